Source: an optimization exercise on an open RTL-to-GDS flow (aim: small area, a short achievable clock period and few clock cycles per item). Production flows keep margins and buffers that such runs may drop.
Where RTL was checked, it was by simulation tests only, not by an equivalence proof against the original.
Runs are listed by start time; runs that overlapped did not see each other's results, and the first one shown may already differ from the original design.
Not every run is shown, and edits may drop behaviour that the tests do not exercise.
Only the layout flow was run in runs 4, 5, 7, 11, 13, 14, 17, 19 and 20; the RTL was not checked for function there.
Power and IR drop assume default switching activity.

### design.v
module lz77_block_encoder (
    input  wire        clk,
    input  wire        rst,         
    input  wire        in_valid,
    output wire        in_ready,
    input  wire [7:0]  in_data,
    input  wire        in_last,
    output wire        tok_valid,
    input  wire        tok_ready,
    output wire        tok_match,   
    output wire [7:0]  tok_value,   
    output wire [11:0] tok_dist,    
    output wire        tok_last     
);
    localparam integer N = 128;
    reg        in_rdy_r;
    reg        main_v, main_l;
    reg  [7:0] main_d;
    reg        skid_v, skid_l;
    reg  [7:0] skid_d;
    wire in_fire = in_valid & in_rdy_r;
    assign in_ready = in_rdy_r;
    reg  [7:0] H [1:N-1];
    reg  [6:0] qpos;                  
    wire       blk_end = main_l | (qpos == 7'd127);
    reg          vA;
    reg  [N-1:1] eA;
    reg  [7:0]   bA;
    reg          lastA;
    wire [N-1:1] e_next;
    genvar gd;
    generate
        for (gd = 1; gd < N; gd = gd + 1) begin : g_cmp
            assign e_next[gd] = (H[gd] == main_d) && (qpos >= gd);
        end
    endgenerate
    reg  [N-1:1] X1, X2;
    reg          M;                   
    reg  [1:0]   pend;                
    reg  [6:0]   L;                   
    reg  [7:0]   b1, b2;              
    reg  [1:0]   f;                   
    reg          fl_match;
    reg  [7:0]   flA, flB;
    reg          ov, sv;
    reg  [16:0]  o_tok, s_tok;
    wire         room = ~sv;
    wire         pop  = ov & tok_ready;
    wire [6:0]   far_d;
    wire [127:0] pv = {X2, 1'b0};
    wire [63:0] a1;  wire [63:0]  i1;
    wire [31:0] a2;  wire [63:0]  i2;
    wire [15:0] a3;  wire [47:0]  i3;
    wire [7:0]  a4;  wire [31:0]  i4;
    wire [3:0]  a5;  wire [19:0]  i5;
    wire [1:0]  a6;  wire [11:0]  i6;
    genvar g;
    generate
        for (g = 0; g < 64; g = g + 1) begin : l1
            assign a1[g] = pv[2*g+1] | pv[2*g];
            assign i1[g] = pv[2*g+1];
        end
        for (g = 0; g < 32; g = g + 1) begin : l2
            assign a2[g] = a1[2*g+1] | a1[2*g];
            assign i2[2*g+1:2*g] = a1[2*g+1] ? {1'b1, i1[2*g+1]} : {1'b0, i1[2*g]};
        end
        for (g = 0; g < 16; g = g + 1) begin : l3
            assign a3[g] = a2[2*g+1] | a2[2*g];
            assign i3[3*g+2:3*g] = a2[2*g+1] ? {1'b1, i2[4*g+3:4*g+2]} : {1'b0, i2[4*g+1:4*g]};
        end
        for (g = 0; g < 8; g = g + 1) begin : l4
            assign a4[g] = a3[2*g+1] | a3[2*g];
            assign i4[4*g+3:4*g] = a3[2*g+1] ? {1'b1, i3[6*g+5:6*g+3]} : {1'b0, i3[6*g+2:6*g]};
        end
        for (g = 0; g < 4; g = g + 1) begin : l5
            assign a5[g] = a4[2*g+1] | a4[2*g];
            assign i5[5*g+4:5*g] = a4[2*g+1] ? {1'b1, i4[8*g+7:8*g+4]} : {1'b0, i4[8*g+3:8*g]};
        end
        for (g = 0; g < 2; g = g + 1) begin : l6
            assign a6[g] = a5[2*g+1] | a5[2*g];
            assign i6[6*g+5:6*g] = a5[2*g+1] ? {1'b1, i5[10*g+9:10*g+5]} : {1'b0, i5[10*g+4:10*g]};
        end
    endgenerate
    assign far_d = a6[1] ? {1'b1, i6[11:6]} : {1'b0, i6[5:0]};
    wire [N-1:1] and_v = X2 & eA;
    wire         any   = |and_v;
    wire         eval  = M | (pend == 2'd2);
    wire         cont  = eval & any;
    wire flush_fire = (f != 2'd0) & room;
    wire B_ok       = (f == 2'd0) | (flush_fire & (~lastA | (f == 2'd1)));
    wire B_fire     = vA & room & B_ok;
    wire A_fire     = main_v & (~vA | B_fire);
    wire       emit_n   = B_fire & eval & ~any;
    wire [16:0] tok_n   = M ? {1'b0, 1'b1, 1'b0, L, far_d}
                            : {1'b0, 1'b0, b2, 7'd0};
    wire [16:0] tok_f   = fl_match  ? {1'b1, 1'b1, 1'b0, L, far_d}
                        : (f == 2'd2) ? {1'b0, 1'b0, flA, 7'd0}
                                      : {1'b1, 1'b0, flB, 7'd0};
    wire        wr      = flush_fire | emit_n;
    wire [16:0] tok_w   = flush_fire ? tok_f : tok_n;
    wire [1:0] pend_nx = M ? 2'd1 : (pend == 2'd2) ? 2'd2 : pend + 2'd1;
    assign tok_valid = ov;
    assign tok_last  = o_tok[16];
    assign tok_match = o_tok[15];
    assign tok_value = o_tok[14:7];
    assign tok_dist  = {5'd0, o_tok[6:0]};
    integer k;
    always @(posedge clk) begin
        if (A_fire) begin
            H[1] <= main_d;
            for (k = 2; k < N; k = k + 1) H[k] <= H[k-1];
            eA    <= e_next;
            bA    <= main_d;
            lastA <= blk_end;
        end
        if (B_fire) begin
            X1 <= eA;
            X2 <= cont ? and_v : (X1 & eA);
            b1 <= bA;
            b2 <= b1;
            if (cont) L <= M ? L + 7'd1 : 7'd3;
            if (lastA) begin
                flA <= b1;
                flB <= bA;
                fl_match <= cont;
            end
        end
    end
    always @(posedge clk) begin
        if (skid_v) begin
            if (A_fire) begin
                main_d <= skid_d;
                main_l <= skid_l;
            end
        end else if (in_fire) begin
            if (~main_v | A_fire) begin
                main_d <= in_data;
                main_l <= in_last;
            end else begin
                skid_d <= in_data;
                skid_l <= in_last;
            end
        end
    end
    always @(posedge clk) begin
        if (wr) begin
            if (ov & ~pop) s_tok <= tok_w;
            else           o_tok <= tok_w;
        end else if (pop & sv) begin
            o_tok <= s_tok;
        end
    end
    always @(posedge clk) begin
        if (rst) begin
            in_rdy_r <= 1'b1;
            main_v   <= 1'b0;
            skid_v   <= 1'b0;
            qpos     <= 7'd0;
            vA       <= 1'b0;
            M        <= 1'b0;
            pend     <= 2'd0;
            f        <= 2'd0;
            ov       <= 1'b0;
            sv       <= 1'b0;
        end else begin
            if (skid_v) begin
                if (A_fire) begin
                    skid_v   <= 1'b0;
                    in_rdy_r <= 1'b1;
                end
            end else if (in_fire) begin
                if (~main_v | A_fire) begin
                    main_v <= 1'b1;
                end else begin
                    skid_v   <= 1'b1;
                    in_rdy_r <= 1'b0;
                end
            end else if (A_fire) begin
                main_v <= 1'b0;
            end
            if (A_fire) begin
                qpos <= blk_end ? 7'd0 : qpos + 7'd1;
                vA   <= 1'b1;
            end else if (B_fire) begin
                vA   <= 1'b0;
            end
            if (B_fire) begin
                if (lastA) begin
                    M    <= 1'b0;
                    pend <= 2'd0;
                end else begin
                    M    <= cont;
                    pend <= pend_nx;
                end
            end
            if (B_fire & lastA)
                f <= cont ? 2'd1 : pend_nx;
            else if (flush_fire)
                f <= f - 2'd1;
            if (wr) begin
                if (ov & ~pop) sv <= 1'b1;
                else           ov <= 1'b1;
            end else if (pop) begin
                if (sv) sv <= 1'b0;
                else    ov <= 1'b0;
            end
        end
    end
endmodule
### run.sh
#!/bin/bash
# synth_recipe.tcl (not shown) runs the flow's synth.tcl, then flattens the netlist and writes it again
# the make line also repeats each setting of config.mk as NAME=value (left out here)
make -C /OpenROAD-flow-scripts/flow DESIGN_CONFIG=/design/flow/config.mk WORK_HOME=/design/flow/orfs CLKGATE_MAP_FILE= SYNTH_SCRIPT=/design/flow/synth_recipe.tcl finish
### config.mk
export PLATFORM = sky130hd
export DESIGN_NAME = lz77_block_encoder
export DESIGN_NICKNAME = lz77_block_encoder
export VERILOG_FILES = /design/flow/design.v
export SDC_FILE = /design/flow/constraint.sdc
export NUM_CORES = 4
export LEC_CHECK = 0
export CAP_MARGIN = 20
export CORE_MARGIN = 2
export CORE_UTILIZATION = 40
export SLEW_MARGIN = 20
### constraint.sdc
create_clock -name core_clock -period 10.0 [get_ports {clk}]
set_input_delay 2.0000 -clock core_clock [delete_from_list [all_inputs] [get_ports {clk}]]
set_output_delay 2.0000 -clock core_clock [all_outputs]
set_load 0.01 [all_outputs]
==> impl_metrics.yaml, run 1 <==
place:
  place_congestion: 0.929
  dp_hpwl_um: 106000
  io_buffers: 31
drt:
  wl_um: 162000
  drc: 0
  drt_iter0_drc: 3600
  firstDrtPassIters: 6
  postRouteAntennaNets: 0
  vias: 34000
  wl_per_cell_um: 26.0
  via_per_inst: 5.46
floorplan:
  design.die.area_um2: 161000
  die_x_um: 401
  core.rowCount: 145
  core_um2: 156000
  start_util: 0.403
  die_h_um: 401
  pin_count: 37
sta:
  worst_pin_slew_ns: 1.18
  fmax_mhz: 226
  hold_ws_ns: 0.442
  fin_crit_ns: 4.42
  finalCritPeriodShare: 0.442
  slew-limit-headroom: 0.209
  final_max_slew_viol_count: 0
  finClkSkew_ns: 0.0207
  hold_viol: 0
  setup_violations: 0
  fin_tns_setup_ns: 0
  rsz0062_at_grt: "no"
synthesis:
  synthTopCellsByArea: "edfxtp_1, xnor2_1, xor2_1"
  synth_cells: 3945
  ys_types: 64
  yosysWarnings: 2
  seq_area_frac_synth: 0.715
  ys_ff_latch: 1508
  synth_edf_count: 1490
  yosysTopAreaCell: "edfxtp_1"
  postSynth.asyncResetShare: 0
  syn-mean-instance-area_um2: 16.0
  ys.flop_type: "edfxtp_1"
  synth_top_area_frac: 0.710
  syn-cell-area_um2: 63100
clock_tree:
  root_buffer: "clkbuf_16"
  cts_tree: "built"
  clk_pin_slew_ns: 0.06
  clkLatencyLatePin_ns: 0.79
  cts_buffer_depth: 3
  numCtsBuffers: 158
  cts.sinks: 1508
  cts_resized: 0
  cts_setup_buffers: 0
  h-tree-depth: 4
  holdBufCountCts: 0
power_and_ir_drop:
  p_per_area_nw_per_um2: 213
  leakage_nw: 22.9
  ir_drop_uv: 163
  power_w: 0.0151
run:
  cap_violations: 0
global_route:
  grt_pass1_wl_um: 237000
  grt_overflow: 0
  antenna_found_initial: 5
  grt_pass1_vias: 33300
  grt_max_degree: 203
  grt.total_usage: 0.199
setup_path:
  rr_endpoint: "H[41][2]"
  criticalPathCategory: "reg2reg"
  rr_startpoint: "f[0]"
  r2r_setup_slack_ns: 5.58
  critPathArrivalTime_ns: 4.82
  reg2reg_depth: 9
  worstPathRequired_ns: 10.40
  end_kind: "register"
  worstSetupStartpointType: "register"
  crit_fanout: 202
layout:
  fill_cells: 13600
  areaGrowthSynthToFinish_pct: 12.4
  drive_above_1_share: 0.0724
  layout_common_cells: "edfxtp_1, xnor2_1, xor2_1"
  regArea_um2: 45100
  layout.nets: 4058
  multi_input_area_um2: 17100
  final_common_cell: "edfxtp_1"
worst_hold_path:
  holdPathStages: 0
  min_to: "flA[1]"
  hp-class: "reg2reg"
  hp-start: "b1[1]"
status:
  outcome: "no timing/DRC/antenna violations"
## report_power, final
group / switching, W / internal (W) / total (W)
Clock: 0.00243 / 0.00334 / 0.00578
Combinational: 0.000831 / 0.000540 / 0.00137
Sequential: 0.000362 / 0.00756 / 0.00793
Total: 0.00362 / 0.0114 / 0.0151
## worst max-delay path by stage
| stage | start | slack (ns) | cells past startpoint | endpoint |
|---|---|---|---|---|
| floorplan | f[0] | 0.97 | 9 | o_tok[0] |
| global placement | main_d[1] | 5.59 | 7 | eA[111] |
| detailed placement | f[0] | 5.64 | 9 | H[40][7] |
| CTS | f[0] | 5.62 | 9 | H[41][2] |
| global route | f[0] | 5.28 | 9 | H[39][6] |
| finish | f[0] | 5.58 | 9 | H[41][2] |
## metal layers
metal,routed length [µm],GRT usage
met5,13,0
met3,9970,0.0311
met4,4070,0.0575
met1,74200,0.296
met2,73500,0.302
## synth_stat cells, types with 5 or more instances
cell       count
a21oi_1       74
ha_1           9
nor3_1        68
a21o_1         6
a31oi_1        5
a2111oi_0      5
nand4_1      187
a221oi_1      35
and2_1         9
a211oi_1      32
o21bai_1      16
nand2b_1      18
dfxtp_1       18
or2_2          5
nand2_1       51
or4_1          5
clkbuf_1      84
inv_1         36
nor4b_1       10
xor2_1       323
mux2_2        10
edfxtp_1    1490
nand3_1       28
o2111ai_1     19
nor2b_1      138
a22o_1        31
nor2_1        90
o21ai_0       18
buf_1         57
buf_4          7
nor4_1       123
mux2_1        16
buf_6         11
mux2i_1      135
or3_1          8
buf_2          9
xnor2_1      704
o31ai_1       10
## cell families after synthesis
logic type                 synth area share
and+or+nand+nor                      0.0675
DFF                                   0.715
adders and majority gates           0.00179
xor gates and xnor gates              0.143
muxes                                0.0261
AOI/OAI and AO/OA                    0.0325
other                             0.0000595
buffers and inverters                0.0142
## worst max-delay path, stage by stage (launching register included)
cell and delay [ns]:
dfxtp_1 0.32, inv_1 0.13, ha_1 0.20, nor2_1 0.07, a21o_1 0.27, nand2_1 0.21, nand2_1 0.31, clkinv_16 0.53
buf_12 0.74, buf_4 0.93
## cell type report
cell class / count / share of cell area
Timing Repair Buffer: 95 / 0.0128
Clock inverter: 71 / 0.00950
Inverter: 38 / 0.00249
Clock buffer: 210 / 0.0607
Antenna cell: 1 / 0.0000353
Multi-Input combinational cell: 2235 / 0.242
Sequential cell: 1508 / 0.637
Tap cell: 2058 / 0.0363
## stage by stage
stage,instance area [µm²],util,setup WS (ns),cells
finish,70900,0.453,5.58,6216
global placement,65900,0.421,5.59,5933
CTS,70800,0.453,5.62,6215
detailed placement,65900,0.421,5.64,5934
floorplan,63100,-,0.974,3949
global route,70800,0.453,5.28,6215
## registers in the layout (all words and copies together), names as in the netlist, 7 cells and up
| name | count |
|---|---|
| skid_d | 8 |
| b2 | 8 |
| X2 | 127 |
| bA | 8 |
| s_tok | 17 |
| main_d | 8 |
| X1 | 127 |
| o_tok | 17 |
| H | 1008 |
| L | 7 |
| flB | 8 |
| flA | 8 |
| eA | 127 |
| qpos | 7 |
| b1 | 8 |
Testbench counts, summed over its fixed seeds: cycles 43,506, bytes 43,472.
==> run 2: changes to the inputs <==
--- a/design.v
+++ b/design.v
@@ -23,10 +23,6 @@
     reg  [7:0] H [1:N-1];
     reg  [6:0] qpos;                  
     wire       blk_end = main_l | (qpos == 7'd127);
-    reg          vA;
-    reg  [N-1:1] eA;
-    reg  [7:0]   bA;
-    reg          lastA;
     wire [N-1:1] e_next;
     genvar gd;
     generate
@@ -38,7 +34,8 @@
     reg          M;                   
     reg  [1:0]   pend;                
     reg  [6:0]   L;                   
-    reg  [7:0]   b1, b2;              
+    wire [7:0]   b1 = H[1];           
+    wire [7:0]   b2 = H[2];           
     reg  [1:0]   f;                   
     reg          fl_match;
     reg  [7:0]   flA, flB;
@@ -82,14 +79,14 @@
         end
     endgenerate
     assign far_d = a6[1] ? {1'b1, i6[11:6]} : {1'b0, i6[5:0]};
-    wire [N-1:1] and_v = X2 & eA;
+    wire [N-1:1] and_v = X2 & e_next;
     wire         any   = |and_v;
     wire         eval  = M | (pend == 2'd2);
     wire         cont  = eval & any;
     wire flush_fire = (f != 2'd0) & room;
-    wire B_ok       = (f == 2'd0) | (flush_fire & (~lastA | (f == 2'd1)));
-    wire B_fire     = vA & room & B_ok;
-    wire A_fire     = main_v & (~vA | B_fire);
+    wire B_ok       = (f == 2'd0) | (flush_fire & (~blk_end | (f == 2'd1)));
+    wire B_fire     = main_v & room & B_ok;
+    wire A_fire     = B_fire;
     wire       emit_n   = B_fire & eval & ~any;
     wire [16:0] tok_n   = M ? {1'b0, 1'b1, 1'b0, L, far_d}
                             : {1'b0, 1'b0, b2, 7'd0};
@@ -106,22 +103,15 @@
     assign tok_dist  = {5'd0, o_tok[6:0]};
     integer k;
     always @(posedge clk) begin
-        if (A_fire) begin
+        if (B_fire) begin
             H[1] <= main_d;
             for (k = 2; k < N; k = k + 1) H[k] <= H[k-1];
-            eA    <= e_next;
-            bA    <= main_d;
-            lastA <= blk_end;
-        end
-        if (B_fire) begin
-            X1 <= eA;
-            X2 <= cont ? and_v : (X1 & eA);
-            b1 <= bA;
-            b2 <= b1;
+            X1 <= e_next;
+            X2 <= cont ? and_v : (X1 & e_next);
             if (cont) L <= M ? L + 7'd1 : 7'd3;
-            if (lastA) begin
+            if (blk_end) begin
                 flA <= b1;
-                flB <= bA;
+                flB <= main_d;
                 fl_match <= cont;
             end
         end
@@ -156,7 +146,6 @@
             main_v   <= 1'b0;
             skid_v   <= 1'b0;
             qpos     <= 7'd0;
-            vA       <= 1'b0;
             M        <= 1'b0;
             pend     <= 2'd0;
             f        <= 2'd0;
@@ -178,14 +167,9 @@
             end else if (A_fire) begin
                 main_v <= 1'b0;
             end
-            if (A_fire) begin
+            if (B_fire) begin
                 qpos <= blk_end ? 7'd0 : qpos + 7'd1;
-                vA   <= 1'b1;
-            end else if (B_fire) begin
-                vA   <= 1'b0;
-            end
-            if (B_fire) begin
-                if (lastA) begin
+                if (blk_end) begin
                     M    <= 1'b0;
                     pend <= 2'd0;
                 end else begin
@@ -193,7 +177,7 @@
                     pend <= pend_nx;
                 end
             end
-            if (B_fire & lastA)
+            if (B_fire & blk_end)
                 f <= cont ? 2'd1 : pend_nx;
             else if (flush_fire)
                 f <= f - 2'd1;
==> run 2 against run 1 <==
  * Highest routed layer unchanged
  * Utilization is 0.21 points lower
  * Sequential power is 8.3% higher
  * Synthesized cell count is 0.84% lower
  * Design area is 6.0% lower
  * Fmax is 28% lower
  * Global-route usage is 0.52 points higher
  * Setup slack worse by 1.7 ns
  * Area after synthesis is 5.8% lower
  * Critical path depth is 3 higher
  * Non-clock buffer count is 21 higher
  * Still clean
==> impl_metrics.yaml, run 2 <==
status:
  outcome: "no timing/DRC/antenna violations"
clock_tree:
  cts.sinks: 1363
  root_buffer: "clkbuf_16"
  numCtsBuffers: 145
  clkLatencyLatePin_ns: 0.79
  h-tree-depth: 4
  cts_buffer_depth: 3
  cts_setup_buffers: 0
  cts_tree: "built"
  holdBufCountCts: 0
  cts_resized: 0
  clk_pin_slew_ns: 0.06
drt:
  firstDrtPassIters: 7
  wl_per_cell_um: 25.9
  wl_met2_um: 70100
  wl_um: 157000
  drc: 0
  postRouteAntennaNets: 0
  vias: 33500
  wl_met3_um: 12300
  wl_met1_um: 69800
  routed.top_layer: "met5"
  drt_iter0_drc: 3899
  via_per_inst: 5.54
setup_path:
  rr_endpoint: "o_tok[13]"
  criticalPathCategory: "reg2reg"
  cpPeakStageDelay_ns: 1.01
  crit_chain: "buf_4, or4_1, nor4_1, nor4_1, buf_4, a22o_1, a221o_1, a211oi_1, and4b_1, nand4_1, nor2b_2, a21oi_2"
  crit_fanout: 25
  critPathArrivalTime_ns: 6.49
  r2r_setup_slack_ns: 3.89
  worstSetupStartpointType: "register"
  rr_startpoint: "qpos[4]"
  end_kind: "register"
  reg2reg_depth: 12
  worstPathRequired_ns: 10.38
  slowest_stage: "nor4_1"
layout:
  top_register: "H"
  antenna_cells: 0
  layout.nets: 4020
  final_common_cell: "edfxtp_1"
  fin_area_um2: 66600
  drive_above_1_share: 0.0820
  largest_register_ffs: 1016
  layout_common_cells: "edfxtp_1, xnor2_1, xor2_1"
  areaGrowthSynthToFinish_pct: 12.1
  reg_top3: "H (1016), X1 (127), X2 (127)"
synthesis:
  synth.most_common_cell: "edfxtp_1"
  synth_common_cells: "edfxtp_1, xnor2_1, xor2_1"
  yosysWarnings: 2
  seq_area_frac_synth: 0.686
  syn-mean-instance-area_um2: 15.2
  ys_ff_latch: 1363
  ys_types: 77
  postSynth.asyncResetShare: 0
  yosysTopAreaCell: "edfxtp_1"
  ys.flop_type: "edfxtp_1"
  synth_edf_count: 1346
  synth_top_area_frac: 0.680
  synth_cells: 3912
  syn-cell-area_um2: 59400
  synthTopCellsByArea: "edfxtp_1, xnor2_1, xor2_1"
worst_hold_path:
  holdPathStages: 0
  min_to: "H[90][5]"
  hp-start: "H[89][5]"
  hp-class: "reg2reg"
floorplan:
  design.die.area_um2: 152000
  die_h_um: 389
  core_um2: 148000
  pin_count: 37
  core.rowCount: 141
  start_util: 0.402
  die_x_um: 389
sta:
  finalCritPeriodShare: 0.611
  hold_viol: 0
  rsz0062_at_grt: "no"
  slew-limit-headroom: 0.174
  worst_pin_slew_ns: 1.22
  fin_tns_setup_ns: 0
  finClkSkew_ns: 0.0359
  hold_ws_ns: 0.449
  final_max_slew_viol_count: 0
  fin_crit_ns: 6.11
  fmax_mhz: 164
  setup_violations: 0
global_route:
  grt_pass1_vias: 32600
  grt_pass1_wl_um: 229000
  antenna_found_initial: 6
  grt.total_usage: 0.204
  grt_overflow: 0
  grt_max_degree: 166
run:
  cap_violations: 0
place:
  io_buffers: 31
  dp_hpwl_um: 106000
  place_congestion: 0.966
  placed_cell_area_um2: 62000
power_and_ir_drop:
  ir_drop_uv: 159
  p_per_area_nw_per_um2: 250
  leakage_nw: 20.8
  power_w: 0.0166
## run 2: cell count changes in the layout (fill, tap and decap cells not counted), moves of 27 or more
cell      before   now
nand2_1       51    79
nor3_1        67    96
edfxtp_1    1490  1346
nand3_1       28    57
a221oi_1      35     8
## run 2: per-layer routing
layer / vias up / global-route usage
li1: 14800 / -
met1: 17200 / 0.295
met2: 1304 / 0.307
met3: 250 / 0.0435
met4: 2 / 0.0650
met5: - / 0
## run 2: cell type report
cell class                      instances  area [µm²]
Clock buffer                          186        3930
Clock inverter                         75         608
Fill cell                           12900       81100
Inverter                               47         203
Multi-Input combinational cell       2325       17600
Sequential cell                      1363       40800
Tap cell                             1930        2410
Timing Repair Buffer                  116        1090
## run 2: critical path: cells and delay by family (launching register included)
kind            cells  cell delay, ns
simple gates        6            3.03
buf+inv             2            0.59
flops               1            0.49
compound gates      4            1.58
## run 2: metrics by stage
step	setup slack, ns	utilization	std cells
after CTS	3.96	0.451	6042
after global routing	3.80	0.451	6042
after floorplan	2.51	-	3916
final	3.89	0.451	6042
after global placement	4.04	0.420	5780
after detailed placement	3.99	0.420	5781
## run 2: where the power goes
group          internal (W)  switching (W)  total, W
registers           0.00783       0.000755   0.00859
clock network       0.00296        0.00227   0.00523
logic               0.00107        0.00175   0.00282
total                0.0119        0.00477    0.0166
## run 2: worst max path at each step
stage / from / end / depth (start not counted)
finish: qpos[4] / o_tok[13] / 12
global route: qpos[4] / o_tok[16] / 12
CTS: qpos[4] / o_tok[10] / 12
detailed placement: qpos[4] / o_tok[9] / 12
global placement: qpos[4] / o_tok[10] / 12
floorplan: qpos[5] / skid_d[0] / 8
## run 2: kinds of logic after synthesis
logic type               Yosys count  synth area share
multiplexers                     158            0.0272
adder cells (fa/ha/maj)            9           0.00190
buffers and inverters            228            0.0197
AND/OR/NAND/NOR                  846            0.0794
flip-flops                      1363             0.686
XOR/XNOR                        1026             0.151
other                              1         0.0000631
AO/OA/AOI/OAI                    281            0.0345
Testbench counts for the RTL of run 2, summed over its fixed seeds: cycles 43,498, bytes 43,472.
==> run 3: changes to the inputs <==
==> flow/run.sh (new file) <==
#!/bin/bash
# Standard ORFS layout, with timing repair aiming for extra setup slack.
set -euo pipefail
bash standard.sh SETUP_SLACK_MARGIN=6.5 finish > standard.log 2>&1
==> standard.sh (new file) <==
#!/bin/bash
# synth_recipe.tcl (not shown) runs the flow's synth.tcl, then flattens the netlist and writes it again
# the make line also repeats each setting of config.mk as NAME=value (left out here)
make -C /OpenROAD-flow-scripts/flow DESIGN_CONFIG=/design/flow/config.mk WORK_HOME=/design/flow/orfs CLKGATE_MAP_FILE= SYNTH_SCRIPT=/design/flow/synth_recipe.tcl "${@:-finish}"
removed: run.sh
==> run 3 against run 2 <==
  * Fmax grew 44%
  * Via count grew 6.0%
  * First-iteration DRC count grew 20%
  * Critical path type unchanged
  * Largest power group unchanged
==> impl_metrics.yaml, run 3 <==
status:
  outcome: "no timing/DRC/antenna violations"
sta:
  hold_ws_ns: 0.446
  fin_tns_setup_ns: 0
  setup_violations: 0
  worst_pin_slew_ns: 1.10
  fin_crit_ns: 4.24
  finalCritPeriodShare: 0.424
  fmax_mhz: 236
  hold_viol: 0
  rsz0062_at_grt: "yes"
  final_max_slew_viol_count: 0
  finClkSkew_ns: 0.0340
  slew-limit-headroom: 0.264
synthesis:
  yosysTopAreaCell: "edfxtp_1"
  synthTopCellsByArea: "edfxtp_1, xnor2_1, xor2_1"
  ys_ff_latch: 1363
  synth_cells: 3912
  seq_area_frac_synth: 0.686
  yosysWarnings: 2
  ys.flop_type: "edfxtp_1"
  syn-mean-instance-area_um2: 15.2
  synth.most_common_cell: "edfxtp_1"
  synth_comb_area_leader: "XOR/XNOR gates"
  synth-compound-area-share: 0.0345
  synth_simple_gate_area_frac: 0.0794
  syn-cell-area_um2: 59400
  synthXorXnorAreaFrac: 0.151
  synth_top_area_frac: 0.680
  synth_mux_area_frac: 0.0272
  synth_edf_count: 1346
  synth_common_cells: "edfxtp_1, xnor2_1, xor2_1"
  postSynth.asyncResetShare: 0
  ys_types: 77
  synth_adder_area_share: 0.00190
floorplan:
  start_util: 0.402
  core.rowCount: 141
  design.die.area_um2: 152000
  die_x_um: 389
  pin_count: 37
  die_h_um: 389
  core_um2: 148000
layout:
  areaGrowthSynthToFinish_pct: 19.9
  layout_common_cells: "edfxtp_1, xnor2_1, xor2_1"
  multi_input_area_um2: 18900
  final_common_cell: "edfxtp_1"
  reg_top3: "H (1016), X1 (127), X2 (127)"
  drive_above_1_share: 0.165
  largest_register_ffs: 1016
  top_register: "H"
  fin_area_um2: 71200
  final_cells: 6214
  regArea_um2: 40800
  fill_cells: 12300
  layout.nets: 4184
global_route:
  grt_max_degree: 133
  grt_pass1_vias: 34400
  grt.total_usage: 0.234
  grt_pass1_wl_um: 254000
  antenna_found_initial: 5
  grt_overflow: 0
place:
  dp_hpwl_um: 105000
  placed_cells_incl_taps: 5765
  io_buffers: 31
  place_congestion: 0.951
  placed_cell_area_um2: 62000
clock_tree:
  numCtsBuffers: 146
  root_buffer: "clkbuf_16"
  cts_buffer_depth: 3
  clk_pin_slew_ns: 0.06
  clkLatencyLatePin_ns: 0.78
  cts.sinks: 1363
  cts_tree: "built"
  h-tree-depth: 4
drt:
  wl_per_cell_um: 29.0
  routed.top_layer: "met4"
  wl_um: 180000
  wl_met1_um: 76700
  postRouteAntennaNets: 0
  drt_iter0_drc: 4664
  wl_met2_um: 79500
  vias: 35500
  drc: 0
  wl_met3_um: 17000
  via_per_inst: 5.71
  firstDrtPassIters: 8
power_and_ir_drop:
  p_int_w: 0.0123
  power_switching_w: 0.00518
  leakage_nw: 22.8
  power_w: 0.0174
  clockPowerShare: 0.304
  ir_drop_uv: 155
  p_per_area_nw_per_um2: 245
  swShare: 0.297
  power_frac_comb: 0.205
  seq_power_share: 0.492
setup_path:
  critPathArrivalTime_ns: 4.75
  criticalPathCategory: "reg2reg"
  r2r_setup_slack_ns: 5.76
  end_kind: "register"
  reg2reg_depth: 16
  crit_fanout: 13
  rr_endpoint: "X2[42]"
  rr_startpoint: "qpos[2]"
  worstSetupStartpointType: "register"
  worstPathRequired_ns: 10.51
worst_hold_path:
  hp-start: "H[68][3]"
  min_to: "H[69][3]"
  hp-class: "reg2reg"
  holdPathStages: 0
run:
  cap_violations: 0
## run 3: cell counts after synthesis
No cell type changed its count.
## run 3: cells by family after synthesis
group,after synthesis
AND/OR/NAND/NOR,846
multiplexers,158
other,1
flip-flops,1363
XOR/XNOR,1026
buffers and inverters,228
adder cells (fa/ha/maj),9
AO/OA/AOI/OAI,281
## run 3: worst max path at each step
stage	start	end	slack, ns	cells after the start
after floorplan	qpos[3]	skid_d[0]	4.61	8
after global placement	qpos[1]	X2[82]	3.93	12
after detailed placement	qpos[1]	X2[42]	3.90	12
after CTS	main_d[0]	X2[73]	5.91	18
after global routing	main_d[0]	X2[42]	5.71	22
final	qpos[2]	X2[42]	5.76	16
## run 3: cell type report
class / count / area share
repair inverters: 1 / 0.000228
diodes: 6 / 0.000211
repair buffers: 278 / 0.0604
clock buffers: 179 / 0.0535
well taps: 1930 / 0.0339
multi-input cells: 2325 / 0.266
clock inverters: 85 / 0.0105
inverters: 47 / 0.00290
flip-flops and latches: 1363 / 0.572
## run 3: through the flow
stage | util | setup slack [ns]
after floorplan | - | 4.61
after global placement | 0.420 | 3.93
after detailed placement | 0.420 | 3.90
after CTS | 0.477 | 5.91
after global routing | 0.482 | 5.71
final | 0.482 | 5.76
## run 3: what timing repair did
item	CTS	global route
pin swaps	42	18
setup buffers	92	30
resized for setup	370	79
gates cloned	45	12
endpoints found under the setup margin	1333	491
hold buffers	0	0
## run 3: worst max-delay path: stages, from the launching register on
cell	delay [ns]
dfxtp_2	0.35
buf_12	0.16
or2_2	0.40
nand2_1	0.45
a2111oi_2	0.56
a22oi_1	0.25
and4_1	0.21
and3_1	0.18
and4b_2	0.24
buf_4	0.14
a31oi_4	0.20
buf_12	0.18
buf_8	0.12
buf_12	0.10
buf_16	0.13
mux2i_2	0.24
nor3_2	0.05
## run 3: metal layers
| layer | GRT usage | up-vias |
|---|---|---|
| met5 | 0 | - |
| met4 | 0.0897 | 0 |
| met3 | 0.0475 | 340 |
| met2 | 0.348 | 1800 |
| met1 | 0.336 | 18200 |
| li1 | - | 15100 |
## run 3: power by group through the flow
stage                     sequential (W)  clock, W  combinational [W]
after floorplan                  0.00852         0            0.00205
after global placement           0.00866         0            0.00282
after detailed placement         0.00868         0            0.00284
after CTS                        0.00857   0.00535            0.00346
after global routing             0.00869   0.00557            0.00379
final                            0.00857   0.00530            0.00357
==> run 4: changes to the inputs <==
--- a/design.v
+++ b/design.v
@@ -14,7 +14,7 @@
 );
     localparam integer N = 128;
     reg        in_rdy_r;
-    reg        main_v, main_l;
+    reg        main_v;
     reg  [7:0] main_d;
     reg        skid_v, skid_l;
     reg  [7:0] skid_d;
@@ -22,12 +22,16 @@
     assign in_ready = in_rdy_r;
     reg  [7:0] H [1:N-1];
     reg  [6:0] qpos;                  
-    wire       blk_end = main_l | (qpos == 7'd127);
-    wire [N-1:1] e_next;
+    reg        main_end;              
+    wire       A_fire;                
+    wire       blk_end = main_end;
+    wire [6:0] qpos_nx = A_fire ? (blk_end ? 7'd0 : qpos + 7'd1) : qpos;
+    wire [N-1:1] e_raw, valid;
     genvar gd;
     generate
         for (gd = 1; gd < N; gd = gd + 1) begin : g_cmp
-            assign e_next[gd] = (H[gd] == main_d) && (qpos >= gd);
+            assign e_raw[gd] = (H[gd] == main_d);
+            assign valid[gd] = (qpos >= gd);
         end
     endgenerate
     reg  [N-1:1] X1, X2;
@@ -79,14 +83,13 @@
         end
     endgenerate
     assign far_d = a6[1] ? {1'b1, i6[11:6]} : {1'b0, i6[5:0]};
-    wire [N-1:1] and_v = X2 & e_next;
+    wire [N-1:1] and_v = X2 & e_raw;
     wire         any   = |and_v;
     wire         eval  = M | (pend == 2'd2);
     wire         cont  = eval & any;
     wire flush_fire = (f != 2'd0) & room;
-    wire B_ok       = (f == 2'd0) | (flush_fire & (~blk_end | (f == 2'd1)));
-    wire B_fire     = main_v & room & B_ok;
-    wire A_fire     = B_fire;
+    wire B_fire     = main_v & room & ~(main_end & f[1]);
+    assign A_fire   = B_fire;
     wire       emit_n   = B_fire & eval & ~any;
     wire [16:0] tok_n   = M ? {1'b0, 1'b1, 1'b0, L, far_d}
                             : {1'b0, 1'b0, b2, 7'd0};
@@ -106,8 +109,8 @@
         if (B_fire) begin
             H[1] <= main_d;
             for (k = 2; k < N; k = k + 1) H[k] <= H[k-1];
-            X1 <= e_next;
-            X2 <= cont ? and_v : (X1 & e_next);
+            X1 <= e_raw & valid;
+            X2 <= cont ? and_v : (X1 & e_raw);
             if (cont) L <= M ? L + 7'd1 : 7'd3;
             if (blk_end) begin
                 flA <= b1;
@@ -119,13 +122,13 @@
     always @(posedge clk) begin
         if (skid_v) begin
             if (A_fire) begin
-                main_d <= skid_d;
-                main_l <= skid_l;
+                main_d   <= skid_d;
+                main_end <= skid_l | (qpos_nx == 7'd127);
             end
         end else if (in_fire) begin
             if (~main_v | A_fire) begin
-                main_d <= in_data;
-                main_l <= in_last;
+                main_d   <= in_data;
+                main_end <= in_last | (qpos_nx == 7'd127);
             end else begin
                 skid_d <= in_data;
                 skid_l <= in_last;
@@ -168,7 +171,7 @@
                 main_v <= 1'b0;
             end
             if (B_fire) begin
-                qpos <= blk_end ? 7'd0 : qpos + 7'd1;
+                qpos <= qpos_nx;
                 if (blk_end) begin
                     M    <= 1'b0;
                     pend <= 2'd0;
--- a/config.mk
+++ b/config.mk
@@ -5,6 +5,7 @@
 export SDC_FILE = /design/flow/constraint.sdc
 export NUM_CORES = 4
 export LEC_CHECK = 0
+export ABC_CLOCK_PERIOD_IN_PS = 3000
 export CAP_MARGIN = 20
 export CORE_MARGIN = 2
 export CORE_UTILIZATION = 40
==> run 4 against run 3 <==
  * Still clean on timing, DRC and antenna
  * Synthesized cell count increased by 3.6%
  * Cell count increased by 2.3%
  * Wire length rose by 4.4%
  * Sequential power is 14% lower
  * Sequential cell count unchanged
  * Clock power increased by 1%
  * Total power is 9.8% lower
  * Global-route usage grew 0.97 points
  * Clock-buffer cell count fell by 1
  * Die area increased by 0.31%
  * Fmax rose by 11%
  * Highest routed layer is now met5
==> impl_metrics.yaml, run 4 <==
layout:
  reg_top3: "H (1016), X1 (127), X2 (127)"
  largest_register_ffs: 1016
  fin_area_um2: 73400
  areaGrowthSynthToFinish_pct: 23.1
  multi_input_area_um2: 20800
  regArea_um2: 40800
  layout.nets: 4333
  antenna_cells: 0
  drive_above_1_share: 0.199
  fill_cells: 12400
  final_common_cell: "edfxtp_1"
  layout_common_cells: "edfxtp_1, xor2_1, nor2_1"
  top_register: "H"
setup_path:
  rr_startpoint: "main_d[0]"
  critPathLaunch: "main_d[0]"
  end_kind: "register"
  cpPeakStageDelay_ns: 0.50
  critPathArrivalTime_ns: 4.36
  crit_path_frequent_cell: "buf_12"
  worstSetupStartpointType: "register"
  worstPathRequired_ns: 10.55
  cpLargestDelayFamily: "buffers and inverters"
  r2r_setup_slack_ns: 6.19
  slowest_stage: "nor4_4"
  crit_chain: "buf_12, bufbuf_16, buf_12, xor2_2, nor4_2, nand3_2, o2111ai_4, nor4_4, nand4_1, buf_4, o22ai_4, buf_12, buf_12, buf_12, clkbuf_16, mux2i_1, nor2_1"
  criticalPathCategory: "reg2reg"
  path_buf_inv: 8
  rr_endpoint: "X2[14]"
  crit_fanout: 8
  reg2reg_depth: 17
  cp-endpoint: "X2[14]"
  worst-path-stages: 17
place:
  pre_cts_ws_ns: 3.88
  placed_cell_area_um2: 61700
  place_congestion: 1.02
  io_buffers: 31
  dp_hpwl_um: 102000
sta:
  fmax_mhz: 262
  fin_crit_ns: 3.81
  setup_violations: 0
  fin_tns_setup_ns: 0
  rsz0062_at_grt: "yes"
  finalCritPeriodShare: 0.381
  worst_pin_slew_ns: 1.24
  slew-limit-headroom: 0.163
  hold_viol: 0
  finClkSkew_ns: 0.0393
  hold_ws_ns: 0.456
  layout_setup_ws_ns: 6.19
  final_max_slew_viol_count: 0
synthesis:
  synthTopCellsByArea: "edfxtp_1, xor2_1, nor4_1"
  synth.most_common_cell: "edfxtp_1"
  synth_top_area_frac: 0.678
  syn-mean-instance-area_um2: 14.7
  yosysTopAreaCell: "edfxtp_1"
  synth_edf_count: 1346
  postSynth.asyncResetShare: 0
  seq_area_frac_synth: 0.684
  ys.flop_type: "edfxtp_1"
  synth_common_cells: "edfxtp_1, xor2_1, nor4_1"
  syn-cell-area_um2: 59600
  ys_ff_latch: 1363
  ys_types: 63
  yosysWarnings: 2
  synth_cells: 4051
global_route:
  antenna_found_initial: 7
  grt_max_degree: 181
  grt.total_usage: 0.243
  grt_overflow: 0
  grt_pass1_wl_um: 263000
  grt_pass1_vias: 35200
clock_tree:
  numCtsBuffers: 144
  cts_buffer_depth: 3
  cts.sinks: 1363
  cts_tree: "built"
  holdBufCountCts: 0
  h-tree-depth: 4
  clkLatencyLatePin_ns: 0.80
  clk_pin_slew_ns: 0.07
  root_buffer: "clkbuf_16"
drt:
  drt_iter0_drc: 5151
  via_per_inst: 5.77
  postRouteAntennaNets: 0
  wl_um: 188000
  vias: 36600
  firstDrtPassIters: 7
  drc: 0
  wl_per_cell_um: 29.6
floorplan:
  die_x_um: 390
  start_util: 0.403
  design.die.area_um2: 152000
  core_um2: 148000
  pin_count: 37
  core.rowCount: 141
  die_h_um: 390
worst_hold_path:
  holdPathStages: 0
  hp-class: "reg2reg"
status:
  outcome: "no timing/DRC/antenna violations"
power_and_ir_drop:
  p_per_area_nw_per_um2: 214
  power_w: 0.0157
  ir_drop_uv: 310
  leakage_nw: 22.5
run:
  cap_violations: 0
==> run 4: cell count changes after synthesis, sizes merged, moves of 123 or more <==
| cell | delta |
|---|---|
| nand2 | +123 |
| xor2 | +670 |
| xnor2 | -673 |
| nand4 | -155 |
| nor2 | +143 |
| nor4 | +169 |
==> run 4: per-stage QoR <==
| step | instances | util |
|---|---|---|
| final | 6357 | 0.496 |
| after floorplan | 4055 | - |
| after detailed placement | 5894 | 0.417 |
| after CTS | 6300 | 0.484 |
| after global routing | 6357 | 0.496 |
| after global placement | 5893 | 0.417 |
==> run 4: how the worst min path moves through the flow <==
stage | endpoint | from | slack [ns]
2_1_floorplan | H[1][0] | main_d[0] | 0.45
3_3_place_gp | H[116][5] | H[115][5] | 0.45
3_5_place_dp | H[49][4] | H[48][4] | 0.45
4_1_cts | H[96][2] | H[95][2] | 0.46
5_1_grt | H[96][2] | H[95][2] | 0.46
6_report | H[96][2] | H[95][2] | 0.46
==> run 4: layer usage <==
layer  up-vias  part of all wire  track usage
met1     18900              0.41        0.343
met2      1924              0.44        0.361
li1      15400                 -            -
met3       423              0.10       0.0565
met5         -           0.00076     0.000319
met4        10             0.045        0.102
==> run 4: power by group <==
| group | internal (W) | leakage, nW | switching (W) |
|---|---|---|---|
| combinational | 0.00109 | 9.48 | 0.00192 |
| sequential | 0.00703 | 10.8 | 0.000332 |
| clock | 0.00305 | 2.25 | 0.00232 |
==> run 4: area by class of cell <==
class                           count  area share
Clock inverter                     83      0.0105
Timing Repair Buffer              287      0.0630
Sequential cell                  1363       0.556
Inverter                           51     0.00266
Tap cell                         1930      0.0329
Clock buffer                      178      0.0523
Multi-Input combinational cell   2464       0.283
Timing Repair inverter              1   0.0000682
==> run 4: cells by family after synthesis <==
kind of cell,Yosys count,share of synthesized area
multiplexers,161,0.0276
adder cells (fa/ha/maj),8,0.00168
other,1,0.0000629
AND/OR/NAND/NOR,976,0.0810
AO/OA/AOI/OAI,290,0.0307
XOR/XNOR,1023,0.150
flip-flops,1363,0.684
buffers and inverters,229,0.0248
==> run 4: what timing repair did <==
action	in CTS	in global routing
resized for setup	499	181
setup buffers	87	49
gates cloned	58	8
endpoints found under the setup margin	1020	889
pin swaps	41	49
==> run 4: worst register-to-register path, stage by stage, from the launching register on <==
cell	delay, ns
edfxtp_1	0.43
buf_12	0.19
bufbuf_16	0.33
buf_12	0.16
xor2_2	0.17
nor4_2	0.06
nand3_2	0.19
o2111ai_4	0.24
nor4_4	0.50
nand4_1	0.14
buf_4	0.18
o22ai_4	0.13
buf_12	0.16
buf_12	0.14
buf_12	0.14
clkbuf_16	0.16
mux2i_1	0.21
nor2_1	0.06
==> run 5: changes to the inputs <==
--- a/config.mk
+++ b/config.mk
@@ -8,5 +8,5 @@
 export ABC_CLOCK_PERIOD_IN_PS = 3000
 export CAP_MARGIN = 20
 export CORE_MARGIN = 2
-export CORE_UTILIZATION = 40
+export CORE_UTILIZATION = 65
 export SLEW_MARGIN = 20
==> run 5 against run 4 <==
  * Still clean on timing, DRC and antenna
  * Combinational power increased by 3%
  * Clock power down 6.2%
  * Total power down 1.5%
  * Via count up 2.3%
  * Utilization up 30 points
  * Critical path type unchanged
  * Synthesized cell count unchanged
  * Largest cell class unchanged
  * Critical endpoint is now X2[22]
  * Register-to-register slack got worse by 0.07 ns
==> impl_metrics.yaml, run 5 <==
floorplan:
  start_util: 0.653
  die_x_um: 307
  design.die.area_um2: 94100
  die_h_um: 307
  core.rowCount: 111
  pin_count: 37
  core_um2: 91200
global_route:
  grt_pass1_wl_um: 266000
  antenna_found_initial: 5
  grt.total_usage: 0.402
  grt_max_degree: 177
  grt_pass1_vias: 36800
  grt_overflow: 0
sta:
  slew-limit-headroom: 0.256
  fin_crit_ns: 3.88
  setup_violations: 0
  fmax_mhz: 257
  hold_viol: 0
  finalCritPeriodShare: 0.388
  worst_pin_slew_ns: 1.10
  finClkSkew_ns: 0.0270
  rsz0062_at_grt: "yes"
  hold_ws_ns: 0.461
  final_max_slew_viol_count: 0
  fin_tns_setup_ns: 0
place:
  place_congestion: 0.969
  placed_cells_incl_taps: 5147
  io_buffers: 31
  dp_hpwl_um: 101000
clock_tree:
  root_buffer: "clkbuf_16"
  h-tree-depth: 4
  numCtsBuffers: 142
  cts_buffer_depth: 3
  clkLatencyLatePin_ns: 0.77
  clk_pin_slew_ns: 0.06
  cts_tree: "built"
  cts.sinks: 1363
layout:
  final_common_cell: "edfxtp_1"
  fill_cells: 4961
  final_util: 0.791
  top_register: "H"
  layout_common_cells: "edfxtp_1, xor2_1, nor2_1"
  reg_top3: "H (1016), X1 (127), X2 (127)"
  drive_above_1_share: 0.190
  areaGrowthSynthToFinish_pct: 21.2
  final_cells: 5591
  layout.nets: 4318
  largest_register_ffs: 1016
setup_path:
  critPathArrivalTime_ns: 4.39
  criticalPathCategory: "reg2reg"
  worstSetupStartpointType: "register"
  worstPathRequired_ns: 10.51
  reg2reg_depth: 17
  crit_fanout: 6
  end_kind: "register"
drt:
  via_per_inst: 6.71
  firstDrtPassIters: 6
  postRouteAntennaNets: 0
  wl_per_cell_um: 33.7
  vias: 37500
  drt_iter0_drc: 5718
  wl_um: 188000
  drc: 0
synthesis:
  synth.most_common_cell: "edfxtp_1"
  synth_cells: 4051
  yosysTopAreaCell: "edfxtp_1"
  ys.flop_type: "edfxtp_1"
  ys_types: 63
  synth_top_area_frac: 0.678
  yosysWarnings: 2
  postSynth.asyncResetShare: 0
  synth_edf_count: 1346
  ys_ff_latch: 1363
  synthTopCellsByArea: "edfxtp_1, xor2_1, nor4_1"
  syn-cell-area_um2: 59600
  syn-mean-instance-area_um2: 14.7
  synth_common_cells: "edfxtp_1, xor2_1, nor4_1"
  seq_area_frac_synth: 0.684
power_and_ir_drop:
  p_per_area_nw_per_um2: 215
  leakage_nw: 22.5
  ir_drop_uv: 254
  power_w: 0.0155
worst_hold_path:
  holdPathStages: 0
  hp-class: "reg2reg"
run:
  cap_violations: 0
status:
  outcome: "no timing/DRC/antenna violations"
==> run 5: changes by cell type in the layout (fill, tap and decap cells not counted), moves of 8 or more <==
cell             before  now
dlygate4sd2_1         9   19
buf_4               102   80
xor2_1              911  922
buf_16               59   79
buf_12               46   31
clkdlybuf4s15_1      10    0
xor2_2               91   78
bufinv_16            12    4
==> run 5: cell families (layout without fill, tap and decap cells) <==
kind of cell / after synthesis / count (layout) / share of synthesized area
flip-flops: 1363 / 1363 / 0.684
XOR/XNOR: 1023 / 1023 / 0.150
AND/OR/NAND/NOR: 976 / 978 / 0.0810
AO/OA/AOI/OAI: 290 / 293 / 0.0307
buffers and inverters: 229 / 573 / 0.0248
multiplexers: 161 / 161 / 0.0276
adder cells (fa/ha/maj): 8 / 8 / 0.00168
other: 1 / 6 / 0.0000629
==> run 5: final timing paths <==
path,endpoint,slack (ns),startpoint
setup / recovery,X2[22],6.12,main_d[3]
hold / removal,H[28][7],0.46,H[27][7]
setup reg to reg,X2[22],6.12,main_d[3]
hold reg to reg,H[28][7],0.46,H[27][7]
==> run 5: layer usage <==
layer	GRT usage	vias up	share of wire	wire length (µm)
li1	-	15400	-	-
met1	0.561	19000	0.37	70100
met2	0.604	2511	0.45	84800
met3	0.0934	586	0.12	22400
met4	0.197	4	0.058	10900
met5	0	-	0.00014	26
==> run 5: power by group <==
part           switching [W]  internal [W]  total, W
combinational        0.00198       0.00112   0.00310
clock                0.00221       0.00282   0.00503
sequential          0.000351       0.00702   0.00737
==> run 5: area by class of cell <==
type	count	area, µm²	area share
Tap cell	1186	1480	0.0205
Antenna cell	1	2.50	0.0000347
Inverter	51	195	0.00270
Clock buffer	183	3860	0.0535
Multi-Input combinational cell	2468	20700	0.286
Sequential cell	1363	40800	0.565
Clock inverter	68	444	0.00615
Timing Repair Buffer	271	4770	0.0661
==> run 5: what timing repair did <==
item                                    4_1_cts  5_1_grt
endpoints found under the setup margin     1115      544
hold buffers                                  0        0
setup buffers                               100        7
resized for setup                           622       62
cloned                                       80        5
pin swaps                                    49       31
==> run 5: worst max-delay path, stage by stage (launching register included) <==
cell and delay [ns]:
edfxtp_1 0.42, buf_12 0.18, buf_16 0.17, buf_4 0.19, buf_16 0.17, xor2_2 0.17, nor4_1 0.08, nand2_2 0.19
o2111ai_4 0.14, nor4_4 0.47, nand4_1 0.28, o22ai_4 0.27, buf_12 0.16, buf_12 0.13, buf_12 0.13, buf_16 0.14
mux2i_1 0.23, nor2_1 0.06
==> run 5: per-stage QoR <==
step	setup WS (ns)	instance area, µm²
detailed placement	4.27	60700
finish	6.12	72200
global route	6.04	72200
global placement	4.31	60700
CTS	6.31	71800
floorplan	-10.05	59600
==> run 6: changes to the inputs <==
==> design.v: back to that of run 1 <==
==> run 6 against run 5 <==
  * First-iteration DRC count down 21%
  * Global-route usage down 7.7 points
  * Sequential cell count up 145
  * Design area is 2.8% lower
  * Register-to-register slack improved by 0.22 ns
  * Clock power up 7.2%
  * Still clean
  * Largest power group unchanged
  * Synthesized cell count shrank 2.6%
  * Hold slack worse by 0.024 ns
  * Sequential power increased by 7.5%
  * Clock skew is 0.010 ns higher
  * Clock-buffer cell count is 5 higher
==> impl_metrics.yaml, run 6 <==
synthesis:
  synth_mux_area_frac: 0.0261
  synth_simple_gate_area_frac: 0.0675
  syn-cell-area_um2: 63100
  synth_cells: 3945
  synth_top_area_frac: 0.710
  synth_comb_area_leader: "XOR/XNOR gates"
  synth_edf_count: 1490
  synth_common_cells: "edfxtp_1, xnor2_1, xor2_1"
  synth_adder_area_share: 0.00179
  seq_area_frac_synth: 0.715
  yosysTopAreaCell: "edfxtp_1"
  ys_types: 64
  ys_ff_latch: 1508
  syn-mean-instance-area_um2: 16.0
  synthTopCellsByArea: "edfxtp_1, xnor2_1, xor2_1"
  postSynth.asyncResetShare: 0
  synthXorXnorAreaFrac: 0.143
  synth.most_common_cell: "edfxtp_1"
  ys.flop_type: "edfxtp_1"
  synth-compound-area-share: 0.0325
  yosysWarnings: 2
drt:
  drc: 0
  wl_per_cell_um: 29.6
  drt_iter0_drc: 4499
  vias: 34900
  via_per_inst: 6.42
  firstDrtPassIters: 6
  postRouteAntennaNets: 0
  wl_um: 161000
floorplan:
  start_util: 0.654
  design.die.area_um2: 99500
  pin_count: 37
  die_x_um: 315
  core_um2: 96400
  core.rowCount: 114
  die_h_um: 315
layout:
  drive_above_1_share: 0.0860
  layout.nets: 4057
  fin_area_um2: 70200
  top_register: "H"
  areaGrowthSynthToFinish_pct: 11.3
  largest_register_ffs: 1008
  final_common_cell: "edfxtp_1"
  layout_common_cells: "edfxtp_1, xnor2_1, xor2_1"
setup_path:
  rr_startpoint: "X2[84]"
  worstPathRequired_ns: 10.49
  worstSetupStartpointType: "register"
  crit_fanout: 7
  crit_chain: "nor4_1, nand4_1, or4_1, a221oi_1, a211oi_1, mux2_4"
  critPathLaunch: "X2[84]"
  critPathArrivalTime_ns: 4.15
  cpPeakStageDelay_ns: 0.72
  slowest_stage: "or4_1"
  end_kind: "register"
  criticalPathCategory: "reg2reg"
power_and_ir_drop:
  leakage_nw: 23.0
  p_per_area_nw_per_um2: 210
  ir_drop_uv: 223
sta:
  setup_violations: 0
  finClkSkew_ns: 0.0370
  fmax_mhz: 273
  worst_pin_slew_ns: 1.23
  fin_tns_setup_ns: 0
  slew-limit-headroom: 0.175
  finalCritPeriodShare: 0.366
  hold_ws_ns: 0.437
  fin_crit_ns: 3.66
  hold_viol: 0
  final_max_slew_viol_count: 0
  rsz0062_at_grt: "yes"
global_route:
  grt_pass1_vias: 34200
  grt_max_degree: 196
  antenna_found_initial: 22
  grt_overflow: 0
  grt_pass1_wl_um: 233000
  grt.total_usage: 0.325
worst_hold_path:
  hp-class: "reg2reg"
  hp-start: "b1[7]"
status:
  outcome: "no timing/DRC/antenna violations"
clock_tree:
  root_buffer: "clkbuf_16"
  cts.sinks: 1508
  holdBufCountCts: 0
  cts_buffer_depth: 3
  h-tree-depth: 4
  cts_tree: "built"
  clk_pin_slew_ns: 0.06
  clkLatencyLatePin_ns: 0.77
  numCtsBuffers: 151
place:
  dp_hpwl_um: 105000
  io_buffers: 31
  place_congestion: 0.988
  placed_cell_area_um2: 65100
run:
  cap_violations: 0
[run 6: changes by cell type in the layout (fill, tap and decap cells not counted), moves of 47 or more]
cell,before,now
buf_16,79,3
edfxtp_1,1346,1490
nand2_1,190,50
nand3_1,75,28
nand4_1,13,187
nor2_1,245,89
nor2b_1,8,137
nor4_2,91,18
nor4_4,75,6
xnor2_1,6,704
xor2_1,922,323
xor2_2,78,0
[run 6: logic make-up (layout without fill, tap and decap cells)]
logic type / count (synthesis) / count (layout)
buf+inv: 206 / 409
flops: 1508 / 1508
mux: 161 / 161
simple gates: 749 / 749
compound gates: 284 / 284
fa+ha+maj: 9 / 9
other cells: 1 / 8
xor+xnor: 1027 / 1027
[run 6: per-stage QoR]
step	total power, W	std cells	utilization	setup slack [ns]
after floorplan	0.00895	3949	-	4.10
after global placement	0.00939	5148	0.674	5.45
after detailed placement	0.00945	5152	0.675	5.54
after CTS	0.0148	5425	0.726	6.50
after global routing	0.0152	5428	0.728	6.38
final	0.0147	5431	0.728	6.34
[run 6: worst paths after layout]
path	to	slack, ns	cells after the start
worst max register to register	o_tok[0]	6.34	6
worst min register to register	flA[7]	0.44	0
worst max-delay path	o_tok[0]	6.34	6
worst min-delay path	flA[7]	0.44	0
[run 6: where the power goes]
part	leakage [nW]	switching, W	internal [W]
clock	2.27	0.00235	0.00304
sequential	14.1	0.000363	0.00756
combinational	6.64	0.000859	0.000559
[run 6: cell type report]
cell class | instances | area, µm²
sequential | 1508 | 45100
clock inverter | 82 | 619
clock buffer | 188 | 4000
multi-input combinational | 2235 | 17500
fill | 5979 | 26200
antenna | 3 | 7.51
timing repair buffer | 101 | 1190
inverter | 38 | 173
tap | 1276 | 1600
[run 6: repair_timing]
item                       in CTS  in global routing
gates resized for setup        56                 23
gates cloned                    3                  1
pin swaps                       1                  2
setup buffers                   0                  2
setup endpoints to repair     734                544
[run 6: routing by layer]
layer	up-vias	global-route usage	routed length [µm]
met1	17800	0.473	65700
li1	15000	-	-
met4	16	0.118	5820
met2	1747	0.490	73700
met5	-	0	97
met3	326	0.0736	15500
[run 6: worst max-delay path: cells and delay by family, from the launching register on]
kind / cells / cell delay, ns
flip-flops: 1 / 0.48
AND/OR/NAND/NOR: 3 / 1.98
AO/OA/AOI/OAI: 2 / 0.61
multiplexers: 1 / 0.32
Testbench counts for the RTL of run 6, summed over its fixed seeds: cycles 43,506, bytes 43,472.
==> run 7: changes to the inputs <==
==> design.v: back to that of run 4 <==
--- a/config.mk
+++ b/config.mk
@@ -9,4 +9,7 @@
 export CAP_MARGIN = 20
 export CORE_MARGIN = 2
 export CORE_UTILIZATION = 65
+export CTS_BUF_LIST = sky130_fd_sc_hd__clkbuf_8
+export CTS_CLUSTER_DIAMETER = 60
+export CTS_CLUSTER_SIZE = 16
 export SLEW_MARGIN = 20
==> run 7 against run 6 <==
  * Sequential power decreased by 7.3%
  * Clock-buffer cell count decreased by 75
  * Synthesized cell count increased by 2.7%
  * Highest routed layer unchanged
  * Critical path depth increased by 12
  * Non-clock buffer count increased by 163
  * Critical path type unchanged
==> impl_metrics.yaml, run 7 <==
floorplan:
  core.rowCount: 111
  design.die.area_um2: 94100
  start_util: 0.653
  die_h_um: 307
  pin_count: 37
  die_x_um: 307
  core_um2: 91200
worst_hold_path:
  hp-start: "H[77][0]"
  hp-class: "reg2reg"
  min_to: "H[78][0]"
  holdPathStages: 0
setup_path:
  worstSetupStartpointType: "register"
  slowest_stage: "edfxtp_1"
  r2r_setup_slack_ns: 6.05
  worstPathRequired_ns: 10.57
  cpPeakStageDelay_ns: 0.45
  rr_startpoint: "main_d[7]"
  reg2reg_depth: 18
  crit_chain: "buf_6, buf_16, buf_16, xor2_2, nor4_4, buf_4, nand3_2, nand4_1, nor4_4, nand4_1, buf_6, o22ai_4, buf_12, buf_6, buf_12, buf_16, mux2i_2, nor2_1"
  criticalPathCategory: "reg2reg"
  critPathArrivalTime_ns: 4.52
  end_kind: "register"
  crit_fanout: 8
  rr_endpoint: "X2[37]"
clock_tree:
  cts_buffer_depth: 3
  cts_tree: "built"
  holdBufCountCts: 0
  clk_pin_slew_ns: 0.11
  clkLatencyLatePin_ns: 0.81
  numCtsBuffers: 110
  root_buffer: "clkbuf_8"
  h-tree-depth: 3
  cts.sinks: 1363
synthesis:
  yosysTopAreaCell: "edfxtp_1"
  syn-cell-area_um2: 59600
  postSynth.asyncResetShare: 0
  synth_cells: 4051
  ys_types: 63
  synth_edf_count: 1346
  yosysWarnings: 2
  synthTopCellsByArea: "edfxtp_1, xor2_1, nor4_1"
  ys.flop_type: "edfxtp_1"
  synth_top_area_frac: 0.678
  synth.most_common_cell: "edfxtp_1"
  synth_common_cells: "edfxtp_1, xor2_1, nor4_1"
  ys_ff_latch: 1363
  seq_area_frac_synth: 0.684
  syn-mean-instance-area_um2: 14.7
sta:
  fin_crit_ns: 3.95
  finalCritPeriodShare: 0.395
  finClkSkew_ns: 0.0411
  setup_violations: 0
  slew-limit-headroom: 0.247
  fin_tns_setup_ns: 0
  final_max_slew_viol_count: 0
  rsz0062_at_grt: "yes"
  worst_pin_slew_ns: 1.12
  fmax_mhz: 253
  hold_viol: 0
global_route:
  grt_pass1_wl_um: 252000
  antenna_found_initial: 4
  grt.total_usage: 0.378
  grt_pass1_vias: 35500
  grt_max_degree: 177
  grt_overflow: 0
place:
  place_congestion: 0.969
  dp_hpwl_um: 101000
  io_buffers: 31
drt:
  wl_um: 180000
  postRouteAntennaNets: 0
  wl_per_cell_um: 32.7
  firstDrtPassIters: 6
  drc: 0
  via_per_inst: 6.68
  drt_iter0_drc: 5616
  vias: 36800
layout:
  layout_common_cells: "edfxtp_1, xor2_1, nor2_1"
  largest_register_ffs: 1016
  layout.nets: 4279
  drive_above_1_share: 0.170
  top_register: "H"
  final_util: 0.755
  final_common_cell: "edfxtp_1"
  areaGrowthSynthToFinish_pct: 15.6
  reg_top3: "H (1016), X1 (127), X2 (127)"
status:
  outcome: "no timing/DRC/antenna violations"
power_and_ir_drop:
  p_per_area_nw_per_um2: 196
  ir_drop_uv: 221
  leakage_nw: 21.2
run:
  cap_violations: 0
run 7: changes by cell type in the layout (fill, tap and decap cells not counted), sizes merged, moves of 72 or more:
cell	before	now
xnor2	704	6
nor4	123	284
edfxtp	1490	1346
clkbuf	190	118
nor2	90	249
buf	65	212
nand4	187	13
nand3	28	119
nor2b	138	9
xor2	323	1017
nand2	51	202
run 7: repair_timing:
action / in CTS / in global routing
cloned: 69 / 4
gates resized for setup: 471 / 115
pin swaps: 33 / 35
setup buffers: 73 / 39
setup endpoints to repair: 1115 / 461
run 7: per-layer routing:
layer  up-vias  routed length (µm)  track usage
li1      15300                   -            -
met1     18700               69100        0.545
met2      2318               81600        0.577
met3       484               19100       0.0659
met4         2               10200        0.161
met5         -                  10            0
run 7: worst max-delay path by stage:
stage | startpoint | endpoint | slack (ns) | cells after the start
floorplan | sv | H[100][0] | -10.05 | 3
global placement | main_d[6] | X2[124] | 4.31 | 12
detailed placement | main_d[6] | s_tok[7] | 4.27 | 11
CTS | main_d[7] | X2[5] | 6.24 | 16
global route | main_d[7] | X2[46] | 6.04 | 18
finish | main_d[7] | X2[37] | 6.05 | 18
run 7: cell families (layout without fill, tap and decap cells):
group | Yosys count | count (layout) | synth area share
DFF | 1363 | 1363 | 0.684
xor gates and xnor gates | 1023 | 1023 | 0.150
and+or+nand+nor | 976 | 978 | 0.0810
AOI/OAI and AO/OA | 290 | 293 | 0.0307
buffers and inverters | 229 | 489 | 0.0248
muxes | 161 | 161 | 0.0276
adders and majority gates | 8 | 8 | 0.00168
other | 1 | 7 | 0.0000629
run 7: final cells by class:
type	instances	area, µm²
diodes	2	5.00
clock buffers	113	1560
clock inverters	61	583
fillers	5462	22300
inverters	51	195
multi-input cells	2468	19900
flip-flops and latches	1363	40800
well taps	1186	1480
repair buffers	264	4440
run 7: power breakdown:
part           internal [W]  switching [W]
Sequential          0.00701       0.000335
Combinational       0.00107        0.00188
Clock               0.00129        0.00193
Total               0.00936        0.00414
run 7: critical path: cells and delay by family (launching register included):
kind                   cells  cell delay [ns]
multiplexers               1             0.25
AND/OR/NAND/NOR            6             1.08
buffers and inverters      9             1.46
flip-flops                 1             0.45
XOR/XNOR                   1             0.21
AO/OA/AOI/OAI              1             0.19
run 7: per-stage QoR:
stage               total power (W)  worst slack [ns]  hold WS [ns]  instance area, µm²  instances
global placement            0.00941              4.31         0.449               60700       5146
global route                 0.0138              6.04         0.478               68900       5507
finish                       0.0135              6.05         0.460               68900       5508
CTS                          0.0133              6.24         0.461               67800       5463
floorplan                   0.00957            -10.05         0.446               59600       4055
detailed placement          0.00949              4.27         0.454               60700       5147
==> run 8: changes to the inputs <==
==> design.v: back to that of run 1 <==
==> config.mk (replaced) <==
export PLATFORM = sky130hd
export DESIGN_NAME = lz77_block_encoder
export DESIGN_NICKNAME = lz77_block_encoder
export VERILOG_FILES = /design/flow/design.v
export SDC_FILE = /design/flow/constraint.sdc
export NUM_CORES = 4
export LEC_CHECK = 0
export ABC_AREA = 1
export CAP_MARGIN = 20
export CORE_MARGIN = 2
export CORE_UTILIZATION = 65
export SLEW_MARGIN = 20
==> run 8 against run 7 <==
  * Clock skew down 0.011 ns
  * Sequential share of layout area up 3.9 points
  * Critical endpoint is now eA[76]
  * Setup slack better by 0.53 ns
  * Synthesized cell count up 19%
  * Non-clock buffer count down 167
  * Still clean on timing, DRC and antenna
  * Hold slack worse by 0.014 ns
  * Largest power group unchanged
  * Design area up 3.8%
==> impl_metrics.yaml, run 8 <==
sta:
  fin_crit_ns: 3.42
  fmax_mhz: 293
  slew-limit-headroom: 0.285
  fin_tns_setup_ns: 0
  finalCritPeriodShare: 0.342
  rsz0062_at_grt: "no"
  layout_setup_ws_ns: 6.58
  worst_pin_slew_ns: 1.06
  finClkSkew_ns: 0.0298
  final_max_slew_viol_count: 0
  setup_violations: 0
  hold_viol: 0
setup_path:
  worstSetupStartpointType: "register"
  slowest_stage: "a2111oi_2"
  crit_chain: "buf_4, buf_4, xnor2_1, nand4_1, a2111oi_2"
  crit_fanout: 30
  crit_path_frequent_cell: "buf_4"
  end_kind: "register"
  worstPathRequired_ns: 10.47
  cpPeakStageDelay_ns: 0.72
  criticalPathCategory: "reg2reg"
  critPathArrivalTime_ns: 3.89
clock_tree:
  cts.sinks: 1508
  cts_buffer_depth: 3
  h-tree-depth: 4
  clkLatencyLatePin_ns: 0.77
  clk_pin_slew_ns: 0.06
  root_buffer: "clkbuf_16"
  numCtsBuffers: 152
  cts_tree: "built"
layout:
  top_register: "H"
  drive_above_1_share: 0.129
  areaGrowthSynthToFinish_pct: 9.86
  fill_cells: 6673
  regArea_um2: 45100
  final_cells: 6291
  multi_input_area_um2: 18100
  final_common_cell: "edfxtp_1"
  layout.nets: 4894
  layout_common_cells: "edfxtp_1, nand2_1, xnor2_1"
  largest_register_ffs: 1008
drt:
  drt_iter0_drc: 5094
  vias: 39500
  firstDrtPassIters: 6
  wl_um: 165000
  via_per_inst: 6.28
  drc: 0
  wl_per_cell_um: 26.3
  postRouteAntennaNets: 0
power_and_ir_drop:
  p_per_area_nw_per_um2: 212
  leakage_nw: 24.0
  power_w: 0.0151
  ir_drop_uv: 181
synthesis:
  postSynth.asyncResetShare: 0
  synth_cells: 4813
  synth.most_common_cell: "edfxtp_1"
  syn-cell-area_um2: 65100
  ys.flop_type: "edfxtp_1"
  yosysWarnings: 2
  synth_top_area_frac: 0.687
  synth_edf_count: 1490
  seq_area_frac_synth: 0.692
  synth_common_cells: "edfxtp_1, nand2_1, xnor2_1"
  ys_types: 63
  ys_ff_latch: 1508
  synthTopCellsByArea: "edfxtp_1, xnor2_1, nand2_1"
  syn-mean-instance-area_um2: 13.5
  yosysTopAreaCell: "edfxtp_1"
place:
  place_congestion: 0.924
  pre_cts_ws_ns: 5.70
  io_buffers: 31
  placed_cells_incl_taps: 6004
  dp_hpwl_um: 101000
floorplan:
  start_util: 0.653
  core_um2: 99700
  die_h_um: 321
  pin_count: 37
  die_x_um: 321
  core.rowCount: 116
  design.die.area_um2: 103000
global_route:
  antenna_found_initial: 8
  grt_overflow: 0
  grt_pass1_wl_um: 244000
  grt.total_usage: 0.323
  grt_max_degree: 144
  grt_pass1_vias: 38100
run:
  cap_violations: 0
worst_hold_path:
  hp-class: "reg2reg"
status:
  outcome: "no timing/DRC/antenna violations"
-- run 8: where the power goes --
part / internal (W) / switching (W)
clock network: 0.00312 / 0.00239
registers: 0.00758 / 0.000294
logic: 0.000559 / 0.00119
total: 0.0113 / 0.00387
-- run 8: area by class of cell --
type | instances | area share
Sequential cell | 1508 | 0.630
Multi-Input combinational cell | 2900 | 0.253
Clock buffer | 202 | 0.0579
Tap cell | 1298 | 0.0227
Timing Repair Buffer | 97 | 0.0159
Inverter | 213 | 0.0116
Clock inverter | 71 | 0.00824
Antenna cell | 2 | 0.0000699
-- run 8: worst max-delay path, delay by kind of cell (launching register included) --
kind	cells	cell delay [ns]
AO/OA/AOI/OAI	1	0.72
XOR/XNOR	1	0.19
buffers and inverters	2	1.21
flip-flops	1	0.55
AND/OR/NAND/NOR	1	0.40
-- run 8: what timing repair did --
action,in CTS,in global routing
setup buffers,5,0
setup endpoints to repair,891,93
pin swaps,1,1
hold buffers,0,0
gates cloned,6,1
gates resized for setup,35,6
-- run 8: cells by family after synthesis --
logic type	Yosys count	share of synthesized area
buffers and inverters	411	0.0310
AND/OR/NAND/NOR	1627	0.122
flip-flops	1508	0.692
AO/OA/AOI/OAI	578	0.0613
XOR/XNOR	675	0.0908
multiplexers	4	0.000615
adder cells (fa/ha/maj)	9	0.00173
other	1	0.0000576
-- run 8: per-layer routing --
metal,track usage,share of wire,up-vias
li1,-,-,17600
met1,0.468,0.41,19700
met2,0.488,0.45,1841
met3,0.0662,0.093,348
met4,0.121,0.037,12
met5,0,0.00046,-
-- run 8: path summary, 6_finish.rpt --
check / startpoint / to / slack (ns) / depth (start not counted)
setup / recovery: main_d[1] / eA[76] / 6.58 / 5
hold / removal: b1[1] / b2[1] / 0.45 / 0
setup reg to reg: main_d[1] / eA[76] / 6.58 / 5
hold reg to reg: b1[1] / b2[1] / 0.45 / 0
-- run 8: through the flow --
step,hold slack [ns],utilization,area [µm²]
2_1_floorplan,0.421,-,65200
3_3_place_gp,0.423,0.667,66500
3_5_place_dp,0.432,0.667,66500
4_1_cts,0.446,0.717,71500
5_1_grt,0.455,0.718,71600
6_report,0.446,0.718,71600
Testbench counts for the RTL of run 8, summed over its fixed seeds: cycles 43,506, bytes 43,472.
==> run 9: changes to the inputs <==
--- a/config.mk
+++ b/config.mk
@@ -5,7 +5,6 @@
 export SDC_FILE = /design/flow/constraint.sdc
 export NUM_CORES = 4
 export LEC_CHECK = 0
-export ABC_AREA = 1
 export CAP_MARGIN = 20
 export CORE_MARGIN = 2
 export CORE_UTILIZATION = 65
==> run 9 against run 8 <==
  * Still clean on timing, DRC and antenna
  * Design area fell by 1.9%
  * Sequential cell count is the same
  * Combinational power down 18%
  * Utilization up 1.0 points
  * Sequential share of layout area is 1.2 points higher
  * Clock-buffer cell count shrank 14
  * Critical path depth rose by 1
  * Die area is 3.1% lower
  * Largest cell class unchanged
==> impl_metrics.yaml, run 9 <==
status:
  outcome: "no timing/DRC/antenna violations"
setup_path:
  criticalPathCategory: "reg2reg"
  reg2reg_depth: 6
  critPathArrivalTime_ns: 4.15
  cpLargestDelayFamily: "simple AND/OR/NAND/NOR gates"
  rr_startpoint: "X2[84]"
  crit_chain: "nor4_1, nand4_1, or4_1, a221oi_1, a211oi_1, mux2_4"
  crit_fanout: 7
  slowest_stage: "or4_1"
  worstSetupStartpointType: "register"
  cpPeakStageDelay_ns: 0.72
  rr_endpoint: "o_tok[0]"
  end_kind: "register"
  worstPathRequired_ns: 10.49
  path_buf_inv: 0
  r2r_setup_slack_ns: 6.34
synthesis:
  postSynth.asyncResetShare: 0
  yosysTopAreaCell: "edfxtp_1"
  synthTopCellsByArea: "edfxtp_1, xnor2_1, xor2_1"
  ys.flop_type: "edfxtp_1"
  synth_edf_count: 1490
  synth_top_area_frac: 0.710
  ys_ff_latch: 1508
  syn-cell-area_um2: 63100
  syn-mean-instance-area_um2: 16.0
  ys_types: 64
  seq_area_frac_synth: 0.715
  yosysWarnings: 2
  synth.most_common_cell: "edfxtp_1"
  synth_cells: 3945
  synth_common_cells: "edfxtp_1, xnor2_1, xor2_1"
floorplan:
  start_util: 0.654
  die_h_um: 315
  die_x_um: 315
  core.rowCount: 114
  pin_count: 37
  design.die.area_um2: 99500
  core_um2: 96400
layout:
  fill_cells: 5979
  largest_register_ffs: 1008
  final_common_cell: "edfxtp_1"
  areaGrowthSynthToFinish_pct: 11.3
  layout_common_cells: "edfxtp_1, xnor2_1, xor2_1"
  layout.nets: 4057
  drive_above_1_share: 0.0860
  top_register: "H"
  final_util: 0.728
  final_cells: 5431
drt:
  postRouteAntennaNets: 0
  wl_um: 161000
  drt_iter0_drc: 4499
  vias: 34900
  wl_per_cell_um: 29.6
  firstDrtPassIters: 6
  drc: 0
  via_per_inst: 6.42
worst_hold_path:
  holdPathStages: 0
  min_to: "flA[7]"
  hp-start: "b1[7]"
  hp-class: "reg2reg"
global_route:
  grt_overflow: 0
  grt.total_usage: 0.325
  grt_pass1_wl_um: 233000
  grt_max_degree: 196
  antenna_found_initial: 22
  grt_pass1_vias: 34200
clock_tree:
  cts.sinks: 1508
  numCtsBuffers: 151
  cts_buffer_depth: 3
  h-tree-depth: 4
  clk_pin_slew_ns: 0.06
  cts_tree: "built"
  clkLatencyLatePin_ns: 0.77
  root_buffer: "clkbuf_16"
sta:
  fin_crit_ns: 3.66
  setup_violations: 0
  hold_viol: 0
  fin_tns_setup_ns: 0
  hold_ws_ns: 0.437
  fmax_mhz: 273
  rsz0062_at_grt: "yes"
  final_max_slew_viol_count: 0
  slew-limit-headroom: 0.175
  layout_setup_ws_ns: 6.34
  worst_pin_slew_ns: 1.23
  finClkSkew_ns: 0.0370
  finalCritPeriodShare: 0.366
power_and_ir_drop:
  swShare: 0.243
  power_frac_comb: 0.096
  seq_power_share: 0.538
  ir_drop_uv: 223
  leakage_nw: 23.0
  p_per_area_nw_per_um2: 210
  p_int_w: 0.0112
  clockPowerShare: 0.366
  power_switching_w: 0.00358
run:
  cap_violations: 0
place:
  dp_hpwl_um: 105000
  io_buffers: 31
  place_congestion: 0.988
  pre_cts_ws_ns: 5.54
  placed_cells_incl_taps: 5152
==> run 9: changes by cell type after synthesis, sizes merged, moves of 53 or more <==
| cell | before | now |
|---|---|---|
| o21ai | 232 | 18 |
| or2 | 115 | 5 |
| inv | 209 | 36 |
| o22ai | 54 | 1 |
| nor2 | 310 | 90 |
| nand4 | 125 | 187 |
| buf | 158 | 84 |
| xor2 | 207 | 323 |
| xnor2 | 468 | 704 |
| nand3 | 245 | 28 |
| mux2i | 4 | 135 |
| nand2 | 680 | 51 |
| nor2b | 1 | 138 |
==> run 9: timing repair <==
item | in CTS | in global routing
hold buffers | 0 | 0
resized for setup | 56 | 23
setup buffers | 0 | 2
gates cloned | 3 | 1
pin swaps | 1 | 2
setup endpoints to repair | 734 | 544
==> run 9: cell families (layout without fill, tap and decap cells) <==
logic type               Yosys count  after routing  share of synthesized area
AND/OR/NAND/NOR                  749            749                     0.0675
buffers and inverters            206            409                     0.0142
multiplexers                     161            161                     0.0261
flip-flops                      1508           1508                      0.715
AO/OA/AOI/OAI                    284            284                     0.0325
adder cells (fa/ha/maj)            9              9                    0.00179
XOR/XNOR                        1027           1027                      0.143
other                              1              8                  0.0000595
==> run 9: worst max path at each step <==
stage,startpoint,to,cells after the start
after detailed placement,X2[86],X2[112],9
after global routing,X2[84],o_tok[0],6
final,X2[84],o_tok[0],6
after floorplan,f[0],o_tok[0],9
after global placement,qpos[0],eA[87],5
after CTS,X2[81],o_tok[2],8
==> run 9: worst reg2reg max path, delay by kind of cell (launching register included) <==
kind / cells / cell delay, ns
AND/OR/NAND/NOR: 3 / 1.98
AO/OA/AOI/OAI: 2 / 0.61
flip-flops: 1 / 0.48
multiplexers: 1 / 0.32
==> run 9: power by group through the flow <==
stage / Clock, W / Sequential [W] / Combinational (W)
after floorplan: 0 / 0.00796 / 0.000993
after global placement: 0 / 0.00804 / 0.00136
after detailed placement: 0 / 0.00805 / 0.00140
after CTS: 0.00544 / 0.00793 / 0.00140
after global routing: 0.00568 / 0.00797 / 0.00153
final: 0.00539 / 0.00792 / 0.00142
==> run 9: per-layer routing <==
layer  share of wire  routed length (µm)  track usage  up-vias
li1                -                   -            -    15000
met1            0.41               65700        0.473    17800
met2            0.46               73700        0.490     1747
met3           0.096               15500       0.0736      326
met4           0.036                5820        0.118       16
met5         0.00060                  97            0        -
==> run 9: final cells by class <==
| class | count | area [µm²] | area share |
|---|---|---|---|
| sequential | 1508 | 45100 | 0.643 |
| multi-input combinational | 2235 | 17500 | 0.249 |
| clock buffer | 188 | 4000 | 0.0570 |
| tap | 1276 | 1600 | 0.0227 |
| timing repair buffer | 101 | 1190 | 0.0169 |
| clock inverter | 82 | 619 | 0.00882 |
| inverter | 38 | 173 | 0.00246 |
| antenna | 3 | 7.51 | 0.000107 |
==> run 9: stage by stage <==
stage	power (W)	instance area [µm²]
after floorplan	0.00895	63200
after global placement	0.00939	65000
after detailed placement	0.00945	65100
after CTS	0.0148	70000
after global routing	0.0152	70200
final	0.0147	70200
==> run 10: changes to the inputs <==
--- a/design.v
+++ b/design.v
@@ -14,19 +14,20 @@
 );
     localparam integer N = 128;
     reg        in_rdy_r;
-    reg        main_v, main_l;
+    reg        main_v;
     reg  [7:0] main_d;
+    reg        main_end;              
     reg        skid_v, skid_l;
     reg  [7:0] skid_d;
     wire in_fire = in_valid & in_rdy_r;
     assign in_ready = in_rdy_r;
-    reg  [7:0] H [1:N-1];
-    reg  [6:0] qpos;                  
-    wire       blk_end = main_l | (qpos == 7'd127);
-    reg          vA;
+    reg  [7:0]   H [1:N-1];
+    reg  [6:0]   qpos;                
+    wire         A_fire;
+    reg          vA;                  
     reg  [N-1:1] eA;
-    reg  [7:0]   bA;
     reg          lastA;
+    wire [6:0] qpos_nx = A_fire ? (main_end ? 7'd0 : qpos + 7'd1) : qpos;
     wire [N-1:1] e_next;
     genvar gd;
     generate
@@ -38,7 +39,9 @@
     reg          M;                   
     reg  [1:0]   pend;                
     reg  [6:0]   L;                   
-    reg  [7:0]   b1, b2;              
+    wire [7:0]   b0 = H[1];
+    wire [7:0]   b1 = H[2];
+    wire [7:0]   b2 = H[3];
     reg  [1:0]   f;                   
     reg          fl_match;
     reg  [7:0]   flA, flB;
@@ -46,6 +49,7 @@
     reg  [16:0]  o_tok, s_tok;
     wire         room = ~sv;
     wire         pop  = ov & tok_ready;
+    wire         load_o = ~ov | tok_ready;
     wire [6:0]   far_d;
     wire [127:0] pv = {X2, 1'b0};
     wire [63:0] a1;  wire [63:0]  i1;
@@ -87,15 +91,14 @@
     wire         eval  = M | (pend == 2'd2);
     wire         cont  = eval & any;
     wire flush_fire = (f != 2'd0) & room;
-    wire B_ok       = (f == 2'd0) | (flush_fire & (~lastA | (f == 2'd1)));
-    wire B_fire     = vA & room & B_ok;
-    wire A_fire     = main_v & (~vA | B_fire);
-    wire       emit_n   = B_fire & eval & ~any;
+    wire B_fire     = vA & room & ~(lastA & f[1]);
+    assign A_fire   = main_v & (~vA | B_fire);
+    wire        emit_n  = B_fire & eval & ~any;
     wire [16:0] tok_n   = M ? {1'b0, 1'b1, 1'b0, L, far_d}
                             : {1'b0, 1'b0, b2, 7'd0};
     wire [16:0] tok_f   = fl_match  ? {1'b1, 1'b1, 1'b0, L, far_d}
-                        : (f == 2'd2) ? {1'b0, 1'b0, flA, 7'd0}
-                                      : {1'b1, 1'b0, flB, 7'd0};
+                        : f[1]      ? {1'b0, 1'b0, flA, 7'd0}
+                                    : {1'b1, 1'b0, flB, 7'd0};
     wire        wr      = flush_fire | emit_n;
     wire [16:0] tok_w   = flush_fire ? tok_f : tok_n;
     wire [1:0] pend_nx = M ? 2'd1 : (pend == 2'd2) ? 2'd2 : pend + 2'd1;
@@ -110,18 +113,15 @@
             H[1] <= main_d;
             for (k = 2; k < N; k = k + 1) H[k] <= H[k-1];
             eA    <= e_next;
-            bA    <= main_d;
-            lastA <= blk_end;
+            lastA <= main_end;
         end
         if (B_fire) begin
             X1 <= eA;
             X2 <= cont ? and_v : (X1 & eA);
-            b1 <= bA;
-            b2 <= b1;
             if (cont) L <= M ? L + 7'd1 : 7'd3;
             if (lastA) begin
                 flA <= b1;
-                flB <= bA;
+                flB <= b0;
                 fl_match <= cont;
             end
         end
@@ -129,13 +129,13 @@
     always @(posedge clk) begin
         if (skid_v) begin
             if (A_fire) begin
-                main_d <= skid_d;
-                main_l <= skid_l;
+                main_d   <= skid_d;
+                main_end <= skid_l | (qpos_nx == 7'd127);
             end
         end else if (in_fire) begin
             if (~main_v | A_fire) begin
-                main_d <= in_data;
-                main_l <= in_last;
+                main_d   <= in_data;
+                main_end <= in_last | (qpos_nx == 7'd127);
             end else begin
                 skid_d <= in_data;
                 skid_l <= in_last;
@@ -143,12 +143,10 @@
         end
     end
     always @(posedge clk) begin
-        if (wr) begin
-            if (ov & ~pop) s_tok <= tok_w;
-            else           o_tok <= tok_w;
-        end else if (pop & sv) begin
-            o_tok <= s_tok;
-        end
+        if (load_o)
+            o_tok <= sv ? s_tok : tok_w;
+        if (ov & ~tok_ready & ~sv)
+            s_tok <= tok_w;
     end
     always @(posedge clk) begin
         if (rst) begin
@@ -178,12 +176,11 @@
             end else if (A_fire) begin
                 main_v <= 1'b0;
             end
-            if (A_fire) begin
-                qpos <= blk_end ? 7'd0 : qpos + 7'd1;
-                vA   <= 1'b1;
-            end else if (B_fire) begin
-                vA   <= 1'b0;
-            end
+            qpos <= qpos_nx;
+            if (A_fire)
+                vA <= 1'b1;
+            else if (B_fire)
+                vA <= 1'b0;
             if (B_fire) begin
                 if (lastA) begin
                     M    <= 1'b0;
@@ -197,12 +194,11 @@
                 f <= cont ? 2'd1 : pend_nx;
             else if (flush_fire)
                 f <= f - 2'd1;
-            if (wr) begin
-                if (ov & ~pop) sv <= 1'b1;
-                else           ov <= 1'b1;
-            end else if (pop) begin
-                if (sv) sv <= 1'b0;
-                else    ov <= 1'b0;
+            if (load_o) begin
+                ov <= sv | wr;
+                sv <= 1'b0;
+            end else if (wr) begin
+                sv <= 1'b1;
             end
         end
     end
--- a/config.mk
+++ b/config.mk
@@ -5,7 +5,11 @@
 export SDC_FILE = /design/flow/constraint.sdc
 export NUM_CORES = 4
 export LEC_CHECK = 0
+export ABC_AREA = 1
 export CAP_MARGIN = 20
 export CORE_MARGIN = 2
 export CORE_UTILIZATION = 65
+export CTS_BUF_LIST = sky130_fd_sc_hd__clkbuf_16
+export CTS_CLUSTER_DIAMETER = 100
+export CTS_CLUSTER_SIZE = 28
 export SLEW_MARGIN = 20
==> run 10 against run 9 <==
  * Sequential cell count shrank 16
  * Via count rose by 10%
  * Combinational power up 8%
  * Design area is 4.8% lower
  * Wire length down 0.51%
  * Critical path depth did not move
  * Register-to-register slack gained 0.13 ns
  * Critical endpoint is now eA[25]
  * Largest cell class unchanged
==> impl_metrics.yaml, run 10 <==
status:
  outcome: "no timing/DRC/antenna violations"
power_and_ir_drop:
  ir_drop_uv: 145
  clockPowerShare: 0.243
  seq_power_share: 0.631
  p_int_w: 0.00902
  power_switching_w: 0.00321
  swShare: 0.263
  p_per_area_nw_per_um2: 183
  leakage_nw: 22.3
  power_frac_comb: 0.126
setup_path:
  reg2reg_depth: 6
  crit_fanout: 12
  r2r_setup_slack_ns: 6.47
  worstSetupStartpointType: "register"
  cp-endpoint: "eA[25]"
  end_kind: "register"
  rr_startpoint: "qpos[2]"
  critPathLaunch: "qpos[2]"
  rr_endpoint: "eA[25]"
  worstPathRequired_ns: 10.42
  critPathArrivalTime_ns: 3.95
  criticalPathCategory: "reg2reg"
sta:
  fin_crit_ns: 3.53
  fmax_mhz: 283
  layout_setup_ws_ns: 6.47
  setup_violations: 0
  hold_viol: 0
  worst_pin_slew_ns: 1.19
  fin_tns_setup_ns: 0
  finalCritPeriodShare: 0.353
  slew-limit-headroom: 0.206
  rsz0062_at_grt: "no"
  final_max_slew_viol_count: 0
  finClkSkew_ns: 0.0243
clock_tree:
  cts_tree: "built"
  h-tree-depth: 2
  root_buffer: "clkbuf_16"
  clk_pin_slew_ns: 0.11
  cts_setup_buffers: 0
  cts.sinks: 1492
  cts_buffer_depth: 3
  clkLatencyLatePin_ns: 0.74
  numCtsBuffers: 59
synthesis:
  syn-cell-area_um2: 63600
  ys_ff_latch: 1492
  synth.most_common_cell: "edfxtp_1"
  synth_cells: 4801
  postSynth.asyncResetShare: 0
  synth_edf_count: 1474
  synth_common_cells: "edfxtp_1, nand2_1, xnor2_1"
  ys.flop_type: "edfxtp_1"
  synth_top_area_frac: 0.696
  seq_area_frac_synth: 0.701
  syn-mean-instance-area_um2: 13.3
  yosysTopAreaCell: "edfxtp_1"
  yosysWarnings: 2
  ys_types: 59
  synthTopCellsByArea: "edfxtp_1, xnor2_1, nand2_1"
global_route:
  grt_pass1_wl_um: 233000
  grt_pass1_vias: 36100
  grt_overflow: 0
  grt.total_usage: 0.318
  antenna_found_initial: 3
  grt_max_degree: 186
place:
  dp_hpwl_um: 102000
  placed_cell_area_um2: 65100
  pre_cts_ws_ns: 5.91
  io_buffers: 31
  place_congestion: 0.903
drt:
  wl_um: 160000
  drt_iter0_drc: 5697
  postRouteAntennaNets: 0
  drc: 0
  via_per_inst: 6.33
  vias: 38300
  firstDrtPassIters: 6
  wl_per_cell_um: 26.4
layout:
  top_register: "H"
  final_util: 0.690
  layout_common_cells: "edfxtp_1, nand2_1, xnor2_1"
  fin_area_um2: 66800
  largest_register_ffs: 1016
  final_common_cell: "edfxtp_1"
  drive_above_1_share: 0.0602
  areaGrowthSynthToFinish_pct: 4.97
  layout.nets: 4777
worst_hold_path:
  hp-class: "reg2reg"
floorplan:
  start_util: 0.657
  core_um2: 96900
  design.die.area_um2: 100000
  pin_count: 37
  die_h_um: 317
  core.rowCount: 114
  die_x_um: 317
run:
  cap_violations: 0
run 10: worst min path at each step:
stage | from | cells past startpoint | to | slack, ns
after floorplan | main_d[0] | 0 | H[1][0] | 0.42
after global placement | H[102][6] | 0 | H[103][6] | 0.43
after detailed placement | H[111][6] | 0 | H[112][6] | 0.43
after CTS | H[115][1] | 0 | H[116][1] | 0.45
after global routing | H[115][1] | 0 | H[116][1] | 0.48
final | H[115][1] | 0 | H[116][1] | 0.45
run 10: timing repair:
| item | in CTS | in global routing |
|---|---|---|
| endpoints found under the setup margin | 384 | 206 |
| hold buffers | 0 | 0 |
| gates resized for setup | 29 | 10 |
| pin swaps | 1 | 1 |
| cloned | 2 | 1 |
run 10: power by group through the flow:
stage / sequential, W / combinational (W) / clock (W)
6_report: 0.00772 / 0.00154 / 0.00297
5_1_grt: 0.00777 / 0.00166 / 0.00317
4_1_cts: 0.00772 / 0.00151 / 0.00299
3_5_place_dp: 0.00786 / 0.00152 / 0
3_3_place_gp: 0.00785 / 0.00149 / 0
2_1_floorplan: 0.00781 / 0.00103 / 0
run 10: per-layer routing:
| metal | vias to the layer above | global-route usage | routed length (µm) |
|---|---|---|---|
| li1 | 17100 | - | - |
| met1 | 19100 | 0.480 | 67000 |
| met2 | 1930 | 0.475 | 71300 |
| met3 | 250 | 0.0613 | 16600 |
| met4 | 0 | 0.0934 | 5080 |
| met5 | - | 0 | 0 |
run 10: cell families after synthesis:
| logic type | synth area share |
|---|---|
| other cells | 0.0000589 |
| mux | 0.000315 |
| simple gates | 0.118 |
| buf+inv | 0.0306 |
| fa+ha+maj | 0.00138 |
| compound gates | 0.0535 |
| xor+xnor | 0.0951 |
| flops | 0.701 |
run 10: critical path: stages (launching register included):
cell,delay (ns)
dfxtp_1,0.60
nor2_1,0.26
nand2_1,0.07
nor2_1,0.76
nor2_2,0.47
nor3_1,0.90
nor4_1,0.15
run 10: cell type report:
type | count | area, µm²
tap | 1276 | 1600
antenna | 1 | 2.50
multi-input combinational | 2890 | 17100
clock inverter | 26 | 133
timing repair buffer | 90 | 913
clock buffer | 60 | 1500
inverter | 224 | 872
sequential | 1492 | 44600
fill | 6681 | 30100
run 10: through the flow:
step                      power [W]  hold slack [ns]  std cells
after floorplan             0.00884            0.421       4805
after global placement      0.00933            0.429       5969
after detailed placement    0.00938            0.435       5969
after CTS                    0.0122            0.455       6057
after global routing         0.0126            0.475       6058
final                        0.0122            0.452       6059
Testbench counts for the RTL of run 10, summed over its fixed seeds: cycles 43,506, bytes 43,472.
==> run 11: changes to the inputs <==
--- a/design.v
+++ b/design.v
@@ -28,11 +28,14 @@
     reg  [N-1:1] eA;
     reg          lastA;
     wire [6:0] qpos_nx = A_fire ? (main_end ? 7'd0 : qpos + 7'd1) : qpos;
+    reg  [7:0]  hi_gt, hi_eq;
+    reg  [15:0] lo_ge;
     wire [N-1:1] e_next;
     genvar gd;
     generate
         for (gd = 1; gd < N; gd = gd + 1) begin : g_cmp
-            assign e_next[gd] = (H[gd] == main_d) && (qpos >= gd);
+            assign e_next[gd] = (H[gd] == main_d) &&
+                                (hi_gt[gd / 16] || (hi_eq[gd / 16] && lo_ge[gd % 16]));
         end
     endgenerate
     reg  [N-1:1] X1, X2;
@@ -154,6 +157,9 @@
             main_v   <= 1'b0;
             skid_v   <= 1'b0;
             qpos     <= 7'd0;
+            hi_gt    <= 8'd0;
+            hi_eq    <= 8'd1;
+            lo_ge    <= 16'd1;
             vA       <= 1'b0;
             M        <= 1'b0;
             pend     <= 2'd0;
@@ -177,6 +183,12 @@
                 main_v <= 1'b0;
             end
             qpos <= qpos_nx;
+            for (k = 0; k < 8; k = k + 1) begin
+                hi_gt[k] <= (qpos_nx[6:4] > k);
+                hi_eq[k] <= (qpos_nx[6:4] == k);
+            end
+            for (k = 0; k < 16; k = k + 1)
+                lo_ge[k] <= (qpos_nx[3:0] >= k);
             if (A_fire)
                 vA <= 1'b1;
             else if (B_fire)
--- a/config.mk
+++ b/config.mk
@@ -9,7 +9,7 @@
 export CAP_MARGIN = 20
 export CORE_MARGIN = 2
 export CORE_UTILIZATION = 65
-export CTS_BUF_LIST = sky130_fd_sc_hd__clkbuf_16
-export CTS_CLUSTER_DIAMETER = 100
-export CTS_CLUSTER_SIZE = 28
+export CTS_BUF_LIST = sky130_fd_sc_hd__clkbuf_8
+export CTS_CLUSTER_DIAMETER = 60
+export CTS_CLUSTER_SIZE = 16
 export SLEW_MARGIN = 20
==> run 11 against run 10 <==
  * Clock power up 24%
  * Still clean
  * Total power up 5.1%
  * Clock skew up 0.011 ns
  * First-iteration DRC count down 6.4%
  * Largest power group unchanged
  * Utilization up 0.55 points
==> impl_metrics.yaml, run 11 <==
layout:
  layout_common_cells: "edfxtp_1, nand2_1, xor2_1"
  regArea_um2: 45200
  final_util: 0.695
  fill_cells: 6632
  layout.nets: 4795
  final_cells: 6146
  areaGrowthSynthToFinish_pct: 6.47
  final_common_cell: "edfxtp_1"
  multi_input_area_um2: 17000
  largest_register_ffs: 1016
  drive_above_1_share: 0.0842
  top_register: "H"
setup_path:
  worstPathRequired_ns: 10.50
  end_kind: "register"
  criticalPathCategory: "reg2reg"
  r2r_setup_slack_ns: 6.52
  worstSetupStartpointType: "register"
  crit_fanout: 33
  critPathArrivalTime_ns: 3.98
global_route:
  antenna_found_initial: 11
  grt.total_usage: 0.319
  grt_max_degree: 291
  grt_overflow: 0
  grt_pass1_wl_um: 239000
  grt_pass1_vias: 37600
drt:
  wl_um: 162000
  drt_iter0_drc: 5331
  firstDrtPassIters: 5
  drc: 0
  vias: 39300
  postRouteAntennaNets: 0
  via_per_inst: 6.39
  wl_per_cell_um: 26.3
power_and_ir_drop:
  ir_drop_uv: 132
  p_int_w: 0.00955
  power_switching_w: 0.00330
  power_frac_comb: 0.104
  p_per_area_nw_per_um2: 189
  power_w: 0.0129
  leakage_nw: 22.7
  seq_power_share: 0.609
  clockPowerShare: 0.287
  swShare: 0.257
run:
  cap_violations: 0
floorplan:
  design.die.area_um2: 101000
  die_x_um: 318
  start_util: 0.653
  die_h_um: 318
  core_um2: 98000
  pin_count: 37
  core.rowCount: 115
synthesis:
  syn-cell-area_um2: 64000
  ys.flop_type: "edfxtp_1"
  yosysTopAreaCell: "edfxtp_1"
  seq_area_frac_synth: 0.707
  postSynth.asyncResetShare: 0
  yosysWarnings: 2
  synth_edf_count: 1474
  ys_ff_latch: 1521
  synth_common_cells: "edfxtp_1, nand2_1, xor2_1"
  synthTopCellsByArea: "edfxtp_1, xor2_1, nand2_1"
  synth_top_area_frac: 0.692
  ys_types: 56
  synth.most_common_cell: "edfxtp_1"
  synth_cells: 4772
  syn-mean-instance-area_um2: 13.4
sta:
  hold_viol: 0
  fin_crit_ns: 3.48
  finalCritPeriodShare: 0.348
  rsz0062_at_grt: "no"
  fin_tns_setup_ns: 0
  slew-limit-headroom: 0.284
  setup_violations: 0
  fmax_mhz: 288
  final_max_slew_viol_count: 0
  layout_setup_ws_ns: 6.52
  worst_pin_slew_ns: 1.07
  finClkSkew_ns: 0.0354
clock_tree:
  cts_tree: "built"
  clkLatencyLatePin_ns: 0.83
  cts.sinks: 1521
  holdBufCountCts: 0
  h-tree-depth: 3
  clk_pin_slew_ns: 0.10
  cts_buffer_depth: 3
  numCtsBuffers: 118
  root_buffer: "clkbuf_8"
place:
  pre_cts_ws_ns: 5.81
  io_buffers: 31
  place_congestion: 0.869
  placed_cells_incl_taps: 5938
  dp_hpwl_um: 99300
status:
  outcome: "no timing/DRC/antenna violations"
worst_hold_path:
  hp-class: "reg2reg"
==> run 11: power by group through the flow <==
stage | clock network, W | logic (W) | registers [W]
after CTS | 0.00373 | 0.00132 | 0.00783
after detailed placement | 0 | 0.00133 | 0.00797
after floorplan | 0 | 0.000902 | 0.00791
after global placement | 0 | 0.00130 | 0.00796
after global routing | 0.00395 | 0.00145 | 0.00788
final | 0.00369 | 0.00133 | 0.00783
==> run 11: final timing paths <==
kind | start | to | cells past startpoint
worst max-delay path | main_d[5] | eA[100] | 7
worst min-delay path | H[70][6] | H[71][6] | 0
worst max register to register | main_d[5] | eA[100] | 7
worst min register to register | H[70][6] | H[71][6] | 0
==> run 11: metrics by stage <==
stage               instance area, µm²  hold WS, ns
finish                           68100        0.460
global route                     68100        0.464
CTS                              68000        0.459
detailed placement               65400        0.434
global placement                 65400        0.430
floorplan                        64100        0.421
==> run 11: metal layers <==
layer  wire length (µm)  up-vias  track usage
met5                 66        -            0
met1              66900    19600        0.475
met4               4950        4       0.0998
met3              15900      284       0.0542
met2              73700     1961        0.487
li1                   -    17500            -
==> run 11: cell type report <==
class	instances	area share
Clock inverter	71	0.0112
Timing Repair inverter	1	0.000165
Clock buffer	129	0.0261
Antenna cell	2	0.0000735
Inverter	214	0.0125
Multi-Input combinational cell	2829	0.249
Sequential cell	1521	0.664
Timing Repair Buffer	92	0.0138
Tap cell	1287	0.0236
==> run 11: logic make-up after synthesis <==
logic type,synth area share
buffers and inverters,0.0311
muxes,0.000156
other,0.0000586
and+or+nand+nor,0.107
AOI/OAI and AO/OA,0.0740
xor gates and xnor gates,0.0801
adders and majority gates,0.000978
DFF,0.707
==> run 11: worst max-delay path, stage by stage (launching register included) <==
cell,delay [ns]
edfxtp_1,0.35
buf_4,0.36
buf_4,0.41
buf_4,0.78
xor2_1,0.14
a221oi_1,0.29
nand3_1,0.16
nor4_1,0.64
==> run 11: timing repair <==
item | in CTS | in global routing
hold endpoints to repair | 0 | 0
endpoints found under the setup margin | 525 | 448
gates cloned | 5 | 1
gates resized for setup | 79 | 16
setup buffers | 0 | 0
pin swaps | 1 | 0
==> run 12: changes to the inputs <==
--- a/design.v
+++ b/design.v
@@ -28,14 +28,11 @@
     reg  [N-1:1] eA;
     reg          lastA;
     wire [6:0] qpos_nx = A_fire ? (main_end ? 7'd0 : qpos + 7'd1) : qpos;
-    reg  [7:0]  hi_gt, hi_eq;
-    reg  [15:0] lo_ge;
     wire [N-1:1] e_next;
     genvar gd;
     generate
         for (gd = 1; gd < N; gd = gd + 1) begin : g_cmp
-            assign e_next[gd] = (H[gd] == main_d) &&
-                                (hi_gt[gd / 16] || (hi_eq[gd / 16] && lo_ge[gd % 16]));
+            assign e_next[gd] = (H[gd] == main_d) && (qpos >= gd);
         end
     endgenerate
     reg  [N-1:1] X1, X2;
@@ -157,9 +154,6 @@
             main_v   <= 1'b0;
             skid_v   <= 1'b0;
             qpos     <= 7'd0;
-            hi_gt    <= 8'd0;
-            hi_eq    <= 8'd1;
-            lo_ge    <= 16'd1;
             vA       <= 1'b0;
             M        <= 1'b0;
             pend     <= 2'd0;
@@ -183,12 +177,6 @@
                 main_v <= 1'b0;
             end
             qpos <= qpos_nx;
-            for (k = 0; k < 8; k = k + 1) begin
-                hi_gt[k] <= (qpos_nx[6:4] > k);
-                hi_eq[k] <= (qpos_nx[6:4] == k);
-            end
-            for (k = 0; k < 16; k = k + 1)
-                lo_ge[k] <= (qpos_nx[3:0] >= k);
             if (A_fire)
                 vA <= 1'b1;
             else if (B_fire)
==> run 12 against run 11 <==
  * Setup slack lost 0.057 ns
  * Area after synthesis is 0.55% lower
  * Critical path type unchanged
  * Die area down 0.54%
  * Register-to-register slack got worse by 0.06 ns
  * First-iteration DRC count rose by 5.7%
  * Design area fell by 1.3%
  * Sequential share of layout area is essentially flat
  * Critical path depth decreased by 1
  * Synthesized cell count rose by 0.61%
  * Clock power decreased by 12%
==> impl_metrics.yaml, run 12 <==
clock_tree:
  numCtsBuffers: 112
  clk_pin_slew_ns: 0.11
  clkLatencyLatePin_ns: 0.83
  cts_buffer_depth: 3
  h-tree-depth: 3
  root_buffer: "clkbuf_8"
  cts_tree: "built"
  cts.sinks: 1492
setup_path:
  end_kind: "register"
  crit_fanout: 12
  path_buf_inv: 0
  criticalPathCategory: "reg2reg"
  slowest_stage: "nor3_1"
  crit_chain: "nor2_1, nand2_1, nor2_1, nor2_2, nor3_1, nor4_1"
  critPathArrivalTime_ns: 4.04
  worstSetupStartpointType: "register"
  cpLargestDelayFamily: "simple AND/OR/NAND/NOR gates"
  crit_path_frequent_cell: "nor2_1"
  worstPathRequired_ns: 10.51
  cpPeakStageDelay_ns: 0.88
place:
  pre_cts_ws_ns: 5.91
  io_buffers: 31
  place_congestion: 0.903
  dp_hpwl_um: 102000
  placed_cell_area_um2: 65100
global_route:
  grt_max_degree: 186
  grtUsageMet3: 0.0644
  grt_pass1_vias: 36700
  antenna_found_initial: 7
  grt_use_met2: 0.473
  grt_util_met1: 0.482
  grt_overflow: 0
  grt.total_usage: 0.320
  grt_pass1_wl_um: 234000
  grt-busiest-layer: "met1"
worst_hold_path:
  hp-class: "reg2reg"
layout:
  layout_common_cells: "edfxtp_1, nand2_1, xnor2_1"
  fin_area_um2: 67200
  final_common_cell: "edfxtp_1"
  areaGrowthSynthToFinish_pct: 5.65
  top_register: "H"
  layout.nets: 4830
  drive_above_1_share: 0.0791
  fill_cells: 6648
  largest_register_ffs: 1016
sta:
  worst_pin_slew_ns: 1.25
  fin_crit_ns: 3.53
  final_max_slew_viol_count: 0
  layout_setup_ws_ns: 6.47
  fin_tns_setup_ns: 0
  setup_violations: 0
  fmax_mhz: 283
  finalCritPeriodShare: 0.353
  finClkSkew_ns: 0.0421
  rsz0062_at_grt: "yes"
  slew-limit-headroom: 0.170
  hold_ws_ns: 0.450
  hold_viol: 0
synthesis:
  ys.flop_type: "edfxtp_1"
  synth_common_cells: "edfxtp_1, nand2_1, xnor2_1"
  synth_cells: 4801
  syn-mean-instance-area_um2: 13.3
  yosysWarnings: 2
  ys_ff_latch: 1492
  synth.most_common_cell: "edfxtp_1"
  seq_area_frac_synth: 0.701
  syn-cell-area_um2: 63600
  yosysTopAreaCell: "edfxtp_1"
  postSynth.asyncResetShare: 0
  synthTopCellsByArea: "edfxtp_1, xnor2_1, nand2_1"
  synth_edf_count: 1474
  ys_types: 59
  synth_top_area_frac: 0.696
drt:
  vias: 38900
  wl_per_cell_um: 26.2
  postRouteAntennaNets: 0
  via_per_inst: 6.33
  firstDrtPassIters: 6
  wl_um: 161000
  drt_iter0_drc: 5634
  drc: 0
floorplan:
  core_um2: 96900
  core.rowCount: 114
  die_x_um: 317
  design.die.area_um2: 100000
  pin_count: 37
  start_util: 0.657
  die_h_um: 317
power_and_ir_drop:
  ir_drop_uv: 133
  p_per_area_nw_per_um2: 186
  leakage_nw: 22.5
  power_w: 0.0125
run:
  cap_violations: 0
status:
  outcome: "no timing/DRC/antenna violations"
run 12: where the power goes:
part / internal [W] / switching (W)
Clock: 0.00128 / 0.00199
Sequential: 0.00744 / 0.000278
Combinational: 0.000475 / 0.00106
Total: 0.00919 / 0.00332
run 12: cells by family after synthesis:
| kind of cell | synth area share |
|---|---|
| compound gates | 0.0535 |
| xor+xnor | 0.0951 |
| fa+ha+maj | 0.00138 |
| buf+inv | 0.0306 |
| flops | 0.701 |
| mux | 0.000315 |
| other cells | 0.0000589 |
| simple gates | 0.118 |
run 12: worst paths after layout:
path / cells after the start / endpoint / from / slack (ns)
worst max-delay path: 6 / eA[25] / qpos[2] / 6.47
worst min-delay path: 0 / H[116][1] / H[115][1] / 0.45
worst max register to register: 6 / eA[25] / qpos[2] / 6.47
worst min register to register: 0 / H[116][1] / H[115][1] / 0.45
run 12: through the flow:
step / utilization / instances
after floorplan: - / 4805
after global placement: 0.672 / 5969
after detailed placement: 0.672 / 5969
after CTS: 0.694 / 6143
after global routing: 0.694 / 6145
final: 0.694 / 6145
run 12: what timing repair did:
action / 4_1_cts / 5_1_grt
pin swaps: 1 / 1
setup buffers: 0 / 0
cloned: 2 / 1
endpoints found under the setup margin: 384 / 211
hold buffers: 0 / 0
gates resized for setup: 65 / 12
run 12: final cells by class:
cell class,instances,area (µm²),area share
Antenna cell,1,2.50,0.0000372
Clock buffer,118,1620,0.0242
Clock inverter,54,465,0.00692
Inverter,224,872,0.0130
Multi-Input combinational cell,2890,17100,0.255
Sequential cell,1492,44600,0.664
Tap cell,1276,1600,0.0237
Timing Repair Buffer,90,887,0.0132
run 12: per-layer routing:
| metal | wire length (µm) | vias up |
|---|---|---|
| met2 | 71000 | 1997 |
| li1 | - | 17200 |
| met5 | 46 | - |
| met4 | 5830 | 6 |
| met1 | 67700 | 19300 |
| met3 | 16200 | 302 |
Testbench counts for the RTL of run 12, summed over its fixed seeds: cycles 43,506, bytes 43,472.
==> run 13: changes to the inputs <==
--- a/design.v
+++ b/design.v
@@ -16,6 +16,7 @@
     reg        in_rdy_r;
     reg        main_v;
     reg  [7:0] main_d;
+    reg  [7:0] main_dn;               
     reg        main_end;              
     reg        skid_v, skid_l;
     reg  [7:0] skid_d;
@@ -28,11 +29,15 @@
     reg  [N-1:1] eA;
     reg          lastA;
     wire [6:0] qpos_nx = A_fire ? (main_end ? 7'd0 : qpos + 7'd1) : qpos;
+    reg  [7:0]  hi_gt, hi_eq;
+    reg  [15:0] lo_ge;
     wire [N-1:1] e_next;
     genvar gd;
     generate
         for (gd = 1; gd < N; gd = gd + 1) begin : g_cmp
-            assign e_next[gd] = (H[gd] == main_d) && (qpos >= gd);
+            wire eq = (gd % 2) ? (H[gd] == main_d) : ((H[gd] ^ main_dn) == 8'hff);
+            assign e_next[gd] = eq &&
+                                (hi_gt[gd / 16] || (hi_eq[gd / 16] && lo_ge[gd % 16]));
         end
     endgenerate
     reg  [N-1:1] X1, X2;
@@ -130,11 +135,13 @@
         if (skid_v) begin
             if (A_fire) begin
                 main_d   <= skid_d;
+                main_dn  <= ~skid_d;
                 main_end <= skid_l | (qpos_nx == 7'd127);
             end
         end else if (in_fire) begin
             if (~main_v | A_fire) begin
                 main_d   <= in_data;
+                main_dn  <= ~in_data;
                 main_end <= in_last | (qpos_nx == 7'd127);
             end else begin
                 skid_d <= in_data;
@@ -154,6 +161,9 @@
             main_v   <= 1'b0;
             skid_v   <= 1'b0;
             qpos     <= 7'd0;
+            hi_gt    <= 8'd0;
+            hi_eq    <= 8'd1;
+            lo_ge    <= 16'd1;
             vA       <= 1'b0;
             M        <= 1'b0;
             pend     <= 2'd0;
@@ -177,6 +187,12 @@
                 main_v <= 1'b0;
             end
             qpos <= qpos_nx;
+            for (k = 0; k < 8; k = k + 1) begin
+                hi_gt[k] <= (qpos_nx[6:4] > k);
+                hi_eq[k] <= (qpos_nx[6:4] == k);
+            end
+            for (k = 0; k < 16; k = k + 1)
+                lo_ge[k] <= (qpos_nx[3:0] >= k);
             if (A_fire)
                 vA <= 1'b1;
             else if (B_fire)
==> flow/run.sh (replaced) <==
#!/bin/bash
# Standard ORFS layout (standard.sh) with two changes to how it is
# made: timing repair aims for extra setup slack, and the clock tree uses
# clkbuf_16 for its root and trunk and clkbuf_8 for its leaves.
set -euo pipefail
CTS="-sink_clustering_enable -repair_clock_nets -buf_list sky130_fd_sc_hd__clkbuf_8 -root_buf sky130_fd_sc_hd__clkbuf_16 -tree_buf sky130_fd_sc_hd__clkbuf_16 -sink_clustering_size 14 -sink_clustering_max_diameter 50"
bash standard.sh SETUP_SLACK_MARGIN=6.55 "CTS_ARGS=$CTS" finish > standard.log 2>&1
--- a/config.mk
+++ b/config.mk
@@ -9,7 +9,4 @@
 export CAP_MARGIN = 20
 export CORE_MARGIN = 2
 export CORE_UTILIZATION = 65
-export CTS_BUF_LIST = sky130_fd_sc_hd__clkbuf_8
-export CTS_CLUSTER_DIAMETER = 60
-export CTS_CLUSTER_SIZE = 16
 export SLEW_MARGIN = 20
==> run 13 against run 12 <==
  * Clock-buffer cell count increased by 46
  * Setup slack better by 0.14 ns
  * Non-clock buffer count up 6
  * Fmax increased by 4.0%
  * Design area up 2.5%
  * Synthesized cell count shrank 0.79%
  * Combinational power is 9.8% lower
  * Cell count grew 0.91%
  * Clock skew shrank 0.017 ns
  * Global-route usage is 2.2 points higher
  * Critical path depth decreased by 5
  * Critical path type is now reg2out
  * Largest cell class unchanged
  * Largest power group unchanged
  * Highest routed layer unchanged
==> impl_metrics.yaml, run 13 <==
status:
  outcome: "no timing/DRC/antenna violations"
synthesis:
  synth.most_common_cell: "edfxtp_1"
  synth_cells: 4763
  ys_types: 59
  ys_ff_latch: 1529
  seq_area_frac_synth: 0.710
  synthXorXnorAreaFrac: 0.0814
  syn-mean-instance-area_um2: 13.4
  synthTopCellsByArea: "edfxtp_1, xor2_1, xnor2_1"
  synth_adder_area_share: 0.000977
  yosysTopAreaCell: "edfxtp_1"
  synth-compound-area-share: 0.0731
  synth_edf_count: 1482
  ys.flop_type: "edfxtp_1"
  synth_top_area_frac: 0.695
  syn-cell-area_um2: 64000
  yosysWarnings: 2
  postSynth.asyncResetShare: 0
  synth_mux_area_frac: 0.000156
  synth_comb_area_leader: "simple AND/OR/NAND/NOR gates"
  synth_common_cells: "edfxtp_1, nand2_1, nor2_1, xor2_1, o21ai_0"
  synth_simple_gate_area_frac: 0.106
sta:
  fmax_mhz: 294
  layout_setup_ws_ns: 6.60
  finClkSkew_ns: 0.0254
  worst_pin_slew_ns: 1.25
  rsz0062_at_grt: "yes"
  fin_crit_ns: 3.40
  hold_viol: 0
  final_max_slew_viol_count: 0
  setup_violations: 0
  fin_tns_setup_ns: 0
  finalCritPeriodShare: 0.340
  slew-limit-headroom: 0.168
place:
  pre_cts_ws_ns: 5.83
  place_congestion: 0.908
  placed_cells_incl_taps: 5938
  io_buffers: 31
  dp_hpwl_um: 103000
clock_tree:
  cts_setup_buffers: 0
  root_buffer: "clkbuf_16"
  cts_tree: "built"
  holdBufCountCts: 0
  numCtsBuffers: 146
  h-tree-depth: 4
  cts.sinks: 1529
  clk_pin_slew_ns: 0.09
  clkLatencyLatePin_ns: 0.74
  cts_buffer_depth: 3
setup_path:
  worst-path-stages: 1
  slowest_stage: "edfxtp_1"
  crit_fanout: 1
  path_buf_inv: 1
  worstPathRequired_ns: 8.00
  reg2reg_depth: 11
  crit_chain: "dlygate4sd2_1"
  criticalPathCategory: "reg2out"
  cpPeakStageDelay_ns: 0.37
  end_kind: "output port"
  worstSetupStartpointType: "register"
  critPathArrivalTime_ns: 1.40
  cpLargestDelayFamily: "flip-flops"
layout:
  final_common_cell: "edfxtp_1"
  top_register: "H"
  fill_cells: 6717
  largest_register_ffs: 1016
  areaGrowthSynthToFinish_pct: 7.56
  final_cells: 6201
  drive_above_1_share: 0.0844
  layout_common_cells: "edfxtp_1, nand2_1, xor2_1"
  final_util: 0.703
  layout.nets: 4821
global_route:
  grt_max_degree: 175
  grt_pass1_vias: 38200
  grt_pass1_wl_um: 251000
  grt.total_usage: 0.342
  grt_overflow: 0
  antenna_found_initial: 6
floorplan:
  die_x_um: 318
  die_h_um: 318
  pin_count: 37
  design.die.area_um2: 101000
  core.rowCount: 115
  core_um2: 98000
  start_util: 0.654
power_and_ir_drop:
  power_w: 0.0134
  leakage_nw: 23.0
  p_per_area_nw_per_um2: 195
  ir_drop_uv: 184
drt:
  wl_um: 172000
  firstDrtPassIters: 6
  via_per_inst: 6.46
  drc: 0
  wl_per_cell_um: 27.7
  drt_iter0_drc: 5827
  postRouteAntennaNets: 0
  vias: 40100
worst_hold_path:
  hp-class: "reg2reg"
  holdPathStages: 0
run:
  cap_violations: 0
[run 13: changes by cell type after synthesis, sizes merged, moves of 29 or more]
cell / before / now
xnor2: 426 / 270
o21ai: 232 / 308
a221oi: 40 / 95
dfxtp: 18 / 47
nand4: 122 / 73
nand2: 665 / 597
or2: 100 / 71
xor2: 264 / 325
o2111ai: 27 / 59
[run 13: per-layer routing]
metal | GRT usage | share of wire
met3 | 0.0856 | 0.11
met5 | 0 | 0.00015
met1 | 0.500 | 0.41
met4 | 0.130 | 0.038
met2 | 0.501 | 0.44
[run 13: final timing paths]
| kind | startpoint | endpoint | slack, ns |
|---|---|---|---|
| worst min-delay path | H[23][2] | H[24][2] | 0.45 |
| worst max register to register | eA[74] | X2[86] | 6.64 |
| worst min register to register | H[23][2] | H[24][2] | 0.45 |
| worst max-delay path | o_tok[13] | tok_value[6] | 6.60 |
[run 13: repair_timing]
action | CTS | global route
resized for setup | 36 | 19
cloned | 4 | 0
endpoints found under the setup margin | 281 | 216
pin swaps | 1 | 1
[run 13: area by class of cell]
type,instances,area [µm²],share of cell area
flip-flops and latches,1529,45500,0.660
multi-input cells,2831,16800,0.244
clock buffers,164,2450,0.0355
well taps,1287,1610,0.0234
repair buffers,96,997,0.0145
inverters,198,788,0.0114
clock inverters,89,727,0.0106
repair inverters,1,16.3,0.000236
diodes,6,15.0,0.000218
[run 13: power by group]
part | switching, W | leakage, nW | internal [W]
Combinational | 0.000950 | 7.03 | 0.000428
Clock | 0.00220 | 1.69 | 0.00197
Sequential | 0.000294 | 14.3 | 0.00758
Total | 0.00345 | 23.0 | 0.00998
[run 13: cells by family after synthesis]
family,Yosys count
muxes,1
xor gates and xnor gates,595
DFF,1529
buffers and inverters,410
and+or+nand+nor,1488
other,1
adders and majority gates,5
AOI/OAI and AO/OA,734
[run 13: stage by stage]
stage / hold slack [ns] / area, µm²
floorplan: 0.421 / 64100
global placement: 0.434 / 65500
detailed placement: 0.434 / 65500
CTS: 0.451 / 68800
global route: 0.471 / 68900
finish: 0.447 / 68900
==> run 14: changes to the inputs <==
--- a/design.v
+++ b/design.v
@@ -149,9 +149,9 @@
             end
         end
     end
-    always @(posedge clk) begin
-        if (load_o)
-            o_tok <= sv ? s_tok : tok_w;
+    wire [16:0] o_new = sv ? s_tok : tok_w;
+    always @(posedge clk) begin
+        o_tok <= (o_new & {17{load_o}}) | (o_tok & {17{~load_o}});
         if (ov & ~tok_ready & ~sv)
             s_tok <= tok_w;
     end
--- a/flow/run.sh
+++ b/flow/run.sh
@@ -4,4 +4,4 @@
 # clkbuf_16 for its root and trunk and clkbuf_8 for its leaves.
 set -euo pipefail
 CTS="-sink_clustering_enable -repair_clock_nets -buf_list sky130_fd_sc_hd__clkbuf_8 -root_buf sky130_fd_sc_hd__clkbuf_16 -tree_buf sky130_fd_sc_hd__clkbuf_16 -sink_clustering_size 14 -sink_clustering_max_diameter 50"
-bash standard.sh SETUP_SLACK_MARGIN=6.55 "CTS_ARGS=$CTS" finish > standard.log 2>&1
+bash standard.sh SETUP_SLACK_MARGIN=6.7 "CTS_ARGS=$CTS" finish > standard.log 2>&1
==> run 14 against run 13 <==
  * Combinational power about the same
  * Design area increased by 0.89%
  * Sequential cell count unchanged
  * Critical endpoint is now tok_value[4]
  * Non-clock buffer count increased by 18
  * Hold slack improved by 0.0047 ns
  * Clock skew increased by 0.0045 ns
  * Highest routed layer is now met4
  * Die area increased by 0.23%
  * First-iteration DRC count decreased by 2.4%
  * Fmax increased by 2.0%
==> impl_metrics.yaml, run 14 <==
synthesis:
  synth_cells: 4824
  synthTopCellsByArea: "edfxtp_1, xor2_1, xnor2_1"
  ys_types: 59
  yosysTopAreaCell: "edfxtp_1"
  postSynth.asyncResetShare: 0
  synth_top_area_frac: 0.693
  syn-cell-area_um2: 64200
  synth.most_common_cell: "edfxtp_1"
  yosysWarnings: 2
  syn-mean-instance-area_um2: 13.3
  ys_ff_latch: 1529
  seq_area_frac_synth: 0.708
  synth_edf_count: 1482
  ys.flop_type: "edfxtp_1"
  synth_common_cells: "edfxtp_1, nand2_1, xor2_1"
drt:
  wl_um: 172000
  drc: 0
  postRouteAntennaNets: 0
  via_per_inst: 6.40
  wl_per_cell_um: 27.4
  firstDrtPassIters: 6
  drt_iter0_drc: 5686
  vias: 40200
floorplan:
  pin_count: 37
  core_um2: 98100
  die_h_um: 318
  start_util: 0.654
  design.die.area_um2: 101000
  die_x_um: 318
  core.rowCount: 115
global_route:
  antenna_found_initial: 5
  grt_overflow: 0
  grt_pass1_vias: 38100
  grt_pass1_wl_um: 248000
  grt.total_usage: 0.338
  grt_max_degree: 102
clock_tree:
  cts_buffer_depth: 3
  numCtsBuffers: 146
  clk_pin_slew_ns: 0.09
  h-tree-depth: 4
  cts_tree: "built"
  cts.sinks: 1529
  root_buffer: "clkbuf_16"
  clkLatencyLatePin_ns: 0.75
  holdBufCountCts: 0
layout:
  drive_above_1_share: 0.0919
  layout_common_cells: "edfxtp_1, nand2_1, xor2_1"
  final_cells: 6275
  areaGrowthSynthToFinish_pct: 8.27
  layout.nets: 4902
  final_common_cell: "edfxtp_1"
  largest_register_ffs: 1016
  top_register: "H"
power_and_ir_drop:
  power_w: 0.0136
  p_per_area_nw_per_um2: 195
  seq_power_share: 0.580
  power_switching_w: 0.00345
  leakage_nw: 23.4
  ir_drop_uv: 165
  power_frac_comb: 0.101
  clockPowerShare: 0.319
  p_int_w: 0.0101
  swShare: 0.254
setup_path:
  worstSetupStartpointType: "register"
  end_kind: "output port"
  criticalPathCategory: "reg2out"
  cpPeakStageDelay_ns: 0.44
  critPathArrivalTime_ns: 1.33
  path_buf_inv: 1
  cpLargestDelayFamily: "flip-flops"
  worstPathRequired_ns: 8.00
  crit_fanout: 1
  slowest_stage: "edfxtp_1"
  crit_chain: "buf_2"
sta:
  fin_crit_ns: 3.33
  fmax_mhz: 300
  finClkSkew_ns: 0.0299
  final_max_slew_viol_count: 0
  rsz0062_at_grt: "yes"
  hold_viol: 0
  worst_pin_slew_ns: 1.14
  finalCritPeriodShare: 0.333
  setup_violations: 0
  hold_ws_ns: 0.452
  fin_tns_setup_ns: 0
  slew-limit-headroom: 0.239
place:
  dp_hpwl_um: 104000
  io_buffers: 31
  placed_cells_incl_taps: 5998
  place_congestion: 0.864
status:
  outcome: "no timing/DRC/antenna violations"
worst_hold_path:
  hp-class: "reg2reg"
run:
  cap_violations: 0
[run 14: power by group through the flow]
stage          sequential, W  clock (W)  combinational [W]
6_report             0.00787    0.00434            0.00137
5_1_grt              0.00792    0.00460            0.00148
4_1_cts              0.00787    0.00436            0.00134
3_5_place_dp         0.00802          0            0.00134
3_3_place_gp         0.00801          0            0.00131
2_1_floorplan        0.00801          0           0.000890
[run 14: kinds of logic (layout without fill, tap and decap cells)]
group,Yosys count,after routing,synth area share
DFF,1529,1529,0.708
adders and majority gates,5,5,0.000975
AOI/OAI and AO/OA,704,704,0.0700
and+or+nand+nor,1512,1518,0.107
muxes,4,4,0.000624
other,1,13,0.0000584
xor gates and xnor gates,616,616,0.0841
buffers and inverters,453,599,0.0297
[run 14: routing by layer]
metal	GRT usage	vias up	wire length (µm)
met2	0.499	2267	76600
met3	0.0822	305	21000
met5	0	-	0
met4	0.110	0	4990
li1	-	17700	-
met1	0.500	19900	69200
[run 14: layout make-up]
cell class	instances	area (µm²)
flip-flops and latches	1529	45400
fillers	6733	28600
multi-input cells	2853	17000
clock buffers	164	2450
well taps	1287	1610
repair buffers	114	1210
inverters	239	921
clock inverters	81	857
diodes	7	17.5
repair inverters	1	8.76
[run 14: through the flow]
stage | utilization | worst slack (ns) | area [µm²]
2_1_floorplan | - | -3.03 | 64200
3_3_place_gp | 0.670 | 5.65 | 65800
3_5_place_dp | 0.670 | 5.65 | 65800
4_1_cts | 0.706 | 6.61 | 69300
5_1_grt | 0.708 | 6.62 | 69500
6_report | 0.708 | 6.67 | 69500
[run 14: path summary, 6_finish.rpt]
check | startpoint | cells past startpoint | slack [ns] | endpoint
worst max register to register | main_d[6] | 8 | 6.83 | eA[29]
worst min-delay path | H[83][2] | 0 | 0.45 | H[84][2]
worst min register to register | H[83][2] | 0 | 0.45 | H[84][2]
worst max-delay path | register | 1 | 6.67 | tok_value[4]
[run 14: timing repair]
item,in CTS,in global routing
cloned,10,3
resized for setup,96,11
setup buffers,1,11
setup endpoints to repair,1213,561
pin swaps,2,2
==> run 15: changes to the inputs <==
--- a/design.v
+++ b/design.v
@@ -29,15 +29,14 @@
     reg  [N-1:1] eA;
     reg          lastA;
     wire [6:0] qpos_nx = A_fire ? (main_end ? 7'd0 : qpos + 7'd1) : qpos;
-    reg  [7:0]  hi_gt, hi_eq;
-    reg  [15:0] lo_ge;
-    wire [N-1:1] e_next;
+    reg  [6:0]   qposB;               
+    wire [N-1:1] e_next, validB;
     genvar gd;
     generate
         for (gd = 1; gd < N; gd = gd + 1) begin : g_cmp
-            wire eq = (gd % 2) ? (H[gd] == main_d) : ((H[gd] ^ main_dn) == 8'hff);
-            assign e_next[gd] = eq &&
-                                (hi_gt[gd / 16] || (hi_eq[gd / 16] && lo_ge[gd % 16]));
+            assign e_next[gd] = (gd % 2) ? (H[gd] == main_d)
+                                         : ((H[gd] ^ main_dn) == 8'hff);
+            assign validB[gd] = (qposB >= gd);
         end
     endgenerate
     reg  [N-1:1] X1, X2;
@@ -119,9 +118,10 @@
             for (k = 2; k < N; k = k + 1) H[k] <= H[k-1];
             eA    <= e_next;
             lastA <= main_end;
+            qposB <= qpos;
         end
         if (B_fire) begin
-            X1 <= eA;
+            X1 <= eA & validB;
             X2 <= cont ? and_v : (X1 & eA);
             if (cont) L <= M ? L + 7'd1 : 7'd3;
             if (lastA) begin
@@ -149,9 +149,9 @@
             end
         end
     end
-    wire [16:0] o_new = sv ? s_tok : tok_w;
-    always @(posedge clk) begin
-        o_tok <= (o_new & {17{load_o}}) | (o_tok & {17{~load_o}});
+    always @(posedge clk) begin
+        if (load_o)
+            o_tok <= sv ? s_tok : tok_w;
         if (ov & ~tok_ready & ~sv)
             s_tok <= tok_w;
     end
@@ -161,9 +161,6 @@
             main_v   <= 1'b0;
             skid_v   <= 1'b0;
             qpos     <= 7'd0;
-            hi_gt    <= 8'd0;
-            hi_eq    <= 8'd1;
-            lo_ge    <= 16'd1;
             vA       <= 1'b0;
             M        <= 1'b0;
             pend     <= 2'd0;
@@ -187,12 +184,6 @@
                 main_v <= 1'b0;
             end
             qpos <= qpos_nx;
-            for (k = 0; k < 8; k = k + 1) begin
-                hi_gt[k] <= (qpos_nx[6:4] > k);
-                hi_eq[k] <= (qpos_nx[6:4] == k);
-            end
-            for (k = 0; k < 16; k = k + 1)
-                lo_ge[k] <= (qpos_nx[3:0] >= k);
             if (A_fire)
                 vA <= 1'b1;
             else if (B_fire)
--- a/flow/run.sh
+++ b/flow/run.sh
@@ -4,4 +4,4 @@
 # clkbuf_16 for its root and trunk and clkbuf_8 for its leaves.
 set -euo pipefail
 CTS="-sink_clustering_enable -repair_clock_nets -buf_list sky130_fd_sc_hd__clkbuf_8 -root_buf sky130_fd_sc_hd__clkbuf_16 -tree_buf sky130_fd_sc_hd__clkbuf_16 -sink_clustering_size 14 -sink_clustering_max_diameter 50"
-bash standard.sh SETUP_SLACK_MARGIN=6.7 "CTS_ARGS=$CTS" finish > standard.log 2>&1
+bash standard.sh SETUP_SLACK_MARGIN=6.55 "CTS_ARGS=$CTS" finish > standard.log 2>&1
==> run 15 against run 14 <==
  * Register-to-register slack lost 0.12 ns
  * Total power is 2.7% lower
  * Still clean on timing, DRC and antenna
  * Sequential share of layout area up 0.61 points
  * Setup slack lost 0.063 ns
  * Sequential cell count decreased by 22
  * Critical path type unchanged
  * First-iteration DRC count shrank 25%
==> impl_metrics.yaml, run 15 <==
status:
  outcome: "no timing/DRC/antenna violations"
setup_path:
  rr_startpoint: "sv"
  criticalPathCategory: "reg2out"
  crit_chain: "dlygate4sd2_1"
  cpLargestDelayFamily: "flip-flops"
  critPathArrivalTime_ns: 1.39
  path_buf_inv: 1
  reg2reg_depth: 7
  worstPathRequired_ns: 8.00
  worst-path-stages: 1
  rr_endpoint: "H[9][4]"
  worstSetupStartpointType: "register"
  cp-endpoint: "tok_dist[2]"
  end_kind: "output port"
  r2r_setup_slack_ns: 6.71
  slowest_stage: "edfxtp_1"
  cpPeakStageDelay_ns: 0.38
  critPathLaunch: "o_tok[2]"
  crit_fanout: 1
synthesis:
  seq_area_frac_synth: 0.707
  syn-cell-area_um2: 63800
  synth_edf_count: 1489
  yosysTopAreaCell: "edfxtp_1"
  yosysWarnings: 2
  syn-mean-instance-area_um2: 13.9
  ys_ff_latch: 1507
  ys_types: 46
  synth_top_area_frac: 0.701
  ys.flop_type: "edfxtp_1"
  postSynth.asyncResetShare: 0
  synth_common_cells: "edfxtp_1, xnor2_1, xor2_1"
  synth.most_common_cell: "edfxtp_1"
  synth_cells: 4572
  synthTopCellsByArea: "edfxtp_1, xnor2_1, xor2_1"
floorplan:
  pin_count: 37
  design.die.area_um2: 101000
  core_um2: 97000
  start_util: 0.657
  core.rowCount: 114
  die_x_um: 317
  die_h_um: 317
sta:
  hold_viol: 0
  rsz0062_at_grt: "no"
  setup_violations: 0
  fin_crit_ns: 3.39
  slew-limit-headroom: 0.298
  finalCritPeriodShare: 0.339
  fmax_mhz: 295
  worst_pin_slew_ns: 1.05
  finClkSkew_ns: 0.0289
  fin_tns_setup_ns: 0
  final_max_slew_viol_count: 0
layout:
  layout.nets: 4646
  areaGrowthSynthToFinish_pct: 7.08
  layout_common_cells: "edfxtp_1, xnor2_1, xor2_1"
  drive_above_1_share: 0.0598
  top_register: "H"
  largest_register_ffs: 1016
  antenna_cells: 0
  final_util: 0.704
  final_common_cell: "edfxtp_1"
clock_tree:
  numCtsBuffers: 141
  cts_buffer_depth: 3
  root_buffer: "clkbuf_16"
  holdBufCountCts: 0
  cts.sinks: 1507
  clk_pin_slew_ns: 0.09
  cts_setup_buffers: 0
  h-tree-depth: 4
  clkLatencyLatePin_ns: 0.73
  cts_tree: "built"
drt:
  wl_per_cell_um: 24.6
  via_per_inst: 6.04
  wl_um: 147000
  firstDrtPassIters: 6
  drt_iter0_drc: 4290
  postRouteAntennaNets: 0
  vias: 36100
  drc: 0
global_route:
  grt_pass1_vias: 34500
  grt_max_degree: 177
  antenna_found_initial: 2
  grt_overflow: 0
  grt.total_usage: 0.292
  grt_pass1_wl_um: 216000
worst_hold_path:
  hp-class: "reg2reg"
place:
  io_buffers: 31
  dp_hpwl_um: 88600
  place_congestion: 0.943
power_and_ir_drop:
  p_per_area_nw_per_um2: 193
  ir_drop_uv: 123
  leakage_nw: 23.0
run:
  cap_violations: 0
-- run 15: cell types whose count changed after synthesis, moves of 63 or more --
cell,delta
xor2_1,+177
a221oi_1,-93
nand2_1,-141
xnor2_1,+227
o22ai_1,-63
o21ai_0,-89
nor4_1,-109
nand4_1,+182
-- run 15: power breakdown --
| part | total (W) | internal [W] | switching (W) |
|---|---|---|---|
| logic | 0.00144 | 0.000482 | 0.000957 |
| clock network | 0.00398 | 0.00188 | 0.00210 |
| registers | 0.00779 | 0.00751 | 0.000281 |
-- run 15: cell type report --
class                   instances  area [µm²]
clock buffers                 143        2160
clock inverters                72         731
fillers                      6571       28700
inverters                     192         734
multi-input cells            2709       17100
flip-flops and latches       1507       45100
well taps                    1276        1600
repair buffers                 77         856
-- run 15: metrics by stage --
step	area, µm²	worst slack, ns	cells	total power (W)	hold slack [ns]
floorplan	63800	5.26	4576	0.00887	0.424
detailed placement	65300	6.05	5758	0.00937	0.454
CTS	68200	6.56	5974	0.0133	0.465
global placement	65300	6.09	5758	0.00933	0.449
finish	68300	6.61	5976	0.0132	0.461
global route	68300	6.56	5976	0.0136	0.477
-- run 15: kinds of logic after synthesis --
kind of cell / count (synthesis) / share of synthesized area
compound gates: 362 / 0.0323
other cells: 1 / 0.0000588
simple gates: 1314 / 0.0938
flops: 1507 / 0.707
mux: 2 / 0.000314
buf+inv: 361 / 0.0256
fa+ha+maj: 5 / 0.000981
xor+xnor: 1020 / 0.140
-- run 15: metal layers --
layer  GRT usage  vias up  wire length (µm)
li1            -    16200                 -
met1       0.435    18100             63500
met2       0.459     1462             68800
met3      0.0432      250             11200
met4      0.0776        4              3310
met5           0        -                27
-- run 15: repair_timing --
action	in CTS	in global routing
endpoints found under the setup margin	484	301
resized for setup	27	5
pin swaps	0	1
gates cloned	1	2
-- run 15: worst min-delay path by stage --
stage | from | to | slack, ns | cells after the start
2_1_floorplan | main_d[0] | H[1][0] | 0.42 | 0
3_3_place_gp | H[116][7] | H[117][7] | 0.45 | 0
3_5_place_dp | H[114][5] | H[115][5] | 0.45 | 0
4_1_cts | H[68][5] | H[69][5] | 0.47 | 0
5_1_grt | H[111][2] | H[112][2] | 0.48 | 0
6_report | H[68][5] | H[69][5] | 0.46 | 0
Testbench counts for the RTL of run 15, summed over its fixed seeds: cycles 43,506, bytes 43,472.
==> run 16: changes to the inputs <==
--- a/config.mk
+++ b/config.mk
@@ -8,5 +8,5 @@
 export ABC_AREA = 1
 export CAP_MARGIN = 20
 export CORE_MARGIN = 2
-export CORE_UTILIZATION = 65
+export CORE_UTILIZATION = 78
 export SLEW_MARGIN = 20
==> run 16 against run 15 <==
  * Largest cell class unchanged
  * Clock skew fell by 0.0013 ns
  * Area after synthesis did not move
  * Hold slack barely moved
  * Fmax rose by 0.53%
  * Utilization rose by 13 points
  * Setup slack improved by 0.018 ns
  * Critical endpoint is now X2[124]
  * Design area fell by 0.94%
  * Synthesized cell count did not move
  * Sequential power barely moved
  * Highest routed layer unchanged
  * Register-to-register slack got worse by 0.08 ns
  * Die area fell by 16%
==> impl_metrics.yaml, run 16 <==
sta:
  finClkSkew_ns: 0.0276
  slew-limit-headroom: 0.241
  finalCritPeriodShare: 0.337
  fin_tns_setup_ns: 0
  rsz0062_at_grt: "yes"
  fmax_mhz: 296
  fin_crit_ns: 3.37
  setup_violations: 0
  final_max_slew_viol_count: 0
  hold_viol: 0
  worst_pin_slew_ns: 1.13
synthesis:
  synth.most_common_cell: "edfxtp_1"
  syn-cell-area_um2: 63800
  ys_types: 46
  seq_area_frac_synth: 0.707
  synth_top_area_frac: 0.701
  synth_edf_count: 1489
  syn-mean-instance-area_um2: 13.9
  ys_ff_latch: 1507
  postSynth.asyncResetShare: 0
  yosysTopAreaCell: "edfxtp_1"
  synthTopCellsByArea: "edfxtp_1, xnor2_1, xor2_1"
  ys.flop_type: "edfxtp_1"
  synth_cells: 4572
  yosysWarnings: 2
  synth_common_cells: "edfxtp_1, xnor2_1, xor2_1"
power_and_ir_drop:
  p_per_area_nw_per_um2: 190
  leakage_nw: 22.8
  power_w: 0.0129
  ir_drop_uv: 161
global_route:
  grt_pass1_vias: 36700
  grt.total_usage: 0.347
  antenna_found_initial: 4
  grt_overflow: 0
  grt_max_degree: 208
  grt_pass1_wl_um: 217000
place:
  place_congestion: 0.935
  placed_cell_area_um2: 65000
  io_buffers: 31
  placed_cells_incl_taps: 5542
  dp_hpwl_um: 87400
worst_hold_path:
  min_to: "H[120][1]"
  holdPathStages: 0
  hp-class: "reg2reg"
  hp-start: "H[119][1]"
layout:
  final_util: 0.838
  drive_above_1_share: 0.0562
  fin_area_um2: 67600
  fill_cells: 4033
  layout.nets: 4640
  areaGrowthSynthToFinish_pct: 6.08
  layout_common_cells: "edfxtp_1, xnor2_1, xor2_1"
  largest_register_ffs: 1016
  final_common_cell: "edfxtp_1"
  top_register: "H"
  final_cells: 5740
setup_path:
  reg2reg_depth: 11
  r2r_setup_slack_ns: 6.63
  worstPathRequired_ns: 10.44
  critPathArrivalTime_ns: 3.81
  worstSetupStartpointType: "register"
  end_kind: "register"
  rr_startpoint: "eA[73]"
  crit_fanout: 88
  rr_endpoint: "X2[124]"
  criticalPathCategory: "reg2reg"
floorplan:
  core.rowCount: 104
  core_um2: 80700
  start_util: 0.790
  die_x_um: 290
  pin_count: 37
  die_h_um: 290
  design.die.area_um2: 84100
drt:
  vias: 37200
  wl_per_cell_um: 25.3
  via_per_inst: 6.47
  postRouteAntennaNets: 0
  wl_um: 145000
  drt_iter0_drc: 5167
  firstDrtPassIters: 6
  drc: 0
clock_tree:
  clkLatencyLatePin_ns: 0.72
  cts_buffer_depth: 3
  cts.sinks: 1507
  h-tree-depth: 4
  numCtsBuffers: 134
  clk_pin_slew_ns: 0.09
  cts_tree: "built"
  root_buffer: "clkbuf_16"
run:
  cap_violations: 0
status:
  outcome: "no timing/DRC/antenna violations"
[run 16: through the flow]
stage	hold WS, ns	setup slack [ns]
6_report	0.461	6.63
5_1_grt	0.472	6.54
4_1_cts	0.469	6.56
3_5_place_dp	0.454	6.06
3_3_place_gp	0.448	6.08
2_1_floorplan	0.424	5.26
[run 16: power breakdown]
part	total (W)	internal, W	leakage (nW)	switching, W
logic	0.00145	0.000484	7.39	0.000970
registers	0.00779	0.00751	14.1	0.000284
clock network	0.00361	0.00154	1.32	0.00207
[run 16: logic make-up after synthesis]
family | count (synthesis) | share of synthesized area
flops | 1507 | 0.707
simple gates | 1314 | 0.0938
xor+xnor | 1020 | 0.140
compound gates | 362 | 0.0323
buf+inv | 361 | 0.0256
fa+ha+maj | 5 | 0.000981
mux | 2 | 0.000314
other cells | 1 | 0.0000588
[run 16: worst max path at each step]
stage	start	to	slack, ns	depth (start not counted)
2_1_floorplan	lastA	X1[100]	5.26	3
3_3_place_gp	tok_ready	s_tok[11]	6.08	4
3_5_place_dp	tok_ready	s_tok[11]	6.06	4
4_1_cts	sv	eA[24]	6.56	7
5_1_grt	sv	H[39][4]	6.54	7
6_report	eA[73]	X2[124]	6.63	11
[run 16: critical path, stage by stage, from the launching register on]
cell and delay [ns]:
edfxtp_1 0.44, nand2_1 0.11, nand2_1 0.07, nor2_1 0.15, nand2_1 0.10, nor2_1 0.38, nand2_1 0.12, nor2_1 0.15
nand2_2 0.23, nand2_8 0.46, buf_6 0.55, o21ai_0 0.18
[run 16: area by class of cell]
class,instances,area [µm²],share of cell area
multi-input cells,2709,17100,0.253
inverters,192,739,0.0109
clock buffers,135,2050,0.0303
well taps,1060,1330,0.0196
clock inverters,57,452,0.00668
repair buffers,78,871,0.0129
flip-flops and latches,1507,45100,0.666
diodes,2,5.00,0.0000740
[run 16: metal layers]
layer / part of all wire / vias up / track usage
met2: 0.47 / 2357 / 0.542
li1: - / 16200 / -
met3: 0.11 / 369 / 0.0667
met4: 0.036 / 2 / 0.127
met5: 0.000090 / - / 0
met1: 0.38 / 18200 / 0.498
[run 16: timing repair]
action                                  CTS  global route
hold endpoints to repair                  0             0
setup buffers                             0             0
pin swaps                                 0             1
cloned                                    1             1
gates resized for setup                  25             6
hold buffers                              0             0
endpoints found under the setup margin  713           331
==> run 17: changes to the inputs <==
--- a/design.v
+++ b/design.v
@@ -51,9 +51,11 @@
     reg  [7:0]   flA, flB;
     reg          ov, sv;
     reg  [16:0]  o_tok, s_tok;
+    reg  [16:0]  o_keep_n;            
     wire         room = ~sv;
     wire         pop  = ov & tok_ready;
     wire         load_o = ~ov | tok_ready;
+    wire [16:0]  o_new;
     wire [6:0]   far_d;
     wire [127:0] pv = {X2, 1'b0};
     wire [63:0] a1;  wire [63:0]  i1;
@@ -105,6 +107,7 @@
                                     : {1'b1, 1'b0, flB, 7'd0};
     wire        wr      = flush_fire | emit_n;
     wire [16:0] tok_w   = flush_fire ? tok_f : tok_n;
+    assign      o_new   = sv ? s_tok : tok_w;
     wire [1:0] pend_nx = M ? 2'd1 : (pend == 2'd2) ? 2'd2 : pend + 2'd1;
     assign tok_valid = ov;
     assign tok_last  = o_tok[16];
@@ -150,8 +153,9 @@
         end
     end
     always @(posedge clk) begin
+        o_tok <= load_o ? o_new : ~o_keep_n;
         if (load_o)
-            o_tok <= sv ? s_tok : tok_w;
+            o_keep_n <= ~o_new;
         if (ov & ~tok_ready & ~sv)
             s_tok <= tok_w;
     end
--- a/flow/run.sh
+++ b/flow/run.sh
@@ -4,4 +4,4 @@
 # clkbuf_16 for its root and trunk and clkbuf_8 for its leaves.
 set -euo pipefail
 CTS="-sink_clustering_enable -repair_clock_nets -buf_list sky130_fd_sc_hd__clkbuf_8 -root_buf sky130_fd_sc_hd__clkbuf_16 -tree_buf sky130_fd_sc_hd__clkbuf_16 -sink_clustering_size 14 -sink_clustering_max_diameter 50"
-bash standard.sh SETUP_SLACK_MARGIN=6.55 "CTS_ARGS=$CTS" finish > standard.log 2>&1
+bash standard.sh SETUP_SLACK_MARGIN=6.7 "CTS_ARGS=$CTS" finish > standard.log 2>&1
--- a/config.mk
+++ b/config.mk
@@ -8,5 +8,5 @@
 export ABC_AREA = 1
 export CAP_MARGIN = 20
 export CORE_MARGIN = 2
-export CORE_UTILIZATION = 78
+export CORE_UTILIZATION = 65
 export SLEW_MARGIN = 20
==> run 17 against run 16 <==
  * Synthesized cell count rose by 0.66%
  * Utilization is 13 points lower
  * Wire length up 0.48%
  * First-iteration DRC count decreased by 15%
  * Largest cell class unchanged
  * Critical endpoint is now tok_value[2]
==> impl_metrics.yaml, run 17 <==
setup_path:
  slowest_stage: "dfxtp_1"
  end_kind: "output port"
  critPathLaunch: "o_tok[9]"
  worstSetupStartpointType: "register"
  cpPeakStageDelay_ns: 0.31
  crit_fanout: 1
  criticalPathCategory: "reg2out"
  path_buf_inv: 1
  crit_chain: "clkdlybuf4s15_2"
  rr_startpoint: "eA[110]"
  critPathArrivalTime_ns: 1.25
  worstPathRequired_ns: 8.00
  cpLargestDelayFamily: "flip-flops"
synthesis:
  seq_area_frac_synth: 0.705
  syn-cell-area_um2: 64400
  syn-mean-instance-area_um2: 14.0
  synth_edf_count: 1489
  synth_simple_gate_area_frac: 0.0926
  ys_types: 53
  synth_common_cells: "edfxtp_1, xor2_1, xnor2_1"
  ys.flop_type: "edfxtp_1"
  synth_comb_area_leader: "XOR/XNOR gates"
  synth_adder_area_share: 0.000971
  synthTopCellsByArea: "edfxtp_1, xor2_1, xnor2_1"
  synth-compound-area-share: 0.0329
  synth_top_area_frac: 0.694
  ys_ff_latch: 1524
  postSynth.asyncResetShare: 0
  synthXorXnorAreaFrac: 0.138
  synth_mux_area_frac: 0.00264
  yosysWarnings: 2
  yosysTopAreaCell: "edfxtp_1"
  synth_cells: 4602
  synth.most_common_cell: "edfxtp_1"
drt:
  firstDrtPassIters: 6
  vias: 36200
  postRouteAntennaNets: 0
  drt_iter0_drc: 4417
  drc: 0
  wl_um: 146000
  via_per_inst: 5.97
  wl_per_cell_um: 24.1
place:
  place_congestion: 0.913
  io_buffers: 31
  placed_cells_incl_taps: 5810
  dp_hpwl_um: 88200
layout:
  final_cells: 6061
  final_common_cell: "edfxtp_1"
  areaGrowthSynthToFinish_pct: 7.58
  layout_common_cells: "edfxtp_1, xor2_1, xnor2_1"
  top_register: "H"
  layout.nets: 4701
  largest_register_ffs: 1016
  drive_above_1_share: 0.0780
  final_util: 0.705
sta:
  rsz0062_at_grt: "no"
  finClkSkew_ns: 0.0245
  fin_crit_ns: 3.25
  worst_pin_slew_ns: 1.06
  final_max_slew_viol_count: 0
  finalCritPeriodShare: 0.325
  fin_tns_setup_ns: 0
  slew-limit-headroom: 0.295
  fmax_mhz: 308
  setup_violations: 0
  hold_viol: 0
global_route:
  grt_pass1_wl_um: 217000
  grt-busiest-layer: "met2"
  grt_util_met1: 0.429
  grt_max_degree: 105
  grt_overflow: 0
  grt_use_met2: 0.443
  antenna_found_initial: 2
  grt_pass1_vias: 35200
  grt.total_usage: 0.288
  grtUsageMet3: 0.0441
clock_tree:
  cts_tree: "built"
  root_buffer: "clkbuf_16"
  cts.sinks: 1524
  numCtsBuffers: 145
  h-tree-depth: 4
  clk_pin_slew_ns: 0.08
  cts_buffer_depth: 3
  clkLatencyLatePin_ns: 0.74
  holdBufCountCts: 0
power_and_ir_drop:
  ir_drop_uv: 144
  p_per_area_nw_per_um2: 196
  leakage_nw: 23.3
floorplan:
  design.die.area_um2: 102000
  core.rowCount: 115
  start_util: 0.656
  pin_count: 37
  die_h_um: 319
  die_x_um: 319
  core_um2: 98300
worst_hold_path:
  hp-class: "reg2reg"
  hp-start: "o_keep_n[5]"
status:
  outcome: "no timing/DRC/antenna violations"
run:
  cap_violations: 0
-- run 17: cells by family (layout without fill, tap and decap cells) --
logic type	count (synthesis)	count (layout)
AND/OR/NAND/NOR	1273	1276
multiplexers	17	17
buffers and inverters	397	560
adder cells (fa/ha/maj)	5	5
AO/OA/AOI/OAI	369	369
XOR/XNOR	1016	1016
flip-flops	1524	1524
other	1	7
-- run 17: cell type report --
cell class              count  area, µm²
diodes                      2       5.00
clock buffers             159       2380
clock inverters            77        677
fillers                  6671      29000
inverters                 229        886
multi-input cells        2688      17300
flip-flops and latches   1524      45400
well taps                1287       1610
repair buffers             94       1030
repair inverters            1       5.00
-- run 17: metal layers --
layer	vias to the layer above	share of wire
li1	16400	-
met1	18000	0.43
met2	1526	0.46
met3	260	0.080
met4	0	0.027
met5	-	0
-- run 17: repair_timing --
| item | CTS | global route |
|---|---|---|
| gates cloned | 5 | 1 |
| setup buffers | 2 | 4 |
| gates resized for setup | 98 | 9 |
| hold endpoints to repair | 0 | 0 |
| endpoints found under the setup margin | 1034 | 659 |
| pin swaps | 2 | 1 |
-- run 17: metrics by stage --
step           hold slack, ns  area [µm²]  setup slack (ns)  power (W)
6_report                0.426       69300              6.75     0.0136
5_1_grt                 0.438       69300              6.70     0.0141
4_1_cts                 0.429       69200              6.70     0.0137
3_5_place_dp            0.417       66000              5.54    0.00966
3_3_place_gp            0.417       66000              5.26    0.00961
2_1_floorplan           0.407       64400             -8.54    0.00934
-- run 17: path summary, 6_finish.rpt --
check	end	slack (ns)	depth (start not counted)
worst min-delay path	o_tok[5]	0.43	1
worst max register to register	M	6.80	13
worst min register to register	o_tok[5]	0.43	1
worst max-delay path	tok_value[2]	6.75	1
-- run 17: report_power, final --
group | total, W | switching [W] | internal [W]
clock | 0.00407 | 0.00217 | 0.00190
combinational | 0.00162 | 0.00108 | 0.000544
sequential | 0.00791 | 0.000287 | 0.00763
==> run 18: changes to the inputs <==
--- a/design.v
+++ b/design.v
@@ -51,11 +51,9 @@
     reg  [7:0]   flA, flB;
     reg          ov, sv;
     reg  [16:0]  o_tok, s_tok;
-    reg  [16:0]  o_keep_n;            
     wire         room = ~sv;
     wire         pop  = ov & tok_ready;
     wire         load_o = ~ov | tok_ready;
-    wire [16:0]  o_new;
     wire [6:0]   far_d;
     wire [127:0] pv = {X2, 1'b0};
     wire [63:0] a1;  wire [63:0]  i1;
@@ -107,7 +105,6 @@
                                     : {1'b1, 1'b0, flB, 7'd0};
     wire        wr      = flush_fire | emit_n;
     wire [16:0] tok_w   = flush_fire ? tok_f : tok_n;
-    assign      o_new   = sv ? s_tok : tok_w;
     wire [1:0] pend_nx = M ? 2'd1 : (pend == 2'd2) ? 2'd2 : pend + 2'd1;
     assign tok_valid = ov;
     assign tok_last  = o_tok[16];
@@ -153,9 +150,8 @@
         end
     end
     always @(posedge clk) begin
-        o_tok <= load_o ? o_new : ~o_keep_n;
         if (load_o)
-            o_keep_n <= ~o_new;
+            o_tok <= sv ? s_tok : tok_w;
         if (ov & ~tok_ready & ~sv)
             s_tok <= tok_w;
     end
==> run 18 against run 17 <==
  * Still clean on timing, DRC and antenna
  * Non-clock buffer count down 14
  * Area after synthesis down 1.0%
  * Synthesized cell count down 0.65%
  * Cell count down 1.4%
  * Design area down 1.4%
  * Clock power down 3%
  * Clock skew up 0.0083 ns
==> impl_metrics.yaml, run 18 <==
place:
  placed_cells_incl_taps: 5759
  pre_cts_ws_ns: 6.02
  placed_cell_area_um2: 65300
  dp_hpwl_um: 86900
  io_buffers: 31
  place_congestion: 0.943
clock_tree:
  clkLatencyLatePin_ns: 0.73
  cts_setup_buffers: 0
  root_buffer: "clkbuf_16"
  holdBufCountCts: 0
  h-tree-depth: 4
  cts_tree: "built"
  cts_buffer_depth: 3
  clk_pin_slew_ns: 0.09
  numCtsBuffers: 142
  cts.sinks: 1507
floorplan:
  die_h_um: 317
  core_um2: 97000
  design.die.area_um2: 101000
  pin_count: 37
  die_x_um: 317
  start_util: 0.657
  core.rowCount: 114
drt:
  wl_um: 147000
  drc: 0
  vias: 36000
  drt_iter0_drc: 4167
  wl_per_cell_um: 24.6
  firstDrtPassIters: 6
  postRouteAntennaNets: 0
  via_per_inst: 6.02
sta:
  worst_pin_slew_ns: 1.04
  rsz0062_at_grt: "yes"
  finClkSkew_ns: 0.0328
  layout_setup_ws_ns: 6.74
  finalCritPeriodShare: 0.326
  fmax_mhz: 307
  setup_violations: 0
  fin_tns_setup_ns: 0
  hold_viol: 0
  slew-limit-headroom: 0.310
  fin_crit_ns: 3.26
  final_max_slew_viol_count: 0
synthesis:
  synthTopCellsByArea: "edfxtp_1, xnor2_1, xor2_1"
  ys_ff_latch: 1507
  seq_area_frac_synth: 0.707
  syn-cell-area_um2: 63800
  postSynth.asyncResetShare: 0
  ys_types: 46
  yosysTopAreaCell: "edfxtp_1"
  synth_common_cells: "edfxtp_1, xnor2_1, xor2_1"
  synth.most_common_cell: "edfxtp_1"
  ys.flop_type: "edfxtp_1"
  synth_cells: 4572
  syn-mean-instance-area_um2: 13.9
  yosysWarnings: 2
  synth_top_area_frac: 0.701
  synth_edf_count: 1489
setup_path:
  worstPathRequired_ns: 8.00
  criticalPathCategory: "reg2out"
  rr_endpoint: "H[29][5]"
  r2r_setup_slack_ns: 6.81
  cpLargestDelayFamily: "flip-flops"
  rr_startpoint: "sv"
  critPathLaunch: "o_tok[12]"
  critPathArrivalTime_ns: 1.26
  cpPeakStageDelay_ns: 0.38
  path_buf_inv: 1
  crit_fanout: 1
  crit_chain: "buf_2"
  worstSetupStartpointType: "register"
  reg2reg_depth: 7
  slowest_stage: "edfxtp_1"
  end_kind: "output port"
global_route:
  grt.total_usage: 0.295
  antenna_found_initial: 3
  grt_overflow: 0
  grt_pass1_vias: 34800
  grt_max_degree: 161
  grt_pass1_wl_um: 218000
layout:
  top_register: "H"
  areaGrowthSynthToFinish_pct: 7.16
  drive_above_1_share: 0.0651
  layout_common_cells: "edfxtp_1, xnor2_1, xor2_1"
  layout.nets: 4651
  largest_register_ffs: 1016
  antenna_cells: 0
  final_cells: 5978
  final_common_cell: "edfxtp_1"
  fin_area_um2: 68300
  fill_cells: 6625
worst_hold_path:
  hp-start: "H[59][5]"
  min_to: "H[60][5]"
  holdPathStages: 0
  hp-class: "reg2reg"
power_and_ir_drop:
  ir_drop_uv: 158
  leakage_nw: 23.0
  p_per_area_nw_per_um2: 193
status:
  outcome: "no timing/DRC/antenna violations"
run:
  cap_violations: 0
## run 18: cell types whose count changed in the layout (fill, tap and decap cells not counted), sizes merged, moves of 8 or more
cell and change:
nor2 +21, inv -36, a21boi -8, nand2 +56
nand4 -12, dfxtp -17, clkbuf -14, mux2i -15
buf -12, or2 -19, clkinv -11
## run 18: power by group
group / internal, W / total [W] / switching [W]
Sequential: 0.00750 / 0.00778 / 0.000276
Combinational: 0.000480 / 0.00144 / 0.000963
Clock: 0.00184 / 0.00396 / 0.00211
## run 18: kinds of logic (layout without fill, tap and decap cells)
family | count (synthesis) | count (layout) | share of synthesized area
DFF | 1507 | 1507 | 0.707
and+or+nand+nor | 1314 | 1315 | 0.0938
xor gates and xnor gates | 1020 | 1020 | 0.140
AOI/OAI and AO/OA | 362 | 362 | 0.0323
buffers and inverters | 361 | 486 | 0.0256
adders and majority gates | 5 | 5 | 0.000981
muxes | 2 | 2 | 0.000314
other | 1 | 5 | 0.0000588
## run 18: cell type report
class	instances	area [µm²]	area share
sequential	1507	45100	0.660
multi-input combinational	2709	17100	0.251
clock buffer	145	2190	0.0320
tap	1276	1600	0.0234
timing repair buffer	80	903	0.0132
inverter	192	739	0.0108
clock inverter	68	689	0.0101
timing repair inverter	1	5.00	0.0000732
## run 18: routing by layer
| metal | global-route usage | routed length (µm) | vias up |
|---|---|---|---|
| li1 | - | - | 16300 |
| met3 | 0.0437 | 11000 | 259 |
| met4 | 0.0880 | 4010 | 4 |
| met5 | 0 | 20 | - |
| met1 | 0.443 | 64400 | 18000 |
| met2 | 0.453 | 67500 | 1427 |
## run 18: how the worst max path moves through the flow
stage | to | slack [ns] | cells after the start
detailed placement | s_tok[14] | 6.02 | 4
global route | H[30][7] | 6.66 | 7
floorplan | X1[100] | 5.26 | 3
CTS | in_ready | 6.51 | 1
global placement | s_tok[8] | 6.03 | 4
finish | tok_value[5] | 6.74 | 1
## run 18: through the flow
step | total power [W] | hold WS, ns | util
after floorplan | 0.00887 | 0.424 | -
after global placement | 0.00933 | 0.449 | 0.674
after detailed placement | 0.00937 | 0.454 | 0.674
after CTS | 0.0132 | 0.466 | 0.704
after global routing | 0.0136 | 0.475 | 0.705
final | 0.0132 | 0.459 | 0.705
## run 18: timing repair
action,CTS,global route
cloned,4,2
resized for setup,83,13
pin swaps,1,0
endpoints found under the setup margin,759,591
Testbench counts for the RTL of run 18, summed over its fixed seeds: cycles 43,506, bytes 43,472.
==> run 19: changes to the inputs <==
--- a/design.v
+++ b/design.v
@@ -49,11 +49,9 @@
     reg  [1:0]   f;                   
     reg          fl_match;
     reg  [7:0]   flA, flB;
-    reg          ov, sv;
-    reg  [16:0]  o_tok, s_tok;
-    wire         room = ~sv;
-    wire         pop  = ov & tok_ready;
-    wire         load_o = ~ov | tok_ready;
+    reg          ov;
+    reg  [16:0]  o_tok;
+    wire         room = ~ov | tok_ready;
     wire [6:0]   far_d;
     wire [127:0] pv = {X2, 1'b0};
     wire [63:0] a1;  wire [63:0]  i1;
@@ -150,10 +148,8 @@
         end
     end
     always @(posedge clk) begin
-        if (load_o)
-            o_tok <= sv ? s_tok : tok_w;
-        if (ov & ~tok_ready & ~sv)
-            s_tok <= tok_w;
+        if (room)
+            o_tok <= tok_w;
     end
     always @(posedge clk) begin
         if (rst) begin
@@ -166,7 +162,6 @@
             pend     <= 2'd0;
             f        <= 2'd0;
             ov       <= 1'b0;
-            sv       <= 1'b0;
         end else begin
             if (skid_v) begin
                 if (A_fire) begin
@@ -201,12 +196,8 @@
                 f <= cont ? 2'd1 : pend_nx;
             else if (flush_fire)
                 f <= f - 2'd1;
-            if (load_o) begin
-                ov <= sv | wr;
-                sv <= 1'b0;
-            end else if (wr) begin
-                sv <= 1'b1;
-            end
+            if (room)
+                ov <= wr;
         end
     end
 endmodule
==> run 19 against run 18 <==
  * Hold slack improved by 0.0023 ns
  * Sequential cell count decreased by 18
  * Cell count decreased by 1.5%
  * Critical path type unchanged
  * Still clean
==> impl_metrics.yaml, run 19 <==
layout:
  fin_area_um2: 68100
  largest_register_ffs: 1016
  final_cells: 5889
  fill_cells: 6492
  drive_above_1_share: 0.0755
  layout_common_cells: "edfxtp_1, xnor2_1, xor2_1"
  final_common_cell: "edfxtp_1"
  areaGrowthSynthToFinish_pct: 8.33
  top_register: "H"
  layout.nets: 4546
floorplan:
  design.die.area_um2: 99200
  start_util: 0.653
  core.rowCount: 114
  die_x_um: 315
  core_um2: 96300
  pin_count: 37
  die_h_um: 315
power_and_ir_drop:
  ir_drop_uv: 181
  seq_power_share: 0.588
  power_frac_comb: 0.108
  swShare: 0.257
  power_w: 0.0130
  p_int_w: 0.00966
  clockPowerShare: 0.303
  p_per_area_nw_per_um2: 191
  leakage_nw: 22.7
  power_switching_w: 0.00334
clock_tree:
  clkLatencyLatePin_ns: 0.74
  cts.sinks: 1489
  clk_pin_slew_ns: 0.09
  cts_buffer_depth: 3
  h-tree-depth: 4
  root_buffer: "clkbuf_16"
  numCtsBuffers: 142
  cts_tree: "built"
setup_path:
  cpLargestDelayFamily: "flip-flops"
  crit_fanout: 1
  crit_chain: "buf_2"
  cpPeakStageDelay_ns: 0.54
  critPathArrivalTime_ns: 1.48
  path_buf_inv: 1
  end_kind: "output port"
  criticalPathCategory: "reg2out"
  worstSetupStartpointType: "register"
  slowest_stage: "edfxtp_1"
  worstPathRequired_ns: 8.00
sta:
  finalCritPeriodShare: 0.348
  worst_pin_slew_ns: 0.868
  slew-limit-headroom: 0.415
  setup_violations: 0
  finClkSkew_ns: 0.0261
  fin_crit_ns: 3.48
  hold_viol: 0
  fmax_mhz: 287
  final_max_slew_viol_count: 0
  rsz0062_at_grt: "yes"
global_route:
  grt_overflow: 0
  grt.total_usage: 0.282
  grt_pass1_wl_um: 208000
  antenna_found_initial: 2
  grt_pass1_vias: 34400
  grt_max_degree: 144
status:
  outcome: "no timing/DRC/antenna violations"
synthesis:
  seq_area_frac_synth: 0.709
  yosysWarnings: 2
  synth_common_cells: "edfxtp_1, xnor2_1, xor2_1"
  syn-mean-instance-area_um2: 14.2
  synthTopCellsByArea: "edfxtp_1, xnor2_1, xor2_1"
  synth_top_area_frac: 0.703
  syn-cell-area_um2: 62800
  ys.flop_type: "edfxtp_1"
  ys_ff_latch: 1489
  synth_edf_count: 1472
  ys_types: 51
  yosysTopAreaCell: "edfxtp_1"
  synth.most_common_cell: "edfxtp_1"
  synth_cells: 4433
  postSynth.asyncResetShare: 0
place:
  placed_cells_incl_taps: 5625
  placed_cell_area_um2: 64300
  dp_hpwl_um: 82700
  io_buffers: 31
  place_congestion: 0.909
drt:
  firstDrtPassIters: 6
  postRouteAntennaNets: 0
  wl_um: 139000
  drt_iter0_drc: 4070
  wl_per_cell_um: 23.7
  vias: 35200
  drc: 0
  via_per_inst: 5.98
worst_hold_path:
  hp-class: "reg2reg"
run:
  cap_violations: 0
run 19: cell count changes after synthesis, sizes merged, moves of 5 or more:
cell	previous run	this run
inv	191	143
nor3	13	7
o311ai	7	2
a21boi	49	55
o211ai	10	15
a211oi	0	9
o22ai	1	7
nand2	506	429
edfxtp	1489	1472
a31oi	5	16
nand3	174	160
run 19: cell type report:
class / instances / area, µm² / area share
Inverter: 145 / 552 / 0.00811
Sequential cell: 1489 / 44500 / 0.654
Antenna cell: 1 / 2.50 / 0.0000368
Tap cell: 1276 / 1600 / 0.0235
Clock inverter: 76 / 641 / 0.00941
Timing Repair Buffer: 112 / 1520 / 0.0223
Clock buffer: 152 / 2280 / 0.0335
Multi-Input combinational cell: 2638 / 16900 / 0.249
run 19: kinds of logic (layout without fill, tap and decap cells):
kind of cell / Yosys count / after routing / synth area share
buf+inv: 314 / 485 / 0.0233
fa+ha+maj: 5 / 5 / 0.000996
simple gates: 1211 / 1215 / 0.0885
flops: 1489 / 1489 / 0.709
xor+xnor: 1020 / 1020 / 0.142
compound gates: 392 / 392 / 0.0360
mux: 1 / 1 / 0.000159
other cells: 1 / 6 / 0.0000597
run 19: per-layer routing:
layer | track usage | part of all wire
met5 | 0 | 0.000050
met4 | 0.0764 | 0.023
met3 | 0.0524 | 0.079
met2 | 0.429 | 0.46
met1 | 0.424 | 0.44
run 19: worst paths after layout:
check | depth (start not counted) | slack, ns | end | startpoint
worst min-delay path | 0 | 0.46 | H[82][5] | H[81][5]
worst min register to register | 0 | 0.46 | H[82][5] | H[81][5]
worst max-delay path | 1 | 6.52 | tok_dist[2] | o_tok[2]
worst max register to register | 6 | 6.60 | X1[97] | qposB[2]
run 19: power groups by stage:
stage | sequential (W) | clock, W | combinational [W]
2_1_floorplan | 0.00773 | 0 | 0.000954
4_1_cts | 0.00765 | 0.00400 | 0.00138
5_1_grt | 0.00770 | 0.00420 | 0.00154
3_3_place_gp | 0.00778 | 0 | 0.00130
3_5_place_dp | 0.00779 | 0 | 0.00133
6_report | 0.00765 | 0.00394 | 0.00141
run 19: repair_timing:
| action | 4_1_cts | 5_1_grt |
|---|---|---|
| pin swaps | 4 | 3 |
| setup buffers | 10 | 0 |
| setup endpoints to repair | 1526 | 981 |
| gates resized for setup | 122 | 12 |
| hold buffers | 0 | 0 |
| cloned | 20 | 5 |
run 19: stage by stage:
stage	utilization	hold slack (ns)	setup WS, ns	setup TNS (ns)
finish	0.707	0.461	6.52	0
detailed placement	0.668	0.454	4.23	0
global route	0.707	0.471	6.47	0
global placement	0.668	0.448	4.27	0
floorplan	-	0.424	-0.0689	-0.0689
CTS	0.705	0.464	6.50	0
==> run 20: changes to the inputs <==
--- a/design.v
+++ b/design.v
@@ -49,9 +49,13 @@
     reg  [1:0]   f;                   
     reg          fl_match;
     reg  [7:0]   flA, flB;
-    reg          ov;
-    reg  [16:0]  o_tok;
-    wire         room = ~ov | tok_ready;
+    reg          ov, sv;
+    reg  [16:0]  o_tok, s_tok;
+    reg  [16:0]  o_keep_n;            
+    wire         room = ~sv;
+    wire         pop  = ov & tok_ready;
+    wire         load_o = ~ov | tok_ready;
+    wire [16:0]  o_new;
     wire [6:0]   far_d;
     wire [127:0] pv = {X2, 1'b0};
     wire [63:0] a1;  wire [63:0]  i1;
@@ -103,6 +107,7 @@
                                     : {1'b1, 1'b0, flB, 7'd0};
     wire        wr      = flush_fire | emit_n;
     wire [16:0] tok_w   = flush_fire ? tok_f : tok_n;
+    assign      o_new   = sv ? s_tok : tok_w;
     wire [1:0] pend_nx = M ? 2'd1 : (pend == 2'd2) ? 2'd2 : pend + 2'd1;
     assign tok_valid = ov;
     assign tok_last  = o_tok[16];
@@ -148,8 +153,11 @@
         end
     end
     always @(posedge clk) begin
-        if (room)
-            o_tok <= tok_w;
+        o_tok <= load_o ? o_new : ~o_keep_n;
+        if (load_o)
+            o_keep_n <= ~o_new;
+        if (ov & ~tok_ready & ~sv)
+            s_tok <= tok_w;
     end
     always @(posedge clk) begin
         if (rst) begin
@@ -162,6 +170,7 @@
             pend     <= 2'd0;
             f        <= 2'd0;
             ov       <= 1'b0;
+            sv       <= 1'b0;
         end else begin
             if (skid_v) begin
                 if (A_fire) begin
@@ -196,8 +205,12 @@
                 f <= cont ? 2'd1 : pend_nx;
             else if (flush_fire)
                 f <= f - 2'd1;
-            if (room)
-                ov <= wr;
+            if (load_o) begin
+                ov <= sv | wr;
+                sv <= 1'b0;
+            end else if (wr) begin
+                sv <= 1'b1;
+            end
         end
     end
 endmodule
--- a/flow/run.sh
+++ b/flow/run.sh
@@ -4,4 +4,4 @@
 # clkbuf_16 for its root and trunk and clkbuf_8 for its leaves.
 set -euo pipefail
 CTS="-sink_clustering_enable -repair_clock_nets -buf_list sky130_fd_sc_hd__clkbuf_8 -root_buf sky130_fd_sc_hd__clkbuf_16 -tree_buf sky130_fd_sc_hd__clkbuf_16 -sink_clustering_size 14 -sink_clustering_max_diameter 50"
-bash standard.sh SETUP_SLACK_MARGIN=6.7 "CTS_ARGS=$CTS" finish > standard.log 2>&1
+bash standard.sh SETUP_SLACK_MARGIN=6.85 "CTS_ARGS=$CTS" finish > standard.log 2>&1
==> run 20 against run 19 <==
  * Clock power grew 3%
  * Fmax is 9.4% higher
  * Sequential power increased by 3.5%
  * Hold slack worse by 0.042 ns
  * Global-route usage grew 0.71 points
  * Wire length increased by 4.9%
  * Total power grew 4.8%
  * Utilization down 0.068 points
==> impl_metrics.yaml, run 20 <==
synthesis:
  ys_types: 53
  yosysWarnings: 2
  seq_area_frac_synth: 0.705
  synth_common_cells: "edfxtp_1, xor2_1, xnor2_1"
  synth_edf_count: 1489
  syn-mean-instance-area_um2: 14.0
  synth.most_common_cell: "edfxtp_1"
  yosysTopAreaCell: "edfxtp_1"
  ys.flop_type: "edfxtp_1"
  ys_ff_latch: 1524
  syn-cell-area_um2: 64400
  synth_cells: 4602
  synthTopCellsByArea: "edfxtp_1, xor2_1, xnor2_1"
  postSynth.asyncResetShare: 0
  synth_top_area_frac: 0.694
setup_path:
  worstSetupStartpointType: "register"
  critPathArrivalTime_ns: 1.18
  cpLargestDelayFamily: "flip-flops"
  cpPeakStageDelay_ns: 0.34
  path_buf_inv: 1
  criticalPathCategory: "reg2out"
  end_kind: "output port"
  slowest_stage: "dfxtp_2"
  crit_fanout: 2
  crit_chain: "buf_6"
  worstPathRequired_ns: 8.00
sta:
  worst_pin_slew_ns: 1.07
  layout_setup_ws_ns: 6.82
  final_max_slew_viol_count: 0
  slew-limit-headroom: 0.289
  finClkSkew_ns: 0.0239
  fin_crit_ns: 3.18
  rsz0062_at_grt: "yes"
  setup_violations: 0
  fmax_mhz: 314
  hold_viol: 0
  finalCritPeriodShare: 0.318
place:
  place_congestion: 0.913
  io_buffers: 31
  dp_hpwl_um: 88200
  pre_cts_ws_ns: 5.54
global_route:
  antenna_found_initial: 2
  grt.total_usage: 0.289
  grt_max_degree: 105
  grt_overflow: 0
  grt_pass1_vias: 35300
  grt_pass1_wl_um: 218000
layout:
  drive_above_1_share: 0.0796
  largest_register_ffs: 1016
  final_common_cell: "edfxtp_1"
  top_register: "H"
  areaGrowthSynthToFinish_pct: 7.74
  layout_common_cells: "edfxtp_1, xor2_1, xnor2_1"
  layout.nets: 4701
drt:
  via_per_inst: 5.97
  firstDrtPassIters: 6
  drc: 0
  postRouteAntennaNets: 0
  vias: 36200
  wl_per_cell_um: 24.1
  wl_um: 146000
  drt_iter0_drc: 4337
status:
  outcome: "no timing/DRC/antenna violations"
clock_tree:
  clkLatencyLatePin_ns: 0.73
  holdBufCountCts: 0
  numCtsBuffers: 145
  h-tree-depth: 4
  cts_tree: "built"
  cts.sinks: 1524
  clk_pin_slew_ns: 0.09
  root_buffer: "clkbuf_16"
  cts_buffer_depth: 3
power_and_ir_drop:
  power_w: 0.0136
  p_per_area_nw_per_um2: 196
  ir_drop_uv: 143
  leakage_nw: 23.3
floorplan:
  design.die.area_um2: 102000
  pin_count: 37
  core.rowCount: 115
  start_util: 0.656
  core_um2: 98300
  die_x_um: 319
  die_h_um: 319
run:
  cap_violations: 0
worst_hold_path:
  hp-class: "reg2reg"
==> run 20: cell types whose count changed in the layout (fill, tap and decap cells not counted), sizes merged, moves of 9 or more <==
cell    change
a31oi       -9
buf        -15
dfxtp      +18
edfxtp     +17
inv        +76
mux2i      +16
nand2      +21
nand3      +21
nand4      +14
nor2       -20
or2        +18
xnor2       -9
==> run 20: worst register-to-register path, cell delays in order, from the launching register on <==
cell,delay [ns]
edfxtp_1,0.53
nor2_1,0.50
inv_1,0.62
nor2_1,0.46
nor2_1,0.07
inv_1,0.53
a21oi_1,0.16
==> run 20: cells by family after synthesis <==
group           Yosys count  share of synthesized area
xor+xnor               1016                      0.138
mux                      17                    0.00264
other cells               1                  0.0000582
buf+inv                 397                     0.0279
compound gates          369                     0.0329
simple gates           1273                     0.0926
flops                  1524                      0.705
fa+ha+maj                 5                   0.000971
==> run 20: per-stage QoR <==
step                instance area (µm²)  hold slack, ns  utilization  setup TNS (ns)  cells
global route                      69400           0.438        0.706               0   6059
detailed placement                66000           0.417        0.672               0   5810
CTS                               69300           0.422        0.705               0   6057
global placement                  66000           0.417        0.672               0   5810
finish                            69400           0.420        0.706               0   6062
floorplan                         64400           0.407            -        -9864.03   4606
==> run 20: power breakdown <==
| part | switching (W) | internal (W) |
|---|---|---|
| Clock | 0.00216 | 0.00190 |
| Combinational | 0.00108 | 0.000560 |
| Sequential | 0.000291 | 0.00763 |
| Total | 0.00354 | 0.0101 |
==> run 20: final timing paths <==
kind,from,cells after the start,end,slack [ns]
max,in_rdy_r,1,in_ready,6.82
min,o_keep_n[5],1,o_tok[5],0.42
max reg2reg,qposB[1],6,X1[105],6.86
min reg2reg,o_keep_n[5],1,o_tok[5],0.42
==> run 20: final cells by class <==
class / instances / area, µm²
multi-input combinational: 2689 / 17300
antenna: 3 / 7.51
clock inverter: 77 / 677
clock buffer: 159 / 2380
inverter: 229 / 890
timing repair inverter: 2 / 12.5
sequential: 1524 / 45400
fill: 6663 / 28900
timing repair buffer: 92 / 1090
tap: 1287 / 1610
==> run 20: repair_timing <==
item | CTS | global route
endpoints found under the setup margin | 1036 | 274
resized for setup | 126 | 18
pin swaps | 2 | 1
setup buffers | 4 | 0
gates cloned | 7 | 2
==> run 20: metal layers <==
metal,vias up,global-route usage,part of all wire
met3,274,0.0433,0.081
li1,16400,-,-
met5,-,0,0
met2,1525,0.446,0.46
met4,0,0.0918,0.028
met1,18000,0.431,0.43
==> run 21: changes to the inputs <==
--- a/design.v
+++ b/design.v
@@ -51,11 +51,9 @@
     reg  [7:0]   flA, flB;
     reg          ov, sv;
     reg  [16:0]  o_tok, s_tok;
-    reg  [16:0]  o_keep_n;            
     wire         room = ~sv;
     wire         pop  = ov & tok_ready;
     wire         load_o = ~ov | tok_ready;
-    wire [16:0]  o_new;
     wire [6:0]   far_d;
     wire [127:0] pv = {X2, 1'b0};
     wire [63:0] a1;  wire [63:0]  i1;
@@ -107,7 +105,6 @@
                                     : {1'b1, 1'b0, flB, 7'd0};
     wire        wr      = flush_fire | emit_n;
     wire [16:0] tok_w   = flush_fire ? tok_f : tok_n;
-    assign      o_new   = sv ? s_tok : tok_w;
     wire [1:0] pend_nx = M ? 2'd1 : (pend == 2'd2) ? 2'd2 : pend + 2'd1;
     assign tok_valid = ov;
     assign tok_last  = o_tok[16];
@@ -153,9 +150,8 @@
         end
     end
     always @(posedge clk) begin
-        o_tok <= load_o ? o_new : ~o_keep_n;
         if (load_o)
-            o_keep_n <= ~o_new;
+            o_tok <= sv ? s_tok : tok_w;
         if (ov & ~tok_ready & ~sv)
             s_tok <= tok_w;
     end
==> flow/run.sh (replaced) <==
#!/bin/bash
# Standard ORFS layout (standard.sh) with two changes to how it is
# made: timing repair aims for extra setup slack, and the clock tree uses
# clkbuf_16 for its root and trunk and clkbuf_8 for its leaves.
set -euo pipefail
CTS="-sink_clustering_enable -repair_clock_nets -buf_list sky130_fd_sc_hd__clkbuf_8 -root_buf sky130_fd_sc_hd__clkbuf_16 -tree_buf sky130_fd_sc_hd__clkbuf_16 -sink_clustering_size 14 -sink_clustering_max_diameter 50 -distance_between_buffers 150"
bash standard.sh SETUP_SLACK_MARGIN=6.7 "CTS_ARGS=$CTS" finish > standard.log 2>&1
==> run 21 against run 20 <==
  * Highest routed layer is now met5
  * Sequential cell count fell by 17
  * Area after synthesis fell by 1.0%
  * Hold slack improved by 0.037 ns
  * Largest power group unchanged
  * Still clean
==> impl_metrics.yaml, run 21 <==
worst_hold_path:
  hp-class: "reg2reg"
drt:
  drt_iter0_drc: 4229
  wl_um: 147000
  drc: 0
  wl_per_cell_um: 24.5
  via_per_inst: 6.04
  vias: 36100
  firstDrtPassIters: 6
  postRouteAntennaNets: 0
layout:
  final_common_cell: "edfxtp_1"
  top_register: "H"
  areaGrowthSynthToFinish_pct: 7.29
  layout.nets: 4654
  drive_above_1_share: 0.0650
  largest_register_ffs: 1016
  antenna_cells: 0
  final_util: 0.705
  multi_input_area_um2: 17100
  layout_common_cells: "edfxtp_1, xnor2_1, xor2_1"
  regArea_um2: 45100
  fin_area_um2: 68400
  fill_cells: 6621
clock_tree:
  h-tree-depth: 4
  clkLatencyLatePin_ns: 0.71
  cts_tree: "built"
  cts_setup_buffers: 0
  clk_pin_slew_ns: 0.10
  cts_buffer_depth: 4
  root_buffer: "clkbuf_16"
  cts.sinks: 1507
  numCtsBuffers: 146
global_route:
  grt_overflow: 0
  grt_pass1_vias: 34800
  grt.total_usage: 0.292
  grt_max_degree: 161
  grt_pass1_wl_um: 217000
  antenna_found_initial: 3
setup_path:
  critPathArrivalTime_ns: 3.90
  criticalPathCategory: "reg2reg"
  worstSetupStartpointType: "register"
  crit_fanout: 10
  worstPathRequired_ns: 10.58
  end_kind: "register"
sta:
  hold_viol: 0
  rsz0062_at_grt: "yes"
  fmax_mhz: 302
  setup_violations: 0
  slew-limit-headroom: 0.312
  fin_tns_setup_ns: 0
  finalCritPeriodShare: 0.331
  final_max_slew_viol_count: 0
  fin_crit_ns: 3.31
  finClkSkew_ns: 0.0339
  worst_pin_slew_ns: 1.03
  hold_ws_ns: 0.456
synthesis:
  synth_edf_count: 1489
  syn-cell-area_um2: 63800
  ys.flop_type: "edfxtp_1"
  seq_area_frac_synth: 0.707
  postSynth.asyncResetShare: 0
  synth.most_common_cell: "edfxtp_1"
  yosysWarnings: 2
  yosysTopAreaCell: "edfxtp_1"
  ys_types: 46
  ys_ff_latch: 1507
  synthTopCellsByArea: "edfxtp_1, xnor2_1, xor2_1"
  synth_cells: 4572
  synth_top_area_frac: 0.701
  syn-mean-instance-area_um2: 13.9
  synth_common_cells: "edfxtp_1, xnor2_1, xor2_1"
floorplan:
  pin_count: 37
  die_x_um: 317
  core.rowCount: 114
  core_um2: 97000
  die_h_um: 317
  start_util: 0.657
  design.die.area_um2: 101000
status:
  outcome: "no timing/DRC/antenna violations"
place:
  placed_cell_area_um2: 65300
  place_congestion: 0.943
  dp_hpwl_um: 86900
  io_buffers: 31
power_and_ir_drop:
  p_per_area_nw_per_um2: 194
  leakage_nw: 23.0
  ir_drop_uv: 141
  power_w: 0.0133
run:
  cap_violations: 0
## run 21: cell count changes in the layout (fill, tap and decap cells not counted), moves of 14 or more
cell	delta
clkbuf_8	-14
mux2i_1	-15
nand2_1	+55
inv_1	-27
or2_2	-18
nor2_1	+29
## run 21: per-layer routing
layer,vias to the layer above,GRT usage,part of all wire
met1,18100,0.442,0.44
met2,1515,0.453,0.46
met4,2,0.0771,0.026
met3,257,0.0385,0.075
li1,16300,-,-
met5,-,0,0.00012
## run 21: worst max-delay path, stage by stage, from the launching register on
cell      delay [ns]
edfxtp_1        0.87
nand2_1         0.53
nor2_1          0.88
inv_1           0.49
o21ai_0         0.30
nand2_1         0.07
inv_1           0.05
## run 21: cell families (layout without fill, tap and decap cells)
logic type               count (synthesis)  in the layout  synth area share
buffers and inverters                  361            489            0.0256
other                                    1              5         0.0000588
XOR/XNOR                              1020           1020             0.140
multiplexers                             2              2          0.000314
AO/OA/AOI/OAI                          362            362            0.0323
adder cells (fa/ha/maj)                  5              5          0.000981
AND/OR/NAND/NOR                       1314           1315            0.0938
flip-flops                            1507           1507             0.707
## run 21: area by class of cell
| cell class | instances | area share |
|---|---|---|
| Tap cell | 1276 | 0.0233 |
| Clock inverter | 68 | 0.0101 |
| Inverter | 192 | 0.0108 |
| Timing Repair Buffer | 80 | 0.0131 |
| Multi-Input combinational cell | 2709 | 0.250 |
| Clock buffer | 149 | 0.0334 |
| Sequential cell | 1507 | 0.659 |
## run 21: final timing paths
path,startpoint,end,slack (ns),cells past startpoint
worst max-delay path,qposB[2],X1[31],6.69,6
worst min-delay path,H[59][5],H[60][5],0.46,0
worst max register to register,qposB[2],X1[31],6.69,6
worst min register to register,H[59][5],H[60][5],0.46,0
## run 21: repair_timing
item                       4_1_cts  5_1_grt
resized for setup               81       10
setup endpoints to repair      759      588
hold buffers                     0        0
pin swaps                        1        0
gates cloned                     4        1
## run 21: power by group
part	internal, W	switching (W)	total, W
logic	0.000480	0.000960	0.00144
clock network	0.00192	0.00213	0.00406
registers	0.00750	0.000276	0.00778
total	0.00991	0.00337	0.0133
## run 21: per-stage QoR
| step | instances | setup slack, ns |
|---|---|---|
| 5_1_grt | 5981 | 6.64 |
| 6_report | 5981 | 6.69 |
| 4_1_cts | 5980 | 6.55 |
| 2_1_floorplan | 4576 | 5.26 |
| 3_3_place_gp | 5759 | 6.03 |
| 3_5_place_dp | 5759 | 6.02 |
Testbench counts for the RTL of run 21, summed over its fixed seeds: cycles 43,506, bytes 43,472.

-- port drivers added, routing unchanged --
How much do the figures lean on ideal ports? The routed layouts below were timed once more, with nothing changed but the port constraints. Step 1 assumes that a clkbuf_16 drives the clock port and a buf_2 every other input. Step 2, shift: input delay + t, output delay - t, t = (earliest + latest rising clock arrival at the registers) / 2. This alone moves slack from input paths to output paths. a / b / c = no drivers / after step 1 / after step 2; a / b = the first two.
run	shift t [ns]	setup WS [ns]	slew at the worst register clock pin (ns)
run 1	0.857	5.583 / 5.583 / 5.583	0.06 / 0.06
run 2	0.849	3.893 / 3.893 / 3.893	0.07 / 0.07
run 3	0.841	5.763 / 5.763 / 5.763	0.07 / 0.07
run 4	0.863	6.185 / 6.185 / 6.185	0.07 / 0.07
run 5	0.831	6.115 / 6.115 / 6.115	0.07 / 0.07
run 6	0.822	6.338 / 6.338 / 6.200	0.07 / 0.07
run 7	0.863	6.054 / 6.054 / 6.054	0.11 / 0.11
run 8	0.823	6.582 / 6.517 / 6.251	0.07 / 0.07
run 9	0.822	6.338 / 6.338 / 6.200	0.07 / 0.07
run 10	0.792	6.471 / 6.471 / 6.066	0.12 / 0.12
run 11	0.873	6.524 / 6.517 / 5.992	0.11 / 0.11
run 12	0.873	6.467 / 6.467 / 6.057	0.11 / 0.11
run 13	0.804	6.603 / 6.528 / 6.012	0.09 / 0.09
run 14	0.803	6.671 / 6.599 / 6.168	0.10 / 0.10
run 15	0.782	6.608 / 6.538 / 6.083	0.10 / 0.10
run 16	0.786	6.626 / 6.550 / 6.052	0.10 / 0.10
run 17	0.805	6.752 / 6.672 / 6.091	0.09 / 0.09
run 18	0.790	6.742 / 6.669 / 6.123	0.10 / 0.10
run 19	0.794	6.521 / 6.453 / 6.208	0.10 / 0.10
run 20	0.805	6.820 / 6.737 / 6.167	0.10 / 0.10
run 21	0.766	6.686 / 6.682 / 6.136	0.10 / 0.10
After both steps every run listed still meets setup and hold. The setup slack of run 17, which loses most, moves by -0.080 ns with the drivers and by -0.661 ns with both steps.
